This is an optimization exercise on Yosys and OpenROAD, whose aim is small area, not a production implementation.
At most, simulation tests tie the RTL to the original design; equivalence was not proved.
The runs stand in the order in which they began. Some may have run side by side, so a run need not build on the results above it, and the first need not be the original design.
Some runs may be left out. An edit can pass the tests and still lose a function that they never use.
Only the layout flow was run in run 20; the RTL was not checked for function there.

## design/flow/constraint.sdc

```tcl
create_clock -name core_clock -period 10.0 [get_ports {clk}]
set_input_delay 2.0000 -clock core_clock [delete_from_list [all_inputs] [get_ports {clk}]]
set_output_delay 2.0000 -clock core_clock [all_outputs]
set_load 0.01 [all_outputs]
```

## design/flow/run.sh

```bash
#!/bin/bash
# synth_recipe.tcl (not shown) runs the flow's synth.tcl, then flattens the netlist and writes it again
# the make line also repeats each setting of config.mk as NAME=value (left out here)
make -C /OpenROAD-flow-scripts/flow DESIGN_CONFIG=/design/flow/config.mk WORK_HOME=/design/flow/orfs CLKGATE_MAP_FILE= SYNTH_SCRIPT=/design/flow/synth_recipe.tcl finish
```

## design/flow/design.v

```verilog
module dxl_crc_table (
    input  wire [7:0]  idx,
    output reg  [15:0] word
);
  always @(*) begin
    case (idx)
      8'h00: word = 16'h0000;
      8'h01: word = 16'h8005;
      8'h02: word = 16'h800F;
      8'h03: word = 16'h000A;
      8'h04: word = 16'h801B;
      8'h05: word = 16'h001E;
      8'h06: word = 16'h0014;
      8'h07: word = 16'h8011;
      8'h08: word = 16'h8033;
      8'h09: word = 16'h0036;
      8'h0A: word = 16'h003C;
      8'h0B: word = 16'h8039;
      8'h0C: word = 16'h0028;
      8'h0D: word = 16'h802D;
      8'h0E: word = 16'h8027;
      8'h0F: word = 16'h0022;
      8'h10: word = 16'h8063;
      8'h11: word = 16'h0066;
      8'h12: word = 16'h006C;
      8'h13: word = 16'h8069;
      8'h14: word = 16'h0078;
      8'h15: word = 16'h807D;
      8'h16: word = 16'h8077;
      8'h17: word = 16'h0072;
      8'h18: word = 16'h0050;
      8'h19: word = 16'h8055;
      8'h1A: word = 16'h805F;
      8'h1B: word = 16'h005A;
      8'h1C: word = 16'h804B;
      8'h1D: word = 16'h004E;
      8'h1E: word = 16'h0044;
      8'h1F: word = 16'h8041;
      8'h20: word = 16'h80C3;
      8'h21: word = 16'h00C6;
      8'h22: word = 16'h00CC;
      8'h23: word = 16'h80C9;
      8'h24: word = 16'h00D8;
      8'h25: word = 16'h80DD;
      8'h26: word = 16'h80D7;
      8'h27: word = 16'h00D2;
      8'h28: word = 16'h00F0;
      8'h29: word = 16'h80F5;
      8'h2A: word = 16'h80FF;
      8'h2B: word = 16'h00FA;
      8'h2C: word = 16'h80EB;
      8'h2D: word = 16'h00EE;
      8'h2E: word = 16'h00E4;
      8'h2F: word = 16'h80E1;
      8'h30: word = 16'h00A0;
      8'h31: word = 16'h80A5;
      8'h32: word = 16'h80AF;
      8'h33: word = 16'h00AA;
      8'h34: word = 16'h80BB;
      8'h35: word = 16'h00BE;
      8'h36: word = 16'h00B4;
      8'h37: word = 16'h80B1;
      8'h38: word = 16'h8093;
      8'h39: word = 16'h0096;
      8'h3A: word = 16'h009C;
      8'h3B: word = 16'h8099;
      8'h3C: word = 16'h0088;
      8'h3D: word = 16'h808D;
      8'h3E: word = 16'h8087;
      8'h3F: word = 16'h0082;
      8'h40: word = 16'h8183;
      8'h41: word = 16'h0186;
      8'h42: word = 16'h018C;
      8'h43: word = 16'h8189;
      8'h44: word = 16'h0198;
      8'h45: word = 16'h819D;
      8'h46: word = 16'h8197;
      8'h47: word = 16'h0192;
      8'h48: word = 16'h01B0;
      8'h49: word = 16'h81B5;
      8'h4A: word = 16'h81BF;
      8'h4B: word = 16'h01BA;
      8'h4C: word = 16'h81AB;
      8'h4D: word = 16'h01AE;
      8'h4E: word = 16'h01A4;
      8'h4F: word = 16'h81A1;
      8'h50: word = 16'h01E0;
      8'h51: word = 16'h81E5;
      8'h52: word = 16'h81EF;
      8'h53: word = 16'h01EA;
      8'h54: word = 16'h81FB;
      8'h55: word = 16'h01FE;
      8'h56: word = 16'h01F4;
      8'h57: word = 16'h81F1;
      8'h58: word = 16'h81D3;
      8'h59: word = 16'h01D6;
      8'h5A: word = 16'h01DC;
      8'h5B: word = 16'h81D9;
      8'h5C: word = 16'h01C8;
      8'h5D: word = 16'h81CD;
      8'h5E: word = 16'h81C7;
      8'h5F: word = 16'h01C2;
      8'h60: word = 16'h0140;
      8'h61: word = 16'h8145;
      8'h62: word = 16'h814F;
      8'h63: word = 16'h014A;
      8'h64: word = 16'h815B;
      8'h65: word = 16'h015E;
      8'h66: word = 16'h0154;
      8'h67: word = 16'h8151;
      8'h68: word = 16'h8173;
      8'h69: word = 16'h0176;
      8'h6A: word = 16'h017C;
      8'h6B: word = 16'h8179;
      8'h6C: word = 16'h0168;
      8'h6D: word = 16'h816D;
      8'h6E: word = 16'h8167;
      8'h6F: word = 16'h0162;
      8'h70: word = 16'h8123;
      8'h71: word = 16'h0126;
      8'h72: word = 16'h012C;
      8'h73: word = 16'h8129;
      8'h74: word = 16'h0138;
      8'h75: word = 16'h813D;
      8'h76: word = 16'h8137;
      8'h77: word = 16'h0132;
      8'h78: word = 16'h0110;
      8'h79: word = 16'h8115;
      8'h7A: word = 16'h811F;
      8'h7B: word = 16'h011A;
      8'h7C: word = 16'h810B;
      8'h7D: word = 16'h010E;
      8'h7E: word = 16'h0104;
      8'h7F: word = 16'h8101;
      8'h80: word = 16'h8303;
      8'h81: word = 16'h0306;
      8'h82: word = 16'h030C;
      8'h83: word = 16'h8309;
      8'h84: word = 16'h0318;
      8'h85: word = 16'h831D;
      8'h86: word = 16'h8317;
      8'h87: word = 16'h0312;
      8'h88: word = 16'h0330;
      8'h89: word = 16'h8335;
      8'h8A: word = 16'h833F;
      8'h8B: word = 16'h033A;
      8'h8C: word = 16'h832B;
      8'h8D: word = 16'h032E;
      8'h8E: word = 16'h0324;
      8'h8F: word = 16'h8321;
      8'h90: word = 16'h0360;
      8'h91: word = 16'h8365;
      8'h92: word = 16'h836F;
      8'h93: word = 16'h036A;
      8'h94: word = 16'h837B;
      8'h95: word = 16'h037E;
      8'h96: word = 16'h0374;
      8'h97: word = 16'h8371;
      8'h98: word = 16'h8353;
      8'h99: word = 16'h0356;
      8'h9A: word = 16'h035C;
      8'h9B: word = 16'h8359;
      8'h9C: word = 16'h0348;
      8'h9D: word = 16'h834D;
      8'h9E: word = 16'h8347;
      8'h9F: word = 16'h0342;
      8'hA0: word = 16'h03C0;
      8'hA1: word = 16'h83C5;
      8'hA2: word = 16'h83CF;
      8'hA3: word = 16'h03CA;
      8'hA4: word = 16'h83DB;
      8'hA5: word = 16'h03DE;
      8'hA6: word = 16'h03D4;
      8'hA7: word = 16'h83D1;
      8'hA8: word = 16'h83F3;
      8'hA9: word = 16'h03F6;
      8'hAA: word = 16'h03FC;
      8'hAB: word = 16'h83F9;
      8'hAC: word = 16'h03E8;
      8'hAD: word = 16'h83ED;
      8'hAE: word = 16'h83E7;
      8'hAF: word = 16'h03E2;
      8'hB0: word = 16'h83A3;
      8'hB1: word = 16'h03A6;
      8'hB2: word = 16'h03AC;
      8'hB3: word = 16'h83A9;
      8'hB4: word = 16'h03B8;
      8'hB5: word = 16'h83BD;
      8'hB6: word = 16'h83B7;
      8'hB7: word = 16'h03B2;
      8'hB8: word = 16'h0390;
      8'hB9: word = 16'h8395;
      8'hBA: word = 16'h839F;
      8'hBB: word = 16'h039A;
      8'hBC: word = 16'h838B;
      8'hBD: word = 16'h038E;
      8'hBE: word = 16'h0384;
      8'hBF: word = 16'h8381;
      8'hC0: word = 16'h0280;
      8'hC1: word = 16'h8285;
      8'hC2: word = 16'h828F;
      8'hC3: word = 16'h028A;
      8'hC4: word = 16'h829B;
      8'hC5: word = 16'h029E;
      8'hC6: word = 16'h0294;
      8'hC7: word = 16'h8291;
      8'hC8: word = 16'h82B3;
      8'hC9: word = 16'h02B6;
      8'hCA: word = 16'h02BC;
      8'hCB: word = 16'h82B9;
      8'hCC: word = 16'h02A8;
      8'hCD: word = 16'h82AD;
      8'hCE: word = 16'h82A7;
      8'hCF: word = 16'h02A2;
      8'hD0: word = 16'h82E3;
      8'hD1: word = 16'h02E6;
      8'hD2: word = 16'h02EC;
      8'hD3: word = 16'h82E9;
      8'hD4: word = 16'h02F8;
      8'hD5: word = 16'h82FD;
      8'hD6: word = 16'h82F7;
      8'hD7: word = 16'h02F2;
      8'hD8: word = 16'h02D0;
      8'hD9: word = 16'h82D5;
      8'hDA: word = 16'h82DF;
      8'hDB: word = 16'h02DA;
      8'hDC: word = 16'h82CB;
      8'hDD: word = 16'h02CE;
      8'hDE: word = 16'h02C4;
      8'hDF: word = 16'h82C1;
      8'hE0: word = 16'h8243;
      8'hE1: word = 16'h0246;
      8'hE2: word = 16'h024C;
      8'hE3: word = 16'h8249;
      8'hE4: word = 16'h0258;
      8'hE5: word = 16'h825D;
      8'hE6: word = 16'h8257;
      8'hE7: word = 16'h0252;
      8'hE8: word = 16'h0270;
      8'hE9: word = 16'h8275;
      8'hEA: word = 16'h827F;
      8'hEB: word = 16'h027A;
      8'hEC: word = 16'h826B;
      8'hED: word = 16'h026E;
      8'hEE: word = 16'h0264;
      8'hEF: word = 16'h8261;
      8'hF0: word = 16'h0220;
      8'hF1: word = 16'h8225;
      8'hF2: word = 16'h822F;
      8'hF3: word = 16'h022A;
      8'hF4: word = 16'h823B;
      8'hF5: word = 16'h023E;
      8'hF6: word = 16'h0234;
      8'hF7: word = 16'h8231;
      8'hF8: word = 16'h8213;
      8'hF9: word = 16'h0216;
      8'hFA: word = 16'h021C;
      8'hFB: word = 16'h8219;
      8'hFC: word = 16'h0208;
      8'hFD: word = 16'h820D;
      8'hFE: word = 16'h8207;
      8'hFF: word = 16'h0202;
      default: word = 16'h0000;
    endcase
  end
endmodule
module dxl_codec (
    input  wire        clk,
    input  wire        rst,
    input  wire        req_valid,
    input  wire [7:0]  req_id,
    input  wire [7:0]  req_instr,
    input  wire [15:0] req_addr,
    input  wire [2:0]  req_plen,     
    input  wire [31:0] req_pdata,    
    output wire        req_idle,
    output wire        tx_valid,
    output wire [7:0]  tx_data,
    output wire        tx_last,
    input  wire        tx_ready,
    input  wire        tx_done,
    input  wire        tx_fail,
    output wire        resp_valid,
    output wire        resp_fail
);
  localparam [1:0] C_IDLE = 2'd0, C_CRC = 2'd1, C_SEND = 2'd2, C_WAIT = 2'd3;
  reg [1:0]  state;
  reg [7:0]  buf_q [0:15];
  reg [4:0]  blen;    
  reg [4:0]  cidx;    
  reg [4:0]  bidx;    
  reg [15:0] crc;
  wire [7:0]  crc_idx = crc[15:8] ^ buf_q[cidx[3:0]];
  wire [15:0] tbl_word;
  wire [15:0] crc_next = {crc[7:0], 8'h00} ^ tbl_word;
  dxl_crc_table u_table (.idx(crc_idx), .word(tbl_word));
  wire [4:0]  blen_m2    = blen - 5'd2;
  wire [4:0]  blen_m1    = blen - 5'd1;
  wire [3:0]  crc_lo_pos = blen_m2[3:0];
  wire [3:0]  crc_hi_pos = blen_m1[3:0];
  wire [15:0] len_field = {13'd0, req_plen} + 16'd5;
  wire        plen_ok   = (req_plen == 3'd0) || (req_plen == 3'd1) || (req_plen == 3'd4);
  assign req_idle   = (state == C_IDLE);
  assign tx_valid   = (state == C_SEND);
  assign tx_data    = buf_q[bidx[3:0]];
  assign tx_last    = (bidx == blen_m1);
  assign resp_valid = tx_done && ((state == C_SEND) || (state == C_WAIT));
  assign resp_fail  = tx_fail;
  integer i;
  always @(posedge clk) begin
    if (rst) begin
      state <= C_IDLE;
    end else begin
      case (state)
        C_IDLE: begin
          if (req_valid && plen_ok) begin
            buf_q[0]  <= 8'hFF;
            buf_q[1]  <= 8'hFF;
            buf_q[2]  <= 8'hFD;
            buf_q[3]  <= 8'h00;
            buf_q[4]  <= req_id;
            buf_q[5]  <= len_field[7:0];
            buf_q[6]  <= len_field[15:8];
            buf_q[7]  <= req_instr;
            buf_q[8]  <= req_addr[7:0];
            buf_q[9]  <= req_addr[15:8];
            for (i = 0; i < 4; i = i + 1)
              buf_q[10 + i] <= req_pdata[8*i +: 8];
            blen  <= {2'b00, req_plen} + 5'd12;
            cidx  <= 5'd0;
            crc   <= 16'h0000;
            state <= C_CRC;
          end
        end
        C_CRC: begin
          crc  <= crc_next;
          cidx <= cidx + 5'd1;
          if (cidx == blen - 5'd3) begin
            buf_q[crc_lo_pos] <= crc_next[7:0];
            buf_q[crc_hi_pos] <= crc_next[15:8];
            bidx  <= 5'd0;
            state <= C_SEND;
          end
        end
        C_SEND: begin
          if (tx_done) begin
            state <= C_IDLE;
          end else if (tx_ready) begin
            if (tx_last)
              state <= C_WAIT;
            else
              bidx <= bidx + 5'd1;
          end
        end
        C_WAIT: begin
          if (tx_done)
            state <= C_IDLE;
        end
      endcase
    end
  end
endmodule
module dxl_sequencer #(
    parameter [7:0] DRIVE_MODE_VALUE     = 8'h00,
    parameter [7:0] OPERATING_MODE_VALUE = 8'h04,
    parameter       SETTLE_CFG_TICKS     = 101,
    parameter       SETTLE_MOT_TICKS     = 21
) (
    input  wire        clk,
    input  wire        rst,
    input  wire        tick,
    input  wire        start,
    input  wire        open_ok,
    input  wire        acc_valid,
    input  wire [31:0] acc_data,
    input  wire        vel_valid,
    input  wire [31:0] vel_data,
    input  wire        pos_valid,
    input  wire [31:0] pos_data,
    output wire        req_valid,
    output wire [7:0]  req_id,
    output wire [7:0]  req_instr,
    output wire [15:0] req_addr,
    output wire [2:0]  req_plen,
    output wire [31:0] req_pdata,
    input  wire        req_idle,
    input  wire        resp_valid,
    input  wire        resp_fail,
    output wire        configured,
    output wire        halted,
    output wire        busy,
    output reg         rpt_valid,
    output reg  [1:0]  rpt_code,
    output reg  [2:0]  rpt_step
);
  localparam [2:0] PH_RESET = 3'd0, PH_INIT = 3'd1, PH_IDLE = 3'd2,
                   PH_BURST = 3'd3, PH_HALT = 3'd4;
  localparam [5:0] PC_RESET = 6'h00, PC_INIT0 = 6'h08, PC_IDLE = 6'h10,
                   PC_BURST0 = 6'h18, PC_HALT = 6'h20;
  localparam [7:0] DEVICE_ID   = 8'h00;
  localparam [7:0] INSTR_WRITE = 8'h03;
  localparam TW = (SETTLE_CFG_TICKS > SETTLE_MOT_TICKS) ?
                  ((SETTLE_CFG_TICKS > 1) ? $clog2(SETTLE_CFG_TICKS + 1) : 1) :
                  ((SETTLE_MOT_TICKS > 1) ? $clog2(SETTLE_MOT_TICKS + 1) : 1);
  reg [5:0]  pc;
  reg [31:0] x_acc, x_vel, x_pos;
  reg [31:0] s_acc, s_vel, s_pos;
  reg        pend;
  reg [TW-1:0] timer;
  reg        issued;      
  wire [2:0] phase  = pc[5:3];
  wire [1:0] k      = pc[2:1];
  wire       settle = pc[0];
  assign configured = (phase == PH_IDLE) || (phase == PH_BURST);
  assign halted     = (phase == PH_HALT);
  assign busy       = (phase == PH_INIT) || (phase == PH_BURST);
  wire [31:0] x_acc_n = acc_valid ? acc_data : x_acc;
  wire [31:0] x_vel_n = vel_valid ? vel_data : x_vel;
  wire [31:0] x_pos_n = pos_valid ? pos_data : x_pos;
  wire        any_set = acc_valid || vel_valid || pos_valid;
  reg [15:0] addr_sel;
  reg [31:0] data_sel;
  always @(*) begin
    addr_sel = 16'h0000;
    data_sel = 32'h0;
    if (phase == PH_INIT) begin
      case (k)
        2'd0: begin addr_sel = 16'h0040; data_sel = 32'h00; end
        2'd1: begin addr_sel = 16'h000A; data_sel = {24'h0, DRIVE_MODE_VALUE}; end
        2'd2: begin addr_sel = 16'h000B; data_sel = {24'h0, OPERATING_MODE_VALUE}; end
        default: begin addr_sel = 16'h0040; data_sel = 32'h01; end
      endcase
    end else begin
      case (k)
        2'd0:    begin addr_sel = 16'h006C; data_sel = s_acc; end
        2'd1:    begin addr_sel = 16'h0070; data_sel = s_vel; end
        default: begin addr_sel = 16'h0074; data_sel = s_pos; end
      endcase
    end
  end
  wire in_send = ((phase == PH_INIT) || (phase == PH_BURST)) && !settle;
  assign req_valid = in_send && !issued && req_idle;
  assign req_id    = DEVICE_ID;
  assign req_instr = INSTR_WRITE;
  assign req_addr  = addr_sel;
  assign req_plen  = (phase == PH_INIT) ? 3'd1 : 3'd4;
  assign req_pdata = data_sel;
  always @(posedge clk) begin
    if (rst) begin
      pc        <= PC_RESET;
      x_acc     <= 32'd0;
      x_vel     <= 32'd0;
      x_pos     <= 32'd0;
      s_acc     <= 32'd0;
      s_vel     <= 32'd0;
      s_pos     <= 32'd0;
      pend      <= 1'b0;
      timer     <= {TW{1'b0}};
      issued    <= 1'b0;
      rpt_valid <= 1'b0;
      rpt_code  <= 2'd0;
      rpt_step  <= 3'd0;
    end else begin
      rpt_valid <= 1'b0;
      if (phase != PH_HALT) begin
        x_acc <= x_acc_n;
        x_vel <= x_vel_n;
        x_pos <= x_pos_n;
        if (any_set)
          pend <= 1'b1;
      end
      if (req_valid)
        issued <= 1'b1;
      case (phase)
        PH_RESET: begin
          if (start) begin
            if (open_ok) begin
              pc <= PC_INIT0;
            end else begin
              pc        <= PC_HALT;
              rpt_valid <= 1'b1;
              rpt_code  <= 2'd1;
              rpt_step  <= 3'd0;
            end
          end
        end
        PH_INIT: begin
          if (!settle) begin
            if (resp_valid) begin
              issued <= 1'b0;
              if (resp_fail) begin
                pc        <= PC_HALT;
                rpt_valid <= 1'b1;
                rpt_code  <= 2'd2;
                rpt_step  <= {1'b0, k};
              end else begin
                pc[0] <= 1'b1;
                timer <= SETTLE_CFG_TICKS;
              end
            end
          end else if (timer == 0) begin
            if (k == 2'd3)
              pc <= PC_IDLE;
            else
              pc <= {PH_INIT, k + 2'd1, 1'b0};
          end else if (tick) begin
            timer <= timer - 1'b1;
          end
        end
        PH_IDLE: begin
          if (pend || any_set) begin
            s_acc <= x_acc_n;
            s_vel <= x_vel_n;
            s_pos <= x_pos_n;
            pend  <= 1'b0;
            pc    <= PC_BURST0;
          end
        end
        PH_BURST: begin
          if (!settle) begin
            if (resp_valid) begin
              issued <= 1'b0;
              if (resp_fail) begin
                rpt_valid <= 1'b1;
                rpt_code  <= 2'd3;
                rpt_step  <= {1'b0, k};
              end
              pc[0] <= 1'b1;
              timer <= SETTLE_MOT_TICKS;
            end
          end else if (timer == 0) begin
            if (k == 2'd2)
              pc <= PC_IDLE;
            else
              pc <= {PH_BURST, k + 2'd1, 1'b0};
          end else if (tick) begin
            timer <= timer - 1'b1;
          end
        end
        default: ;  
      endcase
    end
  end
endmodule
module dxl_framer (
    input  wire        clk,
    input  wire        rst,
    input  wire        tick,
    input  wire        start,
    input  wire        open_ok,
    input  wire        acc_valid,
    input  wire [31:0] acc_data,
    input  wire        vel_valid,
    input  wire [31:0] vel_data,
    input  wire        pos_valid,
    input  wire [31:0] pos_data,
    output wire        tx_valid,
    output wire [7:0]  tx_data,
    output wire        tx_last,
    input  wire        tx_ready,
    input  wire        tx_done,
    input  wire        tx_fail,
    output wire        configured,
    output wire        halted,
    output wire        busy,
    output wire        rpt_valid,
    output wire [1:0]  rpt_code,
    output wire [2:0]  rpt_step
);
  wire        req_valid, req_idle, resp_valid, resp_fail;
  wire [7:0]  req_id, req_instr;
  wire [15:0] req_addr;
  wire [2:0]  req_plen;
  wire [31:0] req_pdata;
  dxl_sequencer u_seq (
    .clk(clk), .rst(rst), .tick(tick), .start(start), .open_ok(open_ok),
    .acc_valid(acc_valid), .acc_data(acc_data),
    .vel_valid(vel_valid), .vel_data(vel_data),
    .pos_valid(pos_valid), .pos_data(pos_data),
    .req_valid(req_valid), .req_id(req_id), .req_instr(req_instr),
    .req_addr(req_addr), .req_plen(req_plen), .req_pdata(req_pdata),
    .req_idle(req_idle), .resp_valid(resp_valid), .resp_fail(resp_fail),
    .configured(configured), .halted(halted), .busy(busy),
    .rpt_valid(rpt_valid), .rpt_code(rpt_code), .rpt_step(rpt_step)
  );
  dxl_codec u_codec (
    .clk(clk), .rst(rst),
    .req_valid(req_valid), .req_id(req_id), .req_instr(req_instr),
    .req_addr(req_addr), .req_plen(req_plen), .req_pdata(req_pdata),
    .req_idle(req_idle),
    .tx_valid(tx_valid), .tx_data(tx_data), .tx_last(tx_last),
    .tx_ready(tx_ready), .tx_done(tx_done), .tx_fail(tx_fail),
    .resp_valid(resp_valid), .resp_fail(resp_fail)
  );
endmodule
```

## design/flow/config.mk

```make
export PLATFORM = sky130hd
export DESIGN_NAME = dxl_framer
export DESIGN_NICKNAME = dxl_framer
export VERILOG_FILES = /design/flow/design.v
export SDC_FILE = /design/flow/constraint.sdc
export NUM_CORES = 4
export LEC_CHECK = 0
export CAP_MARGIN = 20
export CORE_MARGIN = 2
export CORE_UTILIZATION = 40
export SLEW_MARGIN = 20
```

==> summary.md, run 1 <==
| Metric | Value |
|---|---|
| Setup WS post-layout | `5050 ps` |
| Number of enable flip-flop cells after synthesis | `84` |
| Nets | `1804` |
| Post-synthesis xor/xnor area fraction | `0.0254` |
| Port bufs | `124` |
| Total wire length | `39700 um` |
| R2R setup slack | `6590 ps` |
| H-tree depth | `2` |
| Worst endpoint data arrival time | `2950 ps` |
| Crit. End Element | `output pin` |
| Fillcell total | `3615` |
| Most common cell after layout, fill and taps aside | `nand2_1` |
| Antenna diodes | `0` |
| Top FF cell, synth | `dfxtp_1` |
| CP peak stage delay | `600 ps` |
| Compound-Gate Fraction of Synth Area | `0.170` |
| Area of the multi-input gates | `7310 um^2` |
| Post-synthesis cell count | `1628` |
| DR DRC count | `0` |
| Synth Register Bits | `331` |
| Gpl congestion | `0.772` |
| Adder-cell area share of the yosys netlist | `0.0122` |
| Vias in the first global route | `11200` |
| P&R area growth vs syn | `17.3%` |
| Cell family with most CP delay | `buffers and inverters` |
| Share of cells above drive strength 1 | `0.0854` |
| Tmin final | `4950 ps` |
| Sequential-to-total area share from yosys stat | `0.484` |
| Initial antenna violation count | `0` |
| Hold Slack | `452 ps` |
| Worst Setup Path Type | `reg -> out` |
| Final period util | `0.495` |
| Setup repair after global routing missed its margin | `no` |
| First-pass GRT wire length | `62700 um` |
| FFs w/ async S/R, synth | `0` |
| Post-synth cell types | `69` |
| Top area cells in the synthesized netlist | `dfxtp_1, edfxtp_1, mux2i_1, nand2_1, a211oi_1` |
| Core Rows | `71` |
| Largest net degree at the start of global routing | `121` |
| Total CTS buffers | `38` |
| Reg area | `7470 um^2` |
| Post-CTS Resized | `0` |
| Post-Syn Area | `15400 um^2` |
| Worst hold path type | `reg -> reg` |
| Total of max-cap violations | `0` |
| Drt wl/cell | `17.9 um` |
| Multiplexer area fraction after synthesis | `0.118` |
| Required time of the critical path | `8000 ps` |
| Synth area leader | `dfxtp_1` |
| Gr usage total | `0.193` |
| # setup viols final | `0` |
| Core area | `37800 um^2` |
| Post-layout util | `0.478` |
| Worst Skew | `16.1 ps` |
| Fmax | `202 MHz` |
| Syn_nets | `1750` |
| Post-CTS Setup Inserts | `0` |
| Status | `finished clean` |
| Synth top area share | `0.321` |
| Setup slack at placement | `5040 ps` |
| GR Overflow Total | `0` |
| Vias per Instance | `5.30` |
| CTS tree | `built` |
| Ys Warns | `3` |
| Worst-Skew Late Latency | `540 ps` |
| Vias | `11800` |
| Crit-path slowest cell | `clkdlybuf4s50_1` |
| DR pass1 iterations | `5` |
| Clock transition at path regs | `60 ps` |
| Crit path launch type | `flip-flop` |
| Simple-gate portion of the synthesized area | `0.146` |
| Max Buffers Root-to-Sink | `3` |
| Clock Sinks | `331` |
| Root Driver | `clkbuf_16` |
| Io pins | `126` |
| Critical Path Most Common Cell | `o21ai_0` |
| Initial core utilization | `0.407` |
| Pins Over Slew Limit | `0` |
| Largest family of logic cells by synthesized area | `compound AO/OA/AOI/OAI gates` |
| Most frequent cells in the layout | `nand2_1, dfxtp_1, a21oi_1` |
| Die Span Y | `200 um` |
| Total die area | `40100 um^2` |
| CP Buf/Inv Count | `2` |
| Critical-path cell list | `buf_4 > nor2_1 > a22oi_1 > nand2_1 > o21ai_0 > o21ai_0 > clkdlybuf4s50_1` |
| Die X | `200 um` |
| Hold Vio Cnt, Final | `0` |
| Syn avg cell area | `9.47 um^2` |
| Post-DRT Antenna Nets | `0` |
| Post-DP HPWL | `27100 um` |
| Total Negative Setup Slacks | `0 ps` |
| Worst-path fanout max | `27` |
| Worst slew pin tran | `1040 ps` |
| Slew HR | `0.303` |
| Starting DRT DRC Count | `906` |
| CTS Hold Bufs | `0` |
-- worst register-to-register path: cells and delay by family (launching register included) --
family	cells	cell delay (ps)
simple gates	5	1480
buf+inv	1	1010
flops	1	510
-- cell type report --
| type | count | area share |
|---|---|---|
| inverter | 25 | 0.00519 |
| clock inverter | 20 | 0.00913 |
| multi-input combinational | 1144 | 0.404 |
| tap | 511 | 0.0354 |
| sequential | 331 | 0.413 |
| clock buffer | 48 | 0.0574 |
| timing repair buffer | 142 | 0.0756 |
-- cells by family after synthesis --
kind of cell	after synthesis
compound gates	400
simple gates	529
fa+ha+maj	15
flops	331
mux	167
xor+xnor	32
other cells	1
buf+inv	153
-- Yosys cell counts, drive strengths merged (17+ instances only) --
cell and instances:
nand2 278, dfxtp 247, a21oi 146, nor2 140, mux2i 134, a211oi 102
clkbuf 101, edfxtp 84, o21ai 40, a22oi 31, and2 28, nand2b 28
buf 27, inv 25, mux2 23, a22o 20, o31ai 19, nand3 17
-- routing by layer --
layer / part of all wire / global-route usage / vias up
met3: 0.040 / 0.0252 / 43
met2: 0.48 / 0.322 / 248
met4: 0.015 / 0.0399 / 0
li1: - / - / 5893
met5: 0 / 0 / -
met1: 0.47 / 0.268 / 5581
-- sequential cells by signal, indices dropped and copies added, names as in the netlist, named ones only --
name and cells:
u_codec.bidx 5, u_codec.blen 2, u_codec.buf_q 81, u_codec.cidx 5, u_codec.crc 16, u_codec.state 2
u_seq.issued 1, u_seq.pc 6, u_seq.pend 1, u_seq.rpt_code 2, u_seq.rpt_step 2, u_seq.rpt_valid 1
u_seq.s_acc 32, u_seq.s_pos 32, u_seq.s_vel 32, u_seq.timer 7, u_seq.x_acc 32, u_seq.x_pos 32
u_seq.x_vel 32
-- metrics by stage --
stage | std cells | instance area (um^2)
final | 2221 | 18100
after global routing | 2221 | 18100
after floorplan | 1628 | 15400
after detailed placement | 2153 | 16900
after global placement | 2153 | 16900
after CTS | 2221 | 18100
-- worst paths after layout --
kind | from | cells past startpoint | end
max | flip-flop | 7 | tx_data[5]
min | u_seq.x_vel[18] | 2 | u_seq.x_vel[18]
max reg2reg | u_seq.pc[3] | 6 | u_codec.buf_q[13][5]
min reg2reg | u_seq.x_vel[18] | 2 | u_seq.x_vel[18]
Power of run 1 is not shown: the default activity estimate is doubtful for this run.
==> run 2: changes to the inputs <==
==> design/flow/design.v (replaced) <==
module dxl_framer (
    input  wire        clk,
    input  wire        rst,
    input  wire        tick,
    input  wire        start,
    input  wire        open_ok,
    input  wire        acc_valid,
    input  wire [31:0] acc_data,
    input  wire        vel_valid,
    input  wire [31:0] vel_data,
    input  wire        pos_valid,
    input  wire [31:0] pos_data,
    output wire        tx_valid,
    output reg  [7:0]  tx_data,
    output wire        tx_last,
    input  wire        tx_ready,
    input  wire        tx_done,
    input  wire        tx_fail,
    output wire        configured,
    output wire        halted,
    output wire        busy,
    output wire        rpt_valid,
    output wire [1:0]  rpt_code,
    output wire [2:0]  rpt_step
);
  localparam [7:0] DRIVE_MODE_VALUE     = 8'h00;
  localparam [7:0] OPERATING_MODE_VALUE = 8'h04;
  localparam [6:0] SETTLE_CFG_TICKS     = 7'd101;
  localparam [6:0] SETTLE_MOT_TICKS     = 7'd21;
  reg        c_q, b_q, h_q;
  reg  [1:0] k;         
  reg        snd;       
  reg        wt;        
  reg  [6:0] cnt;       
  reg        pend;
  reg        rpt;
  reg [31:0] xa, xv, xp;    
  reg [31:0] sa, sv, sp;    
  reg [15:0] crc;
  assign configured = c_q;
  assign busy       = b_q;
  assign halted     = h_q;
  assign rpt_valid  = rpt;
  assign rpt_code   = h_q ? {snd, ~snd} : 2'd3;
  assign rpt_step   = {1'b0, k};
  wire        any  = acc_valid | vel_valid | pos_valid;
  wire        idle = c_q & ~b_q;
  wire        go   = idle & (pend | any);
  wire [31:0] xa_n = acc_valid ? acc_data : xa;
  wire [31:0] xv_n = vel_valid ? vel_data : xv;
  wire [31:0] xp_n = pos_valid ? pos_data : xp;
  wire [2:0] bitc  = cnt[2:0];
  wire [3:0] bytec = cnt[6:3];
  wire       sending = b_q & snd;
  wire [3:0] last    = c_q ? 4'd15 : 4'd12;
  wire       is_last = (bytec == last);
  wire       is_crc  = c_q ? (bytec[3:1] == 3'b111) : (bytec[3:2] == 2'b11) | (bytec == 4'd11);
  wire       offer   = sending & ~wt & (bitc == 3'd7);
  wire       take    = offer & tx_ready;
  wire       answer  = sending & tx_done;
  assign tx_valid = offer;
  assign tx_last  = is_last;
  reg [31:0] s_k;
  always @(*) begin
    case (k)
      2'd0:    s_k = sa;
      2'd1:    s_k = sv;
      default: s_k = sp;
    endcase
  end
  reg [7:0] addr_lo, cfg_val;
  always @(*) begin
    case ({c_q, k})
      3'b000: begin addr_lo = 8'h40; cfg_val = 8'h00; end
      3'b001: begin addr_lo = 8'h0A; cfg_val = DRIVE_MODE_VALUE; end
      3'b010: begin addr_lo = 8'h0B; cfg_val = OPERATING_MODE_VALUE; end
      3'b011: begin addr_lo = 8'h40; cfg_val = 8'h01; end
      3'b100: begin addr_lo = 8'h6C; cfg_val = 8'h00; end
      3'b101: begin addr_lo = 8'h70; cfg_val = 8'h00; end
      default: begin addr_lo = 8'h74; cfg_val = 8'h00; end
    endcase
  end
  always @(*) begin
    case (bytec)
      4'd0, 4'd1: tx_data = 8'hFF;
      4'd2:       tx_data = 8'hFD;
      4'd5:       tx_data = c_q ? 8'h09 : 8'h06;
      4'd7:       tx_data = 8'h03;
      4'd8:       tx_data = addr_lo;
      4'd10:      tx_data = c_q ? s_k[7:0]   : cfg_val;
      4'd11:      tx_data = c_q ? s_k[15:8]  : crc[7:0];
      4'd12:      tx_data = c_q ? s_k[23:16] : crc[15:8];
      4'd13:      tx_data = s_k[31:24];
      4'd14:      tx_data = crc[7:0];
      4'd15:      tx_data = crc[15:8];
      default:    tx_data = 8'h00;
    endcase
  end
  wire        dbit   = tx_data[~bitc];
  wire        fb     = crc[15] ^ dbit;
  wire [15:0] crc_sh = {crc[14:0], 1'b0} ^ (fb ? 16'h8005 : 16'h0000);
  wire        crc_en = sending & ~wt & ~is_crc & ((bitc != 3'd7) | tx_ready);
  wire [6:0] target = c_q ? SETTLE_MOT_TICKS : SETTLE_CFG_TICKS;
  wire       settled = (cnt == target);
  always @(posedge clk) begin
    if (!sending)
      crc <= 16'h0000;
    else if (crc_en)
      crc <= crc_sh;
    if (go) begin
      sa <= xa_n;
      sv <= xv_n;
      sp <= xp_n;
    end
    if (rst) begin
      c_q  <= 1'b0;
      b_q  <= 1'b0;
      h_q  <= 1'b0;
      k    <= 2'd0;
      snd  <= 1'b0;
      rpt  <= 1'b0;
      pend <= 1'b0;
      xa   <= 32'd0;
      xv   <= 32'd0;
      xp   <= 32'd0;
    end else begin
      xa   <= xa_n;
      xv   <= xv_n;
      xp   <= xp_n;
      pend <= ~idle & (pend | any);
      rpt  <= 1'b0;
      if (~c_q & ~b_q & ~h_q) begin
        if (start) begin
          if (open_ok) begin
            b_q <= 1'b1;
            snd <= 1'b1;
            wt  <= 1'b0;
            cnt <= 7'd0;
          end else begin
            h_q <= 1'b1;
            rpt <= 1'b1;
          end
        end
      end else if (go) begin
        b_q <= 1'b1;
        k   <= 2'd0;
        snd <= 1'b1;
        wt  <= 1'b0;
        cnt <= 7'd0;
      end else if (b_q) begin
        if (snd) begin
          if (answer) begin
            if (tx_fail & ~c_q) begin
              b_q <= 1'b0;
              h_q <= 1'b1;
              rpt <= 1'b1;
            end else begin
              rpt <= tx_fail;
              snd <= 1'b0;
              cnt <= 7'd0;
            end
          end else if (take & is_last) begin
            wt <= 1'b1;
          end else if ((bitc != 3'd7) | take) begin
            cnt <= cnt + 7'd1;
          end
        end else if (settled) begin
          if (k == (c_q ? 2'd2 : 2'd3)) begin
            b_q <= 1'b0;
            c_q <= 1'b1;
          end else begin
            k   <= k + 2'd1;
            snd <= 1'b1;
            wt  <= 1'b0;
            cnt <= 7'd0;
          end
        end else if (tick) begin
          cnt <= cnt + 7'd1;
        end
      end
    end
  end
endmodule
==> run 2 against run 1 <==
Effect of this change:
- sequential share of layout area is 4.8 points higher
- core utilization is 1.9 points higher
- final cell count is 43% lower
- still clean
==> summary.md, run 2 <==
| Metric | Value |
|---|---|
| Initial antenna violation count | `0` |
| FF-to-FF Start | `k[1]` |
| Final Cell Area | `12000 um^2` |
| CTS tree | `built` |
| Die Span Y | `160 um` |
| Root Driver | `clkbuf_16` |
| Drt wl/cell | `18.3 um` |
| Top-count cell post-synth | `dfxtp_1` |
| Ys Warns | `1` |
| FF-to-FF End | `crc[2]` |
| Most common cell after layout, fill and taps aside | `clkdlybuf4s50_1` |
| Syn_nets | `944` |
| Post-CTS Resized | `0` |
| Non-Filler Instances | `1270` |
| R2R setup slack | `6480 ps` |
| DR pass1 iterations | `5` |
| Slew HR | `0.382` |
| Worst-Skew Late Latency | `520 ps` |
| Clock transition at path regs | `60 ps` |
| Io pins | `126` |
| Post-synth cell types | `63` |
| P&R area growth vs syn | `23.1%` |
| Vias | `6543` |
| Initial core utilization | `0.404` |
| Worst Skew | `7.21 ps` |
| Reg2Reg Depth | `12` |
| Worst-path fanout max | `38` |
| Share of cells above drive strength 1 | `0.166` |
| Status | `finished clean` |
| Most frequent cells in the layout | `clkdlybuf4s50_1, dfxtp_1, edfxtp_1` |
| Synth Register Bits | `224` |
| Top FF cell, synth | `dfxtp_1` |
| Tmin final | `5900 ps` |
| Sequential-to-total area share from yosys stat | `0.568` |
| Hold Vio Cnt, Final | `0` |
| Antenna diodes | `0` |
| Worst endpoint data arrival time | `3900 ps` |
| Post-DRT Antenna Nets | `0` |
| Number of enable flip-flop cells after synthesis | `104` |
| Starting DRT DRC Count | `447` |
| Hold Slack | `521 ps` |
| Nets | `1042` |
| Clock Sinks | `224` |
| Gpl congestion | `0.873` |
| Max Buffers Root-to-Sink | `3` |
| Crit path launch type | `flip-flop` |
| Pins Over Slew Limit | `0` |
| Die X | `160 um` |
| Inst Count DP | `1226` |
| # setup viols final | `0` |
| Fmax | `169 MHz` |
| First-pass GRT wire length | `36500 um` |
| Largest net degree at the start of global routing | `88` |
| Core Rows | `57` |
| Placed cell area | `11100 um^2` |
| Worst slew pin tran | `922 ps` |
| Total of max-cap violations | `0` |
| H-tree depth | `1` |
| Post-DP HPWL | `16400 um` |
| Top area cells in the synthesized netlist | `edfxtp_1, dfxtp_1, mux2_2, nor2b_1, mux2i_1` |
| Vias in the first global route | `6501` |
| Worst setup path start | `k[1]` |
| Total Negative Setup Slacks | `0 ps` |
| Final period util | `0.590` |
| Crit path to | `tx_data[6]` |
| Core area | `24100 um^2` |
| Post-synthesis cell count | `830` |
| Gr usage total | `0.181` |
| Total CTS buffers | `24` |
| DR DRC count | `0` |
| Synth top cells by count | `dfxtp_1, edfxtp_1, nor2b_1` |
| Port bufs | `124` |
| Total wire length | `23300 um` |
| Synth top area share | `0.321` |
| Synth area leader | `edfxtp_1` |
| Required time of the critical path | `8000 ps` |
| Setup repair after global routing missed its margin | `no` |
| Syn avg cell area | `11.7 um^2` |
| Total die area | `25600 um^2` |
| Post-CTS Setup Inserts | `0` |
| FFs w/ async S/R, synth | `0` |
| Post-Syn Area | `9730 um^2` |
| Worst Setup Path Type | `reg -> out` |
| Vias per Instance | `5.15` |
| CTS Hold Bufs | `0` |
| Crit. End Element | `output pin` |
| Worst hold path type | `reg -> reg` |
| GR Overflow Total | `0` |
run 2: changes by cell type after synthesis, sizes merged, moves of 92 or more:
cell | before | now
dfxtp | 247 | 120
nand2 | 278 | 41
a21oi | 146 | 30
mux2i | 134 | 19
a211oi | 102 | 2
nor2b | 7 | 99
run 2: layout make-up:
cell class / instances / area (um^2)
inverters: 12 / 45.0
flip-flops and latches: 224 / 5530
clock inverters: 13 / 168
fillers: 2253 / 12100
repair buffers: 135 / 1330
clock buffers: 31 / 678
well taps: 324 / 405
multi-input cells: 531 / 3840
run 2: critical path, stage by stage (launching register included):
cell and delay [ps]:
dfxtp_1 490, inv_1 110, ha_1 190, buf_4 260
nor2_4 620, nand2_1 120, a21oi_1 170, a21oi_1 50
o311ai_0 680, clkdlybuf4s50_1 670
run 2: metrics by stage:
step                 util  worst slack [ps]
floorplan               -               425
global placement    0.462              4800
detailed placement  0.462              4710
CTS                 0.497              4170
global route        0.497              3900
finish              0.497              4100
run 2: logic make-up (layout without fill, tap and decap cells):
family | count (synthesis) | count (layout) | share of synthesized area
AOI/OAI and AO/OA | 142 | 142 | 0.100
xor gates and xnor gates | 7 | 7 | 0.00771
adders and majority gates | 7 | 7 | 0.00900
buffers and inverters | 75 | 191 | 0.0386
DFF | 224 | 224 | 0.568
muxes | 115 | 115 | 0.131
other | 1 | 1 | 0.000385
and+or+nand+nor | 259 | 259 | 0.146
run 2: how the worst min path moves through the flow:
stage | start | to | cells after the start
after detailed placement | crc[0] | crc[0] | 2
after global routing | xp[18] | sp[18] | 1
final | crc[0] | crc[0] | 2
after global placement | crc[0] | crc[0] | 2
after floorplan | crc[0] | crc[0] | 2
after CTS | crc[0] | crc[0] | 2
run 2: routing by layer:
metal	share of wire	track usage	vias to the layer above
met5	0	0	-
met4	0.019	0.0455	0
met3	0.057	0.0348	29
met2	0.46	0.298	183
met1	0.46	0.247	3135
li1	-	-	3196
Power of run 2 is not shown: the default activity estimate is doubtful for this run.
==> run 3: changes to the inputs <==
--- a/design/flow/design.v
+++ b/design/flow/design.v
@@ -37,4 +37,6 @@
   reg [31:0] xa, xv, xp;    
   reg [31:0] sa, sv, sp;    
+  reg  [2:0] z;             
+  reg  [2:0] sz;            
   reg [15:0] crc;
   assign configured = c_q;
@@ -47,7 +49,5 @@
   wire        idle = c_q & ~b_q;
   wire        go   = idle & (pend | any);
-  wire [31:0] xa_n = acc_valid ? acc_data : xa;
-  wire [31:0] xv_n = vel_valid ? vel_data : xv;
-  wire [31:0] xp_n = pos_valid ? pos_data : xp;
+  wire        snap = b_q & c_q & snd & (k == 2'd0) & (cnt == 7'd0);
   wire [2:0] bitc  = cnt[2:0];
   wire [3:0] bytec = cnt[6:3];
@@ -64,7 +64,7 @@
   always @(*) begin
     case (k)
-      2'd0:    s_k = sa;
-      2'd1:    s_k = sv;
-      default: s_k = sp;
+      2'd0:    s_k = sz[0] ? 32'd0 : sa;
+      2'd1:    s_k = sz[1] ? 32'd0 : sv;
+      default: s_k = sz[2] ? 32'd0 : sp;
     endcase
   end
@@ -108,8 +108,12 @@
     else if (crc_en)
       crc <= crc_sh;
-    if (go) begin
-      sa <= xa_n;
-      sv <= xv_n;
-      sp <= xp_n;
+    if (acc_valid) xa <= acc_data;
+    if (vel_valid) xv <= vel_data;
+    if (pos_valid) xp <= pos_data;
+    if (snap) begin
+      sa <= xa;
+      sv <= xv;
+      sp <= xp;
+      sz <= z;
     end
     if (rst) begin
@@ -121,11 +125,7 @@
       rpt  <= 1'b0;
       pend <= 1'b0;
-      xa   <= 32'd0;
-      xv   <= 32'd0;
-      xp   <= 32'd0;
+      z    <= 3'b111;
     end else begin
-      xa   <= xa_n;
-      xv   <= xv_n;
-      xp   <= xp_n;
+      z    <= z & ~{pos_valid, vel_valid, acc_valid};
       pend <= ~idle & (pend | any);
       rpt  <= 1'b0;
--- a/design/flow/config.mk
+++ b/design/flow/config.mk
@@ -8,4 +8,5 @@
 export CAP_MARGIN = 20
 export CORE_MARGIN = 2
-export CORE_UTILIZATION = 40
+export CORE_UTILIZATION = 60
+export CTS_BUF_LIST = sky130_fd_sc_hd__clkbuf_4
 export SLEW_MARGIN = 20
==> run 3 against run 2 <==
Effect of this change:
- worst hold slack worse by 110 ps
- critical path type unchanged
- still clean
- design area down 6.4%
- final cell count down 22%
==> summary.md, run 3 <==
| Metric | Value |
|---|---|
| Status | `finished clean` |
| Largest net degree at the start of global routing | `84` |
| Post-DP HPWL | `13300 um` |
| Crit. End Element | `output pin` |
| Final period util | `0.600` |
| Worst setup path start | `k[1]` |
| Most common cell after layout, fill and taps aside | `edfxtp_1` |
| Post-synthesis cell count | `609` |
| DR pass1 iterations | `9` |
| Largest family of logic cells by synthesized area | `compound AO/OA/AOI/OAI gates` |
| FF-to-FF Start | `k[1]` |
| Post-CTS Resized | `0` |
| Vias in the first global route | `6073` |
| Starting DRT DRC Count | `569` |
| Post-CTS Setup Inserts | `0` |
| Multiplexer area fraction after synthesis | `0.0223` |
| Total wire length | `20200 um` |
| Worst-path fanout max | `26` |
| First-pass GRT wire length | `31800 um` |
| Hold Vio Cnt, Final | `0` |
| Post-synthesis xor/xnor area fraction | `0.00578` |
| Worst Setup Path Type | `reg -> out` |
| Clock transition at path regs | `60 ps` |
| Core area | `14600 um^2` |
| Io pins | `126` |
| Total of max-cap violations | `0` |
| Drt wl/cell | `20.4 um` |
| Worst-Skew Late Latency | `670 ps` |
| H-tree depth | `2` |
| Compound-Gate Fraction of Synth Area | `0.103` |
| Total Negative Setup Slacks | `0 ps` |
| Post-synth cell types | `64` |
| Initial core utilization | `0.621` |
| Slew HR | `0.335` |
| Total CTS buffers | `57` |
| Post-layout util | `0.766` |
| Ys Warns | `1` |
| Total die area | `16200 um^2` |
| Worst slew pin tran | `997 ps` |
| Number of enable flip-flop cells after synthesis | `203` |
| Port bufs | `124` |
| Clock Sinks | `230` |
| Fmax | `167 MHz` |
| Syn avg cell area | `14.9 um^2` |
| Post-Syn Area | `9090 um^2` |
| Adder-cell area share of the yosys netlist | `0.0138` |
| Nets | `883` |
| Syn_nets | `726` |
| Root Driver | `clkbuf_4` |
| GR Overflow Total | `0` |
| Antenna diodes | `0` |
| Setup repair after global routing missed its margin | `no` |
| Crit path launch type | `flip-flop` |
| Share of cells above drive strength 1 | `0.148` |
| Vias | `5961` |
| Most frequent cells in the layout | `edfxtp_1, clkdlybuf4s50_1, clkbuf_4` |
| Initial antenna violation count | `0` |
| Die X | `127 um` |
| # setup viols final | `0` |
| Die Span Y | `127 um` |
| P&R area growth vs syn | `23.3%` |
| Post-DRT Antenna Nets | `0` |
| Worst endpoint data arrival time | `4000 ps` |
| Max Buffers Root-to-Sink | `3` |
| Vias per Instance | `6.02` |
| Synth top cells by count | `edfxtp_1, nor2_1, nand2_1` |
| Sequential-to-total area share from yosys stat | `0.730` |
| Pins Over Slew Limit | `0` |
| Tmin final | `6000 ps` |
| Worst hold path type | `reg -> reg` |
| Synth top area share | `0.670` |
| Simple-gate portion of the synthesized area | `0.0998` |
| Worst Skew | `34.1 ps` |
| Top-count cell post-synth | `edfxtp_1` |
| CTS tree | `built` |
| Synth Register Bits | `230` |
| DR DRC count | `0` |
| Top area cells in the synthesized netlist | `edfxtp_1, dfxtp_1, mux2i_1, nor2_1, a222oi_1` |
| Top FF cell, synth | `edfxtp_1` |
| FFs w/ async S/R, synth | `0` |
| Required time of the critical path | `8000 ps` |
| Worst hold start | `xa[18]` |
| Synth area leader | `edfxtp_1` |
| CTS Hold Bufs | `0` |
| Gr usage total | `0.257` |
| Core Rows | `44` |
| Gpl congestion | `0.940` |
-- run 3: cell count changes after synthesis, sizes merged, moves of 15 or more --
cell | before | now
a22oi | 21 | 1
nor2b | 99 | 5
mux2 | 96 | 2
clkbuf | 33 | 9
o21ai | 29 | 14
edfxtp | 104 | 203
dfxtp | 120 | 27
-- run 3: cell type report --
| cell class | count | area, um^2 |
|---|---|---|
| timing repair buffer | 131 | 1280 |
| clock inverter | 12 | 82.6 |
| multi-input combinational | 328 | 2260 |
| fill | 900 | 3430 |
| clock buffer | 87 | 653 |
| tap | 184 | 230 |
| inverter | 18 | 67.6 |
| sequential | 230 | 6640 |
-- run 3: metrics by stage --
stage	hold slack, ps	setup WS (ps)	std cells	instance area, um^2
floorplan	400	3010	609	9100
global placement	402	4790	890	10500
detailed placement	405	4580	890	10500
CTS	411	3860	989	11200
global route	422	3740	990	11200
finish	415	4000	990	11200
-- run 3: per-layer routing --
metal	vias up	GRT usage	routed length (um)
met2	286	0.407	9660
li1	2753	-	-
met1	2876	0.347	8550
met3	46	0.0628	1500
met4	0	0.103	454
met5	-	0	0
-- run 3: cell families after synthesis --
family / Yosys count
flops: 230
simple gates: 165
compound gates: 126
buf+inv: 51
mux: 20
fa+ha+maj: 10
xor+xnor: 6
other cells: 1
-- run 3: path summary, 6_finish.rpt --
| kind | end | slack [ps] | cells past startpoint |
|---|---|---|---|
| min | sa[18] | 410 | 0 |
| min reg2reg | sa[18] | 410 | 0 |
| max reg2reg | crc[0] | 6290 | 10 |
| max | tx_data[5] | 4000 | 7 |
-- run 3: worst max-delay path: stages, from the launching register on --
cell and delay, ps:
dfxtp_1 450, inv_1 140, ha_1 400, nor3_4 880, a2111oi_0 270, o32ai_1 390
or4b_1 250, clkdlybuf4s50_1 560
Power of run 3 is not shown: the default activity estimate is doubtful for this run.
==> run 4: changes to the inputs <==
--- a/design/flow/config.mk
+++ b/design/flow/config.mk
@@ -8,5 +8,4 @@
 export CAP_MARGIN = 20
 export CORE_MARGIN = 2
-export CORE_UTILIZATION = 60
-export CTS_BUF_LIST = sky130_fd_sc_hd__clkbuf_4
+export CORE_UTILIZATION = 40
 export SLEW_MARGIN = 20
==> run 4 against run 3 <==
Effect of this change:
- sequential share of layout area shrank 1.0 points
- worst hold slack lost 3.7 ps
- sequential cell count is the same
- core utilization shrank 26 points
- via count shrank 4.4%
- clock skew shrank 23 ps
- largest cell class unchanged
==> summary.md, run 4 <==
| Metric | Value |
|---|---|
| Status | `finished clean` |
| Antenna diodes | `0` |
| Fmax | `169 MHz` |
| Hold Vio Cnt, Final | `0` |
| Required time of the critical path | `8000 ps` |
| Nets | `851` |
| Core Rows | `55` |
| Setup repair after global routing missed its margin | `no` |
| Synth Register Bits | `230` |
| Total CTS buffers | `25` |
| Crit-path slowest cell | `nor3_4` |
| Crit. End Element | `output pin` |
| Synth top cells by count | `edfxtp_1, nor2_1, nand2_1` |
| Worst-path fanout max | `26` |
| CTS Hold Bufs | `0` |
| Starting DRT DRC Count | `493` |
| Post-DP HPWL | `14800 um` |
| Top area cells in the synthesized netlist | `edfxtp_1, dfxtp_1, mux2i_1, nor2_1, a222oi_1` |
| Gpl congestion | `0.866` |
| Synth top area share | `0.670` |
| Most frequent cells in the layout | `edfxtp_1, clkdlybuf4s50_1, nor2_1` |
| Largest net degree at the start of global routing | `67` |
| Die Span Y | `155 um` |
| Io pins | `126` |
| Vias in the first global route | `5949` |
| Ys Warns | `1` |
| Area of the multi-input gates | `2260 um^2` |
| P&R area growth vs syn | `25.5%` |
| Top-count cell post-synth | `edfxtp_1` |
| Synth area leader | `edfxtp_1` |
| Worst hold path type | `reg -> reg` |
| CP peak stage delay | `910 ps` |
| Initial antenna violation count | `0` |
| CP Buf/Inv Count | `2` |
| DR DRC count | `0` |
| Total die area | `24000 um^2` |
| CTS tree | `built` |
| Total of max-cap violations | `0` |
| Final period util | `0.593` |
| Post-layout util | `0.507` |
| Post-Syn Area | `9090 um^2` |
| Post-CTS Setup Inserts | `0` |
| Post-DRT Antenna Nets | `0` |
| Tmin final | `5930 ps` |
| Pins Over Slew Limit | `0` |
| Reg area | `6640 um^2` |
| GR Overflow Total | `0` |
| Share of cells above drive strength 1 | `0.0890` |
| Drt wl/cell | `20.8 um` |
| DR pass1 iterations | `5` |
| Slew HR | `0.306` |
| H-tree depth | `1` |
| Total Negative Setup Slacks | `0 ps` |
| Top FF cell, synth | `edfxtp_1` |
| Sequential-to-total area share from yosys stat | `0.730` |
| First-pass GRT wire length | `33700 um` |
| Hold Slack | `411 ps` |
| Core area | `22500 um^2` |
| Clock Sinks | `230` |
| Syn avg cell area | `14.9 um^2` |
| Root Driver | `clkbuf_16` |
| Most common cell after layout, fill and taps aside | `edfxtp_1` |
| Worst endpoint data arrival time | `3930 ps` |
| # setup viols final | `0` |
| FFs w/ async S/R, synth | `0` |
| Worst slew pin tran | `1040 ps` |
| Vias | `5701` |
| Syn_nets | `726` |
| Worst-Skew Late Latency | `530 ps` |
| Initial core utilization | `0.404` |
| Clock transition at path regs | `60 ps` |
| Post-synthesis cell count | `609` |
| Vias per Instance | `5.49` |
| Total wire length | `21600 um` |
| Number of enable flip-flop cells after synthesis | `203` |
| Worst Setup Path Type | `reg -> out` |
| Die X | `155 um` |
| Fillcell total | `1922` |
| Port bufs | `124` |
| Critical-path cell list | `inv_1 > ha_1 > nor3_4 > a2111oi_0 > o32ai_1 > or4b_1 > clkdlybuf4s50_1` |
| Post-CTS Resized | `0` |
| Max Buffers Root-to-Sink | `3` |
| Gr usage total | `0.182` |
| Worst Skew | `11.2 ps` |
| Crit path launch type | `flip-flop` |
| Cell family with most CP delay | `simple AND/OR/NAND/NOR gates` |
| Post-synth cell types | `64` |
-- run 4: per-stage QoR --
| step | instance area [um^2] | instances | setup slack [ps] |
|---|---|---|---|
| 2_1_floorplan | 9100 | 609 | 3010 |
| 3_3_place_gp | 10600 | 992 | 4720 |
| 3_5_place_dp | 10600 | 992 | 4540 |
| 4_1_cts | 11400 | 1038 | 3980 |
| 5_1_grt | 11400 | 1038 | 3790 |
| 6_report | 11400 | 1038 | 4070 |
-- run 4: cells by family after synthesis --
logic type | after synthesis | share of synthesized area
fa+ha+maj | 10 | 0.0138
mux | 20 | 0.0223
flops | 230 | 0.730
simple gates | 165 | 0.0998
other cells | 1 | 0.000412
xor+xnor | 6 | 0.00578
buf+inv | 51 | 0.0249
compound gates | 126 | 0.103
-- run 4: metal layers --
metal  share of wire  up-vias  track usage
li1                -     2657            -
met1            0.44     2828        0.252
met2            0.49      186        0.302
met3           0.056       30       0.0300
met4           0.015        0       0.0432
met5               0        -            0
-- run 4: cell type report --
cell class / instances / share of cell area
clock buffers: 31 / 0.0585
clock inverters: 15 / 0.0127
inverters: 18 / 0.00592
multi-input cells: 328 / 0.198
flip-flops and latches: 230 / 0.581
well taps: 285 / 0.0312
repair buffers: 131 / 0.112
-- run 4: path summary, 6_finish.rpt --
path,start,end,slack (ps),depth (start not counted)
setup / recovery,k[1],tx_data[5],4070,7
hold / removal,xa[4],sa[4],410,0
setup reg to reg,k[1],crc[0],6070,10
hold reg to reg,xa[4],sa[4],410,0
-- run 4: worst reg2reg max path, delay by kind of cell, from the launching register on --
family          cells  cell delay (ps)
compound gates      4             1090
simple gates        4             1720
flops               1              380
fa+ha+maj           1              520
buf+inv             1              160
Power of run 4 is not shown: the default activity estimate is doubtful for this run.
==> run 5: changes to the inputs <==
==> design/flow/flow/run.sh (new file) <==
#!/bin/bash
# Own layout flow: the standard flow (standard.sh) with smaller port
# buffers and a clock tree of fewer, larger sink clusters.
set -euo pipefail
export BUFFER_PORTS_ARGS="-buffer_cell sky130_fd_sc_hd__buf_1"
export CTS_ARGS="-sink_clustering_enable -repair_clock_nets -buf_list sky130_fd_sc_hd__clkbuf_16 -sink_clustering_size 30 -sink_clustering_max_diameter 100 -dont_use_dummy_load"
bash standard.sh > standard_flow.log 2>&1
==> design/flow/standard.sh (new file) <==
#!/bin/bash
# synth_recipe.tcl (not shown) runs the flow's synth.tcl, then flattens the netlist and writes it again
# the make line also repeats each setting of config.mk as NAME=value (left out here)
make -C /OpenROAD-flow-scripts/flow DESIGN_CONFIG=/design/flow/config.mk WORK_HOME=/design/flow/orfs CLKGATE_MAP_FILE= SYNTH_SCRIPT=/design/flow/synth_recipe.tcl "${@:-finish}"
--- a/design/flow/config.mk
+++ b/design/flow/config.mk
@@ -8,4 +8,4 @@
 export CAP_MARGIN = 20
 export CORE_MARGIN = 2
-export CORE_UTILIZATION = 40
+export CORE_UTILIZATION = 60
 export SLEW_MARGIN = 20
removed: design/flow/run.sh
==> run 5 against run 4 <==
Effect of this change:
- via count is 2.0% lower
- global-route usage up 5.8 points
- still clean on timing, DRC and antenna
- core utilization is 17 points higher
- register-to-register slack gained 180 ps
- setup slack better by 430 ps
- largest cell class unchanged
==> summary.md, run 5 <==
| Metric | Value |
|---|---|
| Most frequent cells in the layout | `edfxtp_1, buf_1, nor2_1` |
| Worst slew pin tran | `1050 ps` |
| Max Buffers Root-to-Sink | `3` |
| Reg area | `6640 um^2` |
| Post-CTS Setup Inserts | `0` |
| Gr usage total | `0.239` |
| CTS tree | `built` |
| Worst endpoint data arrival time | `3500 ps` |
| Required time of the critical path | `8000 ps` |
| Crit path launch type | `flip-flop` |
| Final period util | `0.550` |
| Synth Register Bits | `230` |
| Worst Setup Path Type | `reg -> out` |
| Crit. End Element | `output pin` |
| Fillcell total | `1042` |
| DR DRC count | `0` |
| Io pins | `126` |
| Antenna diodes | `0` |
| Initial core utilization | `0.621` |
| Setup repair after global routing missed its margin | `no` |
| Port bufs | `124` |
| DR pass1 iterations | `6` |
| Area of the multi-input gates | `2260 um^2` |
| H-tree depth | `1` |
| Gpl congestion | `0.881` |
| Synth top cells by count | `edfxtp_1, nor2_1, nand2_1` |
| FF-to-FF Start | `k[1]` |
| CTS Hold Bufs | `0` |
| Post-DRT Antenna Nets | `0` |
| Hold path cells | `0` |
| Worst-path fanout max | `26` |
| R2R setup slack | `6250 ps` |
| Top FF cell, synth | `edfxtp_1` |
| Sequential-to-total area share from yosys stat | `0.730` |
| Clock Sinks | `230` |
| Clock transition at path regs | `110 ps` |
| Tmin final | `5500 ps` |
| Post-CTS Resized | `0` |
| Initial antenna violation count | `0` |
| Total CTS buffers | `11` |
| Worst hold path type | `reg -> reg` |
| Core area | `14600 um^2` |
| Number of enable flip-flop cells after synthesis | `203` |
| P&R area growth vs syn | `9.78%` |
| Die Span Y | `127 um` |
| Crit path to | `tx_data[6]` |
| Root Driver | `clkbuf_16` |
| Die X | `127 um` |
| Ys Warns | `1` |
| Share of cells above drive strength 1 | `0.0516` |
| Post-Syn Area | `9090 um^2` |
| FFs w/ async S/R, synth | `0` |
| First-pass GRT wire length | `30000 um` |
| Hold Vio Cnt, Final | `0` |
| Worst setup path start | `k[1]` |
| Total Negative Setup Slacks | `0 ps` |
| Top-count cell post-synth | `edfxtp_1` |
| Total die area | `16200 um^2` |
| Starting DRT DRC Count | `569` |
| GR Overflow Total | `0` |
| Nets | `836` |
| Total of max-cap violations | `0` |
| Core Rows | `44` |
| FF-to-FF End | `crc[0]` |
| Total wire length | `19000 um` |
| Most common cell after layout, fill and taps aside | `edfxtp_1` |
| Synth top area share | `0.670` |
| Post-synth cell types | `64` |
| Syn avg cell area | `14.9 um^2` |
| Largest net degree at the start of global routing | `90` |
| Synth area leader | `edfxtp_1` |
| Fmax | `182 MHz` |
| Syn_nets | `726` |
| Status | `finished clean` |
| Worst-Skew Late Latency | `480 ps` |
| Pins Over Slew Limit | `0` |
| Vias per Instance | `6.20` |
| Top area cells in the synthesized netlist | `edfxtp_1, dfxtp_1, mux2i_1, nor2_1, a222oi_1` |
| Post-synthesis cell count | `609` |
| Vias | `5585` |
| Post-DP HPWL | `13200 um` |
| Slew HR | `0.297` |
| # setup viols final | `0` |
| Worst Skew | `34.9 ps` |
| Drt wl/cell | `21.0 um` |
| Vias in the first global route | `5521` |
| Reg2Reg Depth | `10` |
==> run 5: cell counts after synthesis <==
No cell type changed its count.
==> run 5: final cells by class <==
cell class / instances / share of cell area
sequential: 230 / 0.665
timing repair buffer: 130 / 0.0515
tap: 184 / 0.0231
multi-input combinational: 328 / 0.226
inverter: 18 / 0.00677
clock buffer: 11 / 0.0276
==> run 5: metal layers <==
metal	GRT usage	routed length, um
met1	0.353	8170
met4	0.0718	409
met5	0	0
met2	0.377	8840
met3	0.0360	1530
==> run 5: cell families after synthesis <==
| group | synth area share |
|---|---|
| DFF | 0.730 |
| adders and majority gates | 0.0138 |
| AOI/OAI and AO/OA | 0.103 |
| xor gates and xnor gates | 0.00578 |
| buffers and inverters | 0.0249 |
| muxes | 0.0223 |
| other | 0.000412 |
| and+or+nand+nor | 0.0998 |
==> run 5: worst max-delay path, stage by stage (launching register included) <==
cell and delay [ps]:
dfxtp_1 390, inv_1 140, ha_1 530, nor3_4 250, a222oi_1 490, o22ai_1 130
or4_1 620, or2_2 310, buf_1 130
==> run 5: worst min path at each step <==
| stage | from | to | slack [ps] |
|---|---|---|---|
| 5_1_grt | xa[31] | sa[31] | 410 |
| 3_5_place_dp | xa[13] | sa[13] | 410 |
| 4_1_cts | xv[15] | sv[15] | 400 |
| 6_report | xv[15] | sv[15] | 400 |
| 2_1_floorplan | xa[0] | sa[0] | 400 |
| 3_3_place_gp | xp[27] | sp[27] | 400 |
==> run 5: metrics by stage <==
stage / worst slack, ps / area [um^2] / cells / hold slack, ps / util
CTS: 4440 / 9980 / 901 / 396 / 0.681
global placement: 5150 / 9700 / 890 / 401 / 0.663
finish: 4500 / 9980 / 901 / 397 / 0.682
detailed placement: 4970 / 9700 / 890 / 405 / 0.663
global route: 4290 / 9980 / 901 / 406 / 0.682
floorplan: 3010 / 9100 / 609 / 400 / -
Power of run 5 is not shown: the default activity estimate is doubtful for this run.
==> run 6: changes to the inputs <==
==> design/flow/flow/run.sh (replaced) <==
#!/bin/bash
# Own layout flow: the standard flow (standard.sh) with smaller port
# buffers and a clock tree of fewer, larger sink clusters.
set -euo pipefail
export BUFFER_PORTS_ARGS="-buffer_cell sky130_fd_sc_hd__buf_1"
export CTS_ARGS="-sink_clustering_enable -repair_clock_nets -buf_list sky130_fd_sc_hd__clkbuf_8 -sink_clustering_size 18 -sink_clustering_max_diameter 60 -dont_use_dummy_load"
bash standard.sh > standard_flow.log 2>&1
==> run 6 against run 5 <==
Effect of this change:
- area after synthesis stayed put
- global-route usage is 0.15 points higher
- still clean on timing, DRC and antenna
- setup slack better by 40 ps
- final cell count is 0.78% higher
- die area stayed put
- critical path depth stayed put
- clock skew is 46 ps higher
- design area is 0.28% lower
==> summary.md, run 6 <==
| Metric | Value |
|---|---|
| # setup viols final | `0` |
| First-pass GRT wire length | `30200 um` |
| Hold endpoint | `sa[30]` |
| Worst Setup Path Type | `reg -> out` |
| Worst Skew | `80.8 ps` |
| CTS Hold Bufs | `0` |
| Worst hold start | `xa[30]` |
| Most frequent cells in the layout | `edfxtp_1, buf_1, nor2_1` |
| Starting DRT DRC Count | `597` |
| Synth top cells by count | `edfxtp_1, nor2_1, nand2_1` |
| Placed cell area | `9700 um^2` |
| Die X | `127 um` |
| DR DRC count | `0` |
| Total die area | `16200 um^2` |
| P&R area growth vs syn | `9.48%` |
| Initial core utilization | `0.621` |
| Antenna diodes | `0` |
| FF-to-FF End | `crc[0]` |
| Non-Filler Instances | `908` |
| Number of enable flip-flop cells after synthesis | `203` |
| Setup slack at placement | `4970 ps` |
| Core Rows | `44` |
| Post-synthesis cell count | `609` |
| Post-CTS Setup Inserts | `0` |
| Total of max-cap violations | `0` |
| Worst-path fanout max | `26` |
| Pins Over Slew Limit | `0` |
| Nets | `843` |
| GR Overflow Total | `0` |
| Worst endpoint data arrival time | `3460 ps` |
| Syn_nets | `726` |
| Synth Register Bits | `230` |
| Worst slew pin tran | `1050 ps` |
| Required time of the critical path | `8000 ps` |
| DR pass1 iterations | `8` |
| Initial antenna violation count | `0` |
| FFs w/ async S/R, synth | `0` |
| Root Driver | `clkbuf_8` |
| Hold Vio Cnt, Final | `0` |
| Clock transition at path regs | `100 ps` |
| Max Buffers Root-to-Sink | `3` |
| Total Negative Setup Slacks | `0 ps` |
| Post-CTS Resized | `0` |
| Final period util | `0.546` |
| Top FF cell, synth | `edfxtp_1` |
| Post-synth cell types | `64` |
| Status | `finished clean` |
| Inst Count DP | `890` |
| Fillcell total | `1052` |
| Vias | `5635` |
| Fmax | `183 MHz` |
| Gpl congestion | `0.881` |
| Drt wl/cell | `21.0 um` |
| Area of the multi-input gates | `2260 um^2` |
| Largest net degree at the start of global routing | `90` |
| R2R setup slack | `6240 ps` |
| Worst-Skew Late Latency | `520 ps` |
| Worst hold path type | `reg -> reg` |
| Worst setup path start | `k[1]` |
| Total CTS buffers | `18` |
| Setup WS post-layout | `4540 ps` |
| FF-to-FF Start | `k[1]` |
| Io pins | `126` |
| Vias in the first global route | `5577` |
| Top area cells in the synthesized netlist | `edfxtp_1, dfxtp_1, mux2i_1, nor2_1, a222oi_1` |
| CTS tree | `built` |
| Core area | `14600 um^2` |
| Syn avg cell area | `14.9 um^2` |
| Post-Syn Area | `9090 um^2` |
| Final Cell Area | `9950 um^2` |
| Sequential-to-total area share from yosys stat | `0.730` |
| Synth top area share | `0.670` |
| Vias per Instance | `6.21` |
| Total wire length | `19100 um` |
| Post-DRT Antenna Nets | `0` |
| Synth area leader | `edfxtp_1` |
| Share of cells above drive strength 1 | `0.0608` |
| Die Span Y | `127 um` |
| Slew HR | `0.297` |
| Port bufs | `124` |
| H-tree depth | `1` |
| Crit path launch type | `flip-flop` |
| Reg2Reg Depth | `10` |
| Setup repair after global routing missed its margin | `no` |
| Reg area | `6640 um^2` |
| Top-count cell post-synth | `edfxtp_1` |
| Most common cell after layout, fill and taps aside | `edfxtp_1` |
| Gr usage total | `0.241` |
| Ys Warns | `1` |
| Post-DP HPWL | `13200 um` |
| Crit. End Element | `output pin` |
| Tmin final | `5460 ps` |
| Clock Sinks | `230` |
| Hold path cells | `0` |
==> run 6: cell counts after synthesis <==
Identical to the previous run, type by type.
==> run 6: cells by family after synthesis <==
family | after synthesis | share of synthesized area
fa+ha+maj | 10 | 0.0138
xor+xnor | 6 | 0.00578
flops | 230 | 0.730
buf+inv | 51 | 0.0249
simple gates | 165 | 0.0998
mux | 20 | 0.0223
other cells | 1 | 0.000412
compound gates | 126 | 0.103
==> run 6: worst max-delay path by stage <==
stage | depth (start not counted) | endpoint
after floorplan | 5 | sa[0]
after global placement | 8 | tx_data[2]
after detailed placement | 8 | tx_data[2]
after CTS | 8 | tx_data[2]
after global routing | 8 | tx_data[6]
final | 8 | tx_data[6]
==> run 6: cell type report <==
cell class	instances	area share
tap	184	0.0231
multi-input combinational	328	0.227
clock buffer	18	0.0249
inverter	18	0.00679
timing repair buffer	130	0.0517
sequential	230	0.667
==> run 6: critical path: stages, from the launching register on <==
cell,delay (ps)
dfxtp_1,390
inv_1,140
ha_1,530
nor3_4,250
a222oi_1,470
o22ai_1,120
or4_1,610
or2_2,310
buf_1,130
==> run 6: through the flow <==
| stage | util | hold slack (ps) |
|---|---|---|
| detailed placement | 0.663 | 405 |
| CTS | 0.679 | 398 |
| finish | 0.680 | 395 |
| floorplan | - | 400 |
| global placement | 0.663 | 401 |
| global route | 0.680 | 400 |
==> run 6: metal layers <==
layer	up-vias	GRT usage	share of wire
met5	-	0	0
li1	2615	-	-
met4	0	0.0659	0.022
met2	271	0.380	0.47
met3	31	0.0402	0.070
met1	2718	0.355	0.44
Power of run 6 is not shown: the default activity estimate is doubtful for this run.
==> run 7: changes to the inputs <==
==> design/flow/flow/run.sh (replaced) <==
#!/bin/bash
# Own layout flow:
#  1. the standard synthesis (standard.sh synth), kept as ref_synth.v;
#  2. its combinational logic re-mapped by Yosys/ABC with an area script,
#     keeping every flip-flop instance (flow/resynth.ys, flow/resynth.abc);
#  3. the standard layout (standard.sh) of that netlist, with buf_1
#     port buffers and a clock tree of fewer, larger sink clusters.
set -euo pipefail
W=$(pwd)
LIB=$FLOW_HOME/platforms/sky130hd/lib/sky130_fd_sc_hd__tt_025C_1v80.lib

bash standard.sh synth > synth_ref.log 2>&1
cp orfs/results/$FLOW_PLATFORM/dxl_framer/base/1_2_yosys.v ref_synth.v
mv orfs orfs_ref

sed -e "s#@LIB@#$LIB#g" -e "s#@TOP@#$FLOW_TOP#g" -e "s#@ABC@#$W/flow/resynth.abc#g" \
  flow/resynth.ys > resynth_run.ys
yosys -q -l resynth.log resynth_run.ys > /dev/null 2>&1

export SYNTH_NETLIST_FILES=$W/resynth.v
export BUFFER_PORTS_ARGS="-buffer_cell sky130_fd_sc_hd__buf_1"
export CTS_ARGS="-sink_clustering_enable -repair_clock_nets -buf_list sky130_fd_sc_hd__clkbuf_8 -sink_clustering_size 18 -sink_clustering_max_diameter 60 -dont_use_dummy_load"
bash standard.sh > standard_flow.log 2>&1
==> design/flow/flow/resynth.abc (new file) <==
&get -n
&st
&dch
&nf -R 1000
&put
strash
dch -f
map -a
&get -n
&st
&dch
&nf -R 1000
&put
==> design/flow/flow/resynth.ys (new file) <==
# Re-map the combinational logic of the standard synthesis netlist
# (ref_synth.v) with an area-oriented ABC script. The flip-flops are kept
# as the standard synthesis made them: same instances, names and cells.
read_liberty -ignore_miss_func @LIB@
read_verilog ref_synth.v
hierarchy -top @TOP@
blackbox sky130_fd_sc_hd__*df*
flatten
opt -purge
abc -liberty @LIB@ -dont_use sky130_fd_sc_hd__lpflow_* -dont_use sky130_fd_sc_hd__probe* -script @ABC@
opt_clean -purge
hilomap -singleton -hicell sky130_fd_sc_hd__conb_1 HI -locell sky130_fd_sc_hd__conb_1 LO
insbuf -buf sky130_fd_sc_hd__buf_4 A X
rename -hide w:*.*
opt_clean -purge
hierarchy -top @TOP@
tee -o resynth_stat.txt stat -liberty @LIB@
write_verilog -noexpr -noattr -nohex -nodec resynth.v
==> run 7 against run 6 <==
Effect of this change:
- global-route usage up 0.99 points
- die area fell by 5.4%
- worst hold slack got worse by 21 ps
- still clean
- first-iteration DRC count grew 1.2%
- largest cell class unchanged
- setup slack better by 44 ps
- register-to-register slack worse by 670 ps
- critical path depth decreased by 1
- critical endpoint is now tx_data[0]
- highest routed layer unchanged
==> summary.md, run 7 <==
| Metric | Value |
|---|---|
| Io pins | `126` |
| Crit-path slowest cell | `edfxtp_1` |
| Gpl congestion | `0.922` |
| Met1 Use GR | `0.355` |
| H-tree depth | `1` |
| Syn avg cell area | `14.5 um^2` |
| # setup viols final | `0` |
| GR peak layer | `met2` |
| Vias per Instance | `6.03` |
| Slew HR | `0.282` |
| Most common cell after layout, fill and taps aside | `edfxtp_1` |
| Core area | `13900 um^2` |
| CP peak stage delay | `940 ps` |
| FF-to-FF Start | `cnt[3]` |
| Drt wl/cell | `20.3 um` |
| Placed cell area | `9350 um^2` |
| Die Span Y | `124 um` |
| Worst setup path start | `cnt[3]` |
| Initial core utilization | `0.616` |
| Worst slew pin tran | `1070 ps` |
| Worst-Skew Late Latency | `510 ps` |
| Required time of the critical path | `8000 ps` |
| Total of max-cap violations | `0` |
| Fmax | `185 MHz` |
| Initial antenna violation count | `0` |
| Pins Over Slew Limit | `0` |
| Worst Skew | `43.2 ps` |
| Tmin final | `5410 ps` |
| Total die area | `15300 um^2` |
| Post-Syn Area | `8590 um^2` |
| Vias | `5562` |
| Core Rows | `43` |
| Critical-path cell list | `nand2_1 > nor3b_1 > o21ai_0 > a31oi_1 > a21oi_1 > nand4_1 > buf_1` |
| Starting DRT DRC Count | `604` |
| Status | `finished clean` |
| Largest net degree at the start of global routing | `64` |
| Total CTS buffers | `17` |
| Final Cell Area | `9610 um^2` |
| Setup repair after global routing missed its margin | `no` |
| Port bufs | `124` |
| Syn_nets | `699` |
| Post-synthesis cell count | `592` |
| Met2 Usage GRT | `0.405` |
| Root Driver | `clkbuf_8` |
| Share of cells above drive strength 1 | `0.0499` |
| Worst hold path type | `reg -> reg` |
| Total wire length | `18700 um` |
| Max Buffers Root-to-Sink | `3` |
| Clock transition at path regs | `100 ps` |
| GR Overflow Total | `0` |
| Gr usage total | `0.251` |
| Crit path launch type | `flip-flop` |
| Post-DRT Antenna Nets | `0` |
| Worst hold start | `xv[7]` |
| Clock Sinks | `230` |
| CP Buf/Inv Count | `1` |
| Post-CTS Setup Inserts | `0` |
| CTS Hold Bufs | `0` |
| Post-CTS Resized | `0` |
| Post-DP HPWL | `12500 um` |
| Worst Setup Path Type | `reg -> out` |
| Worst-path fanout max | `24` |
| Ys Warns | `0` |
| P&R area growth vs syn | `12.0%` |
| CTS tree | `built` |
| DR DRC count | `0` |
| First-pass GRT wire length | `28600 um` |
| Cell family with most CP delay | `simple AND/OR/NAND/NOR gates` |
| DR pass1 iterations | `5` |
| Worst endpoint data arrival time | `3410 ps` |
| Vias in the first global route | `5467` |
| Crit. End Element | `output pin` |
| Total Negative Setup Slacks | `0 ps` |
| Most frequent cells in the layout | `edfxtp_1, buf_1, nor2_1` |
| Hold Vio Cnt, Final | `0` |
| GR Util met3 | `0.0462` |
| Die X | `124 um` |
| Final period util | `0.541` |
| Antenna diodes | `0` |
| Fillcell total | `947` |
| Nets | `851` |
## run 7: cell count changes in the layout (fill, tap and decap cells not counted), moves of 8 or more
cell	delta
nand2_1	+18
mux2i_1	-15
a22oi_1	+13
ha_1	-10
o21ai_0	+28
a21oi_1	+30
clkinv_1	+13
a31oi_1	+9
inv_1	-17
a222oi_1	-8
nor3_1	+11
## run 7: worst paths after layout
check / cells after the start / end / slack, ps
worst min-delay path: 0 / sv[7] / 370
worst max-delay path: 7 / tx_data[0] / 4590
worst min register to register: 0 / sv[7] / 370
worst max register to register: 13 / crc[15] / 5570
## run 7: metal layers
layer	vias to the layer above	wire length, um
li1	2601	-
met1	2661	8020
met2	256	8810
met3	44	1320
met4	0	539
met5	-	0
## run 7: layout make-up
class / instances / area (um^2) / share of cell area
Multi-Input combinational cell: 346 / 1900 / 0.197
Clock buffer: 17 / 234 / 0.0243
Tap cell: 180 / 225 / 0.0234
Timing Repair Buffer: 136 / 572 / 0.0595
Sequential cell: 230 / 6640 / 0.690
Inverter: 13 / 48.8 / 0.00508
## run 7: through the flow
| step | utilization | setup slack (ps) | std cells | hold WS [ps] |
|---|---|---|---|---|
| after floorplan | - | 3970 | 592 | 400 |
| after global placement | 0.671 | 5270 | 903 | 402 |
| final | 0.690 | 4590 | 922 | 375 |
| after CTS | 0.688 | 4670 | 920 | 373 |
| after global routing | 0.690 | 4310 | 922 | 391 |
| after detailed placement | 0.671 | 5220 | 903 | 405 |
Power of run 7 is not shown: the default activity estimate is doubtful for this run.
==> run 8: changes to the inputs <==
--- a/design/flow/design.v
+++ b/design/flow/design.v
@@ -26,6 +26,4 @@
   localparam [7:0] DRIVE_MODE_VALUE     = 8'h00;
   localparam [7:0] OPERATING_MODE_VALUE = 8'h04;
-  localparam [6:0] SETTLE_CFG_TICKS     = 7'd101;
-  localparam [6:0] SETTLE_MOT_TICKS     = 7'd21;
   reg        c_q, b_q, h_q;
   reg  [1:0] k;         
@@ -46,61 +44,67 @@
   assign rpt_code   = h_q ? {snd, ~snd} : 2'd3;
   assign rpt_step   = {1'b0, k};
-  wire        any  = acc_valid | vel_valid | pos_valid;
-  wire        idle = c_q & ~b_q;
-  wire        go   = idle & (pend | any);
-  wire        snap = b_q & c_q & snd & (k == 2'd0) & (cnt == 7'd0);
-  wire [2:0] bitc  = cnt[2:0];
-  wire [3:0] bytec = cnt[6:3];
+  wire       any  = acc_valid | vel_valid | pos_valid;
+  wire       idle = c_q & ~b_q;
+  wire       go   = idle & (pend | any);
+  wire [2:0] bitc    = cnt[2:0];
+  wire [3:0] bytec   = cnt[6:3];
+  wire       bit7    = (bitc == 3'd7);
   wire       sending = b_q & snd;
-  wire [3:0] last    = c_q ? 4'd15 : 4'd12;
-  wire       is_last = (bytec == last);
-  wire       is_crc  = c_q ? (bytec[3:1] == 3'b111) : (bytec[3:2] == 2'b11) | (bytec == 4'd11);
-  wire       offer   = sending & ~wt & (bitc == 3'd7);
+  wire       silent  = ~c_q & (bytec[3:2] == 2'b11 ? ~bytec[1] : (bytec == 4'd11));
+  wire       is_crc  = (bytec[3:1] == 3'b111);
+  wire       is_last = is_crc & bytec[0];
+  wire       offer   = sending & ~wt & bit7 & ~silent;
   wire       take    = offer & tx_ready;
   wire       answer  = sending & tx_done;
+  wire       snap = b_q & c_q & snd & (k == 2'd0) & (cnt == 7'd0);
   assign tx_valid = offer;
   assign tx_last  = is_last;
-  reg [31:0] s_k;
+  wire       pay_on = c_q & ((bytec[3:2] == 2'b10) ? bytec[1] : (bytec[3:1] == 3'b110));
+  wire [1:0] j      = {~bytec[1], bytec[0]};    
+  wire [2:0] kon    = {(k == 2'd2) & ~sz[2], (k == 2'd1) & ~sz[1], (k == 2'd0) & ~sz[0]};
+  reg  [7:0] pay;
   always @(*) begin
-    case (k)
-      2'd0:    s_k = sz[0] ? 32'd0 : sa;
-      2'd1:    s_k = sz[1] ? 32'd0 : sv;
-      default: s_k = sz[2] ? 32'd0 : sp;
+    case (j)
+      2'd0: pay = ({8{kon[0]}} & sa[7:0])   | ({8{kon[1]}} & sv[7:0])   | ({8{kon[2]}} & sp[7:0]);
+      2'd1: pay = ({8{kon[0]}} & sa[15:8])  | ({8{kon[1]}} & sv[15:8])  | ({8{kon[2]}} & sp[15:8]);
+      2'd2: pay = ({8{kon[0]}} & sa[23:16]) | ({8{kon[1]}} & sv[23:16]) | ({8{kon[2]}} & sp[23:16]);
+      default: pay = ({8{kon[0]}} & sa[31:24]) | ({8{kon[1]}} & sv[31:24]) | ({8{kon[2]}} & sp[31:24]);
     endcase
   end
-  reg [7:0] addr_lo, cfg_val;
+  reg [7:0] hdr;
   always @(*) begin
-    case ({c_q, k})
-      3'b000: begin addr_lo = 8'h40; cfg_val = 8'h00; end
-      3'b001: begin addr_lo = 8'h0A; cfg_val = DRIVE_MODE_VALUE; end
-      3'b010: begin addr_lo = 8'h0B; cfg_val = OPERATING_MODE_VALUE; end
-      3'b011: begin addr_lo = 8'h40; cfg_val = 8'h01; end
-      3'b100: begin addr_lo = 8'h6C; cfg_val = 8'h00; end
-      3'b101: begin addr_lo = 8'h70; cfg_val = 8'h00; end
-      default: begin addr_lo = 8'h74; cfg_val = 8'h00; end
+    case (bytec)
+      4'd0, 4'd1: hdr = 8'hFF;
+      4'd2:       hdr = 8'hFD;
+      4'd5:       hdr = c_q ? 8'h09 : 8'h06;
+      4'd7:       hdr = 8'h03;
+      4'd8:
+        case ({c_q, k})
+          3'b000, 3'b011: hdr = 8'h40;
+          3'b001:  hdr = 8'h0A;
+          3'b010:  hdr = 8'h0B;
+          3'b100:  hdr = 8'h6C;
+          3'b101:  hdr = 8'h70;
+          default: hdr = 8'h74;
+        endcase
+      4'd10:
+        case ({c_q, k})
+          3'b001:  hdr = DRIVE_MODE_VALUE;
+          3'b010:  hdr = OPERATING_MODE_VALUE;
+          3'b011:  hdr = 8'h01;
+          default: hdr = 8'h00;
+        endcase
+      default:    hdr = 8'h00;
     endcase
   end
-  always @(*) begin
-    case (bytec)
-      4'd0, 4'd1: tx_data = 8'hFF;
-      4'd2:       tx_data = 8'hFD;
-      4'd5:       tx_data = c_q ? 8'h09 : 8'h06;
-      4'd7:       tx_data = 8'h03;
-      4'd8:       tx_data = addr_lo;
-      4'd10:      tx_data = c_q ? s_k[7:0]   : cfg_val;
-      4'd11:      tx_data = c_q ? s_k[15:8]  : crc[7:0];
-      4'd12:      tx_data = c_q ? s_k[23:16] : crc[15:8];
-      4'd13:      tx_data = s_k[31:24];
-      4'd14:      tx_data = crc[7:0];
-      4'd15:      tx_data = crc[15:8];
-      default:    tx_data = 8'h00;
-    endcase
-  end
+  always @(*)
+    tx_data = hdr | ({8{pay_on}} & pay)
+                  | ({8{bytec == 4'd14}} & crc[7:0])
+                  | ({8{bytec == 4'd15}} & crc[15:8]);
   wire        dbit   = tx_data[~bitc];
   wire        fb     = crc[15] ^ dbit;
   wire [15:0] crc_sh = {crc[14:0], 1'b0} ^ (fb ? 16'h8005 : 16'h0000);
-  wire        crc_en = sending & ~wt & ~is_crc & ((bitc != 3'd7) | tx_ready);
-  wire [6:0] target = c_q ? SETTLE_MOT_TICKS : SETTLE_CFG_TICKS;
-  wire       settled = (cnt == target);
+  wire        crc_en = sending & ~wt & ~is_crc & ~silent & (~bit7 | tx_ready);
+  wire       settled = cnt[0] & cnt[2] & (c_q ? cnt[4] : (cnt[5] & cnt[6]));
   always @(posedge clk) begin
     if (!sending)
@@ -162,5 +166,5 @@
           end else if (take & is_last) begin
             wt <= 1'b1;
-          end else if ((bitc != 3'd7) | take) begin
+          end else if (~bit7 | take | silent) begin
             cnt <= cnt + 7'd1;
           end
==> design/flow/flow/run.sh (replaced) <==
#!/bin/bash
# Own layout flow:
#  3. the standard layout (standard.sh) of that netlist, with buf_1
#     port buffers and a clock tree of fewer, larger sink clusters.
# Each tool's output is in its own log file in this folder.
set -euo pipefail
W=$(pwd)
CTS_BUF=${CTS_BUF:-sky130_fd_sc_hd__clkbuf_8}
CTS_SIZE=${CTS_SIZE:-18}
CTS_DIAM=${CTS_DIAM:-60}

bash standard.sh synth > synth_ref.log 2>&1
mv orfs orfs_ref
cp orfs_ref/results/$FLOW_PLATFORM/dxl_framer/base/1_2_yosys.v ref_synth.v

MY_ABC_SCRIPT=$W/flow/synth.abc make -C "$FLOW_HOME" DESIGN_CONFIG=$W/config.mk \
  WORK_HOME=$W/orfs_syn CLKGATE_MAP_FILE= SYNTH_SCRIPT=$W/flow/my_synth.tcl synth \
  > synth_area.log 2>&1
cp orfs_syn/results/$FLOW_PLATFORM/dxl_framer/base/1_2_yosys.v area_synth.v

# flip-flop instances (cell and name) of both netlists must be the same
ffs() { grep -E '^\s*sky130_fd_sc_hd__\S*df\S*\s' "$1" | awk '{print $1, $2}' | sort; }
if cmp -s <(ffs ref_synth.v) <(ffs area_synth.v); then
  NETLIST=$W/area_synth.v
  echo "flip-flops match: using area_synth.v" > netlist_choice.log
else
  NETLIST=$W/ref_synth.v
  echo "flip-flops differ: using ref_synth.v" > netlist_choice.log
fi

export SYNTH_NETLIST_FILES=$NETLIST
export BUFFER_PORTS_ARGS="-buffer_cell sky130_fd_sc_hd__buf_1"
export CTS_ARGS="-sink_clustering_enable -repair_clock_nets -buf_list $CTS_BUF -sink_clustering_size $CTS_SIZE -sink_clustering_max_diameter $CTS_DIAM -dont_use_dummy_load"
bash standard.sh > standard_flow.log 2>&1
==> design/flow/flow/my_synth.tcl (new file) <==
# synth_recipe.tcl (the standard synthesis) with one change: ABC maps the
# logic with the script named by MY_ABC_SCRIPT instead of ORFS's abc_speed.
trace add variable ::abc_script write {apply {{n1 n2 op} { set ::abc_script $::env(MY_ABC_SCRIPT) }}}
proc synth {args} { yosys synth -nofsm -noshare {*}$args }
source $::env(SCRIPTS_DIR)/synth.tcl
# left out here: clear keep_hierarchy, flatten, clean up, hide names made inside functions, write 1_2_yosys.v
==> design/flow/flow/synth.abc (new file) <==
&get -n
&st
&dch
&nf -R 1000
&put
strash
dch -f
map -a
&get -n
&st
&dch
&nf -R 1000
&put
removed: design/flow/flow/resynth.abc
removed: design/flow/flow/resynth.ys
==> run 8 against run 7 <==
Effect of this change:
- highest routed layer unchanged
- count of clock-buffer cells in the layout did not move
- worst hold slack improved by 34 ps
- largest cell class unchanged
- sequential cell count did not move
- still clean on timing, DRC and antenna
- critical endpoint is now tx_data[4]
- synthesized cell count fell by 7.9%
- design area fell by 1.7%
==> summary.md, run 8 <==
| Metric | Value |
|---|---|
| Vias in the first global route | `5060` |
| Total of max-cap violations | `0` |
| Worst Setup Path Type | `reg -> out` |
| Gr usage total | `0.237` |
| Crit. End Element | `output pin` |
| P&R area growth vs syn | `12.4%` |
| Vias per Instance | `5.87` |
| Worst hold path type | `reg -> reg` |
| Hold Vio Cnt, Final | `0` |
| CTS tree | `built` |
| Post-CTS Setup Inserts | `0` |
| Post-DRT Antenna Nets | `0` |
| Most common cell after layout, fill and taps aside | `edfxtp_1` |
| Hold path cells | `0` |
| Post-CTS Resized | `0` |
| Post-Syn Area | `8410 um^2` |
| Most frequent cells in the layout | `edfxtp_1, buf_1, nor2_1` |
| Required time of the critical path | `8000 ps` |
| Total Negative Setup Slacks | `0 ps` |
| Die Span Y | `122 um` |
| Vias | `5151` |
| Core area | `13800 um^2` |
| Fmax | `188 MHz` |
| Nets | `813` |
| Post-DP HPWL | `11200 um` |
| CTS Hold Bufs | `0` |
| Status | `finished clean` |
| Port bufs | `124` |
| Pins Over Slew Limit | `0` |
| Setup WS post-layout | `4680 ps` |
| Fillcell total | `993` |
| # setup viols final | `0` |
| Slew HR | `0.366` |
| H-tree depth | `1` |
| Worst-path fanout max | `24` |
| Setup slack at placement | `4900 ps` |
| Worst-Skew Late Latency | `500 ps` |
| Placed cell area | `9210 um^2` |
| Core Rows | `43` |
| Share of cells above drive strength 1 | `0.0531` |
| Gpl congestion | `0.936` |
| Total die area | `15000 um^2` |
| Antenna diodes | `0` |
| Largest net degree at the start of global routing | `56` |
| Syn_nets | `659` |
| DR pass1 iterations | `8` |
| Die X | `122 um` |
| Root Driver | `clkbuf_8` |
| First-pass GRT wire length | `26700 um` |
| Total CTS buffers | `17` |
| Setup repair after global routing missed its margin | `no` |
| Tmin final | `5320 ps` |
| Final Cell Area | `9450 um^2` |
| Post-synthesis cell count | `545` |
| DR DRC count | `0` |
| Max Buffers Root-to-Sink | `3` |
| Initial core utilization | `0.611` |
| Worst Skew | `35.4 ps` |
| Syn avg cell area | `15.4 um^2` |
| GR Overflow Total | `0` |
| Initial antenna violation count | `0` |
| Ys Warns | `0` |
| Clock transition at path regs | `100 ps` |
| Starting DRT DRC Count | `543` |
| Drt wl/cell | `19.5 um` |
| Crit path launch type | `flip-flop` |
| Io pins | `126` |
| Worst slew pin tran | `948 ps` |
| Final period util | `0.532` |
| Worst endpoint data arrival time | `3320 ps` |
| Reg2Reg Depth | `15` |
| Total wire length | `17100 um` |
| Clock Sinks | `230` |
[run 8: area by class of cell]
cell class	instances	area (um^2)	share of cell area
clock buffers	17	234	0.0248
inverters	12	45.0	0.00477
multi-input cells	302	1750	0.185
flip-flops and latches	230	6640	0.702
well taps	180	225	0.0238
repair buffers	136	559	0.0592
[run 8: worst paths after layout]
check / start / endpoint / slack [ps]
worst max-delay path: k[0] / tx_data[4] / 4680
worst min-delay path: xv[20] / sv[20] / 410
worst max register to register: k[0] / crc[2] / 6080
worst min register to register: xv[20] / sv[20] / 410
[run 8: critical path, stage by stage, from the launching register on]
cell and delay [ps]:
dfxtp_1 490, ha_1 270, nor2b_2 470, buf_4 380, a222oi_1 160, o22ai_1 210, a21oi_1 80, a311oi_1 400
nor2_1 110, nand2_1 100, buf_1 160
[run 8: per-stage QoR]
| stage | hold WS [ps] | util | instances |
|---|---|---|---|
| after floorplan | 400 | - | 545 |
| after global placement | 402 | 0.669 | 860 |
| after detailed placement | 405 | 0.669 | 860 |
| after CTS | 407 | 0.686 | 877 |
| after global routing | 416 | 0.686 | 877 |
| final | 409 | 0.686 | 877 |
[run 8: per-layer routing]
layer	share of wire	wire length [um]	GRT usage
met5	0	0	0
met4	0.016	271	0.0560
met3	0.062	1060	0.0335
met2	0.48	8250	0.392
met1	0.44	7500	0.339
Power of run 8 is not shown: the default activity estimate is doubtful for this run.
==> run 9: changes to the inputs <==
--- a/design/flow/flow/run.sh
+++ b/design/flow/flow/run.sh
@@ -6,7 +6,7 @@
 set -euo pipefail
 W=$(pwd)
-CTS_BUF=${CTS_BUF:-sky130_fd_sc_hd__clkbuf_8}
-CTS_SIZE=${CTS_SIZE:-18}
-CTS_DIAM=${CTS_DIAM:-60}
+CTS_BUF=${CTS_BUF:-sky130_fd_sc_hd__clkbuf_16}
+CTS_SIZE=${CTS_SIZE:-36}
+CTS_DIAM=${CTS_DIAM:-80}
 
 bash standard.sh synth > synth_ref.log 2>&1
==> run 9 against run 8 <==
Effect of this change:
- routed wire length fell by 0.39%
- still clean
- non-clock buffer count did not move
- clock skew rose by 7.7 ps
- first-iteration DRC count rose by 13%
- synthesized cell count did not move
- design area rose by 0.44%
- sequential cell count did not move
- count of clock-buffer cells in the layout fell by 6
- sequential share of layout area fell by 0.31 points
- highest routed layer unchanged
- core utilization rose by 0.30 points
- global-route usage fell by 0.26 points
==> summary.md, run 9 <==
| Metric | Value |
|---|---|
| Worst endpoint data arrival time | `3350 ps` |
| H-tree depth | `1` |
| Ys Warns | `0` |
| Vias per Instance | `5.87` |
| Tmin final | `5350 ps` |
| CTS Hold Bufs | `0` |
| Initial core utilization | `0.611` |
| Io pins | `126` |
| Worst Setup Path Type | `reg -> out` |
| Slew HR | `0.404` |
| Total CTS buffers | `11` |
| Worst-path fanout max | `24` |
| Hold Vio Cnt, Final | `0` |
| Total of max-cap violations | `0` |
| Post-Syn Area | `8410 um^2` |
| Die Span Y | `122 um` |
| Syn avg cell area | `15.4 um^2` |
| Post-DRT Antenna Nets | `0` |
| First-pass GRT wire length | `26500 um` |
| Worst Skew | `43.1 ps` |
| Largest net degree at the start of global routing | `56` |
| Initial antenna violation count | `0` |
| Starting DRT DRC Count | `612` |
| Worst hold path type | `reg -> reg` |
| Drt wl/cell | `19.5 um` |
| Total wire length | `17000 um` |
| Syn_nets | `659` |
| Core area | `13800 um^2` |
| Core Rows | `43` |
| Setup repair after global routing missed its margin | `no` |
| Post-DP HPWL | `11200 um` |
| Clock Sinks | `230` |
| Crit. End Element | `output pin` |
| Antenna diodes | `0` |
| Gpl congestion | `0.936` |
| Vias in the first global route | `5019` |
| Total Negative Setup Slacks | `0 ps` |
| Most frequent cells in the layout | `edfxtp_1, buf_1, nor2_1` |
| Gr usage total | `0.234` |
| Max Buffers Root-to-Sink | `3` |
| Post-CTS Resized | `0` |
| P&R area growth vs syn | `12.8%` |
| Post-CTS Setup Inserts | `0` |
| Share of cells above drive strength 1 | `0.0449` |
| Die X | `122 um` |
| Pins Over Slew Limit | `0` |
| Most common cell after layout, fill and taps aside | `edfxtp_1` |
| Worst-Skew Late Latency | `470 ps` |
| CTS tree | `built` |
| # setup viols final | `0` |
| Total die area | `15000 um^2` |
| Vias | `5115` |
| Final period util | `0.535` |
| DR pass1 iterations | `5` |
| Port bufs | `124` |
| Post-synthesis cell count | `545` |
| Status | `finished clean` |
| Required time of the critical path | `8000 ps` |
| Worst slew pin tran | `891 ps` |
| Crit path launch type | `flip-flop` |
| Root Driver | `clkbuf_16` |
| DR DRC count | `0` |
| Nets | `807` |
| Clock transition at path regs | `120 ps` |
| GR Overflow Total | `0` |
| Fmax | `187 MHz` |
[run 9: cell types whose count changed in the layout (fill, tap and decap cells not counted), sizes merged]
cell    change
clkbuf      -6
[run 9: final timing paths]
check | start | end | slack [ps] | cells past startpoint
worst max-delay path | k[0] | tx_data[4] | 4650 | 10
worst min-delay path | xa[6] | sa[6] | 410 | 0
worst max register to register | k[0] | crc[2] | 6020 | 15
worst min register to register | xa[6] | sa[6] | 410 | 0
[run 9: stage by stage]
stage	area (um^2)	setup WS, ps	utilization	hold slack (ps)	std cells
global route	9490	4450	0.689	426	871
global placement	9210	5050	0.669	402	860
detailed placement	9210	4900	0.669	405	860
floorplan	8420	2960	-	400	545
CTS	9490	4690	0.689	410	871
finish	9490	4650	0.689	415	871
[run 9: cell type report]
| cell class | count | area (um^2) |
|---|---|---|
| Fill cell | 992 | 4280 |
| Timing Repair Buffer | 136 | 559 |
| Sequential cell | 230 | 6640 |
| Clock buffer | 11 | 275 |
| Tap cell | 180 | 225 |
| Inverter | 12 | 45.0 |
| Multi-Input combinational cell | 302 | 1750 |
[run 9: layer usage]
layer | GRT usage | share of wire | vias to the layer above
li1 | - | - | 2412
met1 | 0.337 | 0.44 | 2494
met2 | 0.389 | 0.49 | 187
met3 | 0.0256 | 0.056 | 22
met4 | 0.0603 | 0.021 | 0
met5 | 0 | 0 | -
[run 9: worst max-delay path, stage by stage, from the launching register on]
cell,delay (ps)
dfxtp_1,510
ha_1,270
nor2b_2,460
buf_4,380
a222oi_1,170
o22ai_1,210
a21oi_1,80
a311oi_1,420
nor2_1,110
nand2_1,100
buf_1,160
Power of run 9 is not shown: the default activity estimate is doubtful for this run.
==> run 10: changes to the inputs <==
--- a/design/flow/flow/run.sh
+++ b/design/flow/flow/run.sh
@@ -6,7 +6,7 @@
 set -euo pipefail
 W=$(pwd)
-CTS_BUF=${CTS_BUF:-sky130_fd_sc_hd__clkbuf_16}
-CTS_SIZE=${CTS_SIZE:-36}
-CTS_DIAM=${CTS_DIAM:-80}
+CTS_BUF=${CTS_BUF:-sky130_fd_sc_hd__clkbuf_4}
+CTS_SIZE=${CTS_SIZE:-10}
+CTS_DIAM=${CTS_DIAM:-40}
 
 bash standard.sh synth > synth_ref.log 2>&1
==> run 10 against run 9 <==
Effect of this change:
- final cell count is 2.2% higher
- non-clock buffer count did not move
- critical path depth increased by 1
- area after synthesis did not move
- sequential share of layout area up 0.41 points
- die area stayed put
- core utilization decreased by 0.40 points
- routed wire length rose by 0.89%
- setup slack worse by 130 ps
- global-route usage is 0.45 points higher
- synthesized cell count unchanged
- register-to-register slack improved by 50 ps
==> summary.md, run 10 <==
| Metric | Value |
|---|---|
| Status | `finished clean` |
| Worst Setup Path Type | `reg -> out` |
| FF-to-FF End | `crc[15]` |
| Total Negative Setup Slacks | `0 ps` |
| Crit path to | `tx_data[4]` |
| Vias per Instance | `5.83` |
| Worst endpoint data arrival time | `3480 ps` |
| Setup slack at placement | `4900 ps` |
| Drt wl/cell | `19.3 um` |
| Share of cells above drive strength 1 | `0.0691` |
| Largest net degree at the start of global routing | `56` |
| Most frequent cells in the layout | `edfxtp_1, buf_1, nor2_1` |
| Slew HR | `0.409` |
| Clock Sinks | `230` |
| Max Buffers Root-to-Sink | `3` |
| Syn_nets | `659` |
| Vias in the first global route | `5218` |
| Starting DRT DRC Count | `577` |
| Initial antenna violation count | `2` |
| Pins Over Slew Limit | `0` |
| Total of max-cap violations | `0` |
| Worst-Skew Late Latency | `650 ps` |
| Worst setup path start | `k[0]` |
| Fillcell total | `1012` |
| Die Span Y | `122 um` |
| Post-layout util | `0.685` |
| Worst slew pin tran | `883 ps` |
| Ys Warns | `0` |
| Nets | `825` |
| Total CTS buffers | `29` |
| Worst-path fanout max | `20` |
| Post-DRT Antenna Nets | `0` |
| Post-synthesis cell count | `545` |
| GR Overflow Total | `0` |
| Post-CTS Setup Inserts | `0` |
| Total die area | `15000 um^2` |
| Hold Vio Cnt, Final | `0` |
| Total wire length | `17200 um` |
| Root Driver | `clkbuf_4` |
| Post-CTS Resized | `0` |
| Die X | `122 um` |
| Inst Count DP | `860` |
| Worst Skew | `70.9 ps` |
| Required time of the critical path | `8000 ps` |
| Tmin final | `5480 ps` |
| DR pass1 iterations | `5` |
| Worst hold start | `xa[6]` |
| P&R area growth vs syn | `12.2%` |
| H-tree depth | `1` |
| Core area | `13800 um^2` |
| Gpl congestion | `0.936` |
| Area of the multi-input gates | `1750 um^2` |
| R2R setup slack | `6070 ps` |
| Io pins | `126` |
| Setup WS post-layout | `4520 ps` |
| Vias | `5193` |
| # setup viols final | `0` |
| Fmax | `183 MHz` |
| Crit. End Element | `output pin` |
| FF-to-FF Start | `k[0]` |
| Initial core utilization | `0.611` |
| Post-DP HPWL | `11200 um` |
| Reg2Reg Depth | `16` |
| DR DRC count | `0` |
| CTS Hold Bufs | `0` |
| Final period util | `0.548` |
| First-pass GRT wire length | `27000 um` |
| Port bufs | `124` |
| Core Rows | `43` |
| Most common cell after layout, fill and taps aside | `edfxtp_1` |
| Setup repair after global routing missed its margin | `no` |
| Post-Syn Area | `8410 um^2` |
| CTS tree | `built` |
| Gr usage total | `0.239` |
| Syn avg cell area | `15.4 um^2` |
| Reg area | `6640 um^2` |
| Worst hold path type | `reg -> reg` |
| Crit path launch type | `flip-flop` |
| Clock transition at path regs | `100 ps` |
| Non-Filler Instances | `890` |
run 10: cell types whose count changed in the layout (fill, tap and decap cells not counted), sizes merged:
| cell | delta |
|---|---|
| clkbuf | +18 |
| diode | +1 |
run 10: through the flow:
stage / hold WS, ps / area [um^2]
5_1_grt: 397 / 9440
2_1_floorplan: 400 / 8420
3_5_place_dp: 405 / 9210
3_3_place_gp: 402 / 9210
4_1_cts: 393 / 9430
6_report: 394 / 9440
run 10: routing by layer:
metal  global-route usage  share of wire
met5                    0              0
met4               0.0704          0.019
met3               0.0349          0.068
met2                0.394           0.49
met1                0.335           0.43
run 10: area by class of cell:
type,count,share of cell area
antenna,1,0.000265
clock buffer,29,0.0231
inverter,12,0.00477
multi-input combinational,302,0.186
sequential,230,0.703
tap,180,0.0239
timing repair buffer,136,0.0593
run 10: worst min-delay path by stage:
stage / end / slack [ps] / cells after the start
after CTS: sa[6] / 390 / 0
after detailed placement: sa[26] / 400 / 0
after global placement: sv[2] / 400 / 0
final: sa[6] / 390 / 0
after floorplan: sa[0] / 400 / 0
after global routing: sp[31] / 400 / 0
run 10: critical path: stages, from the launching register on:
cell and delay [ps]:
dfxtp_1 400, clkinv_1 100, ha_1 170, nor2b_2 610, buf_4 370, a222oi_1 130, o22ai_1 210, a21oi_1 80
a311oi_1 420, nor2_1 110, nand2_1 100, buf_1 150
Power of run 10 is not shown: the default activity estimate is doubtful for this run.
==> run 11: changes to the inputs <==
--- a/design/flow/config.mk
+++ b/design/flow/config.mk
@@ -6,6 +6,6 @@
 export NUM_CORES = 4
 export LEC_CHECK = 0
-export CAP_MARGIN = 20
+export CAP_MARGIN = 5
 export CORE_MARGIN = 2
 export CORE_UTILIZATION = 60
-export SLEW_MARGIN = 20
+export SLEW_MARGIN = 5
==> run 11 against run 10 <==
Effect of this change:
- still clean on timing, DRC and antenna
- register-to-register slack barely moved
- first-iteration DRC count did not move
- global-route usage did not move
- worst hold slack did not move
- count of clock-buffer cells in the layout did not move
- non-clock buffer count did not move
- area after synthesis did not move
- core utilization did not move
- fmax did not move
- critical path depth did not move
- die area did not move
- largest cell class unchanged
==> summary.md, run 11 <==
| Metric | Value |
|---|---|
| DR pass1 iterations | `5` |
| Pins Over Slew Limit | `0` |
| Tmin final | `5480 ps` |
| CTS Hold Bufs | `0` |
| Status | `finished clean` |
| Worst Skew | `70.9 ps` |
| Post-CTS Setup Inserts | `0` |
| Fmax | `183 MHz` |
| Final period util | `0.548` |
| Port bufs | `124` |
| Setup repair after global routing missed its margin | `no` |
| Root Driver | `clkbuf_4` |
| Worst slew pin tran | `883 ps` |
| Post-DP HPWL | `11200 um` |
| Worst-path fanout max | `20` |
| Clock transition at path regs | `100 ps` |
| Io pins | `126` |
| Worst Setup Path Type | `reg -> out` |
| Gpl congestion | `0.936` |
| Post-Syn Area | `8410 um^2` |
| Most frequent cells in the layout | `edfxtp_1, buf_1, nor2_1` |
| Share of cells above drive strength 1 | `0.0691` |
| Worst-Skew Late Latency | `650 ps` |
| Gr usage total | `0.239` |
| Syn avg cell area | `15.4 um^2` |
| Post-synthesis cell count | `545` |
| Total wire length | `17200 um` |
| Starting DRT DRC Count | `577` |
| Vias in the first global route | `5218` |
| Crit path launch type | `flip-flop` |
| CTS tree | `built` |
| Core area | `13800 um^2` |
| P&R area growth vs syn | `12.2%` |
| Ys Warns | `0` |
| Crit. End Element | `output pin` |
| GR Overflow Total | `0` |
| Max Buffers Root-to-Sink | `3` |
| First-pass GRT wire length | `27000 um` |
| Die Span Y | `122 um` |
| Total CTS buffers | `29` |
| Required time of the critical path | `8000 ps` |
| Worst hold path type | `reg -> reg` |
| Hold Vio Cnt, Final | `0` |
| H-tree depth | `1` |
| Slew HR | `0.409` |
| Die X | `122 um` |
| Post-DRT Antenna Nets | `0` |
| # setup viols final | `0` |
| Syn_nets | `659` |
| Fillcell total | `1012` |
| Total of max-cap violations | `0` |
| Vias | `5193` |
| Drt wl/cell | `19.3 um` |
| Vias per Instance | `5.83` |
| Most common cell after layout, fill and taps aside | `edfxtp_1` |
| Total Negative Setup Slacks | `0 ps` |
| Worst endpoint data arrival time | `3480 ps` |
| Largest net degree at the start of global routing | `56` |
| Nets | `825` |
| Core Rows | `43` |
| Post-CTS Resized | `0` |
| R2R setup slack | `6070 ps` |
| Initial antenna violation count | `2` |
| Total die area | `15000 um^2` |
| Clock Sinks | `230` |
| Initial core utilization | `0.611` |
| DR DRC count | `0` |
-- run 11: cell counts in the layout (fill, tap and decap cells not counted) --
Identical to the previous run, type by type.
-- run 11: through the flow --
| stage | util | instances | setup WS [ps] | hold WS [ps] | area (um^2) |
|---|---|---|---|---|---|
| global placement | 0.669 | 860 | 5050 | 402 | 9210 |
| CTS | 0.685 | 889 | 4510 | 393 | 9430 |
| detailed placement | 0.669 | 860 | 4900 | 405 | 9210 |
| finish | 0.685 | 890 | 4520 | 394 | 9440 |
| global route | 0.685 | 890 | 4280 | 397 | 9440 |
| floorplan | - | 545 | 2960 | 400 | 8420 |
-- run 11: layer usage --
metal  global-route usage  share of wire  routed length, um  vias up
li1                     -              -                  -     2457
met1                0.335           0.43               7310     2472
met2                0.394           0.49               8370      234
met3               0.0349          0.068               1160       30
met4               0.0704          0.019                326        0
met5                    0              0                  0        -
-- run 11: area by class of cell --
class / count / area [um^2] / area share
Multi-Input combinational cell: 302 / 1750 / 0.186
Sequential cell: 230 / 6640 / 0.703
Timing Repair Buffer: 136 / 559 / 0.0593
Clock buffer: 29 / 218 / 0.0231
Inverter: 12 / 45.0 / 0.00477
Tap cell: 180 / 225 / 0.0239
Antenna cell: 1 / 2.50 / 0.000265
-- run 11: critical path, cell delays in order (launching register included) --
cell,delay [ps]
dfxtp_1,400
clkinv_1,100
ha_1,170
nor2b_2,610
buf_4,370
a222oi_1,130
o22ai_1,210
a21oi_1,80
a311oi_1,420
nor2_1,110
nand2_1,100
buf_1,150
-- run 11: worst paths after layout --
| path | start | to | cells past startpoint |
|---|---|---|---|
| min | xa[6] | sa[6] | 0 |
| max reg2reg | k[0] | crc[15] | 16 |
| max | k[0] | tx_data[4] | 11 |
| min reg2reg | xa[6] | sa[6] | 0 |
Power of run 11 is not shown: the default activity estimate is doubtful for this run.
==> run 12: changes to the inputs <==
--- a/design/flow/config.mk
+++ b/design/flow/config.mk
@@ -6,6 +6,6 @@
 export NUM_CORES = 4
 export LEC_CHECK = 0
-export CAP_MARGIN = 5
+export CAP_MARGIN = 20
 export CORE_MARGIN = 2
-export CORE_UTILIZATION = 60
-export SLEW_MARGIN = 5
+export CORE_UTILIZATION = 72
+export SLEW_MARGIN = 20
==> run 12 against run 11 <==
Effect of this change:
- highest routed layer unchanged
- critical path depth is 1 lower
- worst hold slack worse by 6.2 ps
- core utilization is 13 points higher
- critical endpoint is now tx_data[0]
- sequential share of layout area is 0.62 points higher
- register-to-register slack better by 40 ps
- global-route usage is 3.4 points higher
- area after synthesis stayed put
- via count is 2.7% higher
- clock skew is 17 ps higher
- final cell count is 4.8% lower
==> summary.md, run 12 <==
| Metric | Value |
|---|---|
| Die Span Y | `112 um` |
| Ys Warns | `0` |
| P&R area growth vs syn | `11.2%` |
| Gr usage total | `0.273` |
| Inst Count DP | `816` |
| Initial antenna violation count | `0` |
| Total wire length | `16800 um` |
| Starting DRT DRC Count | `616` |
| Worst-Skew Late Latency | `650 ps` |
| Gpl congestion | `0.986` |
| Reg2Reg Depth | `14` |
| Nets | `820` |
| Setup repair after global routing missed its margin | `no` |
| Syn avg cell area | `15.4 um^2` |
| Largest net degree at the start of global routing | `100` |
| DR DRC count | `0` |
| CP peak stage delay | `560 ps` |
| FF-to-FF End | `crc[2]` |
| Hold Vio Cnt, Final | `0` |
| Vias per Instance | `6.29` |
| Worst Setup Path Type | `reg -> out` |
| Worst endpoint data arrival time | `3460 ps` |
| Clock transition at path regs | `90 ps` |
| Hold Slack | `388 ps` |
| Antenna diodes | `0` |
| Total die area | `12600 um^2` |
| Post-Syn Area | `8410 um^2` |
| FF-to-FF Start | `k[0]` |
| Pins Over Slew Limit | `0` |
| Worst hold start | `xv[1]` |
| Most frequent cells in the layout | `edfxtp_1, buf_1, nor2_1` |
| Post-CTS Setup Inserts | `0` |
| Core area | `11400 um^2` |
| Clock Sinks | `230` |
| Max Buffers Root-to-Sink | `3` |
| Non-Filler Instances | `847` |
| Tmin final | `5460 ps` |
| Required time of the critical path | `8000 ps` |
| Port bufs | `124` |
| Post-DP HPWL | `11200 um` |
| Final period util | `0.546` |
| Share of cells above drive strength 1 | `0.0625` |
| Hold path cells | `0` |
| Post-DRT Antenna Nets | `0` |
| Io pins | `126` |
| Worst-path fanout max | `20` |
| Total CTS buffers | `31` |
| # setup viols final | `0` |
| Crit-path slowest cell | `nor2b_2` |
| Crit. End Element | `output pin` |
| First-pass GRT wire length | `26500 um` |
| Vias | `5331` |
| Drt wl/cell | `19.9 um` |
| Worst hold path type | `reg -> reg` |
| Most common cell after layout, fill and taps aside | `edfxtp_1` |
| Worst Skew | `88.1 ps` |
| Fillcell total | `636` |
| R2R setup slack | `6110 ps` |
| Post-synthesis cell count | `545` |
| Status | `finished clean` |
| Total Negative Setup Slacks | `0 ps` |
| Worst slew pin tran | `1100 ps` |
| Syn_nets | `659` |
| Total of max-cap violations | `0` |
| GR Overflow Total | `0` |
| CTS Hold Bufs | `0` |
| H-tree depth | `1` |
| Hold endpoint | `sv[1]` |
| Critical-path cell list | `clkinv_1 > ha_1 > nor2b_2 > buf_4 > a222oi_1 > o22ai_1 > nor3_1 > a311oi_1 > a2111o_1 > buf_1` |
| Vias in the first global route | `5202` |
| Core Rows | `39` |
| DR pass1 iterations | `6` |
| Initial core utilization | `0.737` |
| Fmax | `183 MHz` |
| Crit path launch type | `flip-flop` |
| Slew HR | `0.262` |
| Post-CTS Resized | `0` |
| Die X | `112 um` |
| Root Driver | `clkbuf_4` |
| CTS tree | `built` |
## run 12: routing by layer
metal  wire length [um]  share of wire  up-vias  track usage
met5                  0              0        -            0
met4                488          0.029        0       0.0943
met3               1490          0.089       40       0.0421
met2               8110           0.48      349        0.443
met1               6730           0.40     2492        0.390
li1                   -              -     2450            -
## run 12: worst max-delay path, delay by kind of cell, from the launching register on
kind | cells | cell delay, ps
AO/OA/AOI/OAI | 4 | 1020
adder cells (fa/ha/maj) | 1 | 190
buffers and inverters | 3 | 630
flip-flops | 1 | 380
AND/OR/NAND/NOR | 2 | 660
## run 12: layout make-up
| type | count | area (um^2) | area share |
|---|---|---|---|
| Multi-Input combinational cell | 302 | 1750 | 0.187 |
| Tap cell | 143 | 179 | 0.0191 |
| Clock buffer | 31 | 233 | 0.0249 |
| Timing Repair Buffer | 129 | 510 | 0.0546 |
| Sequential cell | 230 | 6640 | 0.709 |
| Inverter | 12 | 45.0 | 0.00481 |
## run 12: worst max-delay path by stage
stage	from	cells after the start	slack (ps)	end
after floorplan	cnt[4]	2	2960	sa[0]
after global placement	vel_valid	6	4760	cnt[1]
after detailed placement	pos_valid	6	4950	cnt[3]
after CTS	k[0]	10	4540	tx_data[0]
after global routing	k[0]	10	4260	tx_data[0]
final	k[0]	10	4540	tx_data[0]
## run 12: per-stage QoR
| stage | util | area, um^2 | setup WS, ps |
|---|---|---|---|
| after floorplan | - | 8420 | 2960 |
| after global placement | 0.798 | 9110 | 4760 |
| after detailed placement | 0.799 | 9120 | 4950 |
| after CTS | 0.819 | 9350 | 4540 |
| after global routing | 0.819 | 9360 | 4260 |
| final | 0.819 | 9360 | 4540 |
Power of run 12 is not shown: the default activity estimate is doubtful for this run.
==> run 13: changes to the inputs <==
==> design/flow/flow/run.sh (replaced) <==
#!/bin/bash
# Own layout flow:
#  3. the standard layout (standard.sh) of that netlist, with buf_1
#     port buffers and a clock tree of small clusters of clkbuf_4.
# Each tool's output is in its own log file in this folder.
set -euo pipefail
W=$(pwd)
P=$FLOW_PLATFORM

bash standard.sh synth > synth_ref.log 2>&1
mv orfs orfs_ref
cp orfs_ref/results/$P/dxl_framer/base/1_2_yosys.v ref_synth.v

ffs() { grep -E '^\s*sky130_fd_sc_hd__\S*df\S*\s' "$1" | awk '{print $1, $2}' | sort; }
area() { grep 'Chip area' "$1" | awk '{print $NF}'; }

NETLIST=$W/ref_synth.v
BEST=$(area orfs_ref/reports/$P/dxl_framer/base/synth_stat.txt)
echo "reference: $BEST" > netlist_choice.log
for S in flow/abc_*.abc; do
  N=$(basename $S .abc)
  if MY_ABC_SCRIPT=$W/$S make -C "$FLOW_HOME" DESIGN_CONFIG=$W/config.mk \
      WORK_HOME=$W/orfs_syn_$N CLKGATE_MAP_FILE= SYNTH_SCRIPT=$W/flow/my_synth.tcl synth \
      > synth_$N.log 2>&1; then
    A=$(area orfs_syn_$N/reports/$P/dxl_framer/base/synth_stat.txt)
    cp orfs_syn_$N/results/$P/dxl_framer/base/1_2_yosys.v synth_$N.v
    if cmp -s <(ffs ref_synth.v) <(ffs synth_$N.v); then
      echo "$N: $A" >> netlist_choice.log
      if awk -v a="$A" -v b="$BEST" 'BEGIN { exit !(a < b) }'; then
        BEST=$A; NETLIST=$W/synth_$N.v
      fi
    else
      echo "$N: $A (flip-flops differ, not used)" >> netlist_choice.log
    fi
  else
    echo "$N: synthesis failed" >> netlist_choice.log
  fi
done
echo "using $NETLIST ($BEST)" >> netlist_choice.log

export SYNTH_NETLIST_FILES=$NETLIST
export BUFFER_PORTS_ARGS="-buffer_cell sky130_fd_sc_hd__buf_1"
export CTS_ARGS="-sink_clustering_enable -repair_clock_nets -buf_list sky130_fd_sc_hd__clkbuf_4 -sink_clustering_size 10 -sink_clustering_max_diameter 40 -dont_use_dummy_load"
bash standard.sh > standard_flow.log 2>&1
==> design/flow/flow/abc_a.abc (new file) <==
&get -n
&st
&dch
&nf -R 1000
&put
strash
dch -f
map -a
&get -n
&st
&dch
&nf -R 1000
&put
==> design/flow/flow/abc_b.abc (new file) <==
&get -n
&st
&dch
&nf -R 1000
&put
==> design/flow/flow/abc_c.abc (new file) <==
&get -n
&st
&dc2
&dch
&nf -R 1000
&put
==> design/flow/flow/abc_d.abc (new file) <==
strash
dc2
dc2
&get -n
&st
&dch
&nf -R 1000
&put
==> design/flow/flow/abc_e.abc (new file) <==
strash
&get -n
&fraig -x
&put
scorr
dc2
strash
dch -f
map -a
--- a/design/flow/config.mk
+++ b/design/flow/config.mk
@@ -8,4 +8,4 @@
 export CAP_MARGIN = 20
 export CORE_MARGIN = 2
-export CORE_UTILIZATION = 72
+export CORE_UTILIZATION = 60
 export SLEW_MARGIN = 20
removed: design/flow/flow/synth.abc
==> run 13 against run 12 <==
Effect of this change:
- first-iteration DRC count down 6.3%
- synthesized cell count did not move
- die area is 19% higher
- critical endpoint is now tx_data[4]
==> summary.md, run 13 <==
| Metric | Value |
|---|---|
| Status | `finished clean` |
| P&R area growth vs syn | `12.2%` |
| Core area | `13800 um^2` |
| Io pins | `126` |
| First-pass GRT wire length | `27000 um` |
| Fmax | `183 MHz` |
| Worst-Skew Late Latency | `650 ps` |
| Worst hold path type | `reg -> reg` |
| Core Rows | `43` |
| Final period util | `0.548` |
| Pins Over Slew Limit | `0` |
| Clock transition at path regs | `100 ps` |
| H-tree depth | `1` |
| Cell family with most CP delay | `compound AO/OA/AOI/OAI gates` |
| Starting DRT DRC Count | `577` |
| Gpl congestion | `0.936` |
| Vias per Instance | `5.83` |
| Most frequent cells in the layout | `edfxtp_1, buf_1, nor2_1` |
| Worst Skew | `70.9 ps` |
| Area of the multi-input gates | `1750 um^2` |
| DR pass1 iterations | `5` |
| Syn avg cell area | `15.4 um^2` |
| Post-Syn Area | `8410 um^2` |
| Post-DRT Antenna Nets | `0` |
| Worst Setup Path Type | `reg -> out` |
| Fillcell total | `1012` |
| Post-CTS Setup Inserts | `0` |
| Initial core utilization | `0.611` |
| Die Span Y | `122 um` |
| Gr usage total | `0.239` |
| Crit path launch type | `flip-flop` |
| Hold path cells | `0` |
| Post-DP HPWL | `11200 um` |
| Vias | `5193` |
| Tmin final | `5480 ps` |
| Crit-path slowest cell | `nor2b_2` |
| Initial antenna violation count | `2` |
| # setup viols final | `0` |
| Levels on crit path | `11` |
| CTS tree | `built` |
| Total of max-cap violations | `0` |
| Nets | `825` |
| Worst slew pin tran | `883 ps` |
| Slew HR | `0.409` |
| Ys Warns | `0` |
| Vias in the first global route | `5218` |
| Total wire length | `17200 um` |
| DR DRC count | `0` |
| CTS Hold Bufs | `0` |
| Worst-path fanout max | `20` |
| R2R setup slack | `6070 ps` |
| Total CTS buffers | `29` |
| Clock Sinks | `230` |
| CP Buf/Inv Count | `3` |
| Reg2Reg Depth | `16` |
| CP peak stage delay | `610 ps` |
| Most common cell after layout, fill and taps aside | `edfxtp_1` |
| Max Buffers Root-to-Sink | `3` |
| Setup repair after global routing missed its margin | `no` |
| Largest net degree at the start of global routing | `56` |
| Total Negative Setup Slacks | `0 ps` |
| Hold Vio Cnt, Final | `0` |
| Drt wl/cell | `19.3 um` |
| Post-CTS Resized | `0` |
| Syn_nets | `659` |
| Total die area | `15000 um^2` |
| Die X | `122 um` |
| Post-synthesis cell count | `545` |
| Reg area | `6640 um^2` |
| Root Driver | `clkbuf_4` |
| Critical-path cell list | `clkinv_1 > ha_1 > nor2b_2 > buf_4 > a222oi_1 > o22ai_1 > a21oi_1 > a311oi_1 > nor2_1 > nand2_1 > buf_1` |
| Crit. End Element | `output pin` |
| Required time of the critical path | `8000 ps` |
| Worst endpoint data arrival time | `3480 ps` |
| GR Overflow Total | `0` |
| Port bufs | `124` |
| Share of cells above drive strength 1 | `0.0691` |
[run 13: metrics by stage]
| step | utilization | instances | worst slack (ps) | hold WS, ps | instance area, um^2 |
|---|---|---|---|---|---|
| 6_report | 0.685 | 890 | 4520 | 394 | 9440 |
| 5_1_grt | 0.685 | 890 | 4280 | 397 | 9440 |
| 4_1_cts | 0.685 | 889 | 4510 | 393 | 9430 |
| 3_5_place_dp | 0.669 | 860 | 4900 | 405 | 9210 |
| 3_3_place_gp | 0.669 | 860 | 5050 | 402 | 9210 |
| 2_1_floorplan | - | 545 | 2960 | 400 | 8420 |
[run 13: cell type report]
type                       instances  share of cell area
antenna                            1            0.000265
tap                              180              0.0239
sequential                       230               0.703
clock buffer                      29              0.0231
multi-input combinational        302               0.186
inverter                          12             0.00477
timing repair buffer             136              0.0593
[run 13: path summary, 6_finish.rpt]
check	start	end
max reg2reg	k[0]	crc[15]
min	xa[6]	sa[6]
max	k[0]	tx_data[4]
min reg2reg	xa[6]	sa[6]
[run 13: metal layers]
metal / GRT usage / vias up / part of all wire / wire (um)
met5: 0 / - / 0 / 0
met4: 0.0704 / 0 / 0.019 / 326
met3: 0.0349 / 30 / 0.068 / 1160
met2: 0.394 / 234 / 0.49 / 8370
met1: 0.335 / 2472 / 0.43 / 7310
li1: - / 2457 / - / -
Power of run 13 is not shown: the default activity estimate is doubtful for this run.
==> run 14: changes to the inputs <==
==> design/flow/flow/abc_f.abc (new file) <==
&get -n
&st
&deepsyn -T 20
&nf -R 1000
&put
==> design/flow/flow/abc_g.abc (new file) <==
&get -n
&st
&deepsyn -T 60
&nf -R 1000
&put
--- a/design/flow/config.mk
+++ b/design/flow/config.mk
@@ -8,4 +8,4 @@
 export CAP_MARGIN = 20
 export CORE_MARGIN = 2
-export CORE_UTILIZATION = 60
+export CORE_UTILIZATION = 72
 export SLEW_MARGIN = 20
==> run 14 against run 13 <==
Effect of this change:
- core utilization is 13 points higher
- global-route usage is 2.5 points higher
- setup slack improved by 100 ps
- clock skew is 24 ps lower
- sequential cell count is the same
- critical endpoint is now tx_data[2]
- largest cell class unchanged
- highest routed layer unchanged
==> summary.md, run 14 <==
| Metric | Value |
|---|---|
| Pins Over Slew Limit | `0` |
| Largest net degree at the start of global routing | `66` |
| Io pins | `126` |
| Fillcell total | `629` |
| Non-Filler Instances | `813` |
| Worst Skew | `47.4 ps` |
| Max Buffers Root-to-Sink | `3` |
| Starting DRT DRC Count | `624` |
| Tmin final | `5380 ps` |
| Post-DP HPWL | `10700 um` |
| Total wire length | `16100 um` |
| Total CTS buffers | `28` |
| CTS tree | `built` |
| P&R area growth vs syn | `11.0%` |
| Total Negative Setup Slacks | `0 ps` |
| Total die area | `12400 um^2` |
| Worst endpoint data arrival time | `3380 ps` |
| Worst-Skew Late Latency | `630 ps` |
| Initial antenna violation count | `0` |
| Clock Sinks | `230` |
| Die X | `111 um` |
| Post-synthesis cell count | `514` |
| Vias per Instance | `6.27` |
| Gpl congestion | `1.02` |
| Post-Syn Area | `8310 um^2` |
| Gr usage total | `0.264` |
| Vias in the first global route | `4962` |
| Setup slack at placement | `5240 ps` |
| Share of cells above drive strength 1 | `0.0597` |
| Fmax | `186 MHz` |
| Final period util | `0.538` |
| CTS Hold Bufs | `0` |
| Inst Count DP | `785` |
| Crit path launch type | `flip-flop` |
| Initial core utilization | `0.734` |
| Total of max-cap violations | `0` |
| Most common cell after layout, fill and taps aside | `edfxtp_1` |
| DR DRC count | `0` |
| Antenna diodes | `0` |
| Root Driver | `clkbuf_4` |
| Worst hold path type | `reg -> reg` |
| Hold Slack | `412 ps` |
| Hold Vio Cnt, Final | `0` |
| Setup repair after global routing missed its margin | `no` |
| Crit. End Element | `output pin` |
| DR pass1 iterations | `5` |
| Required time of the critical path | `8000 ps` |
| Post-CTS Resized | `0` |
| Port bufs | `124` |
| Core Rows | `39` |
| Syn_nets | `628` |
| Core area | `11300 um^2` |
| Post-DRT Antenna Nets | `0` |
| Status | `finished clean` |
| Ys Warns | `0` |
| Vias | `5101` |
| Drt wl/cell | `19.8 um` |
| Post-CTS Setup Inserts | `0` |
| Worst Setup Path Type | `reg -> out` |
| Worst-path fanout max | `17` |
| Slew HR | `0.284` |
| First-pass GRT wire length | `25600 um` |
| Nets | `786` |
| Setup WS post-layout | `4620 ps` |
| Worst slew pin tran | `1070 ps` |
| Most frequent cells in the layout | `edfxtp_1, buf_1, a21oi_1, a22oi_1, nand2_1` |
| Syn avg cell area | `16.2 um^2` |
| Clock transition at path regs | `100 ps` |
| Die Span Y | `111 um` |
| H-tree depth | `1` |
| # setup viols final | `0` |
| GR Overflow Total | `0` |
[run 14: area by class of cell]
type                            count  area [um^2]  area share
Inverter                           16         60.1     0.00651
Timing Repair Buffer              129          507      0.0550
Clock buffer                       28          210      0.0228
Multi-Input combinational cell    267         1630       0.177
Tap cell                          143          179      0.0194
Sequential cell                   230         6640       0.720
[run 14: worst max-delay path, stage by stage (launching register included)]
cell	delay, ps
dfxtp_1	390
clkinv_1	110
ha_1	240
nor2b_2	700
buf_4	350
a22oi_1	120
a22oi_1	250
nand4_1	170
o2111ai_1	240
buf_1	190
[run 14: metrics by stage]
step                 util  area (um^2)
detailed placement  0.796         9010
floorplan               -         8310
global placement    0.795         9000
CTS                 0.814         9220
global route        0.814         9220
finish              0.814         9220
[run 14: path summary, 6_finish.rpt]
path                            cells past startpoint  slack, ps         end  startpoint
worst max-delay path                                9       4620  tx_data[2]        k[0]
worst min-delay path                                0        410      sa[28]      xa[28]
worst max register to register                     13       6200      crc[2]        k[0]
worst min register to register                      0        410      sa[28]      xa[28]
[run 14: layer usage]
layer / vias up / global-route usage / wire [um]
met5: - / 0 / 0
met4: 0 / 0.0757 / 257
met3: 27 / 0.0392 / 1360
met2: 301 / 0.412 / 7700
met1: 2429 / 0.402 / 6770
li1: 2344 / - / -
Power of run 14 is not shown: the default activity estimate is doubtful for this run.
==> run 15: changes to the inputs <==
--- a/design/flow/flow/run.sh
+++ b/design/flow/flow/run.sh
@@ -41,4 +41,4 @@
 export SYNTH_NETLIST_FILES=$NETLIST
 export BUFFER_PORTS_ARGS="-buffer_cell sky130_fd_sc_hd__buf_1"
-export CTS_ARGS="-sink_clustering_enable -repair_clock_nets -buf_list sky130_fd_sc_hd__clkbuf_4 -sink_clustering_size 10 -sink_clustering_max_diameter 40 -dont_use_dummy_load"
+export CTS_ARGS="-sink_clustering_enable -repair_clock_nets -buf_list sky130_fd_sc_hd__clkbuf_4 -sink_clustering_size 12 -sink_clustering_max_diameter 30 -dont_use_dummy_load"
 bash standard.sh > standard_flow.log 2>&1
==> run 15 against run 14 <==
Effect of this change:
- still clean on timing, DRC and antenna
- synthesized cell count did not move
- global-route usage rose by 0.26 points
- setup slack improved by 56 ps
- worst hold slack got worse by 18 ps
- critical path type unchanged
==> summary.md, run 15 <==
| Metric | Value |
|---|---|
| Crit path launch type | `flip-flop` |
| Worst Setup Path Type | `reg -> out` |
| Post-Syn Area | `8310 um^2` |
| Worst hold path type | `reg -> reg` |
| Cell family with most CP delay | `simple AND/OR/NAND/NOR gates` |
| Starting DRT DRC Count | `682` |
| Die Span Y | `111 um` |
| P&R area growth vs syn | `11.7%` |
| Setup repair after global routing missed its margin | `no` |
| Hold Vio Cnt, Final | `0` |
| Worst-Skew Late Latency | `580 ps` |
| Hold path cells | `0` |
| Initial core utilization | `0.734` |
| Port bufs | `124` |
| Total wire length | `16200 um` |
| Core Rows | `39` |
| CP Buf/Inv Count | `3` |
| Vias per Instance | `6.24` |
| Worst endpoint data arrival time | `3320 ps` |
| Initial antenna violation count | `0` |
| Largest net degree at the start of global routing | `66` |
| Most common cell after layout, fill and taps aside | `edfxtp_1` |
| Ys Warns | `0` |
| Fmax | `188 MHz` |
| Levels on crit path | `9` |
| Pins Over Slew Limit | `0` |
| Total of max-cap violations | `0` |
| CTS Hold Bufs | `0` |
| Tmin final | `5320 ps` |
| Worst slew pin tran | `1030 ps` |
| Vias | `5124` |
| Post-CTS Setup Inserts | `0` |
| Antenna diodes | `0` |
| Nets | `794` |
| Reg2Reg Depth | `13` |
| Status | `finished clean` |
| CP peak stage delay | `700 ps` |
| H-tree depth | `2` |
| Die X | `111 um` |
| Clock transition at path regs | `100 ps` |
| Syn avg cell area | `16.2 um^2` |
| First-pass GRT wire length | `25700 um` |
| Total CTS buffers | `36` |
| Post-synthesis cell count | `514` |
| Post-CTS Resized | `0` |
| Worst Skew | `70.7 ps` |
| Vias in the first global route | `5025` |
| DR pass1 iterations | `7` |
| GR Overflow Total | `0` |
| Crit-path slowest cell | `nor2b_2` |
| Post-DRT Antenna Nets | `0` |
| Required time of the critical path | `8000 ps` |
| Post-DP HPWL | `10700 um` |
| Final period util | `0.532` |
| Most frequent cells in the layout | `edfxtp_1, buf_1, a21oi_1, a22oi_1, clkbuf_4` |
| Root Driver | `clkbuf_4` |
| # setup viols final | `0` |
| Core area | `11300 um^2` |
| Gr usage total | `0.266` |
| CTS tree | `built` |
| Syn_nets | `628` |
| Slew HR | `0.309` |
| Max Buffers Root-to-Sink | `3` |
| Total Negative Setup Slacks | `0 ps` |
| Critical Path Most Common Cell | `a22oi_1` |
| Share of cells above drive strength 1 | `0.0708` |
| DR DRC count | `0` |
| Clock Sinks | `230` |
| Critical-path cell list | `clkinv_1 > ha_1 > nor2b_2 > buf_4 > a22oi_1 > a22oi_1 > nand4_1 > o2111ai_1 > buf_1` |
| Gpl congestion | `1.02` |
| Io pins | `126` |
| Total die area | `12400 um^2` |
| Crit. End Element | `output pin` |
| Worst-path fanout max | `17` |
| Drt wl/cell | `19.7 um` |
run 15: cell count changes in the layout (fill, tap and decap cells not counted):
cell / change
clkbuf_4: +8
run 15: layout make-up:
type | count | area, um^2
clock buffer | 36 | 270
sequential | 230 | 6640
tap | 143 | 179
multi-input combinational | 267 | 1630
inverter | 16 | 60.1
timing repair buffer | 129 | 507
fill | 617 | 2040
run 15: layer usage:
layer / GRT usage / part of all wire / vias to the layer above
met2: 0.418 / 0.48 / 290
met4: 0.0774 / 0.017 / 0
met3: 0.0550 / 0.079 / 31
met1: 0.393 / 0.43 / 2445
li1: - / - / 2358
met5: 0 / 0 / -
run 15: through the flow:
step                      instance area, um^2  setup WS, ps  hold slack, ps   util  std cells
after floorplan                          8310          1280             400      -        514
after global placement                   9000          5270             401  0.795        785
after detailed placement                 9010          5240             405  0.796        785
after CTS                                9280          4750             398  0.820        821
after global routing                     9280          4540             398  0.820        821
final                                    9280          4680             394  0.820        821
run 15: final timing paths:
check	start	endpoint	slack, ps
max	k[0]	tx_data[2]	4680
min	xp[2]	sp[2]	390
max reg2reg	k[0]	crc[2]	6190
min reg2reg	xp[2]	sp[2]	390
Power of run 15 is not shown: the default activity estimate is doubtful for this run.
==> run 16: changes to the inputs <==
--- a/design/flow/flow/run.sh
+++ b/design/flow/flow/run.sh
@@ -41,4 +41,4 @@
 export SYNTH_NETLIST_FILES=$NETLIST
 export BUFFER_PORTS_ARGS="-buffer_cell sky130_fd_sc_hd__buf_1"
-export CTS_ARGS="-sink_clustering_enable -repair_clock_nets -buf_list sky130_fd_sc_hd__clkbuf_4 -sink_clustering_size 12 -sink_clustering_max_diameter 30 -dont_use_dummy_load"
+export CTS_ARGS="-sink_clustering_enable -repair_clock_nets -buf_list sky130_fd_sc_hd__clkbuf_4 -sink_clustering_size 10 -sink_clustering_max_diameter 40 -dont_use_dummy_load"
 bash standard.sh > standard_flow.log 2>&1
--- a/design/flow/config.mk
+++ b/design/flow/config.mk
@@ -8,4 +8,4 @@
 export CAP_MARGIN = 20
 export CORE_MARGIN = 2
-export CORE_UTILIZATION = 72
+export CORE_UTILIZATION = 76
 export SLEW_MARGIN = 20
==> run 16 against run 15 <==
Effect of this change:
- clock skew up 17 ps
- still clean on timing, DRC and antenna
- setup slack gained 130 ps
- via count up 3.6%
- worst hold slack better by 15 ps
- critical endpoint unchanged
- count of clock-buffer cells in the layout is 8 lower
- critical path type unchanged
- highest routed layer unchanged
==> summary.md, run 16 <==
| Metric | Value |
|---|---|
| Drt wl/cell | `21.9 um` |
| DR DRC count | `0` |
| Crit. End Element | `output pin` |
| Antenna diodes | `0` |
| Post-CTS Resized | `0` |
| Cell family with most CP delay | `simple AND/OR/NAND/NOR gates` |
| Port bufs | `124` |
| Worst endpoint data arrival time | `3200 ps` |
| Die X | `109 um` |
| Hold endpoint | `sv[13]` |
| Post-CTS Setup Inserts | `0` |
| Non-Filler Instances | `810` |
| H-tree depth | `1` |
| Critical-path cell list | `or2_0 > nor2_1 > nand3_1 > and3_1 > o2111ai_1 > buf_1` |
| Worst Setup Path Type | `reg -> out` |
| Io pins | `126` |
| Worst Skew | `87.2 ps` |
| Total wire length | `17700 um` |
| Most common cell after layout, fill and taps aside | `edfxtp_1` |
| Starting DRT DRC Count | `681` |
| P&R area growth vs syn | `11.0%` |
| Worst slew pin tran | `1020 ps` |
| Pins Over Slew Limit | `0` |
| Setup repair after global routing missed its margin | `no` |
| Initial antenna violation count | `0` |
| CP peak stage delay | `640 ps` |
| Most frequent cells in the layout | `edfxtp_1, buf_1, a21oi_1, a22oi_1, nand2_1` |
| Gr usage total | `0.310` |
| Slew HR | `0.319` |
| Final period util | `0.520` |
| Crit path launch type | `flip-flop` |
| Total of max-cap violations | `0` |
| Clock Sinks | `230` |
| Post-layout util | `0.859` |
| Syn_nets | `628` |
| Vias per Instance | `6.56` |
| Worst-path fanout max | `12` |
| Hold path cells | `0` |
| R2R setup slack | `6230 ps` |
| Crit-path slowest cell | `or2_0` |
| Root Driver | `clkbuf_4` |
| DR pass1 iterations | `8` |
| CTS Hold Bufs | `0` |
| Total die area | `11800 um^2` |
| CTS tree | `built` |
| Total CTS buffers | `28` |
| Worst hold start | `xv[13]` |
| Syn avg cell area | `16.2 um^2` |
| Nets | `786` |
| Hold Slack | `409 ps` |
| First-pass GRT wire length | `26900 um` |
| Worst hold path type | `reg -> reg` |
| Reg2Reg Depth | `11` |
| Total Negative Setup Slacks | `0 ps` |
| Core Rows | `38` |
| Post-Syn Area | `8310 um^2` |
| FF-to-FF Start | `k[1]` |
| Inst Count DP | `782` |
| Worst-Skew Late Latency | `640 ps` |
| Worst setup path start | `cnt[4]` |
| CP Buf/Inv Count | `1` |
| Status | `finished clean` |
| Die Span Y | `109 um` |
| Fmax | `192 MHz` |
| Post-DRT Antenna Nets | `0` |
| Core area | `10700 um^2` |
| # setup viols final | `0` |
| Post-synthesis cell count | `514` |
| Vias | `5311` |
| Ys Warns | `0` |
| FF-to-FF End | `crc[15]` |
| Gpl congestion | `0.964` |
| Vias in the first global route | `5197` |
| Post-DP HPWL | `11700 um` |
| Required time of the critical path | `8000 ps` |
| Largest net degree at the start of global routing | `76` |
| Initial core utilization | `0.773` |
| Share of cells above drive strength 1 | `0.0612` |
| GR Overflow Total | `0` |
| Clock transition at path regs | `90 ps` |
| Max Buffers Root-to-Sink | `3` |
| Tmin final | `5200 ps` |
| Hold Vio Cnt, Final | `0` |
## run 16: changes by cell type in the layout (fill, tap and decap cells not counted), sizes merged
| cell | previous run | this run |
|---|---|---|
| clkbuf | 39 | 31 |
## run 16: per-layer routing
metal | up-vias | global-route usage | part of all wire
li1 | 2351 | - | -
met1 | 2516 | 0.424 | 0.38
met2 | 385 | 0.504 | 0.48
met3 | 59 | 0.0663 | 0.11
met4 | 0 | 0.112 | 0.033
met5 | - | 0 | 0
## run 16: layout make-up
| class | instances | area (um^2) |
|---|---|---|
| sequential | 230 | 6640 |
| multi-input combinational | 267 | 1640 |
| fill | 494 | 1520 |
| timing repair buffer | 129 | 507 |
| clock buffer | 28 | 210 |
| tap | 140 | 175 |
| inverter | 16 | 60.1 |
## run 16: stage by stage
| step | cell area, um^2 | setup WS, ps |
|---|---|---|
| floorplan | 8310 | 1280 |
| global placement | 9000 | 5310 |
| detailed placement | 9010 | 5370 |
| CTS | 9220 | 4900 |
| global route | 9230 | 4650 |
| finish | 9230 | 4800 |
## run 16: worst register-to-register path, cell delays in order (launching register included)
cell and delay (ps):
dfxtp_1 460, ha_1 280, nor2b_4 700, a22oi_1 240, a22oi_1 210, nand4_1 190
nand3_1 260, nor2_1 80, o41ai_1 500, xor2_1 260, nor3_1 130, a221o_1 380
## run 16: worst max-delay path by stage
stage / cells after the start / slack (ps) / to
after global placement: 7 / 5310 / tx_data[5]
final: 6 / 4800 / tx_data[2]
after floorplan: 4 / 1280 / sa[0]
after global routing: 6 / 4650 / tx_data[2]
after CTS: 6 / 4900 / tx_data[2]
after detailed placement: 7 / 5370 / cnt[1]
Power of run 16 is not shown: the default activity estimate is doubtful for this run.
==> run 17: changes to the inputs <==
--- a/design/flow/design.v
+++ b/design/flow/design.v
@@ -1,2 +1,14 @@
+module dxl_or12 (
+    input  wire [11:0] sel,
+    input  wire [11:0] d,
+    output wire        y
+);
+  wire [11:0] t  = sel & d;
+  wire        g0 = t[0] | t[1] | t[2];
+  wire        g1 = t[3] | t[4] | t[5];
+  wire        g2 = t[6] | t[7] | t[8];
+  wire        g3 = t[9] | t[10] | t[11];
+  assign y = (g0 | g1) | (g2 | g3);
+endmodule
 module dxl_framer (
     input  wire        clk,
@@ -63,13 +75,18 @@
   wire [1:0] j      = {~bytec[1], bytec[0]};    
   wire [2:0] kon    = {(k == 2'd2) & ~sz[2], (k == 2'd1) & ~sz[1], (k == 2'd0) & ~sz[0]};
-  reg  [7:0] pay;
-  always @(*) begin
-    case (j)
-      2'd0: pay = ({8{kon[0]}} & sa[7:0])   | ({8{kon[1]}} & sv[7:0])   | ({8{kon[2]}} & sp[7:0]);
-      2'd1: pay = ({8{kon[0]}} & sa[15:8])  | ({8{kon[1]}} & sv[15:8])  | ({8{kon[2]}} & sp[15:8]);
-      2'd2: pay = ({8{kon[0]}} & sa[23:16]) | ({8{kon[1]}} & sv[23:16]) | ({8{kon[2]}} & sp[23:16]);
-      default: pay = ({8{kon[0]}} & sa[31:24]) | ({8{kon[1]}} & sv[31:24]) | ({8{kon[2]}} & sp[31:24]);
-    endcase
-  end
+  wire [3:0]  jon = {4{pay_on}} & {j == 2'd3, j == 2'd2, j == 2'd1, j == 2'd0};
+  wire [11:0] sel = {{4{kon[2]}} & jon, {4{kon[1]}} & jon, {4{kon[0]}} & jon};
+  wire [7:0]  pay;
+  genvar gi;
+  generate
+    for (gi = 0; gi < 8; gi = gi + 1) begin : g_pay
+      dxl_or12 u_or12 (
+        .sel(sel),
+        .d({sp[24+gi], sp[16+gi], sp[8+gi], sp[gi],
+            sv[24+gi], sv[16+gi], sv[8+gi], sv[gi],
+            sa[24+gi], sa[16+gi], sa[8+gi], sa[gi]}),
+        .y(pay[gi]));
+    end
+  endgenerate
   reg [7:0] hdr;
   always @(*) begin
@@ -99,5 +116,5 @@
   end
   always @(*)
-    tx_data = hdr | ({8{pay_on}} & pay)
+    tx_data = hdr | pay
                   | ({8{bytec == 4'd14}} & crc[7:0])
                   | ({8{bytec == 4'd15}} & crc[15:8]);
--- a/design/flow/flow/run.sh
+++ b/design/flow/flow/run.sh
@@ -13,5 +13,5 @@
 
 ffs() { grep -E '^\s*sky130_fd_sc_hd__\S*df\S*\s' "$1" | awk '{print $1, $2}' | sort; }
-area() { grep 'Chip area' "$1" | awk '{print $NF}'; }
+area() { grep 'Chip area' "$1" | tail -1 | awk '{print $NF}'; }
 
 NETLIST=$W/ref_synth.v
@@ -19,11 +19,16 @@
 echo "reference: $BEST" > netlist_choice.log
 for S in flow/abc_*.abc; do
-  N=$(basename $S .abc)
-  if MY_ABC_SCRIPT=$W/$S make -C "$FLOW_HOME" DESIGN_CONFIG=$W/config.mk \
-      WORK_HOME=$W/orfs_syn_$N CLKGATE_MAP_FILE= SYNTH_SCRIPT=$W/flow/my_synth.tcl synth \
-      > synth_$N.log 2>&1; then
-    A=$(area orfs_syn_$N/reports/$P/dxl_framer/base/synth_stat.txt)
-    cp orfs_syn_$N/results/$P/dxl_framer/base/1_2_yosys.v synth_$N.v
-    if cmp -s <(ffs ref_synth.v) <(ffs synth_$N.v); then
+  for MODE in flat hier; do
+    N=$(basename $S .abc)_$MODE
+    EXTRA=""
+    [ $MODE = hier ] && EXTRA="SYNTH_HIERARCHICAL=1 SYNTH_MINIMUM_KEEP_SIZE=0"
+    if MY_ABC_SCRIPT=$W/$S make -C "$FLOW_HOME" DESIGN_CONFIG=$W/config.mk \
+        WORK_HOME=$W/orfs_syn_$N CLKGATE_MAP_FILE= SYNTH_SCRIPT=$W/flow/my_synth.tcl \
+        $EXTRA synth > synth_$N.log 2>&1 \
+      && python3 flow/match_ffs.py ref_synth.v \
+        orfs_syn_$N/results/$P/dxl_framer/base/1_2_yosys.v synth_$N.v > match_$N.log 2>&1 \
+      && cmp -s <(ffs ref_synth.v) <(ffs synth_$N.v); then
+      # the whole design's area: the last "Chip area" line of the report
+      A=$(area orfs_syn_$N/reports/$P/dxl_framer/base/synth_stat.txt)
       echo "$N: $A" >> netlist_choice.log
       if awk -v a="$A" -v b="$BEST" 'BEGIN { exit !(a < b) }'; then
@@ -31,9 +36,7 @@
       fi
     else
-      echo "$N: $A (flip-flops differ, not used)" >> netlist_choice.log
+      echo "$N: not used (synthesis failed or flip-flops differ)" >> netlist_choice.log
     fi
-  else
-    echo "$N: synthesis failed" >> netlist_choice.log
-  fi
+  done
 done
 echo "using $NETLIST ($BEST)" >> netlist_choice.log
==> design/flow/flow/match_ffs.py (new file) <==
"""Give the flip-flops of a netlist the instance names of the reference
netlist's flip-flops that hold the same register.

usage: match_ffs.py REF.v CAND.v OUT.v

Yosys names a flip-flop after its register plus a suffix for the kind of
flip-flop it inferred (for example \\cnt[0]$_SDFFCE_PN0P_); the suffix can
differ between two syntheses of the same RTL (the polarity Yosys chose for a
reset or enable). Each flip-flop of CAND is paired with the one flip-flop of
REF of the same cell type and register name (the part before the first $),
and renamed to it. Exits non-zero, writing nothing, unless the pairing is
one-to-one.
"""
import re
import sys

ref, cand, out = sys.argv[1:4]
FF = re.compile(r'^(\s*)(sky130_fd_sc_hd__\S*df\S*)(\s+)(\S+)(\s*\()', re.M)


def ffs(text):
    return [(m.group(2), m.group(4)) for m in FF.finditer(text)]


def base(name):
    return name.split('$')[0]


rtext = open(ref).read()
ctext = open(cand).read()
rffs = ffs(rtext)
cffs = ffs(ctext)
if len(rffs) != len(cffs):
    sys.exit('flip-flop counts differ: %d %d' % (len(rffs), len(cffs)))

by_key = {}
for cell, name in rffs:
    by_key.setdefault((cell, base(name)), []).append(name)

rename = {}
for cell, name in cffs:
    names = by_key.get((cell, base(name)), [])
    if len(names) != 1:
        sys.exit('no unique partner for %s %s' % (cell, name))
    rename[name] = names[0]
if sorted(rename.values()) != sorted(n for _, n in rffs):
    sys.exit('pairing is not one-to-one')


def sub(m):
    return m.group(1) + m.group(2) + m.group(3) + rename[m.group(4)] + m.group(5)


otext = FF.sub(sub, ctext)
if sorted(ffs(otext)) != sorted(rffs):
    sys.exit('renamed flip-flops do not match the reference')
open(out, 'w').write(otext)
n = sum(1 for k, v in rename.items() if k != v)
print('renamed %d of %d flip-flops' % (n, len(rename)))
--- a/design/flow/config.mk
+++ b/design/flow/config.mk
@@ -8,4 +8,4 @@
 export CAP_MARGIN = 20
 export CORE_MARGIN = 2
-export CORE_UTILIZATION = 76
+export CORE_UTILIZATION = 72
 export SLEW_MARGIN = 20
removed: design/flow/flow/abc_b.abc
removed: design/flow/flow/abc_c.abc
removed: design/flow/flow/abc_d.abc
removed: design/flow/flow/abc_e.abc
==> run 17 against run 16 <==
Effect of this change:
- still clean
- fmax decreased by 5.3%
- routed wire length decreased by 8.5%
- critical path depth increased by 4
- setup slack got worse by 290 ps
- synthesized cell count decreased by 10%
- core utilization decreased by 3.4 points
- count of clock-buffer cells in the layout increased by 1
- clock skew decreased by 31 ps
- sequential share of layout area increased by 1.6 points
- register-to-register slack got worse by 40 ps
- critical path type unchanged
- largest cell class unchanged
==> summary.md, run 17 <==
| Metric | Value |
|---|---|
| Status | `finished clean` |
| Syn_nets | `575` |
| Nets | `733` |
| H-tree depth | `1` |
| Fmax | `182 MHz` |
| Crit-path slowest cell | `nor2_1` |
| Most frequent cells in the layout | `edfxtp_1, buf_1, nor2_1, a222oi_1, clkbuf_4` |
| Most common cell after layout, fill and taps aside | `edfxtp_1` |
| Slew HR | `0.320` |
| Antenna diodes | `0` |
| Syn avg cell area | `17.6 um^2` |
| Post-DP HPWL | `11100 um` |
| First-pass GRT wire length | `24600 um` |
| Post-synthesis cell count | `461` |
| Setup WS post-layout | `4510 ps` |
| Worst-Skew Late Latency | `640 ps` |
| Clock Sinks | `230` |
| Worst Skew | `55.8 ps` |
| Worst slew pin tran | `1020 ps` |
| Io pins | `126` |
| GR Overflow Total | `0` |
| Total CTS buffers | `29` |
| Setup slack at placement | `5100 ps` |
| Core Rows | `38` |
| Total of max-cap violations | `0` |
| Fillcell total | `557` |
| Hold Vio Cnt, Final | `0` |
| Max Buffers Root-to-Sink | `3` |
| P&R area growth vs syn | `11.0%` |
| Drt wl/cell | `21.5 um` |
| CTS Hold Bufs | `0` |
| Vias | `4911` |
| Die X | `110 um` |
| Post-layout util | `0.825` |
| CTS tree | `built` |
| Starting DRT DRC Count | `699` |
| Core area | `10900 um^2` |
| Crit path launch type | `flip-flop` |
| Required time of the critical path | `8000 ps` |
| Post-CTS Setup Inserts | `0` |
| CP peak stage delay | `660 ps` |
| Worst hold path type | `reg -> reg` |
| Die Span Y | `110 um` |
| Largest net degree at the start of global routing | `100` |
| Ys Warns | `0` |
| Critical-path cell list | `clkinv_1 > or3_1 > nor2_1 > a222oi_1 > nand4_1 > a31oi_1 > o311ai_0 > a21oi_1 > nand2_1 > buf_1` |
| Post-DRT Antenna Nets | `0` |
| Worst-path fanout max | `8` |
| Tmin final | `5490 ps` |
| Port bufs | `124` |
| Post-Syn Area | `8130 um^2` |
| Setup repair after global routing missed its margin | `no` |
| Initial antenna violation count | `0` |
| Crit. End Element | `output pin` |
| Pins Over Slew Limit | `0` |
| Vias per Instance | `6.49` |
| Reg2Reg Depth | `14` |
| Total wire length | `16200 um` |
| Total die area | `12200 um^2` |
| Total Negative Setup Slacks | `0 ps` |
| Post-CTS Resized | `0` |
| Hold path cells | `0` |
| Worst endpoint data arrival time | `3490 ps` |
| Gr usage total | `0.279` |
| Worst Setup Path Type | `reg -> out` |
| Vias in the first global route | `4684` |
| DR pass1 iterations | `6` |
| Final period util | `0.549` |
| Clock transition at path regs | `110 ps` |
| DR DRC count | `0` |
| # setup viols final | `0` |
| Gpl congestion | `0.963` |
| Hold Slack | `374 ps` |
| Root Driver | `clkbuf_4` |
| Initial core utilization | `0.743` |
| Share of cells above drive strength 1 | `0.0600` |
run 17: cell count changes in the layout (fill, tap and decap cells not counted), sizes merged, moves of 3 or more:
cell,previous run,this run
nor3,14,10
a22oi,43,2
and3,6,3
o21ai,6,9
nor4,5,1
a222oi,0,32
nor2b,6,1
a31oi,1,5
nand2,35,20
a21oi,43,10
run 17: layer usage:
layer | global-route usage | vias up | wire length, um
met5 | 0 | - | 0
met4 | 0.102 | 0 | 476
met3 | 0.0476 | 44 | 1480
met2 | 0.455 | 316 | 8090
met1 | 0.389 | 2339 | 6190
li1 | - | 2212 | -
run 17: final timing paths:
path	to	startpoint	slack, ps
max reg2reg	crc[2]	cnt[4]	6190
min reg2reg	sp[23]	xp[23]	370
max	tx_data[0]	cnt[4]	4510
min	sp[23]	xp[23]	370
run 17: final cells by class:
type / instances / area, um^2 / area share
Clock buffer: 29 / 218 / 0.0241
Inverter: 18 / 67.6 / 0.00749
Sequential cell: 230 / 6640 / 0.736
Timing Repair Buffer: 128 / 503 / 0.0558
Tap cell: 140 / 175 / 0.0194
Multi-Input combinational cell: 212 / 1420 / 0.158
run 17: stage by stage:
stage	area, um^2	cells
after floorplan	8130	461
after global placement	8800	728
after detailed placement	8800	728
after CTS	9020	757
after global routing	9020	757
final	9020	757
run 17: critical path, delay by kind of cell (launching register included):
family	cells	cell delay, ps
flip-flops	1	490
AO/OA/AOI/OAI	4	530
buffers and inverters	2	370
AND/OR/NAND/NOR	4	1460
Power of run 17 is not shown: the default activity estimate is doubtful for this run.
==> run 18: changes to the inputs <==
--- a/design/flow/design.v
+++ b/design/flow/design.v
@@ -10,4 +10,13 @@
   wire        g3 = t[9] | t[10] | t[11];
   assign y = (g0 | g1) | (g2 | g3);
+endmodule
+module dxl_cnt_next (
+    input  wire       inc,
+    input  wire       hold,
+    input  wire [6:0] cnt,
+    output wire [6:0] d
+);
+  wire [6:0] cnt1 = cnt + 7'd1;
+  assign d = ({7{inc}} & cnt1) | ({7{hold}} & cnt);
 endmodule
 module dxl_framer (
@@ -124,5 +133,11 @@
   wire        crc_en = sending & ~wt & ~is_crc & ~silent & (~bit7 | tx_ready);
   wire       settled = cnt[0] & cnt[2] & (c_q ? cnt[4] : (cnt[5] & cnt[6]));
+  wire       cnt_clr = (~c_q & ~b_q & ~h_q & start & open_ok) | go
+                     | (b_q & snd & answer) | (b_q & ~snd & settled);
+  wire       cnt_inc = ~cnt_clr & b_q & (snd ? (~(take & is_last) & (~bit7 | take | silent)) : tick);
+  wire [6:0] cnt_d;
+  dxl_cnt_next u_cnt_next (.inc(cnt_inc), .hold(~cnt_clr & ~cnt_inc), .cnt(cnt), .d(cnt_d));
   always @(posedge clk) begin
+    cnt <= cnt_d;
     if (!sending)
       crc <= 16'h0000;
@@ -157,5 +172,4 @@
             snd <= 1'b1;
             wt  <= 1'b0;
-            cnt <= 7'd0;
           end else begin
             h_q <= 1'b1;
@@ -168,5 +182,4 @@
         snd <= 1'b1;
         wt  <= 1'b0;
-        cnt <= 7'd0;
       end else if (b_q) begin
         if (snd) begin
@@ -179,10 +192,7 @@
               rpt <= tx_fail;
               snd <= 1'b0;
-              cnt <= 7'd0;
             end
           end else if (take & is_last) begin
             wt <= 1'b1;
-          end else if (~bit7 | take | silent) begin
-            cnt <= cnt + 7'd1;
           end
         end else if (settled) begin
@@ -194,8 +204,5 @@
             snd <= 1'b1;
             wt  <= 1'b0;
-            cnt <= 7'd0;
           end
-        end else if (tick) begin
-          cnt <= cnt + 7'd1;
         end
       end
==> run 18 against run 17 <==
Effect of this change:
- still clean on timing, DRC and antenna
- sequential cell count unchanged
- core utilization decreased by 0.32 points
- global-route usage decreased by 1.3 points
- first-iteration DRC count increased by 13%
- register-to-register slack got worse by 40 ps
- count of clock-buffer cells in the layout decreased by 1
==> summary.md, run 18 <==
| Metric | Value |
|---|---|
| Nets | `734` |
| Worst endpoint data arrival time | `3620 ps` |
| Crit. End Element | `output pin` |
| Initial antenna violation count | `0` |
| Port bufs | `124` |
| Post-CTS Setup Inserts | `0` |
| Initial core utilization | `0.741` |
| Critical-path cell list | `clkinv_1 > ha_1 > nand3b_1 > nor2_1 > a222oi_1 > nand4_1 > a2111oi_0 > nand2_1 > buf_1` |
| Clock transition at path regs | `90 ps` |
| Share of cells above drive strength 1 | `0.0581` |
| H-tree depth | `1` |
| Largest net degree at the start of global routing | `64` |
| Most frequent cells in the layout | `edfxtp_1, buf_1, nor2_1` |
| Fmax | `178 MHz` |
| Reg2Reg Depth | `12` |
| FF-to-FF Start | `k[0]` |
| Drt wl/cell | `20.5 um` |
| Syn avg cell area | `17.3 um^2` |
| Pins Over Slew Limit | `0` |
| Core area | `10900 um^2` |
| Vias | `4859` |
| Inst Count DP | `731` |
| Io pins | `126` |
| Die Span Y | `110 um` |
| Post-CTS Resized | `0` |
| Post-synthesis cell count | `465` |
| Worst-path fanout max | `8` |
| Root Driver | `clkbuf_4` |
| Hold Vio Cnt, Final | `0` |
| Worst hold start | `xv[26]` |
| Post-DRT Antenna Nets | `0` |
| Worst hold path type | `reg -> reg` |
| Hold endpoint | `sv[26]` |
| Clock Sinks | `230` |
| Total die area | `12100 um^2` |
| CTS Hold Bufs | `0` |
| Ys Warns | `0` |
| Crit-path slowest cell | `a2111oi_0` |
| Status | `finished clean` |
| Worst slew pin tran | `1030 ps` |
| Worst-Skew Late Latency | `640 ps` |
| GR Overflow Total | `0` |
| Antenna diodes | `0` |
| Setup repair after global routing missed its margin | `no` |
| Required time of the critical path | `8000 ps` |
| Total CTS buffers | `28` |
| Post-Syn Area | `8070 um^2` |
| Die X | `110 um` |
| Syn_nets | `577` |
| R2R setup slack | `6150 ps` |
| Max Buffers Root-to-Sink | `3` |
| Tmin final | `5620 ps` |
| First-pass GRT wire length | `23200 um` |
| DR pass1 iterations | `5` |
| Total Negative Setup Slacks | `0 ps` |
| Worst Setup Path Type | `reg -> out` |
| Vias in the first global route | `4538` |
| Final period util | `0.562` |
| Post-layout util | `0.822` |
| Slew HR | `0.297` |
| Post-DP HPWL | `11100 um` |
| FF-to-FF End | `crc[15]` |
| Worst Skew | `63.8 ps` |
| Vias per Instance | `6.39` |
| Gpl congestion | `0.881` |
| Starting DRT DRC Count | `787` |
| Hold path cells | `0` |
| Total wire length | `15600 um` |
| Most common cell after layout, fill and taps aside | `edfxtp_1` |
| Crit path launch type | `flip-flop` |
| Gr usage total | `0.266` |
| CTS tree | `built` |
| Total of max-cap violations | `0` |
| Non-Filler Instances | `760` |
| CP peak stage delay | `700 ps` |
| P&R area growth vs syn | `10.9%` |
| # setup viols final | `0` |
| DR DRC count | `0` |
| Core Rows | `38` |
[run 18: changes by cell type in the layout (fill, tap and decap cells not counted), sizes merged, moves of 4 or more]
cell	before	now
dfxtp	27	34
nor2	32	36
edfxtp	203	196
clkinv	18	11
a21oi	10	18
nand3b	1	5
nand3	10	6
[run 18: per-stage QoR]
step / setup slack (ps) / hold slack (ps) / cell area (um^2)
floorplan: 5910 / 400 / 8070
global placement: 5240 / 401 / 8730
detailed placement: 5080 / 405 / 8730
CTS: 4420 / 419 / 8940
global route: 4170 / 421 / 8950
finish: 4380 / 412 / 8950
[run 18: metal layers]
metal / part of all wire / track usage / up-vias
met5: 0 / 0 / -
met4: 0.030 / 0.101 / 0
met3: 0.093 / 0.0622 / 38
met2: 0.50 / 0.442 / 305
met1: 0.38 / 0.344 / 2285
li1: - / - / 2231
[run 18: how the worst max path moves through the flow]
stage / from / to / slack (ps) / cells after the start
5_1_grt: k[0] / tx_data[0] / 4170 / 9
3_5_place_dp: cnt[5] / tx_data[4] / 5080 / 8
3_3_place_gp: c_q / tx_data[4] / 5240 / 7
2_1_floorplan: k[0] / tx_data[0] / 5910 / 8
4_1_cts: cnt[5] / tx_data[4] / 4420 / 8
6_report: k[0] / tx_data[0] / 4380 / 9
[run 18: area by class of cell]
class                   count  area (um^2)
flip-flops and latches    230         6570
fillers                   567         1940
multi-input cells         223         1460
repair buffers            128          497
clock buffers              28          210
well taps                 140          175
inverters                  11         41.3
[run 18: critical path, delay by kind of cell (launching register included)]
kind,cells,cell delay (ps)
AO/OA/AOI/OAI,2,1280
adder cells (fa/ha/maj),1,280
buffers and inverters,2,290
AND/OR/NAND/NOR,4,710
flip-flops,1,470
Power of run 18 is not shown: the default activity estimate is doubtful for this run.
==> run 19: changes to the inputs <==
--- a/design/flow/flow/run.sh
+++ b/design/flow/flow/run.sh
@@ -44,4 +44,4 @@
 export SYNTH_NETLIST_FILES=$NETLIST
 export BUFFER_PORTS_ARGS="-buffer_cell sky130_fd_sc_hd__buf_1"
-export CTS_ARGS="-sink_clustering_enable -repair_clock_nets -buf_list sky130_fd_sc_hd__clkbuf_4 -sink_clustering_size 10 -sink_clustering_max_diameter 40 -dont_use_dummy_load"
+export CTS_ARGS="-sink_clustering_enable -repair_clock_nets -buf_list sky130_fd_sc_hd__clkbuf_4 -sink_clustering_size 12 -sink_clustering_max_diameter 40 -dont_use_dummy_load"
 bash standard.sh > standard_flow.log 2>&1
==> run 19 against run 18 <==
Effect of this change:
- design area fell by 0.31%
- setup slack got worse by 56 ps
- die area did not move
- final cell count fell by 0.53%
- first-iteration DRC count fell by 1.7%
- routed wire length fell by 0.31%
- area after synthesis did not move
- global-route usage barely moved
- register-to-register slack got worse by 30 ps
- critical path depth did not move
==> summary.md, run 19 <==
| Metric | Value |
|---|---|
| Post-CTS Resized | `0` |
| Required time of the critical path | `8000 ps` |
| Worst slew pin tran | `1110 ps` |
| Clock Sinks | `230` |
| Worst Setup Path Type | `reg -> out` |
| Vias | `4841` |
| P&R area growth vs syn | `10.6%` |
| Die Span Y | `110 um` |
| Gpl congestion | `0.881` |
| Crit-path slowest cell | `a2111oi_0` |
| Crit path launch type | `flip-flop` |
| Worst Skew | `42.4 ps` |
| Starting DRT DRC Count | `774` |
| Inst Count DP | `731` |
| Fmax | `176 MHz` |
| Hold path cells | `0` |
| Nets | `730` |
| Most common cell after layout, fill and taps aside | `edfxtp_1` |
| Core Rows | `38` |
| Gr usage total | `0.265` |
| CTS tree | `built` |
| Initial core utilization | `0.741` |
| Syn_nets | `577` |
| Core area | `10900 um^2` |
| Syn avg cell area | `17.3 um^2` |
| Status | `finished clean` |
| Total of max-cap violations | `0` |
| DR DRC count | `0` |
| Tmin final | `5680 ps` |
| CP peak stage delay | `690 ps` |
| Vias per Instance | `6.40` |
| Share of cells above drive strength 1 | `0.0519` |
| Final period util | `0.568` |
| Ys Warns | `0` |
| Post-synthesis cell count | `465` |
| Clock transition at path regs | `110 ps` |
| Total Negative Setup Slacks | `0 ps` |
| Worst-path fanout max | `8` |
| Post-DRT Antenna Nets | `0` |
| DR pass1 iterations | `7` |
| Worst hold path type | `reg -> reg` |
| Max Buffers Root-to-Sink | `3` |
| CTS Hold Bufs | `0` |
| Drt wl/cell | `20.6 um` |
| Non-Filler Instances | `756` |
| H-tree depth | `1` |
| # setup viols final | `0` |
| Total wire length | `15600 um` |
| Die X | `110 um` |
| First-pass GRT wire length | `23100 um` |
| GR Overflow Total | `0` |
| Hold Slack | `396 ps` |
| Worst hold start | `xa[31]` |
| FF-to-FF Start | `k[0]` |
| Hold endpoint | `sa[31]` |
| Initial antenna violation count | `0` |
| Io pins | `126` |
| R2R setup slack | `6120 ps` |
| Worst-Skew Late Latency | `610 ps` |
| Crit. End Element | `output pin` |
| Post-CTS Setup Inserts | `0` |
| Setup repair after global routing missed its margin | `no` |
| Reg2Reg Depth | `12` |
| Post-Syn Area | `8070 um^2` |
| Total die area | `12100 um^2` |
| Largest net degree at the start of global routing | `64` |
| Hold Vio Cnt, Final | `0` |
| Vias in the first global route | `4480` |
| Port bufs | `124` |
| Post-DP HPWL | `11100 um` |
| Critical-path cell list | `clkinv_1 > ha_1 > nand3b_1 > nor2_1 > a222oi_1 > nand4_1 > a2111oi_0 > nand2_1 > buf_1` |
| Most frequent cells in the layout | `edfxtp_1, buf_1, nor2_1` |
| Total CTS buffers | `25` |
| Slew HR | `0.254` |
| Worst endpoint data arrival time | `3680 ps` |
| FF-to-FF End | `crc[15]` |
| Pins Over Slew Limit | `0` |
| Root Driver | `clkbuf_4` |
| Antenna diodes | `0` |
## run 19: cell types whose count changed in the layout (fill, tap and decap cells not counted), sizes merged
cell	delta
clkbuf	-4
## run 19: cell type report
type	instances	area (um^2)
Sequential cell	230	6570
Inverter	11	41.3
Timing Repair Buffer	127	492
Multi-Input combinational cell	223	1460
Clock buffer	25	188
Fill cell	572	1970
Tap cell	140	175
## run 19: critical path, delay by kind of cell (launching register included)
kind                       cells  cell delay (ps)
AOI/OAI and AO/OA              2             1310
DFF                            1              470
and+or+nand+nor                4              710
buffers and inverters          2              290
adders and majority gates      1              270
## run 19: routing by layer
layer	global-route usage	wire, um	vias up
li1	-	-	2217
met2	0.441	7740	323
met3	0.0563	1520	34
met5	0	0	-
met1	0.353	5860	2267
met4	0.0913	449	0
## run 19: worst max path at each step
stage | start | endpoint | slack (ps)
after detailed placement | cnt[5] | tx_data[4] | 5080
after CTS | cnt[5] | tx_data[4] | 4410
after global placement | c_q | tx_data[4] | 5240
final | k[0] | tx_data[0] | 4320
after floorplan | k[0] | tx_data[0] | 5910
after global routing | k[0] | tx_data[0] | 4140
## run 19: per-stage QoR
| stage | setup slack [ps] | utilization | cell area (um^2) |
|---|---|---|---|
| final | 4320 | 0.819 | 8920 |
| after global placement | 5240 | 0.802 | 8730 |
| after detailed placement | 5080 | 0.802 | 8730 |
| after global routing | 4140 | 0.819 | 8920 |
| after floorplan | 5910 | - | 8070 |
| after CTS | 4410 | 0.819 | 8920 |
Power of run 19 is not shown: the default activity estimate is doubtful for this run.
==> run 20: changes to the inputs <==
--- a/design/flow/design.v
+++ b/design/flow/design.v
@@ -124,9 +124,10 @@
     endcase
   end
+  wire [7:0] hp = hdr | pay;
   always @(*)
-    tx_data = hdr | pay
+    tx_data = hp
                   | ({8{bytec == 4'd14}} & crc[7:0])
                   | ({8{bytec == 4'd15}} & crc[15:8]);
-  wire        dbit   = tx_data[~bitc];
+  wire        dbit   = hp[~bitc];    
   wire        fb     = crc[15] ^ dbit;
   wire [15:0] crc_sh = {crc[14:0], 1'b0} ^ (fb ? 16'h8005 : 16'h0000);
--- a/design/flow/flow/run.sh
+++ b/design/flow/flow/run.sh
@@ -44,4 +44,4 @@
 export SYNTH_NETLIST_FILES=$NETLIST
 export BUFFER_PORTS_ARGS="-buffer_cell sky130_fd_sc_hd__buf_1"
-export CTS_ARGS="-sink_clustering_enable -repair_clock_nets -buf_list sky130_fd_sc_hd__clkbuf_4 -sink_clustering_size 12 -sink_clustering_max_diameter 40 -dont_use_dummy_load"
+export CTS_ARGS="-sink_clustering_enable -repair_clock_nets -buf_list sky130_fd_sc_hd__clkbuf_4 -sink_clustering_size 10 -sink_clustering_max_diameter 40 -dont_use_dummy_load"
 bash standard.sh > standard_flow.log 2>&1
==> run 20 against run 19 <==
Effect of this change:
- final cell count is 0.40% higher
- sequential share of layout area fell by 0.53 points
- die area is 0.28% higher
- critical path depth is 1 higher
- count of clock-buffer cells in the layout grew 4
- core utilization up 0.60 points
- area after synthesis up 0.29%
- still clean
- worst hold slack lost 19 ps
==> summary.md, run 20 <==
| Metric | Value |
|---|---|
| Final period util | `0.538` |
| Syn_nets | `575` |
| Worst hold path type | `reg -> reg` |
| P&R area growth vs syn | `11.0%` |
| H-tree depth | `1` |
| Hold Vio Cnt, Final | `0` |
| Drt wl/cell | `21.0 um` |
| Initial core utilization | `0.743` |
| Post-DP HPWL | `11300 um` |
| Post-CTS Resized | `0` |
| Initial antenna violation count | `0` |
| Syn avg cell area | `17.5 um^2` |
| Slew HR | `0.331` |
| Vias | `4850` |
| Fmax | `186 MHz` |
| Clock transition at path regs | `100 ps` |
| Total CTS buffers | `29` |
| Starting DRT DRC Count | `854` |
| Total Negative Setup Slacks | `0 ps` |
| Crit path launch type | `flip-flop` |
| Max Buffers Root-to-Sink | `3` |
| Total wire length | `15900 um` |
| Worst endpoint data arrival time | `3380 ps` |
| Total of max-cap violations | `0` |
| DR DRC count | `0` |
| Post-CTS Setup Inserts | `0` |
| Vias per Instance | `6.39` |
| Post-DRT Antenna Nets | `0` |
| Tmin final | `5380 ps` |
| Worst Setup Path Type | `reg -> out` |
| FF-to-FF Start | `cnt[4]` |
| Most common cell after layout, fill and taps aside | `edfxtp_1` |
| Worst hold start | `xv[16]` |
| GR Overflow Total | `0` |
| DR pass1 iterations | `7` |
| Gr usage total | `0.270` |
| Worst-Skew Late Latency | `650 ps` |
| Setup repair after global routing missed its margin | `no` |
| Post-synthesis cell count | `463` |
| CTS tree | `built` |
| Required time of the critical path | `8000 ps` |
| Vias in the first global route | `4583` |
| Core area | `10900 um^2` |
| Core Rows | `38` |
| Largest net degree at the start of global routing | `100` |
| Most frequent cells in the layout | `edfxtp_1, buf_1, nor2_1` |
| Post-Syn Area | `8090 um^2` |
| Crit. End Element | `output pin` |
| Ys Warns | `0` |
| Gpl congestion | `0.969` |
| Root Driver | `clkbuf_4` |
| Worst-path fanout max | `8` |
| Die Span Y | `110 um` |
| Antenna diodes | `0` |
| Share of cells above drive strength 1 | `0.0598` |
| Pins Over Slew Limit | `0` |
| Nets | `733` |
| # setup viols final | `0` |
| Io pins | `126` |
| Status | `finished clean` |
| Worst setup path start | `k[0]` |
| Port bufs | `124` |
| Clock Sinks | `230` |
| Total die area | `12100 um^2` |
| CTS Hold Bufs | `0` |
| First-pass GRT wire length | `23600 um` |
| Worst slew pin tran | `1000 ps` |
| Worst Skew | `94.6 ps` |
| Die X | `110 um` |
run 20: path summary, 6_finish.rpt:
path                 to  slack [ps]  cells past startpoint
min reg2reg      sv[16]         380                      0
max          tx_data[2]        4620                     10
max reg2reg     crc[15]        6260                     13
min              sv[16]         380                      0
run 20: per-stage QoR:
step / utilization / std cells / setup slack (ps) / hold slack [ps] / cell area [um^2]
6_report: 0.825 / 759 / 4620 / 377 / 8980
5_1_grt: 0.825 / 759 / 4340 / 381 / 8980
4_1_cts: 0.825 / 759 / 4630 / 377 / 8980
3_5_place_dp: 0.805 / 730 / 5290 / 405 / 8760
3_3_place_gp: 0.805 / 730 / 5380 / 401 / 8760
2_1_floorplan: - / 463 / 1520 / 400 / 8090
run 20: critical path: stages, from the launching register on:
cell and delay (ps):
dfxtp_1 480, clkinv_1 150, ha_1 270, nand2b_1 160, nor2_1 190, a222oi_1 460
nand4_1 180, a311oi_1 230, o2111ai_1 220, a221o_1 310, buf_1 130
run 20: final cells by class:
class                   instances  area (um^2)
well taps                     140          175
multi-input cells             222         1490
repair buffers                128          503
fillers                       571         1900
clock buffers                  29          218
flip-flops and latches        230         6570
inverters                      10         37.5
run 20: per-layer routing:
layer | vias to the layer above | GRT usage | part of all wire | wire length, um
met4 | 0 | 0.0995 | 0.024 | 380
met5 | - | 0 | 0 | 0
met2 | 296 | 0.446 | 0.51 | 8060
met1 | 2302 | 0.361 | 0.38 | 6000
li1 | 2222 | - | - | -
met3 | 30 | 0.0594 | 0.092 | 1460
Power of run 20 is not shown: the default activity estimate is doubtful for this run.

re-timing with driven ports:
Ports are ideal in the flow. The routed layouts listed here were re-timed in OpenROAD.
Step 1 (the two cells are an assumption about what drives the block):
set clk [get_ports {clk}]
set_driving_cell -lib_cell sky130_fd_sc_hd__clkbuf_16 $clk
set_driving_cell -lib_cell sky130_fd_sc_hd__buf_2 [delete_from_list [all_inputs] $clk]
Step 2 also shifts input and output timing later by t, the mid clock arrival at the registers, as if the neighbouring blocks saw the same clock.
a / b / c = ideal ports / drivers / drivers and shift; a / b = the first two.
run | t, ns | setup slack, ns | hold slack, ns | slew at the worst register clock pin (ns)
run 1 | 0.585 | 5.048 / 4.997 / 5.175 | 0.452 / 0.452 / 0.452 | 0.06 / 0.06
run 2 | 0.565 | 4.096 / 4.052 / 4.617 | 0.521 / 0.521 / 0.521 | 0.06 / 0.06
run 3 | 0.690 | 4.002 / 3.965 / 4.655 | 0.415 / 0.415 / 0.415 | 0.07 / 0.07
run 4 | 0.571 | 4.070 / 4.025 / 4.596 | 0.411 / 0.411 / 0.411 | 0.06 / 0.06
run 5 | 0.507 | 4.501 / 4.459 / 4.966 | 0.397 / 0.397 / 0.397 | 0.12 / 0.12
run 6 | 0.520 | 4.541 / 4.503 / 5.022 | 0.395 / 0.395 / 0.395 | 0.11 / 0.11
run 7 | 0.528 | 4.585 / 4.548 / 5.076 | 0.375 / 0.375 / 0.375 | 0.11 / 0.11
run 8 | 0.523 | 4.685 / 4.649 / 5.172 | 0.409 / 0.409 / 0.409 | 0.11 / 0.11
run 9 | 0.499 | 4.649 / 4.603 / 5.102 | 0.415 / 0.415 / 0.415 | 0.12 / 0.12
run 10 | 0.647 | 4.522 / 4.485 / 5.133 | 0.394 / 0.394 / 0.394 | 0.10 / 0.10
run 11 | 0.647 | 4.522 / 4.485 / 5.133 | 0.394 / 0.394 / 0.394 | 0.10 / 0.10
run 12 | 0.634 | 4.542 / 4.510 / 4.919 | 0.388 / 0.388 / 0.388 | 0.10 / 0.10
run 13 | 0.647 | 4.522 / 4.485 / 5.133 | 0.394 / 0.394 / 0.394 | 0.10 / 0.10
run 14 | 0.636 | 4.624 / 4.591 / 5.227 | 0.412 / 0.412 / 0.412 | 0.11 / 0.11
run 15 | 0.574 | 4.680 / 4.646 / 5.220 | 0.394 / 0.394 / 0.394 | 0.10 / 0.10
run 16 | 0.633 | 4.805 / 4.771 / 5.404 | 0.409 / 0.409 / 0.409 | 0.11 / 0.11
run 17 | 0.645 | 4.513 / 4.480 / 5.072 | 0.374 / 0.374 / 0.374 | 0.11 / 0.11
run 18 | 0.635 | 4.380 / 4.348 / 4.983 | 0.412 / 0.412 / 0.412 | 0.10 / 0.10
run 19 | 0.626 | 4.324 / 4.290 / 4.916 | 0.396 / 0.396 / 0.396 | 0.12 / 0.12
run 20 | 0.635 | 4.616 / 4.582 / 5.217 | 0.377 / 0.377 / 0.377 | 0.10 / 0.10
After both steps setup and hold are still met in every run listed.
